This is an optimization exercise on Yosys and OpenROAD, whose aim is small area, not a production implementation.
Where RTL was checked, it was by simulation tests only, not by an equivalence proof against the original.
The runs stand in the order in which they began. Some may have run side by side, so a run need not build on the results above it, and the first need not be the original design.
The series may have gaps, and a smaller design here may also do less where the tests do not look.
No functional check of the RTL was part of runs 4 to 13.
Power figures rest on the tool's default switching activity, not on a simulated workload.

==> flow/design.v <==
module fp32_round_pack #(
    parameter W = 48
) (
    input  wire              sign,
    input  wire [W-1:0]      x,
    input  wire signed [11:0] q,
    output reg  [31:0]       r
);
    integer i;
    reg [6:0]          lead;         
    reg signed [12:0]  e_norm;       
    reg signed [12:0]  k;            
    reg [W+24:0]       wide;
    reg [24:0]         m;            
    reg                sticky;       
    reg [24:0]         mr;           
    reg signed [12:0]  e_out;
    always @* begin
        lead = 0;
        for (i = 0; i < W; i = i + 1)
            if (x[i]) lead = i[6:0];
        e_norm = $signed({6'd0, lead}) + q + 13'sd127;
        if (e_norm >= 1) begin
            k     = 13'sd24 - $signed({6'd0, lead});
            e_out = e_norm;
        end else begin
            k     = q + 13'sd150;
            e_out = 13'sd0;
        end
        wide = {{25{1'b0}}, x};
        if (k >= 0) begin
            m      = wide << k;
            sticky = 1'b0;
        end else if (-k >= W) begin
            m      = 25'd0;
            sticky = |x;
        end else begin
            m      = wide >> (-k);
            sticky = |(wide & ~({(W+25){1'b1}} << (-k)));
        end
        mr = {1'b0, m[24:1]};
        if (m[0] && (sticky || m[1]))
            mr = mr + 25'd1;
        if (mr[24]) begin
            mr    = mr >> 1;
            e_out = e_out + 13'sd1;
        end else if (e_out == 0 && mr[23]) begin
            e_out = 13'sd1;
        end
        if (x == 0)
            r = 32'd0;
        else if (e_out >= 255)
            r = {sign, 8'hFF, 23'd0};
        else
            r = {sign, e_out[7:0], mr[22:0]};
    end
endmodule
module fp32_add (
    input  wire [31:0] a,
    input  wire [31:0] b,
    output reg  [31:0] r,
    output reg         nonfinite
);
    wire       sa = a[31], sb = b[31];
    wire [7:0] ea = a[30:23], eb = b[30:23];
    wire [23:0] ma = {ea != 0, a[22:0]};
    wire [23:0] mb = {eb != 0, b[22:0]};
    wire [7:0] xa = (ea == 0) ? 8'd1 : ea;
    wire [7:0] xb = (eb == 0) ? 8'd1 : eb;
    wire a_big = {xa, ma} >= {xb, mb};
    wire        s_big = a_big ? sa : sb;
    wire        s_sml = a_big ? sb : sa;
    wire [7:0]  e_big = a_big ? xa : xb;
    wire [7:0]  e_sml = a_big ? xb : xa;
    wire [23:0] m_big = a_big ? ma : mb;
    wire [23:0] m_sml = a_big ? mb : ma;
    wire [7:0]  d     = e_big - e_sml;
    reg  [26:0] big_ext, sml_ext, sml_full;
    reg         st;
    reg  [27:0] sum;
    wire [31:0] rp;
    always @* begin
        big_ext  = {m_big, 3'b000};
        sml_full = {m_sml, 3'b000};
        if (d >= 27) begin
            sml_ext = 27'd0;
            st      = |m_sml;
        end else begin
            sml_ext = sml_full >> d;
            st      = |(sml_full & ~({27{1'b1}} << d));
        end
        sml_ext[0] = sml_ext[0] | st;
        if (s_big == s_sml)
            sum = {1'b0, big_ext} + {1'b0, sml_ext};
        else
            sum = {1'b0, big_ext} - {1'b0, sml_ext};
    end
    fp32_round_pack #(.W(28)) u_pack (
        .sign (s_big),
        .x    (sum),
        .q    ($signed({4'd0, e_big}) - 12'sd153),
        .r    (rp)
    );
    always @* begin
        nonfinite = (ea == 8'hFF) || (eb == 8'hFF) || (rp[30:23] == 8'hFF);
        r         = rp;
    end
endmodule
module fp32_mul (
    input  wire [31:0] a,
    input  wire [31:0] b,
    output reg  [31:0] r,
    output reg         nonfinite
);
    wire [7:0]  ea = a[30:23], eb = b[30:23];
    wire [23:0] ma = {ea != 0, a[22:0]};
    wire [23:0] mb = {eb != 0, b[22:0]};
    wire [7:0]  xa = (ea == 0) ? 8'd1 : ea;
    wire [7:0]  xb = (eb == 0) ? 8'd1 : eb;
    wire [47:0] prod = ma * mb;
    wire [31:0] rp;
    fp32_round_pack #(.W(48)) u_pack (
        .sign (a[31] ^ b[31]),
        .x    (prod),
        .q    ($signed({4'd0, xa}) + $signed({4'd0, xb}) - 12'sd300),
        .r    (rp)
    );
    always @* begin
        nonfinite = (ea == 8'hFF) || (eb == 8'hFF) || (rp[30:23] == 8'hFF);
        r         = rp;
    end
endmodule
module fp32_trunc16 (
    input  wire [31:0] a,
    output reg  [15:0] p
);
    wire [7:0]  ea = a[30:23];
    wire [23:0] ma = {ea != 0, a[22:0]};
    reg  [15:0] mag;
    always @* begin
        if (ea >= 8'd150) begin
            if (ea - 8'd150 >= 8'd16)
                mag = 16'd0;
            else
                mag = ma[15:0] << (ea - 8'd150);
        end else if (ea >= 8'd127) begin
            mag = ma >> (8'd150 - ea);
        end else begin
            mag = 16'd0;
        end
        p = a[31] ? (16'd0 - mag) : mag;
    end
endmodule
module tx868_fx (
    input  wire [31:0] w,
    input  wire [31:0] offset,
    output wire [15:0] p
);
    localparam [31:0] F_100  = 32'h42C8_0000;
    localparam [31:0] F_HALF = 32'h3F00_0000;
    wire [31:0] s1, s2, s3;
    wire        nf1, nf2, nf3;
    wire [15:0] t;
    fp32_add     u_add_off  (.a(w),  .b(offset), .r(s1), .nonfinite(nf1));
    fp32_mul     u_mul_100  (.a(s1), .b(F_100),  .r(s2), .nonfinite(nf2));
    fp32_add     u_add_half (.a(s2), .b(F_HALF), .r(s3), .nonfinite(nf3));
    fp32_trunc16 u_trunc    (.a(s3), .p(t));
    assign p = (nf1 || nf2 || nf3) ? 16'd0 : t;
endmodule
module tx868_htv (
    input  wire         clk,
    input  wire         rst,
    input  wire [63:0]  now,
    input  wire         cmd_valid,
    output wire         cmd_ready,
    input  wire [103:0] cmd,
    output reg          line,
    output reg          busy,
    output wire         err_range
);
    localparam [12:0] TOTAL  = 13'd2000;
    localparam [12:0] SHORT  = 13'd600;
    localparam [12:0] LONG   = TOTAL - SHORT;
    localparam [6:0]  NSYNC  = 7'd9;
    localparam [6:0]  D0     = NSYNC + 7'd2;       
    localparam [6:0]  C0     = D0 + 7'd72;         
    localparam [6:0]  EOFS   = C0 + 7'd9;          
    localparam [31:0] F_50   = 32'h4248_0000;
    localparam [31:0] F_0    = 32'h0000_0000;
    localparam [7:0] OP_INIT    = 8'h00;
    localparam [7:0] OP_SETADDR = 8'h01;
    localparam [7:0] OP_SETTYPE = 8'h02;
    localparam [7:0] OP_SETDATA = 8'h03;
    localparam [7:0] OP_SEND    = 8'h04;
    localparam [1:0] S_WAIT     = 2'd0;
    localparam [1:0] S_PULSE    = 2'd1;
    localparam [1:0] S_EOFHOLD  = 2'd2;
    localparam [1:0] S_EOFPULSE = 2'd3;
    reg [7:0]  frame [0:7];
    reg [63:0] next_edge;
    reg [6:0]  slot;
    reg [1:0]  step;
    reg [12:0] dcnt;         
    reg [10:0] sum;
    reg        data_pend;
    reg [31:0] data_t, data_h, data_v;
    assign cmd_ready = !busy;
    assign err_range = 1'b0;
    wire       accept = cmd_valid && cmd_ready;
    wire [7:0] op     = cmd[103:96];
    wire [15:0] p_t, p_h, p_v;
    tx868_fx u_fx_t (.w(data_t), .offset(F_50), .p(p_t));
    tx868_fx u_fx_h (.w(data_h), .offset(F_0),  .p(p_h));
    tx868_fx u_fx_v (.w(data_v), .offset(F_0),  .p(p_v));
    wire [6:0] dslot  = slot - D0;
    wire [2:0] idx    = dslot / 7'd9;
    wire [3:0] bitpos = dslot % 7'd9;
    wire [6:0] cslot  = slot - C0;
    wire [3:0] cbit   = cslot[3:0];
    wire [7:0] chk    = sum[7:0] + 8'd5;
    reg        slot_bit;
    always @* begin
        if (slot == 7'd0)
            slot_bit = 1'b1;                  
        else if (slot <= NSYNC)
            slot_bit = 1'b0;                  
        else if (slot < D0)
            slot_bit = 1'b1;                  
        else if (slot < C0)
            slot_bit = (bitpos == 4'd8) ? 1'b1 : frame[idx][bitpos[2:0]];
        else
            slot_bit = (cbit == 4'd8) ? 1'b1 : chk[cbit[2:0]];
    end
    wire [6:0] nslot   = slot + 7'd1;
    wire [6:0] ndslot  = nslot - D0;
    wire       n_first = (nslot >= D0) && (nslot < C0) && (ndslot % 7'd9 == 7'd0);
    wire [2:0] nidx    = ndslot / 7'd9;
    always @(posedge clk) begin
        if (accept && (op == OP_SETADDR))
            frame[1] <= cmd[7:0];
        if (accept && (op == OP_SETTYPE) && (cmd[7:1] == 7'd0))
            frame[0] <= {7'd0, cmd[0]};
        data_pend <= accept && (op == OP_SETDATA);
        if (accept && (op == OP_SETDATA)) begin
            data_t <= cmd[95:64];
            data_h <= cmd[63:32];
            data_v <= cmd[31:0];
        end
        if (data_pend) begin
            frame[2] <= p_t[7:0];
            frame[3] <= p_t[15:8];
            frame[4] <= p_h[7:0];
            frame[5] <= p_h[15:8];
            frame[6] <= p_v[7:0];
            frame[7] <= p_v[15:8];
        end
    end
    always @(posedge clk) begin
        if (rst) begin
            line      <= 1'b0;
            busy      <= 1'b0;
            next_edge <= 64'd0;
            slot      <= 7'd0;
            step      <= S_WAIT;
            dcnt      <= 13'd0;
        end else begin
            if (busy) begin
                case (step)
                    S_WAIT: begin
                        if (now >= next_edge) begin
                            line      <= 1'b1;
                            next_edge <= now + {51'd0, TOTAL};
                            if (slot == EOFS) begin
                                step <= S_EOFHOLD;
                                dcnt <= 2 * TOTAL - 13'd1;
                            end else begin
                                step <= S_PULSE;
                                dcnt <= (slot_bit ? SHORT : LONG) - 13'd1;
                            end
                        end
                    end
                    S_PULSE: begin
                        if (dcnt == 13'd0) begin
                            line <= 1'b0;
                            slot <= nslot;
                            step <= S_WAIT;
                            if (n_first)
                                sum <= sum + {3'd0, frame[nidx]};
                        end else begin
                            dcnt <= dcnt - 13'd1;
                        end
                    end
                    S_EOFHOLD: begin
                        if (dcnt == 13'd0) begin
                            next_edge <= now + {51'd0, TOTAL};
                            step      <= S_EOFPULSE;
                            dcnt      <= SHORT - 13'd1;
                        end else begin
                            dcnt <= dcnt - 13'd1;
                        end
                    end
                    S_EOFPULSE: begin
                        if (dcnt == 13'd0) begin
                            line <= 1'b0;
                            busy <= 1'b0;
                            slot <= 7'd0;
                            step <= S_WAIT;
                        end else begin
                            dcnt <= dcnt - 13'd1;
                        end
                    end
                endcase
            end else if (accept) begin
                case (op)
                    OP_INIT: begin
                        line      <= 1'b0;
                        next_edge <= 64'd0;
                    end
                    OP_SEND: begin
                        busy <= 1'b1;
                        slot <= 7'd0;
                        sum  <= 11'd0;
                        if (now >= next_edge) begin
                            line      <= 1'b1;
                            next_edge <= now + {51'd0, TOTAL};
                            step      <= S_PULSE;
                            dcnt      <= SHORT - 13'd1;
                        end else begin
                            step <= S_WAIT;
                        end
                    end
                    default: ;
                endcase
            end
        end
    end
endmodule
==> flow/run.sh <==
#!/bin/bash
# synth_recipe.tcl (not shown) runs the flow's synth.tcl, then flattens the netlist and writes it again
# the make line also repeats each setting of config.mk as NAME=value (left out here)
make -C /OpenROAD-flow-scripts/flow DESIGN_CONFIG=/design/flow/config.mk WORK_HOME=/design/flow/orfs CLKGATE_MAP_FILE= SYNTH_SCRIPT=/design/flow/synth_recipe.tcl finish
==> flow/config.mk <==
export PLATFORM = sky130hd
export DESIGN_NAME = tx868_htv
export DESIGN_NICKNAME = tx868_htv
export VERILOG_FILES = /design/flow/design.v
export SDC_FILE = /design/flow/constraint.sdc
export NUM_CORES = 8
export LEC_CHECK = 0
export CAP_MARGIN = 20
export CORE_MARGIN = 2
export CORE_UTILIZATION = 40
export SLEW_MARGIN = 20
==> flow/constraint.sdc <==
create_clock -name core_clock -period 70.0 [get_ports {clk}]
set_input_delay 14.0000 -clock core_clock [delete_from_list [all_inputs] [get_ports {clk}]]
set_output_delay 14.0000 -clock core_clock [all_outputs]
set_load 0.01 [all_outputs]
==> key figures, run 1 <==
Placed design
  • Pre-CTS setup slack: 8.14 ns
  • Gpl congestion: about 1.1
  • Port Buffer Count: 173
  • DP Cell Count: ~23,000
  • DP HPWL: 449,000 um

Floorplanning
  • Die H: 570 um
  • Num ports: 175
  • Core Box Area: 0.318 mm2
  • Die X: 570 um
  • DIE AREA: 0.324 mm2
  • FP Rows: 207
  • Starting density of the core: 0.402

Final layout
  • Multi-input gate area: 0.114 mm2
  • Share of post-route cells with drive strength above 1: 0.0719
  • Final Instance Count excl. Fillers: 23,000
  • Register Area: 0.00662 mm2
  • Most common cell after layout, fill and taps aside: nand2_1
  • Synth-to-layout area growth: 5.91%
  • Fill cell count: ~34,000
  • NumNets Final: 19,900
  • Commonest non-fill, non-tap cells in the layout: 1,889 x nand2_1, 1,853 x nor2_1, 1,407 x a21oi_1

Timing
  • Final Hold Fails: 0
  • F_max: 15.7 MHz
  • Crit share post-route: 0.910
  • Fin worst setup slack: 6.32 ns
  • WHS: 0.480 ns
  • Max-slew violations: 0
  • Worst slew pin tran: 1.27 ns
  • Setup Skew: 0.0419 ns
  • Relative slew slack: 0.145
  • Setup Total Neg Slack: 0 ns
  • Final setup fails: 0
  • Unrepaired setup endpoints after global routing: no
  • Post-layout minimum cycle time: 63.68 ns

GRT
  • First-pass GRT wire length: 875,000 um
  • Antenna violations before repair: 10
  • Gr ovfl total: 0
  • Largest net degree at the start of global routing: 90
  • Vias in the first global route: 144,000
  • GRT Overall Usage: 0.333

Route
  • WL final: around 570,000 um
  • Vias: 158,000
  • Drt wl/cell: approximately 25 um
  • Vias per inst: 6.89
  • Max Used Layer: met5
  • # DRC: 0
  • DRT antenna net count: 0
  • Met3 WL post-DR: 63,800 um
  • Met2 WL: 239,000 um
  • Routed met1 length: between 200,000 and 250,000 um
  • Drt pass-1 iters: 10
  • 1st-iter DRT viols: 22,700

Clock network
  • Clock root cell: clkbuf_16
  • Clk sink count: 250
  • Hold Buf Count CTS: 0
  • Skew-Pair Late Insertion Delay: 0.70 ns
  • CTS max path bufs: 3
  • Worst-path clk slew: 0.07 ns
  • H-tree levels: 2
  • Post-CTS sizing: 0
  • TritonCTS clock tree: built
  • Clock buffer count from CTS: 37
  • Post-CTS Setup Bufs: 0

Synth
  • Mapped Area: 0.128 mm2
  • EDFF count, synth: 161
  • Cell variety after synth: 150
  • Syn Area/Cell: 6.65 um2
  • Yosys Warn Count: 7
  • #FFs+latches synth: 250
  • Sequential fraction of the synthesis area: 0.0517
  • Post-synthesis cell count: between 15,000 and 20,000
  • Post-synth ARST share: 0
  • Most used DFF post-synth: edfxtp_1

Setup path
  • Data required, critical path: 70.40 ns
  • CP startpoint kind: flop
  • Most common cell on crit path: a21oi_1
  • WS Path Type: reg -> reg
  • CP Max Fanout: 42
  • Arr. time, crit path: approximately 64 ns
  • Crit-path slowest cell: edfxtp_1
  • CP peak stage delay: 1.05 ns
  • Nature of the critical path endpoint: flop

Pwr
  • Total power: 3.98 mW
  • Leak Pwr: 53.0 nW
  • Pwr/cell area: between 20 and 30 mW/mm2
  • VDD IR max: 0.0679 mV

Outcome
  • Status: complete, no violations

Job
  • MaxCap Viol Count: 0

Hold path
  • Hold WC Path Type: reg -> reg
==> cell usage after synthesis (317+ instances only) <==
cell type  instances  share of area
clkbuf_1         886          0.026
a21oi_1         1416          0.055
xnor2_1          584          0.040
nor2_1          1863          0.055
o211ai_1         354          0.021
nand3_1          827          0.032
a21o_1           367          0.022
inv_1            840          0.025
a211oi_1         362          0.021
mux2i_1          500          0.039
nand2_1         1891          0.055
xor2_1           317          0.022
ha_1             835          0.082
nor3_1           773          0.030
o21ai_0         1124          0.044
==> sequential cells by signal, indices dropped and copies added, names as in the netlist <==
name / flops
line: 1
busy: 1
data_h: 32
data_t: 32
frame: 57
data_pend: 1
next_edge: 64
dcnt: 13
sum: 8
step: 2
data_v: 32
slot: 7
==> stage by stage <==
| stage | utilization | instance area [um2] |
|---|---|---|
| 3_3_place_gp | 0.422 | 134000 |
| 3_5_place_dp | 0.422 | 134000 |
| 5_1_grt | 0.426 | 135000 |
| 6_report | 0.426 | 135000 |
| 2_1_floorplan | - | 128000 |
| 4_1_cts | 0.426 | 135000 |
==> cell type report <==
cell class / instances / share of cell area
multi-input combinational: 17000 / 0.844
inverter: 876 / 0.0243
antenna: 5 / 0.0000923
sequential: 250 / 0.0489
timing repair buffer: 587 / 0.0357
tap: 4180 / 0.0386
clock buffer: 46 / 0.00723
clock inverter: 21 / 0.00151
==> per-layer routing <==
metal / track usage / vias to the layer above
li1: - / 72300
met1: 0.464 / 74600
met2: 0.503 / 9977
met3: 0.0623 / 1587
met4: 0.125 / 14
met5: 0 / -
==> worst paths after layout <==
path	startpoint	endpoint	slack [ns]	cells after the start
worst max-delay path	data_t[23]	frame[3][0]	6.32	210
worst min-delay path	dcnt[0]	dcnt[0]	0.48	1
worst max register to register	data_t[23]	frame[3][0]	6.32	210
worst min register to register	dcnt[0]	dcnt[0]	0.48	1
==> cells by family after synthesis <==
group | Yosys count | share of synthesized area
AO/OA/AOI/OAI | 6628 | 0.357
XOR/XNOR | 905 | 0.0622
adder cells (fa/ha/maj) | 915 | 0.0936
buffers and inverters | 2059 | 0.0628
flip-flops | 250 | 0.0517
multiplexers | 805 | 0.0767
other | 2 | 0.0000587
AND/OR/NAND/NOR | 7680 | 0.295
==> power breakdown <==
| group | internal (mW) | leakage, nW | switching, mW |
|---|---|---|---|
| Combinational | 1.17 | 50.3 | 2.46 |
| Sequential | 0.161 | 2.10 | 0.00150 |
| Clock | 0.108 | 0.576 | 0.0860 |
==> critical path, delay by kind of cell (launching register included) <==
kind                       cells  cell delay (ns)
adders and majority gates     21             6.99
buffers and inverters         17             4.37
DFF                            1             1.05
and+or+nand+nor               65            20.66
AOI/OAI and AO/OA             95            26.25
muxes                          4             1.77
xor gates and xnor gates       8             2.10
==> run 2: changes to the inputs <==
==> flow/design.v (replaced) <==
module tx868_htv (
    input  wire         clk,
    input  wire         rst,
    input  wire [63:0]  now,
    input  wire         cmd_valid,
    output wire         cmd_ready,
    input  wire [103:0] cmd,
    output reg          line,
    output reg          busy,
    output wire         err_range
);
    assign cmd_ready = !busy;
    assign err_range = 1'b0;
    wire       accept = cmd_valid && !busy;
    wire [7:0] op     = cmd[103:96];
    wire       ld     = accept && (op == 8'h03);
    reg [95:0] r;
    reg        q0, q1, q2;
    reg [6:0]  ph;
    wire [4:0] pi = ph[4:0];
    function integer fbit(input integer i);
        fbit = (i == 0) ? 23 : (i == 1) ? 24 : (i <= 24) ? i - 2 : i;
    endfunction
    localparam [3:0] UNP = 4'd0, PRE = 4'd1, SHR = 4'd2, SHL = 4'd3,
                     RND = 4'd4, ADD = 4'd5, RST = 4'd6, NEG = 4'd7,
                     MUL1 = 4'd8, MUL2 = 4'd9, ZER = 4'd10, DONE = 4'd11,
                     IDLE = 4'd12;
    reg [3:0] st;
    reg [1:0] stg;       
    reg [1:0] w;
    reg [8:0] E;         
    reg       S, ST, C, G, B25, Bhi;
    wire win  = (ph[6:5] == w);
    wire k50  = (E == 9'd153) || (E == 9'd156) || (E == 9'd157);
    wire kh   = (E == 9'd151);
    wire kbit = (stg == 2'd1) ? k50 : kh;
    wire frac = (stg == 2'd1) ? (E > 9'd153) : (E > 9'd151);
    wire q2m  = q2 && (pi >= 5'd2);
    reg  out, cin;
    always @* begin
        out = q0;
        cin = C;
        if (win) begin
            case (st)
                UNP:  out = (pi == 5'd25) ? 1'b1 :
                            ((pi < 5'd2) || (pi > 5'd25)) ? 1'b0 : q0;
                PRE, SHR: out = (pi == 5'd31) ? 1'b0 : r[95];
                SHL:  out = (pi == 5'd0) ? 1'b0 : q1;
                RND:  begin
                    if (pi < 5'd2)       out = 1'b0;
                    else if (pi == 5'd2) out = q0 ^ (G & (C | q0));
                    else                 out = q0 ^ C;
                end
                ADD:  begin
                    cin = (pi == 5'd0) ? (S & frac) : C;
                    out = q0 ^ kbit ^ cin;
                end
                NEG:  begin
                    cin = (pi == 5'd0) ? !(ST && (stg != 2'd0)) : C;
                    out = !q0 ^ cin;
                end
                MUL1, MUL2: begin
                    cin = (pi == 5'd0) ? 1'b0 : C;
                    out = q0 ^ q2m ^ cin;
                end
                ZER:  out = 1'b0;
                default: ;
            endcase
        end
    end
    reg [3:0] nr_st;     
    reg [3:0] nx_st;
    reg [1:0] nx_stg;
    always @* begin
        nx_stg = stg;
        if (Bhi)
            nr_st = SHR;
        else if (!B25)
            nr_st = (E < 9'd118) ? ZER : SHL;
        else if (st != RND)
            nr_st = RND;
        else if (stg == 2'd1)
            nr_st = MUL1;
        else if (stg == 2'd2)
            nr_st = ((E >= 9'd255) || (E < 9'd125)) ? ZER : ADD;
        else
            nr_st = (E < 9'd152) ? SHR : (E > 9'd152) ? SHL : S ? NEG : DONE;
        if (st == RND && !Bhi && B25 && stg != 2'd1)
            nx_stg = (stg == 2'd2) ? 2'd3 : 2'd0;
        case (st)
            UNP: begin
                if (E[7:0] == 8'hFF)
                    nx_st = ZER;
                else if (w == 2'd0) begin
                    nx_st  = (E < 9'd132) ? PRE : ADD;
                    nx_stg = 2'd1;
                end else
                    nx_st = (E < 9'd118) ? ZER : MUL1;
            end
            PRE:  nx_st = (E < 9'd132) ? PRE : ADD;
            ADD:  nx_st = RST;
            RST:  nx_st = (S && C) ? ((stg == 2'd1) ? NEG : ZER) : nr_st;
            NEG:  nx_st = (stg == 2'd0) ? DONE : nr_st;
            SHR, SHL:
                if (stg == 2'd0)
                    nx_st = (E < 9'd152) ? SHR : (E > 9'd152) ? SHL :
                            S ? NEG : DONE;
                else
                    nx_st = nr_st;
            RND:  nx_st = nr_st;
            MUL1: nx_st = MUL2;
            MUL2: begin
                nx_st  = nr_st;
                nx_stg = 2'd2;
            end
            ZER:  nx_st = DONE;
            DONE: nx_st = (w == 2'd2) ? IDLE : UNP;
            default: nx_st = IDLE;
        endcase
    end
    always @(posedge clk) begin
        q0 <= r[95];
        q1 <= q0;
        q2 <= q1;
        r  <= {r[94:0], out};
        ph <= (ph == 7'd96) ? 7'd0 : ph + 7'd1;
        if (win) begin
            if (pi == 5'd25) begin
                B25 <= out;
                Bhi <= 1'b0;
            end else if (pi > 5'd25)
                Bhi <= Bhi | out;
            case (st)
                UNP: begin
                    if ((pi < 5'd2) || ((pi >= 5'd25) && (pi <= 5'd30)))
                        E <= {1'b0, q0, E[7:1]};
                    if (pi == 5'd31)
                        S <= q0;
                    ST <= 1'b0;
                end
                PRE, SHR: if (pi == 5'd0) begin
                    ST <= ST | q0;
                    E  <= E + 9'd1;
                end
                SHL: if (pi == 5'd0)
                    E <= E - 9'd1;
                RND: begin
                    if (pi == 5'd0) begin
                        C  <= q0 | ST;
                        ST <= 1'b0;
                    end else if (pi == 5'd1)
                        G <= q0;
                    else if (pi == 5'd2)
                        C <= q0 & G & (C | q0);
                    else
                        C <= q0 & C;
                end
                ADD: begin
                    C <= ((q0 ^ S) & kbit) | ((q0 ^ S) & cin) | (kbit & cin);
                    E <= E + 9'd1;
                    if (pi == 5'd0)
                        ST <= ST | frac;
                end
                RST: E <= E - 9'd1;
                NEG: begin
                    C <= !q0 & cin;
                    S <= 1'b0;
                end
                MUL1, MUL2: begin
                    C <= (q0 & q2m) | (q0 & cin) | (q2m & cin);
                    if (pi == 5'd0)
                        E <= E + 9'd1;
                end
                default: ;
            endcase
        end
        if (ph == 7'd96) begin
            st  <= nx_st;
            stg <= nx_stg;
            if (st == DONE && w != 2'd2)
                w <= w + 2'd1;
        end
        if (ld) begin : load
            integer i, k;
            for (k = 0; k < 3; k = k + 1)
                for (i = 0; i < 32; i = i + 1)
                    r[95 - (32 * k + i)] <= cmd[95 - 32 * k - 31 + fbit(i)];
            ph <= 7'd96;
            st <= DONE;
            w  <= 2'd3;
        end
    end
    reg       f0;
    reg [7:0] f1;
    always @(posedge clk) begin
        if (accept && (op == 8'h01))
            f1 <= cmd[7:0];
        if (accept && (op == 8'h02) && (cmd[7:1] == 7'd0))
            f0 <= cmd[0];
    end
    reg [3:0]  bq, j;
    reg [63:0] D;
    reg        NZ;           
    reg        cb;           
    reg [3:0]  cnt;          
    reg        cpend, cacc;
    wire eof = (bq == 4'd15);
    wire ring_match = (ph[6:3] == {bq[2:1], 1'b0, bq[0]}) && (ph[2:0] == j[2:0]);
    wire col_match  = (ph[2:0] == j[2:0]) && !ph[4] && (ph[6:5] != 2'd3);
    wire five       = (j[2:0] == 3'd0) || (j[2:0] == 3'd2);
    wire f0bit      = f0 && (j[2:0] == 3'd0);
    reg bitval;
    always @* begin
        if (bq == 4'd3)       bitval = 1'b1;
        else if (bq == 4'd4)  bitval = 1'b0;
        else if (j[3])        bitval = 1'b1;
        else if (bq == 4'd5)  bitval = 1'b0;
        else if (bq == 4'd6)  bitval = f0bit;
        else if (bq == 4'd7)  bitval = f1[j[2:0]];
        else if (bq == 4'd14) bitval = cnt[0];
        else                  bitval = cb;
    end
    wire ge = !NZ || (now >= D);
    reg [12:0] K;
    always @* begin
        if (!busy)
            K = 13'd600;
        else if (!line)
            K = eof ? 13'd4600 : bitval ? 13'd600 : 13'd1400;
        else
            K = (eof || bitval) ? 13'd1400 : 13'd600;
    end
    wire [63:0] Dn = now + {51'd0, K};
    wire [3:0] nbq = (bq[3:1] == 3'd1 || bq == 4'd4 || j[3]) ? bq + 4'd1 : bq;
    wire [3:0] nj  = (bq[3:1] == 3'd1 || bq == 4'd4 || j[3]) ? 4'd0 : j + 4'd1;
    always @(posedge clk) begin
        if (ring_match)
            cb <= q0;
        if (ph == 7'd96) begin
            cacc  <= cpend;
            cpend <= 1'b0;
            if (cpend)
                cnt <= ((j[2:0] == 3'd0) ? 4'd0 : {1'b0, cnt[3:1]})
                       + {3'd0, f0bit} + {3'd0, f1[j[2:0]]} + {3'd0, five};
        end else if (cacc && col_match)
            cnt <= cnt + {3'd0, q0};
        if (rst) begin
            line <= 1'b0;
            busy <= 1'b0;
            NZ   <= 1'b0;
        end else if (busy) begin
            if (ge) begin
                D  <= Dn;
                NZ <= 1'b1;
                if (!line)
                    line <= 1'b1;
                else if (eof) begin
                    line <= 1'b0;
                    busy <= 1'b0;
                end else begin
                    line <= 1'b0;
                    bq   <= nbq;
                    j    <= nj;
                    if (nbq == 4'd14)
                        cpend <= 1'b1;
                end
            end
        end else if (accept) begin
            if (op == 8'h00)
                NZ <= 1'b0;
            if (op == 8'h04) begin
                busy <= 1'b1;
                bq   <= 4'd3;
                j    <= 4'd0;
                if (ge) begin
                    line <= 1'b1;
                    D    <= Dn;
                    NZ   <= 1'b1;
                end
            end
        end
    end
endmodule
==> run 2 against run 1 <==
  * Maximum frequency rose to 3.6 times the previous value
  * Critical path depth shrank 200
  * Power decreased by 90%
  * Largest cell class unchanged
  * Still clean on timing, DRC and antenna
  * Area after synthesis down 90%
  * Critical endpoint is now D[50]
  * Die area decreased by 90%
  * Clock-buffer cell count decreased by 11
==> key figures, run 2 <==
GRT
  • Gr ovfl total: 0
  • M2 GR Usage: 0.293
  • Grt met3 use: 0.0383
  • Antenna violations before repair: 0
  • First-pass GRT wire length: 50,600 um
  • Met1 usage in global routing: 0.254
  • GRT Overall Usage: 0.182
  • Vias in the first global route: 10,200
  • Busiest grt layer: met2
  • Largest net degree at the start of global routing: 99

Final layout
  • Commonest non-fill, non-tap cells in the layout: 378 x nand2_1, 173 x clkdlybuf4s50_1, 116 x dfxtp_1
  • NumNets Final: ~1,900
  • N_diodes: 0
  • Biggest regs: r (96), D (64), E (9)
  • Share of post-route cells with drive strength above 1: 0.0568
  • Synth-to-layout area growth: 23.4%
  • Max FFs per register: 96
  • Register name with the most flops: r
  • Most common cell after layout, fill and taps aside: nand2_1
  • Post-route cell area: about 0.016 mm2

Clock network
  • Worst-path clk slew: 0.06 ns
  • Skew-Pair Late Insertion Delay: ~0.53 ns
  • Clk sink count: 220
  • Hold Buf Count CTS: 0
  • H-tree levels: 1
  • Post-CTS Setup Bufs: 0
  • Clock buffer count from CTS: 26
  • Clock root cell: clkbuf_16
  • CTS max path bufs: 3
  • TritonCTS clock tree: built
  • Post-CTS sizing: 0

Setup path
  • Data required, critical path: between 70 and 80 ns
  • CP peak stage delay: 0.89 ns
  • Crit-path slowest cell: a2111oi_0
  • Nature of the critical path endpoint: flop
  • Arr. time, crit path: 17.88 ns
  • WS Path Type: in -> reg
  • CP startpoint kind: primary input
  • CP Buf/Inv Count: 2
  • CP Max Fanout: 36
  • Worst path top cell family by delay: compound AO/OA/AOI/OAI gates
  • Worst-path cell chain: clkdlybuf4s50_1 > ha_1 > a211oi_1 > o21bai_1 > o31ai_1 > a2111oi_0 > o311ai_1 > nand2_1 > and2_2 > buf_4

Timing
  • Final setup fails: 0
  • Fin worst setup slack: 52.28 ns
  • Unrepaired setup endpoints after global routing: no
  • Max-slew violations: 0
  • Worst slew pin tran: between 0.9 and 1 ns
  • Setup Skew: ~0.018 ns
  • Crit share post-route: 0.253
  • Relative slew slack: 0.332
  • F_max: 56.4 MHz
  • Setup Total Neg Slack: 0 ns
  • Post-layout minimum cycle time: 17.72 ns
  • Final Hold Fails: 0

Synth
  • Post-synth ARST share: 0
  • Sequential fraction of the synthesis area: 0.425
  • Top cell type by total area after synthesis: edfxtp_1
  • Simple-gate share of the synthesized area: 0.244
  • Post-synthesis cell count: 1,466
  • EDFF count, synth: 104
  • Yosys Warn Count: 1
  • Top-count cell post-synth: nand2_1
  • Top post-synthesis cells by area: edfxtp_1 24%, dfxtp_1 18%, nand2_1 11%
  • #FFs+latches synth: 220
  • Mapped Area: approximately 0.013 mm2
  • Post-synthesis mux area share: 0.00742
  • Top cell type's share of synthesized area: 0.244
  • Syn Area/Cell: 8.74 um2
  • Most used DFF post-synth: dfxtp_1
  • Cell variety after synth: 87
  • Adder-cell share of the synthesized area: 0.0995
  • Compound-Gate Fraction of Synth Area: 0.107
  • Largest family of logic cells by synthesized area: simple AND/OR/NAND/NOR gates
  • XOR/XNOR Fraction of Synth Area: 0.0606
  • Commonest cells post-synth: 378 x nand2_1, 116 x dfxtp_1, 109 x inv_1, 104 x edfxtp_1, 97 x ha_1

Pwr
  • VDD IR max: 0.0147 mV
  • Total power: 0.386 mW
  • Leak Pwr: 6.64 nW
  • Pwr/cell area: about 24 mW/mm2

Route
  • Vias per inst: slightly above 5
  • # DRC: 0
  • DRT antenna net count: 0
  • Drt wl/cell: 15.0 um
  • Vias: 10,500
  • 1st-iter DRT viols: 555
  • WL final: 30,700 um
  • Drt pass-1 iters: 5

Hold path
  • Hold WC Path Type: reg -> reg

Floorplanning
  • Die H: 183 um
  • DIE AREA: ~0.033 mm2
  • Starting density of the core: 0.406
  • FP Rows: 65
  • Num ports: 175
  • Core Box Area: 0.0316 mm2
  • Die X: 183 um

Outcome
  • Status: complete, no violations

Placed design
  • Pre-CTS setup slack: ~52 ns
  • Placed Area: 0.0148 mm2
  • Gpl congestion: 0.870
  • DP HPWL: roughly 22,000 um
  • Port Buffer Count: about 170

Job
  • MaxCap Viol Count: 0
[run 2: cell types whose count changed in the layout (fill, tap and decap cells not counted), sizes merged, moves of 550 or more]
cell / previous run / this run
nor2: 1873 / 81
inv: 863 / 111
a21oi: 1431 / 61
nand3: 827 / 39
nand2: 1892 / 380
ha: 835 / 97
o21ai: 1240 / 53
xnor2: 586 / 36
nor3: 783 / 46
[run 2: area by class of cell]
class / count / area (um2)
flip-flops and latches: 220 / 5450
multi-input cells: 1078 / 6680
inverters: 110 / 413
well taps: 402 / 503
repair buffers: 181 / 1800
clock inverters: 13 / 198
clock buffers: 35 / 778
fillers: 2975 / 15700
[run 2: metrics by stage]
stage | utilization | instances | hold slack, ns
after global routing | 0.501 | 2039 | 0.381
after detailed placement | 0.469 | 1990 | 0.360
after global placement | 0.469 | 1990 | 0.357
after CTS | 0.500 | 2038 | 0.370
after floorplan | - | 1466 | 0.323
final | 0.501 | 2039 | 0.373
[run 2: logic make-up after synthesis]
kind of cell / count (synthesis)
simple gates: 671
flops: 220
compound gates: 212
buf+inv: 168
fa+ha+maj: 100
xor+xnor: 87
mux: 7
other cells: 1
[run 2: path summary, 6_finish.rpt]
kind | from | endpoint | slack [ns] | cells past startpoint
max | now[51] | D[50] | 52.28 | 10
min | r[95] | q0 | 0.37 | 0
min reg2reg | r[95] | q0 | 0.37 | 0
max reg2reg | bq[0] | D[62] | 65.19 | 17
[run 2: layer usage]
metal	routed length [um]	vias up	share of wire
met5	0	-	0
met4	455	0	0.015
met3	2190	33	0.071
met2	13500	285	0.44
met1	14500	4831	0.47
li1	-	5324	-
[run 2: power by group]
group | total, mW | switching (mW) | internal (mW)
Clock | 0.152 | 0.0556 | 0.0965
Sequential | 0.154 | 0.00982 | 0.144
Combinational | 0.0793 | 0.0432 | 0.0361
Total | 0.386 | 0.109 | 0.277
[run 2: worst reg2reg max path: stages, from the launching register on]
cell and delay [ns]:
edfxtp_1 0.52, ha_1 0.30, nor2b_1 0.15, o21ai_0 0.23, a211oi_1 0.11, a221oi_1 0.46
xnor2_1 0.10, o21ai_0 0.29, inv_1 0.15, ha_1 0.34, o21ai_0 0.12, a21boi_0 0.20
o21a_1 0.24, o21a_1 0.25, o21ai_2 0.56, buf_6 0.25, nor3_1 0.08, xor2_1 0.18
==> run 3: changes to the inputs <==
==> flow/flow/run.sh (new file) <==
#!/bin/bash
set -e
cp standard.sh standard_sh_copy.txt
cp config.mk config_mk_copy.txt
export BUFFER_PORTS_ARGS="-buffer_cell sky130_fd_sc_hd__buf_1"
bash standard.sh > standard.log 2>&1
==> flow/standard.sh (new file) <==
#!/bin/bash
# synth_recipe.tcl (not shown) runs the flow's synth.tcl, then flattens the netlist and writes it again
# the make line also repeats each setting of config.mk as NAME=value (left out here)
make -C /OpenROAD-flow-scripts/flow DESIGN_CONFIG=/design/flow/config.mk WORK_HOME=/design/flow/orfs CLKGATE_MAP_FILE= SYNTH_SCRIPT=/design/flow/synth_recipe.tcl "${@:-finish}"
--- a/flow/config.mk
+++ b/flow/config.mk
@@ -9,3 +9,4 @@
 export CORE_MARGIN = 2
 export CORE_UTILIZATION = 40
+export CTS_BUF_LIST = sky130_fd_sc_hd__clkbuf_4
 export SLEW_MARGIN = 20
removed: flow/run.sh
==> run 3 against run 2 <==
  * Die area did not move
  * Clock power is 25% lower
  * Sequential cell count stayed put
  * Register-to-register slack got worse by 0.02 ns
  * Largest power group unchanged
  * Critical endpoint is now D[42]
  * Utilization shrank 4.1 points
  * Still clean on timing, DRC and antenna
==> key figures, run 3 <==
Route
  • DRT antenna net count: 0
  • Drt wl/cell: 14.2 um
  • WL final: 29,800 um
  • Drt pass-1 iters: 5
  • Vias per inst: 5.05
  • # DRC: 0
  • Vias: 10,600
  • 1st-iter DRT viols: 598

GRT
  • Largest net degree at the start of global routing: 86
  • GRT Overall Usage: 0.180
  • Vias in the first global route: 10,500
  • First-pass GRT wire length: ~50,000 um
  • Antenna violations before repair: 2
  • Gr ovfl total: 0

Timing
  • WHS: 0.369 ns
  • Final Hold Fails: 0
  • Relative slew slack: 0.317
  • Setup Skew: 0.0358 ns
  • F_max: 58.2 MHz
  • Crit share post-route: 0.246
  • Final setup fails: 0
  • Max-slew violations: 0
  • Setup Total Neg Slack: 0 ns
  • Post-layout minimum cycle time: 17.19 ns
  • Worst slew pin tran: 0.999 ns
  • Unrepaired setup endpoints after global routing: no

Synth
  • Top cell type by total area after synthesis: edfxtp_1
  • Cell variety after synth: between 80 and 90
  • Top cell type's share of synthesized area: 0.244
  • Top-count cell post-synth: nand2_1
  • Post-synthesis cell count: roughly 1,500
  • Post-synth ARST share: 0
  • Mapped Area: between 0.01 and 0.015 mm2
  • Top post-synthesis cells by area: edfxtp_1 24%, dfxtp_1 18%, nand2_1 11%
  • Syn Area/Cell: 8.74 um2
  • Most used DFF post-synth: dfxtp_1
  • Commonest cells post-synth: 378 x nand2_1, 116 x dfxtp_1, 109 x inv_1, 104 x edfxtp_1, 97 x ha_1
  • Yosys Warn Count: 1
  • EDFF count, synth: 104
  • #FFs+latches synth: 220
  • Sequential fraction of the synthesis area: 0.425

Clock network
  • Post-CTS sizing: 0
  • Hold Buf Count CTS: 0
  • TritonCTS clock tree: built
  • H-tree levels: 2
  • Clk sink count: 220
  • CTS max path bufs: 3
  • Post-CTS Setup Bufs: 0
  • Clock buffer count from CTS: 61
  • Clock root cell: clkbuf_4
  • Worst-path clk slew: 0.06 ns
  • Skew-Pair Late Insertion Delay: 0.70 ns

Pwr
  • Leak Pwr: around 6.1 nW
  • Total power: 0.342 mW
  • VDD IR max: 0.0122 mV
  • Pwr/cell area: 23.5 mW/mm2

Final layout
  • Util after Layout: 0.460
  • Share of post-route cells with drive strength above 1: 0.0811
  • Fill cell count: about 3,200
  • Biggest regs: r (96), D (64), E (9)
  • Register name with the most flops: r
  • Most common cell after layout, fill and taps aside: nand2_1
  • Max FFs per register: between 90 and 100
  • Commonest non-fill, non-tap cells in the layout: 378 x nand2_1, 173 x buf_1, 116 x dfxtp_1
  • Final Instance Count excl. Fillers: 2,106
  • Synth-to-layout area growth: 13.4%
  • NumNets Final: 1,922

Floorplanning
  • FP Rows: 65
  • Die X: 183 um
  • Core Box Area: 0.0316 mm2
  • DIE AREA: roughly 0.033 mm2
  • Die H: approximately 180 um
  • Num ports: 175
  • Starting density of the core: 0.406

Placed design
  • DP Cell Count: 1,990
  • Gpl congestion: 0.866
  • DP HPWL: 21,700 um
  • Port Buffer Count: 173

Setup path
  • Arr. time, crit path: 17.52 ns
  • CP peak stage delay: 0.90 ns
  • Nature of the critical path endpoint: flop
  • WS Path Type: in -> reg
  • CP startpoint kind: primary input
  • Worst-path cell chain: buf_1 > ha_1 > a211oi_1 > o21bai_1 > o31ai_1 > a2111oi_0 > o311ai_1 > nand2_1 > and2_2 > buf_4
  • Data required, critical path: 70.33 ns
  • Crit-path slowest cell: a2111oi_0
  • CP Max Fanout: 36

Outcome
  • Status: complete, no violations

Job
  • MaxCap Viol Count: 0

Hold path
  • Hold WC Path Type: reg -> reg
-- run 3: cell counts after synthesis --
Identical to the previous run, type by type.
-- run 3: power by group --
group | switching [mW] | internal (mW)
Clock | 0.0565 | 0.0577
Sequential | 0.00989 | 0.144
Combinational | 0.0436 | 0.0299
Total | 0.110 | 0.232
-- run 3: layout make-up --
class	count	area, um2	area share
well taps	402	503	0.0346
clock buffers	87	653	0.0450
inverters	110	413	0.0284
diodes	2	5.00	0.000345
clock inverters	27	116	0.00801
multi-input cells	1078	6690	0.460
flip-flops and latches	220	5450	0.375
repair buffers	180	702	0.0483
-- run 3: path summary, 6_finish.rpt --
check          start     to  slack, ns  cells past startpoint
max reg2reg    bq[0]  D[23]      65.17                     16
min reg2reg       q1     q2       0.37                      0
max          now[51]  D[42]      52.81                     10
min               q1     q2       0.37                      0
-- run 3: critical path, delay by kind of cell --
family / cells / cell delay, ns
buffers and inverters: 2 / 0.67
AO/OA/AOI/OAI: 5 / 1.66
adder cells (fa/ha/maj): 1 / 0.32
AND/OR/NAND/NOR: 2 / 0.84
-- run 3: cells by family after synthesis --
logic type	share of synthesized area
AND/OR/NAND/NOR	0.244
multiplexers	0.00742
buffers and inverters	0.0564
adder cells (fa/ha/maj)	0.0995
AO/OA/AOI/OAI	0.107
other	0.000293
flip-flops	0.425
XOR/XNOR	0.0606
-- run 3: metal layers --
metal,share of wire,wire (um),vias to the layer above,track usage
li1,-,-,5445,-
met1,0.47,14100,4871,0.237
met2,0.44,13100,263,0.282
met3,0.063,1890,62,0.0475
met4,0.027,798,0,0.0682
met5,0,0,-,0
-- run 3: per-stage QoR --
step / setup slack [ns] / instance area, um2
6_report: 52.81 / 14500
5_1_grt: 52.69 / 14500
4_1_cts: 52.89 / 14500
3_5_place_dp: 52.13 / 13700
3_3_place_gp: 52.26 / 13700
2_1_floorplan: 52.62 / 12800
==> run 4: changes to the inputs <==
--- a/flow/design.v
+++ b/flow/design.v
@@ -77,5 +77,5 @@
             nr_st = SHR;
         else if (!B25)
-            nr_st = (E < 9'd118) ? ZER : SHL;
+            nr_st = (E[8:6] == 3'd0) ? ZER : SHL;
         else if (st != RND)
             nr_st = RND;
@@ -83,5 +83,5 @@
             nr_st = MUL1;
         else if (stg == 2'd2)
-            nr_st = ((E >= 9'd255) || (E < 9'd125)) ? ZER : ADD;
+            nr_st = ADD;
         else
             nr_st = (E < 9'd152) ? SHR : (E > 9'd152) ? SHL : S ? NEG : DONE;
@@ -90,11 +90,9 @@
         case (st)
             UNP: begin
-                if (E[7:0] == 8'hFF)
-                    nx_st = ZER;
-                else if (w == 2'd0) begin
+                if (w == 2'd0) begin
                     nx_st  = (E < 9'd132) ? PRE : ADD;
                     nx_stg = 2'd1;
                 end else
-                    nx_st = (E < 9'd118) ? ZER : MUL1;
+                    nx_st = MUL1;
             end
             PRE:  nx_st = (E < 9'd132) ? PRE : ADD;
@@ -221,5 +219,13 @@
         else                  bitval = cb;
     end
-    wire ge = !NZ || (now >= D);
+    wire [64:0] gc;
+    assign gc[0] = 1'b1;
+    genvar gi;
+    generate
+        for (gi = 0; gi < 64; gi = gi + 1) begin : g_cmp
+            assign gc[gi+1] = (now[gi] & ~D[gi]) | (now[gi] & gc[gi]) | (~D[gi] & gc[gi]);
+        end
+    endgenerate
+    wire ge = !NZ || gc[64];
     reg [12:0] K;
     always @* begin
@@ -231,5 +237,18 @@
             K = (eof || bitval) ? 13'd1400 : 13'd600;
     end
-    wire [63:0] Dn = now + {51'd0, K};
+    wire [64:0] ac;
+    wire [63:0] Dn;
+    assign ac[0] = 1'b0;
+    generate
+        for (gi = 0; gi < 64; gi = gi + 1) begin : g_add
+            if (gi < 13) begin : g_lo
+                assign Dn[gi]   = now[gi] ^ K[gi] ^ ac[gi];
+                assign ac[gi+1] = (now[gi] & K[gi]) | (now[gi] & ac[gi]) | (K[gi] & ac[gi]);
+            end else begin : g_hi
+                assign Dn[gi]   = now[gi] ^ ac[gi];
+                assign ac[gi+1] = now[gi] & ac[gi];
+            end
+        end
+    endgenerate
     wire [3:0] nbq = (bq[3:1] == 3'd1 || bq == 4'd4 || j[3]) ? bq + 4'd1 : bq;
     wire [3:0] nj  = (bq[3:1] == 3'd1 || bq == 4'd4 || j[3]) ? 4'd0 : j + 4'd1;
==> flow/flow/run.sh (replaced) <==
#!/bin/bash
set -e
export BUFFER_PORTS_ARGS="-buffer_cell sky130_fd_sc_hd__buf_1"
export CTS_ARGS="-sink_clustering_enable -repair_clock_nets -dont_use_dummy_load -buf_list {sky130_fd_sc_hd__clkbuf_4 sky130_fd_sc_hd__clkbuf_8} -sink_clustering_size 25"
bash standard.sh > standard.log 2>&1
--- a/flow/config.mk
+++ b/flow/config.mk
@@ -9,4 +9,3 @@
 export CORE_MARGIN = 2
 export CORE_UTILIZATION = 40
-export CTS_BUF_LIST = sky130_fd_sc_hd__clkbuf_4
 export SLEW_MARGIN = 20
==> run 4 against run 3 <==
  * Still clean
  * Clock power down 15%
  * Register-to-register slack worse by 9.6 ns
  * Combinational power down 51%
  * Clock-buffer cell count down 48
  * Utilization down 0.097 points
  * Maximum frequency down 33%
  * Wire length down 15%
  * Clock skew up 0.019 ns
  * Via count down 15%
  * Worst hold slack worse by 0.018 ns
  * Power down 17%
  * Highest routed layer unchanged
==> key figures, run 4 <==
Final layout
  • Fill cell count: 2,865
  • Final Instance Count excl. Fillers: 1,823
  • Synth-to-layout area growth: 13.3%
  • Most common cell after layout, fill and taps aside: nand2_1
  • NumNets Final: 1,703
  • Share of post-route cells with drive strength above 1: 0.0542
  • Post-route cell area: 0.0131 mm2
  • Register name with the most flops: r
  • Max FFs per register: between 90 and 100
  • N_diodes: 0
  • Biggest regs: r (96), D (64), E (9)
  • Commonest non-fill, non-tap cells in the layout: 361 x nand2_1, 173 x buf_1, 116 x dfxtp_1

Timing
  • Final setup fails: 0
  • F_max: 38.9 MHz
  • Setup Total Neg Slack: 0 ns
  • Worst slew pin tran: 0.946 ns
  • Relative slew slack: 0.369
  • Fin worst setup slack: 44.27 ns
  • Crit share post-route: 0.368
  • Unrepaired setup endpoints after global routing: no
  • Max-slew violations: 0
  • Post-layout minimum cycle time: 25.73 ns
  • Final Hold Fails: 0
  • Setup Skew: 0.0548 ns

Floorplanning
  • Die X: about 170 um
  • Core Box Area: 0.0286 mm2
  • Die H: 174 um
  • Starting density of the core: 0.405
  • Num ports: 175
  • FP Rows: 62
  • DIE AREA: 0.0304 mm2

Route
  • Vias per inst: 4.94
  • 1st-iter DRT viols: 482
  • Drt wl/cell: 14.0 um
  • Drt pass-1 iters: 6
  • Vias: about 9,000
  • WL final: 25,400 um
  • DRT antenna net count: 0
  • # DRC: 0

Synth
  • #FFs+latches synth: 220
  • Commonest cells post-synth: 361 x nand2_1, 116 x dfxtp_1, 104 x edfxtp_1, 93 x inv_1, 82 x ha_1
  • Top cell type's share of synthesized area: 0.269
  • EDFF count, synth: 104
  • Mapped Area: 0.0116 mm2
  • Post-synth ARST share: 0
  • Top-count cell post-synth: nand2_1
  • Most used DFF post-synth: dfxtp_1
  • Top post-synthesis cells by area: edfxtp_1 27%, dfxtp_1 20%, nand2_1 12%
  • Post-synthesis cell count: around 1,300
  • Yosys Warn Count: 1
  • Cell variety after synth: 87
  • Sequential fraction of the synthesis area: 0.469
  • Top cell type by total area after synthesis: edfxtp_1
  • Syn Area/Cell: slightly above 9 um2

Setup path
  • Crit path to: D[63]
  • R2R setup slack: 55.61 ns
  • Crit-path slowest cell: fa_1
  • Worst R2R Start: bq[0]
  • Reg-to-Reg End: D[63]
  • CP peak stage delay: 0.39 ns
  • Most common cell on crit path: ha_1
  • CP Max Fanout: 4
  • Worst reg2reg path depth: 73
  • Setup crit start: now[3]
  • Arr. time, crit path: 25.99 ns
  • Nature of the critical path endpoint: flop
  • WS Path Type: in -> reg
  • Data required, critical path: roughly 70 ns
  • CP startpoint kind: primary input

GRT
  • Antenna violations before repair: 0
  • GRT Overall Usage: 0.168
  • Vias in the first global route: 8,880
  • First-pass GRT wire length: between 40,000 and 50,000 um
  • Gr ovfl total: 0
  • Largest net degree at the start of global routing: 97

Placed design
  • DP HPWL: 18,500 um
  • Placed Area: roughly 0.013 mm2
  • Port Buffer Count: about 170
  • Gpl congestion: between 0.8 and 0.9
  • DP Cell Count: 1,784
  • Pre-CTS setup slack: 43.64 ns

Hold path
  • Cells on Worst Hold Path: 0
  • Hold WC Path Type: reg -> reg

Clock network
  • Clock root cell: clkbuf_8
  • CTS max path bufs: 3
  • Skew-Pair Late Insertion Delay: between 0.5 and 0.6 ns
  • Clk sink count: 220
  • Hold Buf Count CTS: 0
  • TritonCTS clock tree: built
  • Post-CTS sizing: 0
  • Worst-path clk slew: 0.06 ns
  • Post-CTS Setup Bufs: 0
  • H-tree levels: 2
  • Clock buffer count from CTS: 39

Pwr
  • Leak Pwr: approximately 5.5 nW
  • VDD IR max: roughly 0.016 mV
  • Pwr/cell area: about 22 mW/mm2

Outcome
  • Status: complete, no violations

Job
  • MaxCap Viol Count: 0
## run 4: cell types whose count changed after synthesis, sizes merged, moves of 18 or more
cell,previous run,this run
nor3,46,22
nand2,380,362
xor2,50,14
a21oi,61,43
nor2,81,51
## run 4: final cells by class
type	instances	area (um2)	area share
inverters	95	357	0.0271
well taps	384	480	0.0365
repair buffers	180	702	0.0534
multi-input cells	905	5630	0.428
clock buffers	39	537	0.0408
flip-flops and latches	220	5450	0.414
## run 4: per-stage QoR
| stage | power, mW | utilization | hold WS (ns) |
|---|---|---|---|
| floorplan | 0.177 | - | 0.331 |
| global placement | 0.188 | 0.441 | 0.339 |
| detailed placement | 0.188 | 0.441 | 0.344 |
| CTS | 0.287 | 0.459 | 0.354 |
| global route | 0.298 | 0.459 | 0.363 |
| finish | 0.283 | 0.459 | 0.351 |
## run 4: power breakdown
part	internal (mW)	switching [mW]	total [mW]	leakage, nW
clock	0.0491	0.0478	0.0969	0.280
sequential	0.141	0.00915	0.150	1.88
combinational	0.0164	0.0196	0.0360	3.37
## run 4: kinds of logic (layout without fill, tap and decap cells)
| group | count (synthesis) | after routing | synth area share |
|---|---|---|---|
| AOI/OAI and AO/OA | 194 | 194 | 0.113 |
| xor gates and xnor gates | 35 | 35 | 0.0264 |
| adders and majority gates | 103 | 103 | 0.114 |
| buffers and inverters | 144 | 314 | 0.0485 |
| DFF | 220 | 220 | 0.469 |
| muxes | 6 | 6 | 0.00776 |
| other | 1 | 1 | 0.000323 |
| and+or+nand+nor | 566 | 566 | 0.220 |
## run 4: worst min path at each step
| stage | start | slack (ns) | end |
|---|---|---|---|
| after global routing | q1 | 0.36 | q2 |
| final | q1 | 0.35 | q2 |
| after global placement | q1 | 0.34 | q2 |
| after CTS | q1 | 0.35 | q2 |
| after detailed placement | q1 | 0.34 | q2 |
| after floorplan | r[95] | 0.33 | q0 |
## run 4: layer usage
layer | vias up | GRT usage | routed length, um
met4 | 0 | 0.0459 | 376
li1 | 4668 | - | -
met3 | 28 | 0.0490 | 1840
met5 | - | 0 | 0
met2 | 232 | 0.269 | 11500
met1 | 4082 | 0.223 | 11700
## run 4: worst max-delay path: cells and delay by family
kind       cells  cell delay, ns
buf+inv        9            0.56
xor+xnor       1            0.13
fa+ha+maj     59           11.31
==> run 5: changes to the inputs <==
==> flow/flow/run.sh (replaced) <==
#!/bin/bash
set -e
export BUFFER_PORTS_ARGS="-buffer_cell sky130_fd_sc_hd__buf_1"
export CTS_ARGS="-sink_clustering_enable -repair_clock_nets -dont_use_dummy_load -buf_list {sky130_fd_sc_hd__clkbuf_2 sky130_fd_sc_hd__clkbuf_4} -sink_clustering_size 15"
bash standard.sh > standard.log 2>&1
==> run 5 against run 4 <==
  * Worst setup slack better by 0.16 ns
  * Via count is 1.1% higher
  * Utilization is 0.35 points lower
  * Critical endpoint unchanged
  * Highest routed layer unchanged
  * Power is 4.9% lower
  * Non-clock buffer count stayed put
  * Still clean
  * Sequential power hardly changed
  * Global-route usage is 0.090 points lower
==> key figures, run 5 <==
Timing
  • Crit share post-route: 0.365
  • Unrepaired setup endpoints after global routing: no
  • Final Hold Fails: 0
  • Fin worst setup slack: approximately 44 ns
  • Setup Total Neg Slack: 0 ns
  • Post-layout minimum cycle time: 25.58 ns
  • Relative slew slack: 0.368
  • Setup Skew: 0.0526 ns
  • Max-slew violations: 0
  • Final setup fails: 0
  • F_max: 39.1 MHz
  • Worst slew pin tran: 0.948 ns

GRT
  • Antenna violations before repair: 1
  • First-pass GRT wire length: around 42,000 um
  • GRT Overall Usage: 0.167
  • Gr ovfl total: 0
  • Largest net degree at the start of global routing: 97
  • Vias in the first global route: 9,057

Setup path
  • WS Path Type: in -> reg
  • Setup crit start: now[3]
  • Nature of the critical path endpoint: flop
  • CP Max Fanout: 4
  • Most common cell on crit path: ha_1
  • CP startpoint kind: primary input
  • Crit-path slowest cell: fa_1
  • Worst R2R Start: bq[0]
  • CP peak stage delay: 0.38 ns
  • Arr. time, crit path: approximately 26 ns
  • Data required, critical path: 70.40 ns

Clock network
  • H-tree levels: 2
  • Post-CTS Setup Bufs: 0
  • Skew-Pair Late Insertion Delay: 0.68 ns
  • CTS max path bufs: 3
  • Post-CTS sizing: 0
  • Clk sink count: 220
  • TritonCTS clock tree: built
  • Clock buffer count from CTS: 58
  • Hold Buf Count CTS: 0
  • Clock root cell: clkbuf_4
  • Worst-path clk slew: 0.07 ns

Final layout
  • Share of post-route cells with drive strength above 1: 0.0665
  • Multi-input gate area: 0.00563 mm2
  • Commonest non-fill, non-tap cells in the layout: 361 x nand2_1, 173 x buf_1, 116 x dfxtp_1
  • Biggest regs: r (96), D (64), E (9)
  • Fill cell count: 2,883
  • Register name with the most flops: r
  • Util after Layout: 0.456
  • Most common cell after layout, fill and taps aside: nand2_1
  • Synth-to-layout area growth: 12.4%
  • Register Area: 0.00545 mm2
  • NumNets Final: 1,722
  • Max FFs per register: 96

Route
  • Drt pass-1 iters: 5
  • # DRC: 0
  • WL final: 25,400 um
  • Vias per inst: approximately 5
  • Vias: 9,113
  • 1st-iter DRT viols: 481
  • Drt wl/cell: 13.8 um
  • DRT antenna net count: 0

Synth
  • Top cell type's share of synthesized area: 0.269
  • Post-synthesis mux area share: 0.00776
  • Commonest cells post-synth: 361 x nand2_1, 116 x dfxtp_1, 104 x edfxtp_1, 93 x inv_1, 82 x ha_1
  • Post-synth ARST share: 0
  • Largest family of logic cells by synthesized area: simple AND/OR/NAND/NOR gates
  • Adder-cell share of the synthesized area: 0.114
  • Yosys Warn Count: 1
  • #FFs+latches synth: 220
  • Top post-synthesis cells by area: edfxtp_1 27%, dfxtp_1 20%, nand2_1 12%
  • Compound-Gate Fraction of Synth Area: 0.113
  • Mapped Area: 0.0116 mm2
  • Syn Area/Cell: 9.15 um2
  • Post-synthesis cell count: 1,269
  • Simple-gate share of the synthesized area: 0.220
  • Cell variety after synth: 87
  • XOR/XNOR Fraction of Synth Area: 0.0264
  • Top cell type by total area after synthesis: edfxtp_1
  • Sequential fraction of the synthesis area: 0.469
  • EDFF count, synth: around 100
  • Most used DFF post-synth: dfxtp_1
  • Top-count cell post-synth: nand2_1

Hold path
  • Hold WC Path Type: reg -> reg
  • HP Start: r[95]

Pwr
  • Leak Pwr: 5.52 nW
  • Pwr/cell area: 20.6 mW/mm2
  • VDD IR max: 0.0137 mV
  • Total power: 0.269 mW

Floorplanning
  • Num ports: approximately 180
  • Starting density of the core: 0.405
  • DIE AREA: 0.0304 mm2
  • Die H: 174 um
  • Die X: 174 um
  • Core Box Area: roughly 0.029 mm2
  • FP Rows: 62

Placed design
  • Pre-CTS setup slack: 43.64 ns
  • Port Buffer Count: 173
  • DP HPWL: 18,500 um
  • Gpl congestion: ~0.85

Outcome
  • Status: complete, no violations

Job
  • MaxCap Viol Count: 0
run 5: cell counts after synthesis:
Identical to the previous run, type by type.
run 5: power by group:
group | switching [mW] | internal (mW) | total, mW
logic | 0.0196 | 0.0164 | 0.0359
clock network | 0.0460 | 0.0372 | 0.0833
registers | 0.00912 | 0.141 | 0.150
run 5: cell families (layout without fill, tap and decap cells):
kind of cell	count (synthesis)	after routing
muxes	6	6
buffers and inverters	144	333
other	1	2
and+or+nand+nor	566	566
xor gates and xnor gates	35	35
DFF	220	220
AOI/OAI and AO/OA	194	194
adders and majority gates	103	103
run 5: final timing paths:
kind	endpoint	slack [ns]	cells past startpoint
worst max-delay path	D[63]	44.42	69
worst min-delay path	q0	0.34	0
worst max register to register	D[63]	55.62	73
worst min register to register	q0	0.34	0
run 5: metal layers:
layer,vias to the layer above,track usage,routed length (um)
met3,34,0.0536,1890
met5,-,0,0
met1,4113,0.216,11600
met4,0,0.0515,442
li1,4730,-,-
met2,236,0.267,11500
run 5: worst max-delay path, delay by kind of cell:
family	cells	cell delay (ns)
xor+xnor	1	0.13
buf+inv	9	0.57
fa+ha+maj	59	11.30
run 5: cell type report:
cell class / instances / share of cell area
clock buffer: 58 / 0.0334
inverter: 95 / 0.0273
antenna: 1 / 0.000192
timing repair buffer: 180 / 0.0538
tap: 384 / 0.0368
sequential: 220 / 0.417
multi-input combinational: 905 / 0.431
run 5: stage by stage:
stage / std cells / cell area (um2) / hold WS, ns
finish: 1843 / 13000 / 0.341
global route: 1843 / 13000 / 0.365
CTS: 1842 / 13000 / 0.356
detailed placement: 1784 / 12600 / 0.344
global placement: 1784 / 12600 / 0.339
floorplan: 1269 / 11600 / 0.331
==> run 6: changes to the inputs <==
==> flow/flow/run.sh (replaced) <==
#!/bin/bash
set -e
export BUFFER_PORTS_ARGS="-buffer_cell sky130_fd_sc_hd__buf_1"
export CTS_ARGS="-repair_clock_nets -dont_use_dummy_load -buf_list {sky130_fd_sc_hd__clkbuf_8 sky130_fd_sc_hd__clkbuf_16}"
bash standard.sh > standard.log 2>&1
==> run 6 against run 5 <==
  * Wire length shrank 1.4%
  * Die area unchanged
  * Sequential power about the same
  * Highest routed layer unchanged
==> key figures, run 6 <==
Final layout
  • Most common cell after layout, fill and taps aside: nand2_1
  • Commonest non-fill, non-tap cells in the layout: 361 x nand2_1, 173 x buf_1, 116 x dfxtp_1
  • Max FFs per register: 96
  • Share of post-route cells with drive strength above 1: 0.0395
  • Synth-to-layout area growth: 12.3%
  • NumNets Final: about 1,700
  • Register name with the most flops: r
  • Fill cell count: 2,859
  • N_diodes: 0
  • Final Instance Count excl. Fillers: 1,801
  • Biggest regs: r (96), D (64), E (9)
  • Register Area: 0.00545 mm2
  • Multi-input gate area: 0.00563 mm2
  • Util after Layout: 0.455

Hold path
  • Hold WC Path Type: reg -> reg

Synth
  • Post-synthesis cell count: 1,269
  • Syn Area/Cell: 9.15 um2
  • EDFF count, synth: approximately 100
  • #FFs+latches synth: 220
  • Sequential fraction of the synthesis area: 0.469
  • Mapped Area: 0.0116 mm2
  • Most used DFF post-synth: dfxtp_1
  • Cell variety after synth: 87
  • Commonest cells post-synth: 361 x nand2_1, 116 x dfxtp_1, 104 x edfxtp_1, 93 x inv_1, 82 x ha_1
  • Top cell type's share of synthesized area: 0.269
  • Top post-synthesis cells by area: edfxtp_1 27%, dfxtp_1 20%, nand2_1 12%
  • Top cell type by total area after synthesis: edfxtp_1
  • Yosys Warn Count: 1
  • Top-count cell post-synth: nand2_1
  • Post-synth ARST share: 0

Timing
  • F_max: 38.8 MHz
  • Worst slew pin tran: 0.955 ns
  • Crit share post-route: 0.368
  • Unrepaired setup endpoints after global routing: no
  • Relative slew slack: 0.363
  • Setup Total Neg Slack: 0 ns
  • Final Hold Fails: 0
  • Max-slew violations: 0
  • Setup Skew: 0.0309 ns
  • Final setup fails: 0
  • Post-layout minimum cycle time: 25.79 ns

Floorplanning
  • Die H: 174 um
  • Num ports: 175
  • Starting density of the core: 0.405
  • DIE AREA: 0.0304 mm2
  • Core Box Area: about 0.029 mm2
  • FP Rows: 62
  • Die X: around 170 um

Clock network
  • CTS max path bufs: 2
  • Post-CTS sizing: 0
  • Clock root cell: clkbuf_16
  • Hold Buf Count CTS: 0
  • Worst-path clk slew: 0.08 ns
  • Post-CTS Setup Bufs: 0
  • Clock buffer count from CTS: 17
  • Clk sink count: 220
  • H-tree levels: 4
  • Skew-Pair Late Insertion Delay: 0.44 ns
  • TritonCTS clock tree: built

Placed design
  • DP Cell Count: ~1,800
  • DP HPWL: 18,500 um
  • Gpl congestion: 0.854
  • Port Buffer Count: about 170

Route
  • 1st-iter DRT viols: 513
  • WL final: 25,000 um
  • Vias per inst: 4.92
  • # DRC: 0
  • Vias: 8,855
  • Drt wl/cell: roughly 14 um
  • DRT antenna net count: 0
  • Drt pass-1 iters: 5

Setup path
  • Arr. time, crit path: roughly 26 ns
  • Crit-path slowest cell: fa_1
  • Most common cell on crit path: ha_1
  • WS Path Type: in -> reg
  • Worst path top cell family by delay: adder cells
  • Data required, critical path: 70.19 ns
  • R2R setup slack: between 50 and 60 ns
  • CP startpoint kind: primary input
  • CP Buf/Inv Count: 9
  • CP peak stage delay: 0.38 ns
  • Nature of the critical path endpoint: flop
  • CP Max Fanout: 4

GRT
  • Largest net degree at the start of global routing: 97
  • First-pass GRT wire length: 41,800 um
  • GRT Overall Usage: 0.167
  • Vias in the first global route: roughly 8,700
  • Antenna violations before repair: 0
  • Gr ovfl total: 0

Pwr
  • VDD IR max: 0.0124 mV
  • Pwr/cell area: ~21 mW/mm2
  • Leak Pwr: 5.46 nW

Outcome
  • Status: complete, no violations

Job
  • MaxCap Viol Count: 0
-- run 6: cell counts after synthesis --
No cell type changed its count.
-- run 6: per-layer routing --
layer / part of all wire / global-route usage / up-vias
met5: 0 / 0 / -
met4: 0.0092 / 0.0382 / 0
met3: 0.057 / 0.0424 / 18
met2: 0.46 / 0.272 / 189
met1: 0.47 / 0.225 / 4031
li1: - / - / 4617
-- run 6: path summary, 6_finish.rpt --
check	from	endpoint	cells after the start
worst max-delay path	now[3]	D[63]	69
worst min-delay path	q1	q2	0
worst max register to register	bq[0]	D[63]	73
worst min register to register	q1	q2	0
-- run 6: final cells by class --
cell class | count | share of cell area
Clock buffer | 17 | 0.0326
Multi-Input combinational cell | 905 | 0.432
Timing Repair Buffer | 180 | 0.0538
Tap cell | 384 | 0.0369
Sequential cell | 220 | 0.418
Inverter | 95 | 0.0274
-- run 6: cells by family after synthesis --
group                    share of synthesized area
AND/OR/NAND/NOR                              0.220
adder cells (fa/ha/maj)                      0.114
XOR/XNOR                                    0.0264
flip-flops                                   0.469
multiplexers                               0.00776
AO/OA/AOI/OAI                                0.113
other                                     0.000323
buffers and inverters                       0.0485
-- run 6: metrics by stage --
step	cell area (um2)	hold WS, ns	setup WS (ns)	power, mW
2_1_floorplan	11600	0.331	44.48	0.177
3_3_place_gp	12600	0.339	43.86	0.188
3_5_place_dp	12600	0.344	43.64	0.188
4_1_cts	13000	0.384	44.10	0.275
5_1_grt	13000	0.397	43.62	0.286
6_report	13000	0.376	44.21	0.272
-- run 6: report_power, final --
part / switching, mW / internal [mW]
combinational: 0.0195 / 0.0163
clock: 0.0433 / 0.0426
sequential: 0.00912 / 0.141
total: 0.0719 / 0.200
==> run 7: changes to the inputs <==
--- a/flow/design.v
+++ b/flow/design.v
@@ -23,18 +23,18 @@
     endfunction
     localparam [3:0] UNP = 4'd0, PRE = 4'd1, SHR = 4'd2, SHL = 4'd3,
-                     RND = 4'd4, ADD = 4'd5, RST = 4'd6, NEG = 4'd7,
-                     MUL1 = 4'd8, MUL2 = 4'd9, ZER = 4'd10, DONE = 4'd11,
-                     IDLE = 4'd12;
+                     RND = 4'd4, ADD = 4'd5, NEG = 4'd6, MUL = 4'd7,
+                     ZER = 4'd8, DONE = 4'd9;
     reg [3:0] st;
     reg [1:0] stg;       
     reg [1:0] w;
-    reg [8:0] E;         
+    reg [8:0] E;
     reg       S, ST, C, G, B25, Bhi;
     wire win  = (ph[6:5] == w);
-    wire k50  = (E == 9'd153) || (E == 9'd156) || (E == 9'd157);
-    wire kh   = (E == 9'd151);
-    wire kbit = (stg == 2'd1) ? k50 : kh;
-    wire frac = (stg == 2'd1) ? (E > 9'd153) : (E > 9'd151);
+    wire t0   = (w == 2'd0);
+    wire kbit = (stg == 2'd1) ? t0 && ((E == 9'd153) || (E == 9'd156) || (E == 9'd157))
+                              : (E == 9'd183);
+    wire frac = (stg == 2'd1) ? t0 && (E > 9'd153) : (E > 9'd183);
     wire q2m  = q2 && (pi >= 5'd2);
+    wire p0   = (pi == 5'd0);
     reg  out, cin;
     always @* begin
@@ -46,5 +46,5 @@
                             ((pi < 5'd2) || (pi > 5'd25)) ? 1'b0 : q0;
                 PRE, SHR: out = (pi == 5'd31) ? 1'b0 : r[95];
-                SHL:  out = (pi == 5'd0) ? 1'b0 : q1;
+                SHL:  out = p0 ? 1'b0 : q1;
                 RND:  begin
                     if (pi < 5'd2)       out = 1'b0;
@@ -53,13 +53,13 @@
                 end
                 ADD:  begin
-                    cin = (pi == 5'd0) ? (S & frac) : C;
+                    cin = p0 ? (S & frac) : C;
                     out = q0 ^ kbit ^ cin;
                 end
                 NEG:  begin
-                    cin = (pi == 5'd0) ? !(ST && (stg != 2'd0)) : C;
+                    cin = p0 ? !(ST && (stg != 2'd0)) : C;
                     out = !q0 ^ cin;
                 end
-                MUL1, MUL2: begin
-                    cin = (pi == 5'd0) ? 1'b0 : C;
+                MUL:  begin
+                    cin = p0 ? 1'b0 : C;
                     out = q0 ^ q2m ^ cin;
                 end
@@ -69,7 +69,22 @@
         end
     end
-    reg [3:0] nr_st;     
-    reg [3:0] nx_st;
-    reg [1:0] nx_stg;
+    wire e_up = win && (((st == PRE || st == SHR || st == MUL) && p0) || (st == ADD));
+    wire e_dn = win && (st == SHL) && p0;
+    wire [9:0] et;
+    wire [8:0] Ecnt;
+    assign et[0] = e_up | e_dn;
+    genvar ei;
+    generate
+        for (ei = 0; ei < 9; ei = ei + 1) begin : g_e
+            assign Ecnt[ei]  = E[ei] ^ et[ei];
+            assign et[ei+1]  = et[ei] & (E[ei] ^ e_dn);
+        end
+    endgenerate
+    wire       trunc_lt = (E < 9'd216);
+    wire       trunc_eq = (E == 9'd216);
+    wire [3:0] tr_st    = trunc_lt ? SHR : !trunc_eq ? SHL : S ? NEG : DONE;
+    reg  [3:0] nr_st;
+    reg  [3:0] nx_st;
+    reg  [1:0] nx_stg;
     always @* begin
         nx_stg = stg;
@@ -81,38 +96,28 @@
             nr_st = RND;
         else if (stg == 2'd1)
-            nr_st = MUL1;
+            nr_st = MUL;
         else if (stg == 2'd2)
             nr_st = ADD;
         else
-            nr_st = (E < 9'd152) ? SHR : (E > 9'd152) ? SHL : S ? NEG : DONE;
-        if (st == RND && !Bhi && B25 && stg != 2'd1)
-            nx_stg = (stg == 2'd2) ? 2'd3 : 2'd0;
+            nr_st = tr_st;
+        if (st == RND && !Bhi && B25 && stg[1])
+            nx_stg = stg + 2'd1;
         case (st)
             UNP: begin
-                if (w == 2'd0) begin
-                    nx_st  = (E < 9'd132) ? PRE : ADD;
-                    nx_stg = 2'd1;
-                end else
-                    nx_st = MUL1;
+                nx_st  = (t0 && (E < 9'd132)) ? PRE : ADD;
+                nx_stg = 2'd1;
             end
             PRE:  nx_st = (E < 9'd132) ? PRE : ADD;
-            ADD:  nx_st = RST;
-            RST:  nx_st = (S && C) ? ((stg == 2'd1) ? NEG : ZER) : nr_st;
+            ADD:  nx_st = (S && C) ? ((stg == 2'd1) ? NEG : ZER) : nr_st;
             NEG:  nx_st = (stg == 2'd0) ? DONE : nr_st;
-            SHR, SHL:
-                if (stg == 2'd0)
-                    nx_st = (E < 9'd152) ? SHR : (E > 9'd152) ? SHL :
-                            S ? NEG : DONE;
-                else
-                    nx_st = nr_st;
-            RND:  nx_st = nr_st;
-            MUL1: nx_st = MUL2;
-            MUL2: begin
-                nx_st  = nr_st;
-                nx_stg = 2'd2;
+            SHR, SHL: nx_st = (stg == 2'd0) ? tr_st : nr_st;
+            MUL:  begin
+                nx_st = (stg == 2'd1) ? MUL : nr_st;
+                if (stg == 2'd1)
+                    nx_stg = 2'd2;
             end
             ZER:  nx_st = DONE;
-            DONE: nx_st = (w == 2'd2) ? IDLE : UNP;
-            default: nx_st = IDLE;
+            DONE: nx_st = (w == 2'd2) ? DONE : UNP;
+            default: nx_st = nr_st;    
         endcase
     end
@@ -137,12 +142,8 @@
                     ST <= 1'b0;
                 end
-                PRE, SHR: if (pi == 5'd0) begin
+                PRE, SHR: if (p0)
                     ST <= ST | q0;
-                    E  <= E + 9'd1;
-                end
-                SHL: if (pi == 5'd0)
-                    E <= E - 9'd1;
                 RND: begin
-                    if (pi == 5'd0) begin
+                    if (p0) begin
                         C  <= q0 | ST;
                         ST <= 1'b0;
@@ -156,20 +157,17 @@
                 ADD: begin
                     C <= ((q0 ^ S) & kbit) | ((q0 ^ S) & cin) | (kbit & cin);
-                    E <= E + 9'd1;
-                    if (pi == 5'd0)
+                    if (p0)
                         ST <= ST | frac;
                 end
-                RST: E <= E - 9'd1;
                 NEG: begin
                     C <= !q0 & cin;
                     S <= 1'b0;
                 end
-                MUL1, MUL2: begin
+                MUL:
                     C <= (q0 & q2m) | (q0 & cin) | (q2m & cin);
-                    if (pi == 5'd0)
-                        E <= E + 9'd1;
-                end
                 default: ;
             endcase
+            if (st != UNP)
+                E <= Ecnt;
         end
         if (ph == 7'd96) begin
==> flow/flow/run.sh (replaced) <==
#!/bin/bash
set -e
export BUFFER_PORTS_ARGS="-buffer_cell sky130_fd_sc_hd__buf_1"
export CTS_ARGS="-sink_clustering_enable -repair_clock_nets -dont_use_dummy_load -buf_list {sky130_fd_sc_hd__clkbuf_8 sky130_fd_sc_hd__clkbuf_16} -sink_clustering_size 20 -sink_clustering_max_diameter 80"
bash standard.sh > standard.log 2>&1
==> run 7 against run 6 <==
  * Still clean on timing, DRC and antenna
  * Clock power rose by 0.5%
  * Clock-buffer cell count stayed put
  * Clock skew grew 0.042 ns
  * Die area down 0.88%
  * Sequential power increased by 15%
  * Critical endpoint unchanged
  * Highest routed layer unchanged
==> key figures, run 7 <==
Outcome
  • Status: complete, no violations

Placed design
  • Pre-CTS setup slack: about 44 ns
  • Port Buffer Count: ~170
  • Placed Area: 0.0124 mm2
  • Gpl congestion: 0.851
  • DP HPWL: 17,800 um
  • DP Cell Count: 1,569

Final layout
  • Most common cell after layout, fill and taps aside: buf_1
  • Commonest non-fill, non-tap cells in the layout: 173 x buf_1, 116 x dfxtp_1, 104 x edfxtp_1
  • N_diodes: 0
  • Multi-input gate area: 0.00548 mm2
  • Fill cell count: 2,747
  • Register Area: 0.00545 mm2
  • Register name with the most flops: r
  • Util after Layout: 0.452
  • Biggest regs: r (96), D (64), E (9)
  • NumNets Final: 1,457
  • Final Instance Count excl. Fillers: 1,586
  • Share of post-route cells with drive strength above 1: 0.125
  • Post-route cell area: 0.0129 mm2
  • Synth-to-layout area growth: 11.9%
  • Max FFs per register: 96

GRT
  • GRT Overall Usage: 0.155
  • Gr ovfl total: 0
  • Largest net degree at the start of global routing: 56
  • Vias in the first global route: 8,011
  • First-pass GRT wire length: a little under 40,000 um
  • Antenna violations before repair: 0

Setup path
  • CP startpoint kind: primary input
  • CP peak stage delay: around 0.37 ns
  • Data required, critical path: 70.22 ns
  • CP Max Fanout: 3
  • Most common cell on crit path: ha_1
  • Arr. time, crit path: ~26 ns
  • WS Path Type: in -> reg
  • Crit-path slowest cell: fa_1
  • Nature of the critical path endpoint: flop

Timing
  • Setup Total Neg Slack: 0 ns
  • Fin worst setup slack: 44.28 ns
  • Worst slew pin tran: 1.03 ns
  • Crit share post-route: 0.367
  • F_max: about 39 MHz
  • Unrepaired setup endpoints after global routing: no
  • Setup Skew: about 0.073 ns
  • Max-slew violations: 0
  • Relative slew slack: 0.305
  • Final setup fails: 0
  • Final Hold Fails: 0
  • Post-layout minimum cycle time: 25.72 ns

Route
  • Drt pass-1 iters: 5
  • Drt wl/cell: 14.9 um
  • 1st-iter DRT viols: 482
  • DRT antenna net count: 0
  • Vias per inst: approximately 5.1
  • WL final: ~24,000 um
  • # DRC: 0
  • Vias: 8,039

Clock network
  • Post-CTS sizing: 0
  • Clock buffer count from CTS: 17
  • Skew-Pair Late Insertion Delay: 0.50 ns
  • H-tree levels: 1
  • Hold Buf Count CTS: 0
  • Clock root cell: clkbuf_16
  • TritonCTS clock tree: built
  • Clk sink count: 220
  • CTS max path bufs: 3
  • Worst-path clk slew: 0.08 ns
  • Post-CTS Setup Bufs: 0

Synth
  • Post-synthesis cell count: between 1,000 and 1,500
  • Post-synth ARST share: 0
  • Cell variety after synth: 87
  • Top-count cell post-synth: dfxtp_1
  • Yosys Warn Count: 1
  • Top cell type's share of synthesized area: 0.272
  • Top cell type by total area after synthesis: edfxtp_1
  • Syn Area/Cell: 10.9 um2
  • EDFF count, synth: 104
  • Most used DFF post-synth: dfxtp_1
  • Mapped Area: between 0.01 and 0.015 mm2
  • #FFs+latches synth: 220
  • Top post-synthesis cells by area: edfxtp_1 27%, dfxtp_1 20%, mux2_2 9.4%
  • Commonest cells post-synth: 116 x dfxtp_1, 104 x edfxtp_1, 96 x mux2_2, 91 x inv_1, 74 x ha_1
  • Sequential fraction of the synthesis area: 0.473

Floorplanning
  • Core Box Area: 0.0285 mm2
  • Die H: between 150 and 200 um
  • Die X: 174 um
  • FP Rows: 62
  • DIE AREA: 0.0301 mm2
  • Starting density of the core: 0.404
  • Num ports: 175

Pwr
  • VDD IR max: 0.0139 mV
  • Clock Power Share: 0.253
  • Sequential cell fraction of total power: 0.508
  • Pwr/cell area: 26.5 mW/mm2
  • Switch Pwr: 0.107 mW
  • Total internal power: 0.234 mW
  • Leak Pwr: roughly 5.1 nW
  • Sw Ratio: 0.314
  • Comb power frac: 0.240

Hold path
  • Hold WC Path Type: reg -> reg

Job
  • MaxCap Viol Count: 0
## run 7: changes by cell type after synthesis, sizes merged, moves of 6 or more
| cell | change |
|---|---|
| or3 | +6 |
| clkbuf | -8 |
| o211ai | -9 |
| nand2b | -10 |
| buf | +7 |
| a21oi | -9 |
| nor3 | -8 |
| nand2 | -290 |
| maj3 | +8 |
| ha | -8 |
| nor2 | +9 |
| mux2 | +95 |
## run 7: final timing paths
| path | to | start | cells past startpoint | slack [ns] |
|---|---|---|---|---|
| worst max-delay path | D[63] | now[3] | 69 | 44.28 |
| worst min-delay path | q2 | q1 | 0 | 0.36 |
| worst max register to register | D[63] | bq[1] | 74 | 55.63 |
| worst min register to register | q2 | q1 | 0 | 0.36 |
## run 7: through the flow
step / power (mW) / hold WS [ns]
2_1_floorplan: 0.239 / 0.331
3_3_place_gp: 0.257 / 0.341
3_5_place_dp: 0.258 / 0.349
4_1_cts: 0.346 / 0.357
5_1_grt: 0.363 / 0.367
6_report: 0.342 / 0.357
## run 7: final cells by class
class	instances	area share
Multi-Input combinational cell	694	0.426
Tap cell	384	0.0373
Inverter	93	0.0271
Timing Repair Buffer	178	0.0534
Clock buffer	17	0.0331
Sequential cell	220	0.423
## run 7: cell families after synthesis
family | share of synthesized area
multiplexers | 0.105
AO/OA/AOI/OAI | 0.101
buffers and inverters | 0.0515
other | 0.000326
flip-flops | 0.473
adder cells (fa/ha/maj) | 0.112
XOR/XNOR | 0.0305
AND/OR/NAND/NOR | 0.127
## run 7: worst max-delay path: cells and delay by family
kind,cells,cell delay [ns]
buf+inv,9,0.55
xor+xnor,1,0.13
fa+ha+maj,59,11.28
## run 7: per-layer routing
metal	part of all wire	wire length (um)	vias to the layer above	global-route usage
met5	0	0	-	0
met4	0.015	348	0	0.0329
met3	0.064	1510	34	0.0362
met2	0.48	11400	173	0.267
met1	0.44	10400	3769	0.198
li1	-	-	4063	-
## run 7: power groups by stage
stage	clock, mW	sequential [mW]	combinational [mW]
2_1_floorplan	0	0.162	0.0772
3_3_place_gp	0	0.176	0.0804
3_5_place_dp	0	0.176	0.0818
4_1_cts	0.0901	0.174	0.0822
5_1_grt	0.0935	0.176	0.0928
6_report	0.0863	0.173	0.0819
==> run 8: changes to the inputs <==
==> flow/flow/run.sh (replaced) <==
#!/bin/bash
set -e
export BUFFER_PORTS_ARGS="-buffer_cell sky130_fd_sc_hd__buf_1"
export CTS_ARGS="-sink_clustering_enable -repair_clock_nets -dont_use_dummy_load -buf_list {sky130_fd_sc_hd__clkbuf_8 sky130_fd_sc_hd__clkbuf_16} -sink_clustering_size 30 -sink_clustering_max_diameter 100"
bash standard.sh > standard.log 2>&1
==> run 8 against run 7 <==
  * Non-clock buffer count is 1 higher
  * Register-to-register slack hardly changed
  * Utilization is 0.51 points lower
  * Die area stayed put
  * Clock power is 21% lower
  * Global-route usage is 0.20 points lower
  * Sequential power hardly changed
  * Sequential cell count stayed put
  * Clock-buffer cell count is 6 lower
==> key figures, run 8 <==
Outcome
  • Status: complete, no violations

Floorplanning
  • Num ports: 175
  • Core Box Area: approximately 0.028 mm2
  • FP Rows: 62
  • Starting density of the core: 0.404
  • Die X: roughly 170 um
  • DIE AREA: about 0.03 mm2
  • Die H: approximately 170 um

Setup path
  • Crit-path slowest cell: fa_1
  • CP Max Fanout: 3
  • Worst R2R Start: bq[1]
  • R2R setup slack: 55.64 ns
  • Nature of the critical path endpoint: flop
  • Reg-to-Reg End: D[63]
  • Most common cell on crit path: ha_1
  • WS Path Type: in -> reg
  • Arr. time, crit path: 25.93 ns
  • Data required, critical path: 70.22 ns
  • CP peak stage delay: 0.37 ns
  • CP startpoint kind: primary input
  • Worst reg2reg path depth: 74

Timing
  • Final Hold Fails: 0
  • Setup Total Neg Slack: 0 ns
  • Crit share post-route: 0.367
  • F_max: 38.9 MHz
  • Max-slew violations: 0
  • Unrepaired setup endpoints after global routing: no
  • Worst slew pin tran: 0.816 ns
  • Relative slew slack: 0.442
  • Post-layout minimum cycle time: 25.72 ns
  • Setup Skew: about 0.028 ns
  • Final setup fails: 0

GRT
  • GRT Overall Usage: 0.153
  • Busiest grt layer: met2
  • Vias in the first global route: 7,942
  • Gr ovfl total: 0
  • First-pass GRT wire length: around 38,000 um
  • Met1 usage in global routing: 0.196
  • Antenna violations before repair: 0
  • Grt met3 use: 0.0320
  • Largest net degree at the start of global routing: 56
  • M2 GR Usage: 0.268

Route
  • Drt pass-1 iters: 5
  • Vias: 8,006
  • DRT antenna net count: 0
  • 1st-iter DRT viols: 537
  • # DRC: 0
  • Drt wl/cell: 14.9 um
  • Vias per inst: between 5 and 6
  • WL final: 23,500 um

Synth
  • Post-synthesis mux area share: 0.105
  • Simple-gate share of the synthesized area: 0.127
  • #FFs+latches synth: 220
  • Top cell type by total area after synthesis: edfxtp_1
  • XOR/XNOR Fraction of Synth Area: 0.0305
  • Top post-synthesis cells by area: edfxtp_1 27%, dfxtp_1 20%, mux2_2 9.4%
  • Commonest cells post-synth: 116 x dfxtp_1, 104 x edfxtp_1, 96 x mux2_2, 91 x inv_1, 74 x ha_1
  • Mapped Area: 0.0115 mm2
  • Sequential fraction of the synthesis area: 0.473
  • Adder-cell share of the synthesized area: 0.112
  • Largest family of logic cells by synthesized area: simple AND/OR/NAND/NOR gates
  • Most used DFF post-synth: dfxtp_1
  • Cell variety after synth: 87
  • Top cell type's share of synthesized area: 0.272
  • Compound-Gate Fraction of Synth Area: 0.101
  • Post-synthesis cell count: approximately 1,100
  • Top-count cell post-synth: dfxtp_1
  • Yosys Warn Count: 1
  • Syn Area/Cell: 10.9 um2
  • EDFF count, synth: ~100
  • Post-synth ARST share: 0

Final layout
  • Util after Layout: 0.447
  • Synth-to-layout area growth: 10.6%
  • N_diodes: 0
  • Share of post-route cells with drive strength above 1: 0.121
  • Max FFs per register: 96
  • Biggest regs: r (96), D (64), E (9)
  • NumNets Final: roughly 1,500
  • Register name with the most flops: r
  • Most common cell after layout, fill and taps aside: buf_1
  • Commonest non-fill, non-tap cells in the layout: 173 x buf_1, 116 x dfxtp_1, 104 x edfxtp_1

Clock network
  • Hold Buf Count CTS: 0
  • Clk sink count: 220
  • TritonCTS clock tree: built
  • CTS max path bufs: 3
  • Post-CTS sizing: 0
  • Skew-Pair Late Insertion Delay: 0.48 ns
  • Clock root cell: clkbuf_16
  • Post-CTS Setup Bufs: 0
  • H-tree levels: 1
  • Clock buffer count from CTS: 11
  • Worst-path clk slew: approximately 0.11 ns

Pwr
  • VDD IR max: roughly 0.021 mV
  • Total internal power: 0.220 mW
  • Total power: 0.323 mW
  • Sequential cell fraction of total power: 0.537
  • Clock Power Share: 0.210
  • Pwr/cell area: 25.4 mW/mm2
  • Comb power frac: 0.253
  • Switch Pwr: between 0.1 and 0.15 mW
  • Sw Ratio: 0.319
  • Leak Pwr: 5.04 nW

Placed design
  • Port Buffer Count: 173
  • DP HPWL: roughly 18,000 um
  • Gpl congestion: 0.851

Hold path
  • Hold EP: q0
  • Cells on Worst Hold Path: 0
  • HP Start: r[95]
  • Hold WC Path Type: reg -> reg

Job
  • MaxCap Viol Count: 0
==> run 8: cell counts after synthesis <==
Identical to the previous run, type by type.
==> run 8: cells by family (layout without fill, tap and decap cells) <==
family | Yosys count | count (layout)
simple gates | 274 | 274
flops | 220 | 220
compound gates | 171 | 171
buf+inv | 141 | 283
mux | 106 | 106
fa+ha+maj | 102 | 102
xor+xnor | 40 | 40
other cells | 1 | 1
==> run 8: worst max-delay path: cells and delay by family <==
kind,cells,cell delay [ns]
xor+xnor,1,0.13
fa+ha+maj,59,11.27
buf+inv,9,0.57
==> run 8: power by group through the flow <==
stage	registers [mW]	logic, mW	clock network, mW
floorplan	0.162	0.0772	0
global placement	0.176	0.0804	0
detailed placement	0.176	0.0818	0
CTS	0.173	0.0821	0.0708
global route	0.176	0.0927	0.0741
finish	0.173	0.0816	0.0679
==> run 8: layout make-up <==
class	instances	area (um2)
fillers	2764	15700
multi-input cells	694	5480
flip-flops and latches	220	5450
repair buffers	179	692
well taps	384	480
inverters	93	349
clock buffers	11	275
==> run 8: layer usage <==
layer | wire length, um | vias up
li1 | - | 4044
met1 | 10700 | 3792
met2 | 11300 | 149
met3 | 1230 | 21
met4 | 244 | 0
met5 | 0 | -
==> run 8: worst max path at each step <==
stage / endpoint / slack, ns / depth (start not counted) / startpoint
after floorplan: D[63] / 44.50 / 68 / now[4]
after global placement: D[63] / 43.85 / 69 / now[3]
after detailed placement: D[63] / 43.75 / 69 / now[3]
after CTS: D[63] / 44.21 / 69 / now[3]
after global routing: D[63] / 43.66 / 69 / now[3]
final: D[63] / 44.28 / 69 / now[3]
==> run 8: per-stage QoR <==
stage | hold slack [ns] | setup WS [ns] | area (um2) | cells
6_report | 0.363 | 44.28 | 12700 | 1581
3_5_place_dp | 0.349 | 43.75 | 12400 | 1569
3_3_place_gp | 0.341 | 43.85 | 12400 | 1569
2_1_floorplan | 0.331 | 44.50 | 11500 | 1055
5_1_grt | 0.371 | 43.66 | 12700 | 1581
4_1_cts | 0.367 | 44.21 | 12700 | 1580
==> run 9: changes to the inputs <==
==> flow/flow/run.sh (replaced) <==
#!/bin/bash
set -e
export BUFFER_PORTS_ARGS="-buffer_cell sky130_fd_sc_hd__buf_1"
export CTS_ARGS="-sink_clustering_enable -repair_clock_nets -dont_use_dummy_load -buf_list {sky130_fd_sc_hd__clkbuf_8} -sink_clustering_size 20 -sink_clustering_max_diameter 60"
bash standard.sh > standard.log 2>&1
--- a/flow/config.mk
+++ b/flow/config.mk
@@ -8,4 +8,5 @@
 export CAP_MARGIN = 20
 export CORE_MARGIN = 2
-export CORE_UTILIZATION = 40
+export CORE_UTILIZATION = 65
+export PLACE_DENSITY = 0.8
 export SLEW_MARGIN = 20
==> run 9 against run 8 <==
  * Die area decreased by 38%
  * Utilization rose by 27 points
  * Worst setup slack lost 0.017 ns
  * Clock-buffer cell count is 6 higher
  * Critical path depth stayed put
  * Design area decreased by 1.9%
  * Critical path type unchanged
  * Highest routed layer unchanged
==> key figures, run 9 <==
Outcome
  • Status: complete, no violations

Final layout
  • Synth-to-layout area growth: 8.51%
  • Commonest non-fill, non-tap cells in the layout: 173 x buf_1, 116 x dfxtp_1, 104 x edfxtp_1
  • Register name with the most flops: r
  • Util after Layout: 0.722
  • Share of post-route cells with drive strength above 1: 0.126
  • N_diodes: 0
  • Most common cell after layout, fill and taps aside: buf_1
  • NumNets Final: roughly 1,500
  • Fill cell count: ~1,300
  • Max FFs per register: 96
  • Biggest regs: r (96), D (64), E (9)

Setup path
  • R2R setup slack: 55.58 ns
  • CP peak stage delay: 0.38 ns
  • CP startpoint kind: primary input
  • Worst path top cell family by delay: adder cells
  • Arr. time, crit path: 25.98 ns
  • Crit-path slowest cell: fa_1
  • Most common cell on crit path: ha_1
  • Crit path to: D[63]
  • Worst R2R Start: bq[0]
  • WS Path Type: in -> reg
  • Nature of the critical path endpoint: flop
  • Data required, critical path: 70.25 ns
  • CP Buf/Inv Count: 9
  • Setup crit start: now[3]
  • Reg-to-Reg End: D[63]
  • Worst reg2reg path depth: 75
  • CP Max Fanout: 3
  • WP depth: 69

Timing
  • Post-layout minimum cycle time: 25.73 ns
  • Worst slew pin tran: 0.949 ns
  • Unrepaired setup endpoints after global routing: no
  • F_max: 38.9 MHz
  • Crit share post-route: 0.368
  • Final setup fails: 0
  • Fin worst setup slack: 44.27 ns
  • Relative slew slack: 0.351
  • Max-slew violations: 0
  • Final Hold Fails: 0
  • Setup Skew: 0.0480 ns
  • WHS: 0.329 ns
  • Setup Total Neg Slack: 0 ns

Synth
  • Sequential fraction of the synthesis area: 0.473
  • Mapped Area: between 0.01 and 0.015 mm2
  • Top-count cell post-synth: dfxtp_1
  • Top cell type's share of synthesized area: 0.272
  • Commonest cells post-synth: 116 x dfxtp_1, 104 x edfxtp_1, 96 x mux2_2, 91 x inv_1, 74 x ha_1
  • Post-synthesis cell count: 1,055
  • Cell variety after synth: between 80 and 90
  • Post-synth ARST share: 0
  • Most used DFF post-synth: dfxtp_1
  • EDFF count, synth: 104
  • Top cell type by total area after synthesis: edfxtp_1
  • Syn Area/Cell: 10.9 um2
  • Top post-synthesis cells by area: edfxtp_1 27%, dfxtp_1 20%, mux2_2 9.4%
  • Yosys Warn Count: 1
  • #FFs+latches synth: 220

Route
  • # DRC: 0
  • Drt pass-1 iters: 5
  • Vias per inst: 5.71
  • DRT antenna net count: 0
  • Drt wl/cell: 16.0 um
  • WL final: 22,800 um
  • Vias: 8,154
  • 1st-iter DRT viols: 526

Floorplanning
  • Core Box Area: 0.0173 mm2
  • DIE AREA: 0.0188 mm2
  • FP Rows: 48
  • Die H: 137 um
  • Starting density of the core: 0.665
  • Die X: 137 um
  • Num ports: 175

Pwr
  • Pwr/cell area: 25.3 mW/mm2
  • Leak Pwr: 5.02 nW
  • VDD IR max: 0.0251 mV
  • Total power: 0.316 mW

Clock network
  • Worst-path clk slew: 0.10 ns
  • Clock buffer count from CTS: 17
  • Hold Buf Count CTS: 0
  • CTS max path bufs: 3
  • H-tree levels: 1
  • Clock root cell: clkbuf_8
  • Post-CTS sizing: 0
  • TritonCTS clock tree: built
  • Skew-Pair Late Insertion Delay: 0.51 ns
  • Clk sink count: 220
  • Post-CTS Setup Bufs: 0

Placed design
  • Pre-CTS setup slack: approximately 44 ns
  • Gpl congestion: 0.897
  • Port Buffer Count: 173
  • DP HPWL: 17,000 um

GRT
  • Largest net degree at the start of global routing: 71
  • First-pass GRT wire length: 36,400 um
  • Gr ovfl total: 0
  • Antenna violations before repair: 0
  • GRT Overall Usage: 0.240
  • Vias in the first global route: 7,940

Hold path
  • Hold WC Path Type: reg -> reg

Job
  • MaxCap Viol Count: 0
[run 9: cell types whose count changed in the layout (fill, tap and decap cells not counted)]
cell	delta
clkbuf_8	+17
nor3_2	+1
clkbuf_16	-11
nor3_1	-1
buf_2	-1
[run 9: area by class of cell]
cell class	count	area [um2]	area share
flip-flops and latches	220	5450	0.436
inverters	93	349	0.0280
multi-input cells	694	5480	0.439
repair buffers	178	687	0.0550
clock buffers	17	234	0.0187
well taps	225	282	0.0226
[run 9: kinds of logic (layout without fill, tap and decap cells)]
family                     after synthesis  after routing  synth area share
and+or+nand+nor                        274            274             0.127
buffers and inverters                  141            288            0.0515
other                                    1              1          0.000326
muxes                                  106            106             0.105
DFF                                    220            220             0.473
adders and majority gates              102            102             0.112
xor gates and xnor gates                40             40            0.0305
AOI/OAI and AO/OA                      171            171             0.101
[run 9: routing by layer]
metal	vias up	GRT usage	routed length, um	part of all wire
met2	246	0.412	11200	0.49
li1	4050	-	-	-
met1	3806	0.299	9580	0.42
met4	0	0.0767	600	0.026
met5	-	0	0	0
met3	52	0.0533	1430	0.063
[run 9: stage by stage]
| stage | area, um2 | std cells |
|---|---|---|
| 3_5_place_dp | 12200 | 1410 |
| 5_1_grt | 12500 | 1427 |
| 2_1_floorplan | 11500 | 1055 |
| 3_3_place_gp | 12200 | 1410 |
| 4_1_cts | 12500 | 1427 |
| 6_report | 12500 | 1427 |
[run 9: worst min-delay path by stage]
stage          startpoint  end  depth (start not counted)
3_5_place_dp        r[95]   q0                          0
4_1_cts                q1   q2                          0
5_1_grt                q1   q2                          0
3_3_place_gp        r[95]   q0                          0
2_1_floorplan       r[95]   q0                          0
6_report               q1   q2                          0
[run 9: power breakdown]
part	leakage, nW	switching (mW)	internal, mW	total (mW)
sequential	1.90	0.0203	0.155	0.175
combinational	3.00	0.0441	0.0364	0.0805
clock	0.122	0.0384	0.0220	0.0604
==> run 10: changes to the inputs <==
==> flow/flow/run.sh (replaced) <==
#!/bin/bash
set -e
export BUFFER_PORTS_ARGS="-buffer_cell sky130_fd_sc_hd__buf_1"
export CTS_ARGS="-sink_clustering_enable -repair_clock_nets -dont_use_dummy_load -buf_list {sky130_fd_sc_hd__clkbuf_8 sky130_fd_sc_hd__clkbuf_16} -sink_clustering_size 30 -sink_clustering_max_diameter 100"
bash standard.sh > standard.log 2>&1
==> run 10 against run 9 <==
  * Worst hold slack gained 0.034 ns
  * Largest cell class unchanged
  * Largest power group unchanged
  * Sequential share of layout area shrank 0.23 points
  * Sequential cell count is the same
  * Power grew 2.8%
  * Combinational power is essentially flat
  * Global-route usage grew 0.078 points
  * Die area is the same
==> key figures, run 10 <==
Floorplanning
  • Die X: ~140 um
  • Num ports: 175
  • DIE AREA: 0.0188 mm2
  • Core Box Area: between 0.015 and 0.02 mm2
  • FP Rows: between 40 and 50
  • Starting density of the core: 0.665
  • Die H: 137 um

Clock network
  • Post-CTS sizing: 0
  • Worst-path clk slew: 0.09 ns
  • Clk sink count: 220
  • Post-CTS Setup Bufs: 0
  • Hold Buf Count CTS: 0
  • Clock root cell: clkbuf_16
  • Skew-Pair Late Insertion Delay: about 0.48 ns
  • H-tree levels: 1
  • TritonCTS clock tree: built
  • Clock buffer count from CTS: 12
  • CTS max path bufs: 3

Placed design
  • DP HPWL: 17,000 um
  • Port Buffer Count: ~170
  • Gpl congestion: 0.897

Timing
  • Unrepaired setup endpoints after global routing: no
  • Crit share post-route: 0.368
  • Setup Skew: 0.0480 ns
  • Final setup fails: 0
  • F_max: between 30 and 40 MHz
  • Worst slew pin tran: 1.12 ns
  • Relative slew slack: 0.236
  • Max-slew violations: 0
  • Final Hold Fails: 0
  • Setup Total Neg Slack: 0 ns
  • Post-layout minimum cycle time: 25.77 ns

Setup path
  • CP peak stage delay: 0.38 ns
  • WS Path Type: in -> reg
  • Worst path top cell family by delay: adder cells
  • Data required, critical path: 70.22 ns
  • Arr. time, crit path: 25.99 ns
  • Crit path to: D[63]
  • Worst reg2reg path depth: 75
  • Worst R2R Start: bq[0]
  • Reg-to-Reg End: D[63]
  • WP depth: 69
  • Setup crit start: now[3]
  • Crit-path slowest cell: fa_1
  • Nature of the critical path endpoint: flop
  • CP Buf/Inv Count: 9
  • CP startpoint kind: primary input
  • Most common cell on crit path: ha_1
  • CP Max Fanout: 3
  • R2R setup slack: 55.58 ns

Synth
  • Post-synth ARST share: 0
  • Cell variety after synth: between 80 and 90
  • Post-synthesis cell count: roughly 1,100
  • Most used DFF post-synth: dfxtp_1
  • Commonest cells post-synth: 116 x dfxtp_1, 104 x edfxtp_1, 96 x mux2_2, 91 x inv_1, 74 x ha_1
  • Top-count cell post-synth: dfxtp_1
  • Top cell type's share of synthesized area: 0.272
  • Sequential fraction of the synthesis area: 0.473
  • #FFs+latches synth: 220
  • Mapped Area: approximately 0.012 mm2
  • Syn Area/Cell: about 11 um2
  • Top cell type by total area after synthesis: edfxtp_1
  • Top post-synthesis cells by area: edfxtp_1 27%, dfxtp_1 20%, mux2_2 9.4%
  • EDFF count, synth: around 100
  • Yosys Warn Count: 1

GRT
  • Largest net degree at the start of global routing: 71
  • Gr ovfl total: 0
  • First-pass GRT wire length: 36,500 um
  • Vias in the first global route: 7,965
  • GRT Overall Usage: 0.240
  • Antenna violations before repair: 0

Final layout
  • N_diodes: 0
  • Share of post-route cells with drive strength above 1: 0.122
  • Max FFs per register: 96
  • Most common cell after layout, fill and taps aside: buf_1
  • Commonest non-fill, non-tap cells in the layout: 173 x buf_1, 116 x dfxtp_1, 104 x edfxtp_1
  • NumNets Final: around 1,500
  • Register name with the most flops: r
  • Synth-to-layout area growth: 9.08%
  • Util after Layout: 0.725
  • Biggest regs: r (96), D (64), E (9)

Route
  • # DRC: 0
  • Drt wl/cell: 16.0 um
  • WL final: 22,800 um
  • 1st-iter DRT viols: ~510
  • Vias per inst: 5.73
  • DRT antenna net count: 0
  • Vias: just over 8,000
  • Drt pass-1 iters: 5

Pwr
  • Leak Pwr: 5.05 nW
  • Pwr/cell area: about 26 mW/mm2
  • Total power: 0.325 mW
  • VDD IR max: 0.0249 mV

Hold path
  • Hold WC Path Type: reg -> reg
  • HP Start: q1

Outcome
  • Status: complete, no violations

Job
  • MaxCap Viol Count: 0
[run 10: metrics by stage]
| stage | cell area, um2 | hold slack, ns | setup slack (ns) | std cells |
|---|---|---|---|---|
| 2_1_floorplan | 11500 | 0.331 | 44.50 | 1055 |
| 3_5_place_dp | 12200 | 0.347 | 43.72 | 1410 |
| 5_1_grt | 12500 | 0.372 | 43.53 | 1422 |
| 3_3_place_gp | 12200 | 0.339 | 43.94 | 1410 |
| 6_report | 12500 | 0.363 | 44.23 | 1422 |
| 4_1_cts | 12500 | 0.363 | 44.20 | 1422 |
[run 10: cell type report]
type / count / area (um2)
Sequential cell: 220 / 5450
Tap cell: 225 / 282
Multi-Input combinational cell: 694 / 5480
Clock buffer: 12 / 300
Timing Repair Buffer: 178 / 687
Inverter: 93 / 349
Fill cell: 1315 / 4750
[run 10: report_power, final]
| group | switching (mW) | internal, mW | leakage [nW] |
|---|---|---|---|
| clock | 0.0381 | 0.0309 | 0.148 |
| sequential | 0.0204 | 0.155 | 1.90 |
| combinational | 0.0442 | 0.0364 | 3.00 |
[run 10: kinds of logic after synthesis]
kind of cell	after synthesis	share of synthesized area
flops	220	0.473
simple gates	274	0.127
compound gates	171	0.101
mux	106	0.105
xor+xnor	40	0.0305
buf+inv	141	0.0515
fa+ha+maj	102	0.112
other cells	1	0.000326
[run 10: layer usage]
layer	GRT usage	share of wire	routed length, um
met1	0.299	0.42	9610
met2	0.420	0.49	11300
met3	0.0515	0.059	1340
met4	0.0716	0.027	611
met5	0	0	0
[run 10: worst min-delay path by stage]
stage          to  depth (start not counted)  slack, ns
3_5_place_dp   q0                          0       0.35
4_1_cts        q2                          0       0.36
3_3_place_gp   q0                          0       0.34
2_1_floorplan  q0                          0       0.33
5_1_grt        q2                          0       0.37
6_report       q2                          0       0.36
==> run 11: changes to the inputs <==
==> flow/flow/run.sh (replaced) <==
#!/bin/bash
set -e
export BUFFER_PORTS_ARGS="-buffer_cell sky130_fd_sc_hd__buf_1"
export CTS_ARGS="-sink_clustering_enable -repair_clock_nets -dont_use_dummy_load -buf_list {sky130_fd_sc_hd__clkbuf_16} -sink_clustering_size 30 -sink_clustering_max_diameter 100"
bash standard.sh > standard.log 2>&1
--- a/flow/config.mk
+++ b/flow/config.mk
@@ -6,4 +6,5 @@
 export NUM_CORES = 8
 export LEC_CHECK = 0
+export ABC_AREA = 1
 export CAP_MARGIN = 20
 export CORE_MARGIN = 2
==> run 11 against run 10 <==
  * Via count increased by 10%
  * Die area decreased by 2.1%
  * First-iteration DRC count increased by 8.4%
  * Worst setup slack got worse by 0.077 ns
  * Power decreased by 20%
  * Worst hold slack got worse by 0.0057 ns
  * Critical path depth unchanged
  * Sequential power decreased by 14%
  * Area after synthesis decreased by 2.2%
  * Sequential cell count unchanged
  * Critical path type unchanged
  * Largest power group unchanged
==> key figures, run 11 <==
Clock network
  • Skew-Pair Late Insertion Delay: 0.48 ns
  • Post-CTS Setup Bufs: 0
  • Post-CTS sizing: 0
  • Worst-path clk slew: 0.11 ns
  • Clock root cell: clkbuf_16
  • CTS max path bufs: 3
  • Clk sink count: 220
  • TritonCTS clock tree: built
  • H-tree levels: 1
  • Clock buffer count from CTS: 12
  • Hold Buf Count CTS: 0

GRT
  • GRT Overall Usage: 0.246
  • Vias in the first global route: 8,406
  • Gr ovfl total: 0
  • First-pass GRT wire length: 37,400 um
  • Antenna violations before repair: 0
  • Largest net degree at the start of global routing: 107

Synth
  • #FFs+latches synth: 220
  • Most used DFF post-synth: dfxtp_1
  • Top post-synthesis cells by area: edfxtp_1 28%, dfxtp_1 21%, nand2_1 15%
  • Post-synthesis cell count: around 1,400
  • Post-synth ARST share: 0
  • Commonest cells post-synth: 442 x nand2_1, 242 x inv_1, 116 x dfxtp_1, 104 x edfxtp_1, 74 x ha_1
  • Top-count cell post-synth: nand2_1
  • Mapped Area: approximately 0.011 mm2
  • Syn Area/Cell: between 8 and 9 um2
  • Sequential fraction of the synthesis area: 0.484
  • Cell variety after synth: 40
  • Yosys Warn Count: 1
  • EDFF count, synth: 104
  • Top cell type by total area after synthesis: edfxtp_1
  • Top cell type's share of synthesized area: 0.278

Route
  • WL final: 22,500 um
  • 1st-iter DRT viols: 552
  • Vias: ~9,000
  • Vias per inst: ~5
  • DRT antenna net count: 0
  • # DRC: 0
  • Drt pass-1 iters: 5
  • Drt wl/cell: 12.8 um

Setup path
  • Reg-to-Reg End: D[63]
  • Worst reg2reg path depth: 77
  • Crit path to: D[63]
  • CP Max Fanout: 3
  • Nature of the critical path endpoint: flop
  • CP startpoint kind: primary input
  • Most common cell on crit path: ha_1
  • Data required, critical path: 70.21 ns
  • WS Path Type: in -> reg
  • Worst R2R Start: j[0]
  • R2R setup slack: about 56 ns
  • Crit-path slowest cell: fa_1
  • Arr. time, crit path: 26.06 ns
  • Setup crit start: now[4]
  • CP peak stage delay: 0.38 ns

Outcome
  • Status: complete, no violations

Floorplanning
  • DIE AREA: 0.0184 mm2
  • FP Rows: 48
  • Die X: ~140 um
  • Core Box Area: roughly 0.017 mm2
  • Num ports: 175
  • Starting density of the core: 0.657
  • Die H: 136 um

Timing
  • Unrepaired setup endpoints after global routing: no
  • Max-slew violations: 0
  • Final Hold Fails: 0
  • Post-layout minimum cycle time: roughly 26 ns
  • Setup Total Neg Slack: 0 ns
  • Setup Skew: about 0.037 ns
  • Relative slew slack: 0.341
  • Final setup fails: 0
  • Crit share post-route: 0.369
  • Fin worst setup slack: about 44 ns
  • Worst slew pin tran: slightly below 1 ns
  • F_max: 38.7 MHz
  • WHS: 0.357 ns

Final layout
  • Biggest regs: r (96), D (64), E (9)
  • N_diodes: 0
  • Synth-to-layout area growth: 10.3%
  • Share of post-route cells with drive strength above 1: 0.0157
  • Register name with the most flops: r
  • NumNets Final: between 1,500 and 2,000
  • Post-route cell area: 0.0124 mm2
  • Max FFs per register: 96
  • Most common cell after layout, fill and taps aside: nand2_1
  • Util after Layout: 0.725
  • Commonest non-fill, non-tap cells in the layout: 441 x nand2_1, 241 x inv_1, 173 x buf_1
  • Fill cell count: 1,418

Pwr
  • Leak Pwr: 5.95 nW
  • VDD IR max: between 0.015 and 0.02 mV
  • Pwr/cell area: 20.9 mW/mm2

Placed design
  • DP HPWL: 17,000 um
  • Gpl congestion: between 0.9 and 1
  • Port Buffer Count: 173
  • Placed Area: approximately 0.012 mm2
  • Pre-CTS setup slack: 43.67 ns

Hold path
  • Hold WC Path Type: reg -> reg

Job
  • MaxCap Viol Count: 0
==> run 11: cell count changes after synthesis, moves of 16 or more <==
cell / delta
maj3_1: -16
nand2_1: +371
nor2b_1: -24
o22ai_1: +23
inv_1: +151
nand2b_1: -21
mux2_2: -96
a22o_1: +27
xnor2_1: -17
==> run 11: stage by stage <==
step,instances,power [mW]
2_1_floorplan,1365,0.180
3_3_place_gp,1739,0.191
3_5_place_dp,1739,0.193
4_1_cts,1751,0.261
5_1_grt,1751,0.273
6_report,1751,0.260
==> run 11: cell type report <==
| class | instances | area (um2) | share of cell area |
|---|---|---|---|
| multi-input cells | 870 | 4780 | 0.385 |
| well taps | 225 | 282 | 0.0227 |
| flip-flops and latches | 220 | 5450 | 0.439 |
| repair buffers | 177 | 679 | 0.0547 |
| inverters | 247 | 927 | 0.0747 |
| clock buffers | 12 | 300 | 0.0242 |
==> run 11: critical path: cells and delay by family <==
family	cells	cell delay, ns
fa+ha+maj	59	11.42
xor+xnor	1	0.14
buf+inv	9	0.52
==> run 11: report_power, final <==
part / leakage [nW] / total (mW) / switching, mW / internal [mW]
clock: 0.148 / 0.0694 / 0.0385 / 0.0309
combinational: 3.92 / 0.0399 / 0.0248 / 0.0151
sequential: 1.89 / 0.150 / 0.00718 / 0.143
total: 5.95 / 0.260 / 0.0704 / 0.189
==> run 11: worst min path at each step <==
stage | start | end | slack (ns) | cells after the start
after detailed placement | r[95] | q0 | 0.34 | 0
after global placement | r[95] | q0 | 0.34 | 0
after global routing | r[95] | q0 | 0.37 | 0
after CTS | r[95] | q0 | 0.36 | 0
final | r[95] | q0 | 0.36 | 0
after floorplan | q1 | q2 | 0.33 | 0
==> run 11: cells by family after synthesis <==
group	count (synthesis)	share of synthesized area
buf+inv	275	0.0924
flops	220	0.484
compound gates	190	0.108
fa+ha+maj	82	0.0965
other cells	1	0.000333
simple gates	572	0.200
xor+xnor	25	0.0195
==> run 11: routing by layer <==
metal	routed length (um)	share of wire	vias to the layer above	global-route usage
met1	10000	0.45	4017	0.331
met3	1570	0.070	36	0.0520
met2	10400	0.46	238	0.410
met5	0	0	-	0
li1	-	-	4713	-
met4	446	0.020	0	0.0584
==> run 12: changes to the inputs <==
--- a/flow/design.v
+++ b/flow/design.v
@@ -24,5 +24,5 @@
     localparam [3:0] UNP = 4'd0, PRE = 4'd1, SHR = 4'd2, SHL = 4'd3,
                      RND = 4'd4, ADD = 4'd5, NEG = 4'd6, MUL = 4'd7,
-                     ZER = 4'd8, DONE = 4'd9;
+                     DONE = 4'd8;
     reg [3:0] st;
     reg [1:0] stg;       
@@ -37,4 +37,5 @@
     wire q2m  = q2 && (pi >= 5'd2);
     wire p0   = (pi == 5'd0);
+    wire qu   = q0 ^ !ph[0];
     reg  out, cin;
     always @* begin
@@ -44,5 +45,5 @@
             case (st)
                 UNP:  out = (pi == 5'd25) ? 1'b1 :
-                            ((pi < 5'd2) || (pi > 5'd25)) ? 1'b0 : q0;
+                            ((pi < 5'd2) || (pi > 5'd25)) ? 1'b0 : qu;
                 PRE, SHR: out = (pi == 5'd31) ? 1'b0 : r[95];
                 SHL:  out = p0 ? 1'b0 : q1;
@@ -64,5 +65,4 @@
                     out = q0 ^ q2m ^ cin;
                 end
-                ZER:  out = 1'b0;
                 default: ;
             endcase
@@ -85,12 +85,13 @@
     wire [3:0] tr_st    = trunc_lt ? SHR : !trunc_eq ? SHL : S ? NEG : DONE;
     reg  [3:0] nr_st;
+    reg  [1:0] nr_stg;
     reg  [3:0] nx_st;
     reg  [1:0] nx_stg;
     always @* begin
-        nx_stg = stg;
+        nr_stg = stg;
         if (Bhi)
             nr_st = SHR;
         else if (!B25)
-            nr_st = (E[8:6] == 3'd0) ? ZER : SHL;
+            nr_st = (E[8:6] == 3'd0) ? SHR : SHL;
         else if (st != RND)
             nr_st = RND;
@@ -102,5 +103,9 @@
             nr_st = tr_st;
         if (st == RND && !Bhi && B25 && stg[1])
-            nx_stg = stg + 2'd1;
+            nr_stg = stg + 2'd1;
+        if (!Bhi && !B25 && (E[8:6] == 3'd0))
+            nr_stg = 2'd0;
+        nx_st  = nr_st;
+        nx_stg = nr_stg;
         case (st)
             UNP: begin
@@ -108,16 +113,25 @@
                 nx_stg = 2'd1;
             end
-            PRE:  nx_st = (E < 9'd132) ? PRE : ADD;
-            ADD:  nx_st = (S && C) ? ((stg == 2'd1) ? NEG : ZER) : nr_st;
-            NEG:  nx_st = (stg == 2'd0) ? DONE : nr_st;
-            SHR, SHL: nx_st = (stg == 2'd0) ? tr_st : nr_st;
-            MUL:  begin
-                nx_st = (stg == 2'd1) ? MUL : nr_st;
-                if (stg == 2'd1)
-                    nx_stg = 2'd2;
-            end
-            ZER:  nx_st = DONE;
-            DONE: nx_st = (w == 2'd2) ? DONE : UNP;
-            default: nx_st = nr_st;    
+            PRE: begin
+                nx_st  = (E < 9'd132) ? PRE : ADD;
+                nx_stg = stg;
+            end
+            ADD: if (S && C) begin
+                nx_st  = NEG;
+                nx_stg = stg;
+            end
+            NEG, SHR, SHL: if (stg == 2'd0) begin
+                nx_st  = (st == NEG) ? DONE : tr_st;
+                nx_stg = stg;
+            end
+            MUL: if (stg == 2'd1) begin
+                nx_st  = MUL;
+                nx_stg = 2'd2;
+            end
+            DONE: begin
+                nx_st  = (w == 2'd2) ? DONE : UNP;
+                nx_stg = stg;
+            end
+            default: ;   
         endcase
     end
@@ -126,5 +140,5 @@
         q1 <= q0;
         q2 <= q1;
-        r  <= {r[94:0], out};
+        r  <= ~{r[94:0], out};
         ph <= (ph == 7'd96) ? 7'd0 : ph + 7'd1;
         if (win) begin
@@ -137,7 +151,7 @@
                 UNP: begin
                     if ((pi < 5'd2) || ((pi >= 5'd25) && (pi <= 5'd30)))
-                        E <= {1'b0, q0, E[7:1]};
+                        E <= {1'b0, qu, E[7:1]};
                     if (pi == 5'd31)
-                        S <= q0;
+                        S <= qu;
                     ST <= 1'b0;
                 end
@@ -181,5 +195,5 @@
             for (k = 0; k < 3; k = k + 1)
                 for (i = 0; i < 32; i = i + 1)
-                    r[95 - (32 * k + i)] <= cmd[95 - 32 * k - 31 + fbit(i)];
+                    r[95 - (32 * k + i)] <= ~cmd[95 - 32 * k - 31 + fbit(i)];
             ph <= 7'd96;
             st <= DONE;
==> run 12 against run 11 <==
  * Wire length shrank 2.9%
  * Combinational power up 12%
  * First-iteration DRC count down 2.7%
  * Worst setup slack got worse by 0.17 ns
  * Critical endpoint unchanged
==> key figures, run 12 <==
Timing
  • Worst slew pin tran: 1.11 ns
  • Post-layout minimum cycle time: 26.01 ns
  • Unrepaired setup endpoints after global routing: no
  • Setup Total Neg Slack: 0 ns
  • Final setup fails: 0
  • Final Hold Fails: 0
  • Relative slew slack: 0.258
  • Crit share post-route: 0.372
  • Max-slew violations: 0
  • WHS: 0.350 ns
  • Setup Skew: 0.0457 ns
  • F_max: 38.4 MHz

Hold path
  • Cells on Worst Hold Path: 1
  • Hold WC Path Type: reg -> reg

Synth
  • #FFs+latches synth: 220
  • Most used DFF post-synth: dfxtp_1
  • Top cell type by total area after synthesis: edfxtp_1
  • Post-synth ARST share: 0
  • Compound-Gate Fraction of Synth Area: 0.104
  • Top cell type's share of synthesized area: 0.280
  • Top-count cell post-synth: inv_1
  • EDFF count, synth: 104
  • XOR/XNOR Fraction of Synth Area: 0.0197
  • Cell variety after synth: 43
  • Top post-synthesis cells by area: edfxtp_1 28%, dfxtp_1 21%, mux2i_1 8.5%
  • Mapped Area: about 0.011 mm2
  • Post-synthesis cell count: 1,178
  • Adder-cell share of the synthesized area: 0.0986
  • Syn Area/Cell: 9.46 um2
  • Sequential fraction of the synthesis area: 0.489
  • Simple-gate share of the synthesized area: 0.112
  • Largest family of logic cells by synthesized area: simple AND/OR/NAND/NOR gates
  • Yosys Warn Count: 1
  • Post-synthesis mux area share: 0.0853
  • Commonest cells post-synth: 244 x inv_1, 161 x nand2_1, 116 x dfxtp_1, 104 x edfxtp_1, 95 x mux2i_1

GRT
  • Largest net degree at the start of global routing: 66
  • First-pass GRT wire length: 36,300 um
  • Gr ovfl total: 0
  • GRT Overall Usage: 0.241
  • Vias in the first global route: between 8,000 and 9,000
  • Antenna violations before repair: 0

Final layout
  • Register Area: between 0.005 and 0.006 mm2
  • N_diodes: 0
  • Commonest non-fill, non-tap cells in the layout: 244 x inv_1, 173 x buf_1, 160 x nand2_1
  • Max FFs per register: 96
  • Multi-input gate area: 0.00469 mm2
  • Share of post-route cells with drive strength above 1: 0.0171
  • NumNets Final: about 1,600
  • Synth-to-layout area growth: 10.4%
  • Most common cell after layout, fill and taps aside: inv_1
  • Fill cell count: 1,250
  • Biggest regs: r (96), D (64), E (9)
  • Register name with the most flops: r

Clock network
  • H-tree levels: 1
  • TritonCTS clock tree: built
  • Hold Buf Count CTS: 0
  • Post-CTS Setup Bufs: 0
  • CTS max path bufs: 3
  • Clock buffer count from CTS: 11
  • Post-CTS sizing: 0
  • Worst-path clk slew: 0.11 ns
  • Clock root cell: clkbuf_16
  • Skew-Pair Late Insertion Delay: 0.47 ns
  • Clk sink count: 220

Setup path
  • Crit-path slowest cell: fa_1
  • WS Path Type: in -> reg
  • Data required, critical path: about 70 ns
  • CP startpoint kind: primary input
  • Worst reg2reg path depth: 74
  • CP peak stage delay: ~0.42 ns
  • Arr. time, crit path: between 20 and 30 ns
  • Most common cell on crit path: ha_1
  • Nature of the critical path endpoint: flop
  • CP Max Fanout: 3

Floorplanning
  • DIE AREA: 0.0182 mm2
  • Core Box Area: 0.0166 mm2
  • Die X: 135 um
  • Die H: roughly 130 um
  • FP Rows: 47
  • Starting density of the core: 0.669
  • Num ports: 175

Pwr
  • Leak Pwr: 6.15 nW
  • Total power: 0.264 mW
  • VDD IR max: ~0.028 mV
  • Pwr/cell area: 21.5 mW/mm2

Route
  • Drt wl/cell: 14.0 um
  • Vias per inst: 5.33
  • Vias: 8,342
  • DRT antenna net count: 0
  • WL final: 21,800 um
  • # DRC: 0
  • 1st-iter DRT viols: 537
  • Drt pass-1 iters: 7

Outcome
  • Status: complete, no violations

Placed design
  • DP HPWL: 16,600 um
  • Port Buffer Count: 173
  • Gpl congestion: 0.957

Job
  • MaxCap Viol Count: 0
==> run 12: changes by cell type after synthesis, sizes merged, moves of 3 or more <==
cell,before,now
o21ai,54,50
mux2i,0,95
nand2,444,162
nand4,2,10
o22ai,37,34
clkbuf,26,19
nand3,30,24
nor2,67,73
o211ai,5,2
nor3,17,20
==> run 12: kinds of logic (layout without fill, tap and decap cells) <==
group / after synthesis / count (layout)
flip-flops: 220 / 220
multiplexers: 95 / 95
AO/OA/AOI/OAI: 182 / 182
adder cells (fa/ha/maj): 83 / 83
buffers and inverters: 271 / 437
other: 1 / 1
XOR/XNOR: 25 / 25
AND/OR/NAND/NOR: 301 / 301
==> run 12: final timing paths <==
kind,startpoint,end,slack (ns)
worst min register to register,r[65],r[66],0.35
worst min-delay path,r[65],r[66],0.35
worst max register to register,j[0],D[63],55.59
worst max-delay path,now[4],D[63],43.99
==> run 12: layout make-up <==
| type | count | area share |
|---|---|---|
| clock buffer | 11 | 0.0224 |
| inverter | 249 | 0.0760 |
| multi-input combinational | 687 | 0.381 |
| sequential | 220 | 0.443 |
| tap | 220 | 0.0224 |
| timing repair buffer | 177 | 0.0552 |
==> run 12: power breakdown <==
| group | internal [mW] | leakage (nW) | switching (mW) | total [mW] |
|---|---|---|---|---|
| Combinational | 0.0172 | 4.06 | 0.0276 | 0.0448 |
| Sequential | 0.145 | 1.95 | 0.00875 | 0.153 |
| Clock | 0.0285 | 0.136 | 0.0378 | 0.0663 |
==> run 12: metal layers <==
layer / up-vias / global-route usage / routed length (um)
li1: 4260 / - / -
met1: 3759 / 0.310 / 9470
met2: 290 / 0.431 / 10400
met3: 33 / 0.0360 / 1530
met4: 0 / 0.0550 / 401
met5: - / 0 / 0
==> run 12: critical path, delay by kind of cell <==
kind / cells / cell delay, ns
adder cells (fa/ha/maj): 59 / 11.59
buffers and inverters: 9 / 0.52
XOR/XNOR: 1 / 0.14
==> run 12: through the flow <==
step	instance area, um2	util	worst slack [ns]	std cells
final	12300	0.739	43.99	1564
after global routing	12300	0.739	43.39	1564
after CTS	12300	0.739	43.91	1564
after detailed placement	12000	0.723	43.49	1553
after global placement	12000	0.723	43.77	1553
after floorplan	11100	-	44.50	1178
==> run 13: changes to the inputs <==
==> flow/flow/run.sh (replaced) <==
#!/bin/bash
set -e
export BUFFER_PORTS_ARGS="-buffer_cell sky130_fd_sc_hd__buf_1"
export CTS_ARGS="-sink_clustering_enable -repair_clock_nets -dont_use_dummy_load -buf_list {sky130_fd_sc_hd__clkbuf_8} -sink_clustering_size 20 -sink_clustering_max_diameter 60"
bash standard.sh > standard.log 2>&1
==> run 13 against run 12 <==
  * Area after synthesis unchanged
  * Critical path type unchanged
  * Wire length shrank 1.1%
  * Largest power group unchanged
  * Critical path depth unchanged
  * Final cell count is 0.38% higher
  * Combinational power barely moved
  * First-iteration DRC count shrank 3.4%
  * Maximum frequency increased by 0.32%
  * Design area fell by 0.33%
  * Utilization fell by 0.25 points
  * Clock-buffer cell count increased by 6
  * Synthesized cell count unchanged
==> key figures, run 13 <==
Route
  • WL final: 21,600 um
  • # DRC: 0
  • Drt pass-1 iters: 6
  • DRT antenna net count: 0
  • Vias: 8,311
  • Vias per inst: 5.29
  • Drt wl/cell: 13.8 um
  • 1st-iter DRT viols: 519

Synth
  • Top cell type by total area after synthesis: edfxtp_1
  • Most used DFF post-synth: dfxtp_1
  • Post-synth ARST share: 0
  • Top-count cell post-synth: inv_1
  • Top cell type's share of synthesized area: 0.280
  • #FFs+latches synth: 220
  • Yosys Warn Count: 1
  • EDFF count, synth: between 100 and 150
  • Post-synthesis cell count: 1,178
  • Top post-synthesis cells by area: edfxtp_1 28%, dfxtp_1 21%, mux2i_1 8.5%
  • Syn Area/Cell: 9.46 um2
  • Mapped Area: 0.0111 mm2
  • Commonest cells post-synth: 244 x inv_1, 161 x nand2_1, 116 x dfxtp_1, 104 x edfxtp_1, 95 x mux2i_1
  • Cell variety after synth: 43
  • Sequential fraction of the synthesis area: 0.489

GRT
  • Gr ovfl total: 0
  • Largest net degree at the start of global routing: 66
  • GRT Overall Usage: 0.239
  • Vias in the first global route: 8,179
  • First-pass GRT wire length: 36,000 um
  • Antenna violations before repair: 0

Final layout
  • Share of post-route cells with drive strength above 1: 0.0215
  • NumNets Final: 1,606
  • Final Instance Count excl. Fillers: 1,570
  • Register name with the most flops: r
  • Biggest regs: r (96), D (64), E (9)
  • Commonest non-fill, non-tap cells in the layout: 244 x inv_1, 173 x buf_1, 160 x nand2_1
  • N_diodes: 0
  • Max FFs per register: 96
  • Most common cell after layout, fill and taps aside: inv_1
  • Synth-to-layout area growth: 10.0%

Placed design
  • DP HPWL: 16,600 um
  • Gpl congestion: 0.957
  • Port Buffer Count: ~170
  • DP Cell Count: 1,553

Timing
  • Max-slew violations: 0
  • Post-layout minimum cycle time: about 26 ns
  • Crit share post-route: 0.370
  • Worst slew pin tran: 1.10 ns
  • Relative slew slack: 0.261
  • Final Hold Fails: 0
  • Setup Skew: roughly 0.047 ns
  • Final setup fails: 0
  • Setup Total Neg Slack: 0 ns
  • F_max: 38.6 MHz
  • Unrepaired setup endpoints after global routing: no

Pwr
  • Pwr/cell area: 21.1 mW/mm2
  • Leak Pwr: 6.14 nW
  • VDD IR max: 0.0209 mV

Setup path
  • Nature of the critical path endpoint: flop
  • Data required, critical path: 70.25 ns
  • Crit-path slowest cell: fa_1
  • CP Max Fanout: 3
  • Arr. time, crit path: 26.18 ns
  • Most common cell on crit path: ha_1
  • CP startpoint kind: primary input
  • CP peak stage delay: roughly 0.42 ns
  • WS Path Type: in -> reg

Clock network
  • Post-CTS Setup Bufs: 0
  • Clock buffer count from CTS: 17
  • TritonCTS clock tree: built
  • H-tree levels: 1
  • Post-CTS sizing: 0
  • Hold Buf Count CTS: 0
  • Skew-Pair Late Insertion Delay: 0.51 ns
  • Clock root cell: clkbuf_8
  • Worst-path clk slew: approximately 0.08 ns
  • Clk sink count: 220
  • CTS max path bufs: 3

Outcome
  • Status: complete, no violations

Job
  • MaxCap Viol Count: 0

Hold path
  • Hold WC Path Type: reg -> reg

Floorplanning
  • FP Rows: 47
  • Die H: 135 um
  • Num ports: 175
  • Die X: between 100 and 150 um
  • Starting density of the core: 0.669
  • DIE AREA: approximately 0.018 mm2
  • Core Box Area: 0.0166 mm2
## run 13: cell counts after synthesis
No cell type changed its count.
## run 13: worst paths after layout
path | to | slack, ns | depth (start not counted) | startpoint
hold reg to reg | q0 | 0.36 | 0 | r[95]
setup reg to reg | D[63] | 55.63 | 74 | j[0]
hold / removal | q0 | 0.36 | 0 | r[95]
setup / recovery | D[63] | 44.07 | 69 | now[4]
## run 13: worst max-delay path, delay by kind of cell
| family | cells | cell delay (ns) |
|---|---|---|
| XOR/XNOR | 1 | 0.14 |
| buffers and inverters | 9 | 0.52 |
| adder cells (fa/ha/maj) | 59 | 11.49 |
## run 13: cell families after synthesis
logic type / synth area share
AND/OR/NAND/NOR: 0.112
buffers and inverters: 0.0916
flip-flops: 0.489
AO/OA/AOI/OAI: 0.104
multiplexers: 0.0853
adder cells (fa/ha/maj): 0.0986
XOR/XNOR: 0.0197
other: 0.000337
## run 13: area by class of cell
cell class | instances | area, um2
fillers | 1257 | 4380
inverters | 249 | 935
flip-flops and latches | 220 | 5450
repair buffers | 177 | 679
clock buffers | 17 | 234
well taps | 220 | 275
multi-input cells | 687 | 4690
## run 13: where the power goes
| group | total, mW | internal, mW | switching (mW) |
|---|---|---|---|
| Clock | 0.0602 | 0.0220 | 0.0382 |
| Combinational | 0.0446 | 0.0171 | 0.0274 |
| Sequential | 0.153 | 0.145 | 0.00869 |
## run 13: per-layer routing
metal	vias up	global-route usage	share of wire
met5	-	0	0
met4	0	0.0637	0.018
met3	37	0.0413	0.068
met2	265	0.415	0.47
met1	3729	0.311	0.44
li1	4280	-	-
## run 13: metrics by stage
stage | utilization | hold slack [ns] | worst slack [ns] | area (um2) | power (mW)
after floorplan | - | 0.323 | 44.50 | 11100 | 0.186
final | 0.737 | 0.360 | 44.07 | 12300 | 0.258
after detailed placement | 0.723 | 0.345 | 43.49 | 12000 | 0.200
after CTS | 0.737 | 0.363 | 43.99 | 12300 | 0.259
after global routing | 0.737 | 0.370 | 43.47 | 12300 | 0.272
after global placement | 0.723 | 0.342 | 43.77 | 12000 | 0.198
==> run 14: changes to the inputs <==
--- a/flow/design.v
+++ b/flow/design.v
@@ -236,5 +236,5 @@
     generate
         for (gi = 0; gi < 64; gi = gi + 1) begin : g_cmp
-            assign gc[gi+1] = (now[gi] & ~D[gi]) | (now[gi] & gc[gi]) | (~D[gi] & gc[gi]);
+            assign gc[gi+1] = (now[gi] ^ D[gi]) ? now[gi] : gc[gi];
         end
     endgenerate
==> run 14 against run 13 <==
  * Still clean
  * Critical path type unchanged
  * Worst hold slack improved by 0.022 ns
  * Combinational power fell by 12%
  * Critical path depth is 4 lower
  * Synthesized cell count shrank 0.42%
  * Wire length is 1.4% higher
  * Design area is 0.35% lower
  * Power decreased by 2.4%
  * Non-clock buffer count decreased by 1
  * Via count grew 0.37%
  * Clock power about the same
==> key figures, run 14 <==
Placed design
  • Port Buffer Count: 173
  • DP HPWL: 16,700 um
  • Gpl congestion: roughly 0.9
  • Pre-CTS setup slack: 43.72 ns
  • DP Cell Count: 1,548

Clock network
  • Clk sink count: 220
  • Clock buffer count from CTS: 17
  • TritonCTS clock tree: built
  • CTS max path bufs: 3
  • Skew-Pair Late Insertion Delay: 0.52 ns
  • Hold Buf Count CTS: 0
  • Post-CTS sizing: 0
  • Clock root cell: clkbuf_8
  • Post-CTS Setup Bufs: 0
  • H-tree levels: 1
  • Worst-path clk slew: about 0.12 ns

Setup path
  • CP Max Fanout: 3
  • Crit-path slowest cell: fa_1
  • R2R setup slack: 55.84 ns
  • Data required, critical path: 70.27 ns
  • Reg-to-Reg End: D[63]
  • Worst reg2reg path depth: 72
  • WS Path Type: in -> reg
  • CP startpoint kind: primary input
  • Arr. time, crit path: 25.98 ns
  • CP peak stage delay: around 0.37 ns
  • Nature of the critical path endpoint: flop
  • Most common cell on crit path: ha_1
  • Worst R2R Start: j[0]

Synth
  • Mapped Area: 0.0111 mm2
  • Top cell type by total area after synthesis: edfxtp_1
  • Syn Area/Cell: 9.46 um2
  • Post-synthesis cell count: 1,173
  • EDFF count, synth: 104
  • Top post-synthesis cells by area: edfxtp_1 28%, dfxtp_1 21%, mux2i_1 8.6%
  • Cell variety after synth: 48
  • Most used DFF post-synth: dfxtp_1
  • Top cell type's share of synthesized area: 0.282
  • Top-count cell post-synth: inv_1
  • Sequential fraction of the synthesis area: 0.491
  • Commonest cells post-synth: 237 x inv_1, 167 x nand2_1, 116 x dfxtp_1, 104 x edfxtp_1, 95 x mux2i_1
  • Yosys Warn Count: 1
  • #FFs+latches synth: 220
  • Post-synth ARST share: 0

Pwr
  • Sw Ratio: 0.280
  • Sequential cell fraction of total power: 0.603
  • Pwr/cell area: 20.6 mW/mm2
  • Leak Pwr: 6.16 nW
  • Comb power frac: 0.157
  • Switch Pwr: 0.0706 mW
  • Clock Power Share: 0.240
  • Total internal power: 0.181 mW
  • VDD IR max: 0.0186 mV

Timing
  • Worst slew pin tran: 0.908 ns
  • Unrepaired setup endpoints after global routing: no
  • Final Hold Fails: 0
  • F_max: ~39 MHz
  • Relative slew slack: 0.395
  • Post-layout minimum cycle time: 25.71 ns
  • Crit share post-route: 0.367
  • Final setup fails: 0
  • Setup Skew: 0.0616 ns
  • Fin worst setup slack: 44.29 ns
  • Setup Total Neg Slack: 0 ns
  • Max-slew violations: 0

Outcome
  • Status: complete, no violations

Hold path
  • Hold EP: r[36]
  • Hold WC Path Type: reg -> reg
  • Cells on Worst Hold Path: 1
  • HP Start: r[35]

GRT
  • M2 GR Usage: 0.441
  • Vias in the first global route: between 8,000 and 9,000
  • Gr ovfl total: 0
  • Antenna violations before repair: 0
  • GRT Overall Usage: 0.243
  • First-pass GRT wire length: 36,400 um
  • Grt met3 use: 0.0499
  • Largest net degree at the start of global routing: 65
  • Met1 usage in global routing: 0.295
  • Busiest grt layer: met2

Final layout
  • NumNets Final: 1,600
  • Biggest regs: r (96), D (64), E (9)
  • Fill cell count: roughly 1,300
  • N_diodes: 0
  • Register name with the most flops: r
  • Max FFs per register: 96
  • Final Instance Count excl. Fillers: 1,565
  • Commonest non-fill, non-tap cells in the layout: 237 x inv_1, 173 x buf_1, 166 x nand2_1
  • Synth-to-layout area growth: 10.1%
  • Share of post-route cells with drive strength above 1: 0.0238
  • Most common cell after layout, fill and taps aside: inv_1

Floorplanning
  • Core Box Area: between 0.015 and 0.02 mm2
  • Num ports: 175
  • Die H: about 130 um
  • Starting density of the core: 0.667
  • Die X: between 100 and 150 um
  • DIE AREA: 0.0181 mm2
  • FP Rows: 47

Route
  • 1st-iter DRT viols: 514
  • Vias per inst: 5.33
  • # DRC: 0
  • WL final: 21,900 um
  • DRT antenna net count: 0
  • Drt wl/cell: ~14 um
  • Drt pass-1 iters: 7
  • Vias: 8,342

Job
  • MaxCap Viol Count: 0
-- run 14: cell types whose count changed after synthesis, sizes merged, moves of 3 or more --
cell   change
a21oi     -10
a31oi      -3
inv        -7
nand2      +7
nand3      +5
nor2       +7
nor4       +4
o21ai      +4
o22ai      -3
xor2       -6
-- run 14: per-layer routing --
metal  share of wire  vias up  routed length, um
li1                -     4252                  -
met5               0        -                  0
met4           0.027        0                582
met2            0.49      245              10800
met3           0.063       51               1380
met1            0.42     3794               9170
-- run 14: final cells by class --
class | count | area [um2] | share of cell area
inverters | 241 | 905 | 0.0740
repair buffers | 176 | 672 | 0.0550
well taps | 220 | 275 | 0.0225
clock buffers | 17 | 234 | 0.0192
multi-input cells | 691 | 4690 | 0.384
flip-flops and latches | 220 | 5450 | 0.446
-- run 14: cell families after synthesis --
group,after synthesis,synth area share
flops,220,0.491
simple gates,320,0.120
compound gates,172,0.0993
other cells,1,0.000338
fa+ha+maj,82,0.0979
xor+xnor,21,0.0166
mux,95,0.0857
buf+inv,262,0.0891
-- run 14: worst max path at each step --
| stage | to | slack [ns] | startpoint | cells after the start |
|---|---|---|---|---|
| 4_1_cts | D[63] | 44.19 | now[4] | 65 |
| 3_5_place_dp | D[63] | 43.72 | now[4] | 65 |
| 5_1_grt | D[63] | 43.72 | now[4] | 65 |
| 3_3_place_gp | D[63] | 44.00 | now[4] | 65 |
| 2_1_floorplan | D[63] | 44.61 | now[4] | 64 |
| 6_report | D[63] | 44.29 | now[4] | 65 |
-- run 14: worst max-delay path: cells and delay by family --
family / cells / cell delay, ns
fa+ha+maj: 59 / 11.54
buf+inv: 5 / 0.33
xor+xnor: 1 / 0.13
-- run 14: power groups by stage --
stage	clock network [mW]	logic, mW	registers [mW]
4_1_cts	0.0616	0.0390	0.152
2_1_floorplan	0	0.0281	0.151
3_3_place_gp	0	0.0371	0.155
3_5_place_dp	0	0.0387	0.155
5_1_grt	0.0655	0.0454	0.153
6_report	0.0604	0.0394	0.152
-- run 14: stage by stage --
step,utilization,power [mW],area [um2],hold WS (ns)
final,0.734,0.252,12200,0.382
after global routing,0.734,0.264,12200,0.383
after CTS,0.733,0.252,12200,0.383
after detailed placement,0.719,0.193,12000,0.368
after global placement,0.719,0.192,12000,0.360
after floorplan,-,0.180,11100,0.331
==> run 15: changes to the inputs <==
==> flow/flow/run.sh (replaced) <==
#!/bin/bash
set -e
export BUFFER_PORTS_ARGS="-buffer_cell sky130_fd_sc_hd__buf_1"
export CTS_ARGS="-sink_clustering_enable -repair_clock_nets -dont_use_dummy_load -buf_list {sky130_fd_sc_hd__clkbuf_4} -sink_clustering_size 12 -sink_clustering_max_diameter 35"
bash standard.sh > standard.log 2>&1
==> run 15 against run 14 <==
  * Die area unchanged
  * Clock skew shrank 0.0075 ns
  * Combinational power hardly changed
  * Worst setup slack better by 0.14 ns
  * Register-to-register slack better by 0.09 ns
  * Largest power group unchanged
  * Highest routed layer unchanged
==> key figures, run 15 <==
Timing
  • Relative slew slack: 0.367
  • F_max: 39.1 MHz
  • Final Hold Fails: 0
  • Final setup fails: 0
  • Post-layout minimum cycle time: between 20 and 30 ns
  • Unrepaired setup endpoints after global routing: no
  • Fin worst setup slack: 44.43 ns
  • Setup Total Neg Slack: 0 ns
  • Crit share post-route: 0.365
  • Worst slew pin tran: 0.942 ns
  • Setup Skew: 0.0541 ns
  • Max-slew violations: 0

Placed design
  • DP HPWL: 16,700 um
  • Gpl congestion: roughly 0.9
  • Port Buffer Count: around 170
  • Pre-CTS setup slack: 43.72 ns

Clock network
  • H-tree levels: 2
  • Skew-Pair Late Insertion Delay: 0.63 ns
  • Clock buffer count from CTS: 35
  • Post-CTS sizing: 0
  • Post-CTS Setup Bufs: 0
  • TritonCTS clock tree: built
  • CTS max path bufs: 3
  • Clock root cell: clkbuf_4
  • Worst-path clk slew: 0.12 ns
  • Hold Buf Count CTS: 0
  • Clk sink count: 220

Job
  • MaxCap Viol Count: 0

Synth
  • Post-synth ARST share: 0
  • Post-synthesis cell count: 1,173
  • Sequential fraction of the synthesis area: 0.491
  • Yosys Warn Count: 1
  • Cell variety after synth: 48
  • Most used DFF post-synth: dfxtp_1
  • Syn Area/Cell: 9.46 um2
  • #FFs+latches synth: 220
  • Top-count cell post-synth: inv_1
  • EDFF count, synth: ~100
  • Top post-synthesis cells by area: edfxtp_1 28%, dfxtp_1 21%, mux2i_1 8.6%
  • Mapped Area: 0.0111 mm2
  • Top cell type's share of synthesized area: 0.282
  • Commonest cells post-synth: 237 x inv_1, 167 x nand2_1, 116 x dfxtp_1, 104 x edfxtp_1, 95 x mux2i_1
  • Top cell type by total area after synthesis: edfxtp_1

GRT
  • Busiest grt layer: met2
  • M2 GR Usage: 0.439
  • Vias in the first global route: 8,445
  • Antenna violations before repair: 1
  • First-pass GRT wire length: 36,800 um
  • Gr ovfl total: 0
  • Grt met3 use: 0.0616
  • Largest net degree at the start of global routing: 65
  • GRT Overall Usage: 0.248
  • Met1 usage in global routing: 0.293

Setup path
  • Worst reg2reg path depth: 72
  • R2R setup slack: 55.93 ns
  • Arr. time, crit path: 25.94 ns
  • Setup crit start: now[4]
  • Crit path to: D[63]
  • CP Max Fanout: 3
  • Most common cell on crit path: ha_1
  • Worst R2R Start: j[0]
  • CP startpoint kind: primary input
  • WS Path Type: in -> reg
  • Nature of the critical path endpoint: flop
  • Crit-path slowest cell: fa_1
  • Data required, critical path: 70.37 ns
  • Reg-to-Reg End: D[63]
  • CP peak stage delay: 0.37 ns

Floorplanning
  • Starting density of the core: 0.667
  • Die X: 135 um
  • Die H: 135 um
  • Num ports: 175
  • FP Rows: 47
  • Core Box Area: 0.0166 mm2
  • DIE AREA: 0.0181 mm2

Pwr
  • Pwr/cell area: 20.8 mW/mm2
  • VDD IR max: 0.0166 mV
  • Leak Pwr: 6.20 nW

Route
  • Vias: 8,450
  • # DRC: 0
  • Vias per inst: 5.33
  • WL final: 22,100 um
  • 1st-iter DRT viols: 562
  • Drt pass-1 iters: 8
  • DRT antenna net count: 0
  • Drt wl/cell: ~14 um

Outcome
  • Status: complete, no violations

Final layout
  • Max FFs per register: 96
  • NumNets Final: 1,618
  • Biggest regs: r (96), D (64), E (9)
  • Share of post-route cells with drive strength above 1: 0.0360
  • Most common cell after layout, fill and taps aside: inv_1
  • Commonest non-fill, non-tap cells in the layout: 237 x inv_1, 173 x buf_1, 166 x nand2_1
  • Synth-to-layout area growth: 10.4%
  • Register name with the most flops: r

Hold path
  • Hold WC Path Type: reg -> reg
## run 15: cell counts after synthesis
No cell type changed its count.
## run 15: area by class of cell
class                           count  area (um2)
Clock buffer                       35         263
Inverter                          241         905
Antenna cell                        1        2.50
Sequential cell                   220        5450
Tap cell                          220         275
Multi-Input combinational cell    691        4680
Fill cell                        1258        4400
Timing Repair Buffer              176         672
## run 15: metal layers
| layer | part of all wire | routed length, um |
|---|---|---|
| met1 | 0.40 | 8910 |
| met2 | 0.49 | 10900 |
| met3 | 0.075 | 1660 |
| met4 | 0.028 | 613 |
| met5 | 0 | 0 |
## run 15: how the worst min path moves through the flow
stage               start     to  depth (start not counted)
finish              r[94]  r[95]                          1
detailed placement     q1     q2                          0
global route        r[94]  r[95]                          1
global placement       q1     q2                          0
CTS                 r[94]  r[95]                          1
floorplan           r[95]     q0                          0
## run 15: logic make-up (layout without fill, tap and decap cells)
group                      count (synthesis)  after routing  share of synthesized area
DFF                                      220            220                      0.491
muxes                                     95             95                     0.0857
other                                      1              2                   0.000338
buffers and inverters                    262            452                     0.0891
xor gates and xnor gates                  21             21                     0.0166
AOI/OAI and AO/OA                        172            172                     0.0993
adders and majority gates                 82             82                     0.0979
and+or+nand+nor                          320            320                      0.120
## run 15: critical path: cells and delay by family
family     cells  cell delay (ns)
fa+ha+maj     59            11.51
buf+inv        5             0.33
xor+xnor       1             0.14
## run 15: stage by stage
stage          cell area (um2)  hold slack [ns]  total power, mW  utilization  cells
2_1_floorplan            11100            0.331            0.180            -   1173
3_3_place_gp             12000            0.360            0.192        0.719   1548
3_5_place_dp             12000            0.368            0.193        0.719   1548
4_1_cts                  12200            0.348            0.256        0.735   1583
5_1_grt                  12200            0.358            0.268        0.736   1584
6_report                 12200            0.347            0.254        0.736   1584
## run 15: report_power, final
part,internal (mW),switching (mW),leakage [nW]
logic,0.0152,0.0241,4.09
registers,0.144,0.00802,1.95
clock network,0.0231,0.0399,0.161
==> run 16: changes to the inputs <==
==> flow/flow/run.sh (replaced) <==
#!/bin/bash
set -e
export BUFFER_PORTS_ARGS="-buffer_cell sky130_fd_sc_hd__buf_1"
export CTS_ARGS="-sink_clustering_enable -repair_clock_nets -dont_use_dummy_load -buf_list {sky130_fd_sc_hd__clkbuf_4} -sink_clustering_size 10 -sink_clustering_max_diameter 40"
bash standard.sh > standard.log 2>&1
==> run 16 against run 15 <==
  * Maximum frequency grew 0.15%
  * Sequential power is essentially flat
  * Worst hold slack improved by 0.020 ns
  * Wire length about the same
  * Clock skew increased by 0.025 ns
  * First-iteration DRC count shrank 8.9%
  * Synthesized cell count unchanged
  * Final cell count is 0.32% lower
  * Critical path type unchanged
  * Design area down 0.27%
  * Area after synthesis stayed put
  * Largest cell class unchanged
  * Still clean on timing, DRC and antenna
==> key figures, run 16 <==
Outcome
  • Status: complete, no violations

Hold path
  • Hold WC Path Type: reg -> reg
  • Cells on Worst Hold Path: 1

Timing
  • Final setup fails: 0
  • Final Hold Fails: 0
  • Post-layout minimum cycle time: 25.53 ns
  • Crit share post-route: 0.365
  • F_max: 39.2 MHz
  • Worst slew pin tran: 0.916 ns
  • Setup Total Neg Slack: 0 ns
  • Relative slew slack: 0.389
  • Fin worst setup slack: 44.47 ns
  • Max-slew violations: 0
  • WHS: 0.367 ns
  • Setup Skew: 0.0795 ns
  • Unrepaired setup endpoints after global routing: no

Floorplanning
  • Die H: 135 um
  • Num ports: 175
  • Core Box Area: 0.0166 mm2
  • DIE AREA: 0.0181 mm2
  • Starting density of the core: 0.667
  • FP Rows: 47
  • Die X: 135 um

Placed design
  • Placed Area: 0.0120 mm2
  • Gpl congestion: 0.918
  • DP HPWL: around 17,000 um
  • Pre-CTS setup slack: 43.72 ns
  • Port Buffer Count: ~170
  • DP Cell Count: 1,548

Final layout
  • Synth-to-layout area growth: 10.1%
  • Register name with the most flops: r
  • Final Instance Count excl. Fillers: 1,579
  • Max FFs per register: 96
  • Most common cell after layout, fill and taps aside: inv_1
  • Util after Layout: 0.734
  • Commonest non-fill, non-tap cells in the layout: 237 x inv_1, 173 x buf_1, 166 x nand2_1
  • NumNets Final: 1,613
  • Post-route cell area: 0.0122 mm2
  • Biggest regs: r (96), D (64), E (9)
  • Share of post-route cells with drive strength above 1: 0.0331

Synth
  • Cell variety after synth: 48
  • Most used DFF post-synth: dfxtp_1
  • Post-synthesis cell count: roughly 1,200
  • Post-synth ARST share: 0
  • Sequential fraction of the synthesis area: 0.491
  • Yosys Warn Count: 1
  • EDFF count, synth: 104
  • Mapped Area: roughly 0.011 mm2
  • Commonest cells post-synth: 237 x inv_1, 167 x nand2_1, 116 x dfxtp_1, 104 x edfxtp_1, 95 x mux2i_1
  • Syn Area/Cell: 9.46 um2
  • Top cell type's share of synthesized area: 0.282
  • Top cell type by total area after synthesis: edfxtp_1
  • Top post-synthesis cells by area: edfxtp_1 28%, dfxtp_1 21%, mux2i_1 8.6%
  • #FFs+latches synth: 220
  • Top-count cell post-synth: inv_1

Clock network
  • Hold Buf Count CTS: 0
  • TritonCTS clock tree: built
  • Post-CTS sizing: 0
  • CTS max path bufs: 3
  • Worst-path clk slew: 0.10 ns
  • Clock root cell: clkbuf_4
  • H-tree levels: 1
  • Clk sink count: 220
  • Post-CTS Setup Bufs: 0
  • Clock buffer count from CTS: 30
  • Skew-Pair Late Insertion Delay: 0.69 ns

Setup path
  • CP Max Fanout: 3
  • Worst reg2reg path depth: 72
  • Reg-to-Reg End: D[63]
  • Setup crit start: now[4]
  • R2R setup slack: 55.85 ns
  • Crit path to: D[63]
  • CP peak stage delay: 0.37 ns
  • Most common cell on crit path: ha_1
  • Worst R2R Start: j[0]
  • CP startpoint kind: primary input
  • WS Path Type: in -> reg
  • Data required, critical path: 70.40 ns
  • Arr. time, crit path: 25.93 ns
  • Nature of the critical path endpoint: flop
  • Crit-path slowest cell: fa_1

Job
  • MaxCap Viol Count: 0

Pwr
  • Total power: ~0.25 mW
  • VDD IR max: 0.0159 mV
  • Pwr/cell area: slightly above 20 mW/mm2
  • Leak Pwr: 6.17 nW

Route
  • Vias: 8,457
  • Drt pass-1 iters: 9
  • DRT antenna net count: 0
  • # DRC: 0
  • 1st-iter DRT viols: 512
  • WL final: 22,100 um
  • Vias per inst: 5.36
  • Drt wl/cell: 14.0 um

GRT
  • GRT Overall Usage: 0.246
  • Antenna violations before repair: 1
  • Vias in the first global route: 8,374
  • Gr ovfl total: 0
  • First-pass GRT wire length: 36,800 um
  • Largest net degree at the start of global routing: between 60 and 70
run 16: cell counts after synthesis:
No cell type changed its count.
run 16: cell families after synthesis:
| kind of cell | synth area share |
|---|---|
| buffers and inverters | 0.0891 |
| other | 0.000338 |
| AND/OR/NAND/NOR | 0.120 |
| adder cells (fa/ha/maj) | 0.0979 |
| AO/OA/AOI/OAI | 0.0993 |
| multiplexers | 0.0857 |
| flip-flops | 0.491 |
| XOR/XNOR | 0.0166 |
run 16: worst min path at each step:
| stage | from | endpoint |
|---|---|---|
| floorplan | r[95] | q0 |
| finish | r[33] | r[34] |
| CTS | r[33] | r[34] |
| global placement | q1 | q2 |
| global route | r[33] | r[34] |
| detailed placement | q1 | q2 |
run 16: critical path, delay by kind of cell:
kind	cells	cell delay, ns
adder cells (fa/ha/maj)	59	11.49
XOR/XNOR	1	0.14
buffers and inverters	5	0.33
run 16: power breakdown:
| group | switching [mW] | internal, mW | total [mW] | leakage [nW] |
|---|---|---|---|---|
| combinational | 0.0243 | 0.0152 | 0.0395 | 4.09 |
| clock | 0.0395 | 0.0196 | 0.0591 | 0.138 |
| sequential | 0.00799 | 0.144 | 0.152 | 1.95 |
run 16: area by class of cell:
class / instances / area, um2
flip-flops and latches: 220 / 5450
well taps: 220 / 275
clock buffers: 30 / 225
fillers: 1273 / 4430
inverters: 241 / 905
multi-input cells: 691 / 4690
repair buffers: 176 / 672
diodes: 1 / 2.50
run 16: layer usage:
metal  up-vias  part of all wire  track usage
met2       283              0.49        0.436
met1      3825              0.41        0.296
met4         0             0.026       0.0766
li1       4294                 -            -
met3        55             0.073       0.0586
met5         -                 0            0

[separate check: timing with driven ports]
Ports are ideal in the flow. The routed layouts listed here were re-timed in OpenROAD.
Step 1 (the two cells are an assumption about what drives the block):
set clk [get_ports {clk}]
set_driving_cell -lib_cell sky130_fd_sc_hd__clkbuf_16 $clk
set_driving_cell -lib_cell sky130_fd_sc_hd__buf_2 [delete_from_list [all_inputs] $clk]
Step 2 moves the port delays by t, midway between the first and last clock arrival at a register: inputs arrive t later, outputs are due t later. That takes back most of the time a late clock gives input paths.
Three values: ideal, step 1, step 2; two values: the first two.
run | shift t [ns] | setup slack, ns | worst data-port slew with drivers (ns)
run 1 | 0.768 | 6.317 / 6.317 / 6.317 | 0.08
run 2 | 0.571 | 52.278 / 52.302 / 51.731 | 0.06
run 3 | 0.730 | 52.809 / 52.832 / 52.101 | 0.06
run 4 | 0.562 | 44.267 / 44.292 / 43.729 | 0.06
run 5 | 0.697 | 44.425 / 44.450 / 43.753 | 0.06
run 6 | 0.471 | 44.207 / 44.236 / 43.766 | 0.06
run 7 | 0.511 | 44.276 / 44.300 / 43.789 | 0.06
run 8 | 0.512 | 44.283 / 44.311 / 43.798 | 0.06
run 9 | 0.532 | 44.266 / 44.287 / 43.756 | 0.06
run 10 | 0.498 | 44.234 / 44.260 / 43.762 | 0.06
run 11 | 0.504 | 44.157 / 44.180 / 43.676 | 0.07
run 12 | 0.495 | 43.986 / 44.009 / 43.515 | 0.05
run 13 | 0.530 | 44.069 / 44.090 / 43.561 | 0.05
run 14 | 0.532 | 44.286 / 44.299 / 43.767 | 0.06
run 15 | 0.635 | 44.431 / 44.444 / 43.810 | 0.06
run 16 | 0.698 | 44.468 / 44.483 / 43.786 | 0.06
After both steps every run listed still meets setup and hold. For run 3, which loses most, drivers alone change the setup slack by +0.023 ns; drivers and shift together by -0.708 ns.
